What follows belongs to an exercise in optimizing a design on an open flow for small area and a short achievable clock period; a production flow would make more cautious choices.
At most, simulation tests tie the RTL to the original design; equivalence was not proved.
The runs stand in the order in which they began. Some may have run side by side, so a run need not build on the results above it, and the first need not be the original design.
The series may have gaps, and a smaller design here may also do less where the tests do not look.
Function not checked in runs 5 to 8, 10 to 12 and 16: the RTL went through the layout flow alone.
No activity file was given, so power comes from the tool's default toggle rates.

==> design/flow/design.v <==
module frame_codec (
    input  wire        clk,
    input  wire        rst,           
    input  wire        cmd_valid,
    input  wire [7:0]  cmd_op,
    input  wire [7:0]  cmd_arg,       
    input  wire [63:0] cmd_value,     
    output reg         resp_valid,
    output reg  [7:0]  resp_status,
    output reg  [63:0] resp_data,
    output reg         pay_valid,
    output reg  [7:0]  pay_byte,
    output reg  [15:0] frm_version,
    output reg  [15:0] frm_flags,
    output reg  [63:0] frm_sequence,
    output reg  [63:0] frm_reserved
);
    localparam [63:0] MAX_PAYLOAD_CAP = 64'd4096;
    localparam [7:0] OP_CRC_INIT  = 8'h01;
    localparam [7:0] OP_CRC_BYTE  = 8'h02;
    localparam [7:0] OP_CRC_READ  = 8'h04;
    localparam [7:0] OP_RX_START  = 8'h30;
    localparam [7:0] OP_RX_BYTE   = 8'h31;
    localparam [7:0] OP_RX_EOS    = 8'h32;
    localparam [7:0] OP_CFG_READ  = 8'h40;
    localparam [7:0] OP_CFG_WRITE = 8'h41;
    localparam [7:0] ST_OK          = 8'h00;
    localparam [7:0] ST_NEED_MORE   = 8'h01;
    localparam [7:0] ST_HEADER_OK   = 8'h02;
    localparam [7:0] ST_FRAME       = 8'h03;
    localparam [7:0] ST_INV_HEADER  = 8'h10;
    localparam [7:0] ST_BAD_VERSION = 8'h11;
    localparam [7:0] ST_TOO_LARGE   = 8'h12;
    localparam [7:0] ST_CRC_MISMATCH= 8'h13;
    localparam [7:0] ST_CLOSED      = 8'h20;
    localparam [7:0] ST_ILLEGAL     = 8'h30;
    localparam [1:0] S_HEADER  = 2'd0;
    localparam [1:0] S_PAYLOAD = 2'd1;
    localparam [1:0] S_RESYNC  = 2'd2;
    localparam [1:0] S_CLOSED  = 2'd3;
    function [31:0] crc_step;
        input [31:0] acc;
        input [7:0]  b;
        integer k;
        reg [31:0] a;
        begin
            a = acc ^ {24'd0, b};
            for (k = 0; k < 8; k = k + 1)
                a = a[0] ? ((a >> 1) ^ 32'hEDB88320) : (a >> 1);
            crc_step = a;
        end
    endfunction
    reg [31:0] reg_magic;
    reg [15:0] reg_version;
    reg [63:0] reg_max_payload;
    reg [31:0] reg_crc_acc;
    reg [1:0]  rx_state;
    reg [287:0] rx_hdr;       
    reg [5:0]  rx_hdr_len;
    reg [63:0] rx_remain;
    reg [7:0]  rx_last_err;
    reg [31:0] rx_crc;        
    wire take = cmd_valid && !rst;
    wire [7:0] b = cmd_arg;
    wire [31:0] h_magic   = {rx_hdr[24 +: 8], rx_hdr[16 +: 8], rx_hdr[8 +: 8], rx_hdr[0 +: 8]};
    wire [15:0] h_version = {rx_hdr[40 +: 8], rx_hdr[32 +: 8]};
    wire [15:0] h_flags   = {rx_hdr[56 +: 8], rx_hdr[48 +: 8]};
    wire [63:0] h_seq     = {rx_hdr[120 +: 8], rx_hdr[112 +: 8], rx_hdr[104 +: 8], rx_hdr[96 +: 8],
                             rx_hdr[88 +: 8], rx_hdr[80 +: 8], rx_hdr[72 +: 8],  rx_hdr[64 +: 8]};
    wire [63:0] h_size    = {rx_hdr[184 +: 8], rx_hdr[176 +: 8], rx_hdr[168 +: 8], rx_hdr[160 +: 8],
                             rx_hdr[152 +: 8], rx_hdr[144 +: 8], rx_hdr[136 +: 8], rx_hdr[128 +: 8]};
    wire [63:0] h_resv    = {rx_hdr[248 +: 8], rx_hdr[240 +: 8], rx_hdr[232 +: 8], rx_hdr[224 +: 8],
                             rx_hdr[216 +: 8], rx_hdr[208 +: 8], rx_hdr[200 +: 8], rx_hdr[192 +: 8]};
    wire [31:0] h_crc_at36 = {b, rx_hdr[272 +: 8], rx_hdr[264 +: 8], rx_hdr[256 +: 8]};
    wire [31:0] h_crc     = {rx_hdr[280 +: 8], rx_hdr[272 +: 8], rx_hdr[264 +: 8], rx_hdr[256 +: 8]};
    wire [31:0] crc_hdr_end = crc_step(rx_crc, 8'h00) ^ 32'hFFFFFFFF;
    wire [31:0] crc_pay_end = crc_step(rx_crc, b) ^ 32'hFFFFFFFF;
    wire [7:0]  hdr_crc_byte = (rx_hdr_len >= 6'd32) ? 8'h00 : b;
    wire [31:0] window = {b, rx_hdr[16 +: 8], rx_hdr[8 +: 8], rx_hdr[0 +: 8]};
    wire [31:0] crc_window = crc_step(crc_step(crc_step(crc_step(32'hFFFFFFFF,
                                 rx_hdr[0 +: 8]), rx_hdr[8 +: 8]), rx_hdr[16 +: 8]), b);
    wire [63:0] status_view = {42'd0, rx_hdr_len, rx_last_err, 6'd0, rx_state};
    always @(posedge clk) begin
        if (rst) begin
            reg_magic       <= 32'h44535746;
            reg_version     <= 16'd1;
            reg_max_payload <= MAX_PAYLOAD_CAP;
            reg_crc_acc     <= 32'hFFFFFFFF;
            rx_state        <= S_HEADER;
            rx_hdr_len      <= 6'd0;
            rx_remain       <= 64'd0;
            rx_last_err     <= 8'h00;
            rx_crc          <= 32'hFFFFFFFF;
            resp_valid      <= 1'b0;
            resp_status     <= 8'h00;
            resp_data       <= 64'd0;
            pay_valid       <= 1'b0;
            pay_byte        <= 8'h00;
            frm_version     <= 16'd0;
            frm_flags       <= 16'd0;
            frm_sequence    <= 64'd0;
            frm_reserved    <= 64'd0;
            rx_hdr          <= 288'd0;
        end else begin
            resp_valid <= take;
            pay_valid  <= 1'b0;
            if (take) begin
                resp_data <= 64'd0;
                case (cmd_op)
                    OP_CRC_INIT: begin
                        reg_crc_acc <= 32'hFFFFFFFF;
                        resp_status <= ST_OK;
                    end
                    OP_CRC_BYTE: begin
                        reg_crc_acc <= crc_step(reg_crc_acc, b);
                        resp_status <= ST_OK;
                    end
                    OP_CRC_READ: begin
                        resp_status <= ST_OK;
                        resp_data   <= {32'd0, reg_crc_acc ^ 32'hFFFFFFFF};
                    end
                    OP_CFG_READ: begin
                        resp_status <= ST_OK;
                        case (cmd_arg)
                            8'h00: resp_data <= {32'd0, reg_magic};
                            8'h01: resp_data <= {48'd0, reg_version};
                            8'h02: resp_data <= reg_max_payload;
                            8'h03: resp_data <= {32'd0, reg_crc_acc};
                            8'h04: resp_data <= MAX_PAYLOAD_CAP;
                            8'h10: resp_data <= status_view;
                            8'h11: resp_data <= rx_remain;
                            default: resp_status <= ST_ILLEGAL;
                        endcase
                    end
                    OP_CFG_WRITE: begin
                        resp_status <= ST_OK;
                        case (cmd_arg)
                            8'h00: reg_magic   <= cmd_value[31:0];
                            8'h01: reg_version <= cmd_value[15:0];
                            8'h02: reg_max_payload <= (cmd_value > MAX_PAYLOAD_CAP) ?
                                                      MAX_PAYLOAD_CAP : cmd_value;
                            8'h03: reg_crc_acc <= cmd_value[31:0];
                            default: resp_status <= ST_ILLEGAL;
                        endcase
                    end
                    OP_RX_START: begin
                        rx_state    <= S_HEADER;
                        rx_hdr_len  <= 6'd0;
                        rx_remain   <= 64'd0;
                        rx_last_err <= 8'h00;
                        rx_crc      <= 32'hFFFFFFFF;
                        resp_status <= ST_OK;
                    end
                    OP_RX_EOS: begin
                        rx_state    <= S_CLOSED;
                        rx_hdr_len  <= 6'd0;
                        rx_remain   <= 64'd0;
                        rx_crc      <= 32'hFFFFFFFF;
                        resp_status <= ST_CLOSED;
                    end
                    OP_RX_BYTE: begin
                        case (rx_state)
                            S_CLOSED: begin
                                resp_status <= ST_CLOSED;
                            end
                            S_RESYNC: begin
                                resp_status <= ST_NEED_MORE;
                                if (rx_hdr_len == 6'd3) begin
                                    if (window == reg_magic) begin
                                        rx_hdr[24 +: 8]  <= b;
                                        rx_hdr_len <= 6'd4;
                                        rx_crc     <= crc_window;
                                        rx_state   <= S_HEADER;
                                    end else begin
                                        rx_hdr[0 +: 8] <= rx_hdr[8 +: 8];
                                        rx_hdr[8 +: 8] <= rx_hdr[16 +: 8];
                                        rx_hdr[16 +: 8] <= b;
                                    end
                                end else begin
                                    rx_hdr[8*rx_hdr_len +: 8] <= b;
                                    rx_hdr_len <= rx_hdr_len + 6'd1;
                                end
                            end
                            S_PAYLOAD: begin
                                pay_valid <= 1'b1;
                                pay_byte  <= b;
                                if (rx_remain > 64'd1) begin
                                    rx_remain   <= rx_remain - 64'd1;
                                    rx_crc      <= crc_step(rx_crc, b);
                                    resp_status <= ST_NEED_MORE;
                                end else begin
                                    rx_remain  <= 64'd0;
                                    rx_hdr_len <= 6'd0;
                                    rx_crc     <= 32'hFFFFFFFF;
                                    if (crc_pay_end == h_crc) begin
                                        rx_state     <= S_HEADER;
                                        resp_status  <= ST_FRAME;
                                        resp_data    <= h_size;
                                        frm_version  <= h_version;
                                        frm_flags    <= h_flags;
                                        frm_sequence <= h_seq;
                                        frm_reserved <= h_resv;
                                    end else begin
                                        rx_state    <= S_RESYNC;
                                        rx_last_err <= ST_CRC_MISMATCH;
                                        resp_status <= ST_CRC_MISMATCH;
                                    end
                                end
                            end
                            default: begin  
                                rx_hdr[8*rx_hdr_len +: 8] <= b;
                                if (rx_hdr_len != 6'd35) begin
                                    rx_hdr_len  <= rx_hdr_len + 6'd1;
                                    rx_crc      <= crc_step(rx_crc, hdr_crc_byte);
                                    resp_status <= ST_NEED_MORE;
                                end else if (h_magic != reg_magic) begin
                                    rx_hdr_len  <= 6'd0;
                                    rx_crc      <= 32'hFFFFFFFF;
                                    rx_state    <= S_RESYNC;
                                    rx_last_err <= ST_INV_HEADER;
                                    resp_status <= ST_INV_HEADER;
                                end else if (h_version > reg_version) begin
                                    rx_hdr_len  <= 6'd0;
                                    rx_crc      <= 32'hFFFFFFFF;
                                    rx_state    <= S_RESYNC;
                                    rx_last_err <= ST_BAD_VERSION;
                                    resp_status <= ST_BAD_VERSION;
                                end else if (h_size > reg_max_payload) begin
                                    rx_hdr_len  <= 6'd0;
                                    rx_crc      <= 32'hFFFFFFFF;
                                    rx_state    <= S_RESYNC;
                                    rx_last_err <= ST_TOO_LARGE;
                                    resp_status <= ST_TOO_LARGE;
                                end else if (h_size != 64'd0) begin
                                    rx_hdr_len   <= 6'd36;
                                    rx_crc       <= crc_step(rx_crc, 8'h00);
                                    rx_remain    <= h_size;
                                    rx_state     <= S_PAYLOAD;
                                    resp_status  <= ST_HEADER_OK;
                                    resp_data    <= h_size;
                                    frm_version  <= h_version;
                                    frm_flags    <= h_flags;
                                    frm_sequence <= h_seq;
                                    frm_reserved <= h_resv;
                                end else if (crc_hdr_end == h_crc_at36) begin
                                    rx_hdr_len   <= 6'd0;
                                    rx_crc       <= 32'hFFFFFFFF;
                                    rx_state     <= S_HEADER;
                                    resp_status  <= ST_FRAME;
                                    resp_data    <= 64'd0;
                                    frm_version  <= h_version;
                                    frm_flags    <= h_flags;
                                    frm_sequence <= h_seq;
                                    frm_reserved <= h_resv;
                                end else begin
                                    rx_hdr_len  <= 6'd0;
                                    rx_crc      <= 32'hFFFFFFFF;
                                    rx_state    <= S_RESYNC;
                                    rx_last_err <= ST_CRC_MISMATCH;
                                    resp_status <= ST_CRC_MISMATCH;
                                end
                            end
                        endcase
                    end
                    default: begin
                        resp_status <= ST_ILLEGAL;
                    end
                endcase
            end
        end
    end
endmodule
==> design/flow/run.sh <==
#!/bin/bash
# synth_recipe.tcl (not shown) runs the flow's synth.tcl, then flattens the netlist and writes it again
# the make line also repeats each setting of config.mk as NAME=value (left out here)
make -C /OpenROAD-flow-scripts/flow DESIGN_CONFIG=/design/flow/config.mk WORK_HOME=/design/flow/orfs CLKGATE_MAP_FILE= SYNTH_SCRIPT=/design/flow/synth_recipe.tcl finish
==> design/flow/config.mk <==
export PLATFORM = sky130hd
export DESIGN_NAME = frame_codec
export DESIGN_NICKNAME = frame_codec
export VERILOG_FILES = /design/flow/design.v
export SDC_FILE = /design/flow/constraint.sdc
export NUM_CORES = 4
export LEC_CHECK = 0
export CAP_MARGIN = 20
export CORE_MARGIN = 2
export CORE_UTILIZATION = 40
export SLEW_MARGIN = 20
==> design/flow/constraint.sdc <==
create_clock -name core_clock -period 5.0 [get_ports {clk}]
set_input_delay 1.0000 -clock core_clock [delete_from_list [all_inputs] [get_ports {clk}]]
set_output_delay 1.0000 -clock core_clock [all_outputs]
set_load 0.01 [all_outputs]
==> results by group, run 1 <==
Setup path
  – Worst reg2reg endpoint: rx_last_err[1]
  – Worst setup EP type: register
  – Worst-path maximum fanout: 10
  – CP Launch Type: register
  – Data required, critical path: 5.59 ns
  – RR Startpoint: rx_crc[5]
  – Crit path from: rx_crc[5]
  – Reg2Reg Depth: 10
  – Critical path arrival: around 5.2 ns
  – R2R Setup Slk: about 0.4 ns
  – Critical path class: reg2reg

Placed design
  – RePlAce Congestion: slightly below 1
  – Dpl hpwl: about 120000 µm
  – Port buffer count: 320

Timing
  – Max frequency: between 200 and 250 MHz
  – Finish-stage setup viols: 0
  – Period utilisation layout: 92.2%
  – Skew final: around 0.034 ns
  – TNS Setup: 0 ns
  – Slew headroom: 14.9%
  – RSZ-0062 raised after global routing: false
  – Fin crit period: 4.61 ns
  – Worst hold margin: 0.458 ns
  – Final hold vios: 0
  – Slew Viols, Final: 0
  – Worst Max-Slew Pin Slew: about 1.3 ns

Power and ir drop
  – Sw Share: approximately 25%
  – Maximum vdd drop: 0.213 mV
  – PnR Total Power: 14.0 mW
  – Leakage power total: between 15 and 20 nW
  – Gate power share: 8.8%
  – Power per cell area: roughly 280 nW/µm²
  – Clock network fraction of total power: 46.8%
  – Int Pwr: 10.4 mW
  – Sw power: 3.54 mW
  – Share of power burned in registers: 44.4%

Clock tree
  – Clock Sinks: 777
  – TritonCTS clock tree: built
  – Post-CTS Resized: 0
  – Worst-path clk slew: 0.06 ns
  – Root buffer cell: clkbuf_16
  – CTS H-tree lvls: 3
  – Clock tree buffer depth: 3
  – Post-CTS Hold Buffers: 0
  – Total CTS buffers: 86
  – Later-pin clock latency in the skew report: between 0.6 and 0.7 ns
  – Post-CTS setup buffers: 0

Yosys
  – Cell taking the most area after synthesis: dfxtp_1
  – Synth Flop Type: dfxtp_1
  – Synth Area per Inst: 8.51 µm²
  – Cells after Synth: 4957
  – Synthesized area: 42200 µm²
  – Post-synth EDFFs: 0
  – Count of cell types in the netlist: 87
  – Area contributors post-synth: dfxtp_1 (37%), xnor2_1 (8.0%), mux2i_1 (6.7%), nor2_1 (4.4%), a21oi_1 (4.3%)
  – Post-synth top area share: a little under two fifths
  – FFs w/ async S/R, synth: 0%
  – Post-synthesis sequential area ratio: 36.9%
  – #FFs+latches synth: 777
  – Yosys warns: 1

Floorplanning
  – Initial Util: 40.2%
  – Die Height: 329 µm
  – IO Pins: 325
  – Die Footprint: 108000 µm²
  – Cell Rows: 119
  – Core outline area: 105000 µm²
  – Chip width: between 300 and 400 µm

Run status
  – Outcome: complete, no violations

Route
  – DRT Wirelength: 166000 µm
  – Post-DR wirelength/cell: 25.0 µm
  – Via count: 38.9k
  – First-pass detailed-route iteration total: 8
  – Vias per cell: 5.85
  – Initial DRC count: 3972
  – Drt drc: 0
  – Post-route ant nets: 0

Global routing
  – Total track usage: 29.8%
  – GR Util met1: 41.7%
  – Pin count of the biggest net entering global routing: 224
  – Grt met3 use: 5.13%
  – Routing usage on met2: between 40% and 50%
  – Via count of the first global-routing pass: between 30k and 40k
  – First-pass GRT wire length: 246000 µm
  – Antenna violations before repair: 4
  – Global route overflow: 0
  – Gr busiest metal: met2

Cells and area
  – FILL cells: 10.2k
  – Fin nets: 5358
  – Utilization after layout: 47.9%
  – Most frequent cells in the layout: dfxtp_1 (777), nor2_1 (484), nand2_1 (395), xnor2_1 (386), a21oi_1 (362)
  – Most common cell after layout, fill and taps aside: dfxtp_1
  – Fraction of layout cells with a size suffix above 1: between 7 and 8%
  – Area grow syn2layout: 19.2%

Worst hold path
  – Min-Delay Path Depth: 2
  – Worst Hold Class: reg2reg
  – Hold_sp: rx_hdr[230]
  – Hold path endpoint: rx_hdr[230]

Flow run
  – Max-Cap Viols: 0
## per-layer routing
metal / up-vias / part of all wire (%)
met5: - / 0.045
li1: 17900 / -
met3: 352 / 8.5
met4: 6 / 4.4
met1: 18900 / 44
met2: 1772 / 43
## cells in the mapped netlist, drive strengths merged (18+ instances only)
cell / number
xor2: 166
xnor2: 407
a22oi: 59
nand4: 34
ha: 90
o22ai: 49
nor2b: 22
a31oi: 18
nand3: 236
a221oi: 41
o211ai: 43
inv: 111
a22o: 48
nor2: 489
clkbuf: 304
mux2i: 281
nor3: 125
dfxtp: 777
buf: 74
nor4: 63
a211oi: 57
or3: 31
nand2: 396
a21oi: 362
o21ai: 355
and3: 20
xnor3: 42
a21o: 75
## how the worst max path moves through the flow
stage | endpoint | slack (ns)
2_1_floorplan | frm_flags[0] | 0.79
3_3_place_gp | rx_last_err[1] | 0.18
3_5_place_dp | frm_version[12] | 0.21
4_1_cts | rx_last_err[1] | 0.61
5_1_grt | rx_last_err[0] | 0.39
6_report | rx_last_err[1] | 0.39
## cells by family (layout without fill, tap and decap cells)
kind of cell             Yosys count  count (layout)  synth area share [%]
other                              1               5               0.00889
XOR/XNOR                         625             625                  15.4
buffers and inverters            492             785                  4.80
flip-flops                       777             777                  36.9
AO/OA/AOI/OAI                   1219            1219                  17.9
adder cells (fa/ha/maj)           90              90                  2.67
AND/OR/NAND/NOR                 1472            1472                  15.7
multiplexers                     281             281                  6.67
## registers in the layout (all words and copies together), names as in the netlist, 3 cells and up
signal and count:
frm_sequence 64, rx_remain 64, reg_crc_acc 32, reg_magic 32, rx_hdr_len 6, resp_status 4, reg_version 16, frm_flags 16
rx_last_err 3, frm_reserved 64, reg_max_payload 64, pay_byte 8, resp_data 64, rx_hdr 288, frm_version 16, rx_crc 32
## layout make-up
cell class	count	area, µm²	share of cell area [%]
timing repair buffer	515	4940	9.84
inverter	114	428	0.851
multi-input combinational	3691	24700	49.2
clock inverter	31	330	0.657
tap	1391	1740	3.46
clock buffer	125	2540	5.05
sequential	777	15600	30.9
antenna	1	2.50	0.00498
## through the flow
stage	cell area (µm²)	worst slack [ns]	instances
after global placement	47400	0.181	6488
after floorplan	42200	0.787	4960
final	50300	0.389	6645
after CTS	50300	0.609	6644
after global routing	50300	0.394	6644
after detailed placement	47400	0.212	6488
## power groups by stage
stage / registers (mW) / clock network (mW) / logic (mW)
after global routing: 6.19 / 6.82 / 1.29
after global placement: 6.33 / 0 / 1.21
after floorplan: 6.33 / 0 / 0.765
after CTS: 6.20 / 6.61 / 1.21
after detailed placement: 6.33 / 0 / 1.20
final: 6.20 / 6.53 / 1.23
## worst max-delay path: stages (launching register included)
cell and delay, ns:
dfxtp_1 0.82, xnor2_4 0.30, xnor2_4 0.60, xnor2_1 0.21, or3_1 0.38, or4_1 0.41
a2111o_1 0.39, o21ai_0 0.69, o31ai_1 0.29, o21ai_0 0.30, o2bb2ai_1 0.14
==> run 2: changes to the inputs <==
==> design/flow/design.v (replaced) <==
module frame_codec (
    input  wire        clk,
    input  wire        rst,           
    input  wire        cmd_valid,
    input  wire [7:0]  cmd_op,
    input  wire [7:0]  cmd_arg,       
    input  wire [63:0] cmd_value,     
    output reg         resp_valid,
    output wire [7:0]  resp_status,
    output wire [63:0] resp_data,
    output reg         pay_valid,
    output reg  [7:0]  pay_byte,
    output wire [15:0] frm_version,
    output wire [15:0] frm_flags,
    output wire [63:0] frm_sequence,
    output wire [63:0] frm_reserved
);
    localparam [1:0] S_HEADER  = 2'd0;
    localparam [1:0] S_PAYLOAD = 2'd1;
    localparam [1:0] S_RESYNC  = 2'd2;
    localparam [1:0] S_CLOSED  = 2'd3;
    function [31:0] crc_t;
        input [7:0] d;
        integer k;
        reg [31:0] a;
        begin
            a = {24'd0, d};
            for (k = 0; k < 8; k = k + 1)
                a = a[0] ? ((a >> 1) ^ 32'hEDB88320) : (a >> 1);
            crc_t = a;
        end
    endfunction
    function [31:0] crc_zeros;
        input [31:0] x;
        input integer n;
        integer k;
        reg [31:0] a;
        begin
            a = x;
            for (k = 0; k < 8 * n; k = k + 1)
                a = a[0] ? ((a >> 1) ^ 32'hEDB88320) : (a >> 1);
            crc_zeros = a;
        end
    endfunction
    reg [31:0] cfg_magic;
    reg [15:0] cfg_ver;
    reg [12:0] cfg_max;           
    reg [31:0] crc_acc;
    reg [1:0]  st;
    reg        chk;               
    reg [12:0] cnt;               
    reg        err_nz;            
    reg [1:0]  err_lo;
    reg [31:0] rx_crc;            
    reg [31:0] h_magic;
    reg [15:0] h_ver;
    reg [15:0] h_flags;
    reg [63:0] h_seq;
    reg [12:0] h_size;
    reg        h_big;             
    reg [63:0] h_resv;
    reg [31:0] h_crc;
    reg [3:0]  rs;                
    reg        rd_acc, rd_inv, rd_magic, rd_ver, rd_max, rd_cap, rd_st, rd_rem, rd_size;
    wire [7:0] b = cmd_arg;
    wire take = cmd_valid & ~rst;
    wire op_crc_init  = (cmd_op == 8'h01);
    wire op_crc_byte  = (cmd_op == 8'h02);
    wire op_crc_read  = (cmd_op == 8'h04);
    wire op_rx_start  = (cmd_op == 8'h30);
    wire op_rx_byte   = (cmd_op == 8'h31);
    wire op_rx_eos    = (cmd_op == 8'h32);
    wire op_cfg_read  = (cmd_op == 8'h40);
    wire op_cfg_write = (cmd_op == 8'h41);
    wire crc_ok = ((rx_crc ^ 32'hFFFFFFFF) == h_crc);
    wire bad    = chk & ~crc_ok;
    wire [1:0] st_eff = bad ? S_RESYNC : st;
    wire in_hdr = (st == S_HEADER);
    wire in_pay = (st == S_PAYLOAD);
    wire in_rsy = (st == S_RESYNC);
    wire in_cls = (st == S_CLOSED);
    wire [5:0] c6 = cnt[5:0];
    wire fresh   = (cnt == 13'd0);
    wire zero_b  = in_hdr & (c6[5] == 1'b1);            
    wire last35  = in_hdr & (c6 == 6'd35);
    wire rsy3    = in_rsy & (c6 == 6'd3);
    wire pay_end = (cnt == 13'd1);
    wire magic_bad = (h_magic != cfg_magic);
    wire ver_bad   = (h_ver > cfg_ver);
    wire size_bad  = h_big | (h_size > cfg_max);
    wire size_zero = (h_size == 13'd0);
    wire win_match = ({b, h_magic[23:0]} == cfg_magic);
    wire [31:0] rx_base = fresh ? 32'hFFFFFFFF : rx_crc;
    wire [7:0]  d_rx  = rx_base[7:0] ^ (zero_b ? 8'h00 : b);
    wire [7:0]  d_acc = crc_acc[7:0] ^ b;
    wire [31:0] t_out = crc_t(cmd_op[0] ? d_rx : d_acc);
    wire [31:0] rx_step  = {8'h00, rx_base[31:8]} ^ t_out;
    wire [31:0] acc_step = {8'h00, crc_acc[31:8]} ^ t_out;
    wire [31:0] drop_w0 = crc_zeros({24'd0, h_magic[7:0]}, 4) ^
                          crc_zeros(32'hFFFFFFFF, 4) ^ crc_zeros(32'hFFFFFFFF, 3);
    wire        rsy_drop = rsy3 & ~win_match;
    wire [31:0] rx_next  = rx_step ^ (rsy_drop ? drop_w0 : 32'd0);
    wire v_big = (|cmd_value[63:13]) | (cmd_value[12] & (|cmd_value[11:0]));
    wire [12:0] v_max = v_big ? 13'd4096 : cmd_value[12:0];
    wire r_cfg_ok = (cmd_arg[7:2] == 6'd0);                   
    wire r_rd_ok  = r_cfg_ok | (cmd_arg == 8'h04) | (cmd_arg == 8'h10) | (cmd_arg == 8'h11);
    always @(posedge clk) begin
        chk <= 1'b0;
        if (bad) begin
            st     <= S_RESYNC;
            err_nz <= 1'b1;
            err_lo <= 2'd3;
        end
        resp_valid <= take;
        pay_valid  <= take & op_rx_byte & in_pay;
        pay_byte   <= b;
        rd_acc  <= op_crc_read | (op_cfg_read & cmd_arg == 8'h03);
        rd_inv  <= op_crc_read;
        rd_magic <= op_cfg_read & (cmd_arg == 8'h00);
        rd_ver  <= op_cfg_read & (cmd_arg == 8'h01);
        rd_max  <= op_cfg_read & (cmd_arg == 8'h02);
        rd_cap  <= op_cfg_read & (cmd_arg == 8'h04);
        rd_st   <= op_cfg_read & (cmd_arg == 8'h10);
        rd_rem  <= op_cfg_read & (cmd_arg == 8'h11);
        rd_size <= 1'b0;
        rs <= 4'b1100;
        if (take) begin
            if (op_crc_init) begin
                crc_acc <= 32'hFFFFFFFF;
                rs <= 4'b0000;
            end
            if (op_crc_byte) begin
                crc_acc <= acc_step;
                rs <= 4'b0000;
            end
            if (op_crc_read)
                rs <= 4'b0000;
            if (op_cfg_read)
                rs <= r_rd_ok ? 4'b0000 : 4'b1100;
            if (op_cfg_write) begin
                rs <= r_cfg_ok ? 4'b0000 : 4'b1100;
                if (cmd_arg == 8'h00) cfg_magic <= cmd_value[31:0];
                if (cmd_arg == 8'h01) cfg_ver   <= cmd_value[15:0];
                if (cmd_arg == 8'h02) cfg_max   <= v_max;
                if (cmd_arg == 8'h03) crc_acc   <= cmd_value[31:0];
            end
            if (op_rx_start) begin
                st     <= S_HEADER;
                cnt    <= 13'd0;
                err_nz <= 1'b0;
                err_lo <= 2'd0;
                rs     <= 4'b0000;
            end
            if (op_rx_eos) begin
                st  <= S_CLOSED;
                cnt <= 13'd0;
                rs  <= 4'b1000;
            end
            if (op_rx_byte) begin
                if (!in_cls)
                    rx_crc <= rx_next;
                if (in_cls) begin
                    rs <= 4'b1000;                        
                end else if (in_pay) begin
                    if (pay_end) begin
                        cnt     <= 13'd0;
                        st      <= S_HEADER;
                        chk     <= 1'b1;
                        rs      <= 4'b0011;               
                        rd_size <= 1'b1;
                    end else begin
                        cnt <= cnt - 13'd1;
                        rs  <= 4'b0001;                   
                    end
                end else begin
                    rs <= 4'b0001;                        
                    if (in_hdr || c6 != 6'd3) begin
                        case (c6)
                            6'd0:  h_magic[7:0]   <= b;
                            6'd1:  h_magic[15:8]  <= b;
                            6'd2:  h_magic[23:16] <= b;
                            6'd3:  h_magic[31:24] <= b;
                            6'd4:  h_ver[7:0]     <= b;
                            6'd5:  h_ver[15:8]    <= b;
                            6'd6:  h_flags[7:0]   <= b;
                            6'd7:  h_flags[15:8]  <= b;
                            6'd8:  h_seq[7:0]     <= b;
                            6'd9:  h_seq[15:8]    <= b;
                            6'd10: h_seq[23:16]   <= b;
                            6'd11: h_seq[31:24]   <= b;
                            6'd12: h_seq[39:32]   <= b;
                            6'd13: h_seq[47:40]   <= b;
                            6'd14: h_seq[55:48]   <= b;
                            6'd15: h_seq[63:56]   <= b;
                            6'd16: h_size[7:0]    <= b;
                            6'd17: begin
                                h_size[12:8] <= b[4:0];
                                h_big        <= |b[7:5];
                            end
                            6'd18, 6'd19, 6'd20, 6'd21, 6'd22, 6'd23:
                                h_big <= h_big | (|b);
                            6'd24: h_resv[7:0]    <= b;
                            6'd25: h_resv[15:8]   <= b;
                            6'd26: h_resv[23:16]  <= b;
                            6'd27: h_resv[31:24]  <= b;
                            6'd28: h_resv[39:32]  <= b;
                            6'd29: h_resv[47:40]  <= b;
                            6'd30: h_resv[55:48]  <= b;
                            6'd31: h_resv[63:56]  <= b;
                            6'd32: h_crc[7:0]     <= b;
                            6'd33: h_crc[15:8]    <= b;
                            6'd34: h_crc[23:16]   <= b;
                            6'd35: h_crc[31:24]   <= b;
                            default: ;
                        endcase
                    end
                    if (rsy3) begin
                        if (win_match) begin
                            h_magic[31:24] <= b;
                            cnt <= 13'd4;
                            st  <= S_HEADER;
                        end else begin
                            h_magic[23:0] <= {b, h_magic[23:8]};
                        end
                    end else if (last35) begin
                        cnt <= 13'd0;
                        if (magic_bad) begin
                            st <= S_RESYNC; err_nz <= 1'b1; err_lo <= 2'd0; rs <= 4'b0100;
                        end else if (ver_bad) begin
                            st <= S_RESYNC; err_nz <= 1'b1; err_lo <= 2'd1; rs <= 4'b0101;
                        end else if (size_bad) begin
                            st <= S_RESYNC; err_nz <= 1'b1; err_lo <= 2'd2; rs <= 4'b0110;
                        end else if (!size_zero) begin
                            cnt     <= h_size;
                            st      <= S_PAYLOAD;
                            rs      <= 4'b0010;           
                            rd_size <= 1'b1;
                        end else begin
                            st      <= S_HEADER;
                            chk     <= 1'b1;
                            rs      <= 4'b0011;           
                            rd_size <= 1'b1;
                        end
                    end else begin
                        cnt <= cnt + 13'd1;
                    end
                end
            end
        end
        if (rst) begin
            cfg_magic  <= 32'h44535746;
            cfg_ver    <= 16'd1;
            cfg_max    <= 13'd4096;
            crc_acc    <= 32'hFFFFFFFF;
            st         <= S_HEADER;
            chk        <= 1'b0;
            cnt        <= 13'd0;
            err_nz     <= 1'b0;
            err_lo     <= 2'd0;
            resp_valid <= 1'b0;
            pay_valid  <= 1'b0;
        end
    end
    assign resp_status = {2'b00, rs[3], rs[2] | bad, 2'b00, rs[1], rs[0]};
    wire [5:0]  hdr_count = in_pay ? 6'd36 : c6;
    wire [21:0] status_view = {hdr_count, 3'b000, err_nz, 2'b00, err_lo, 6'd0, st};
    assign resp_data[63:32] = 32'd0;
    assign resp_data[31:0] =
          ({32{rd_acc}}   & (crc_acc ^ {32{rd_inv}}))
        | ({32{rd_magic}} & cfg_magic)
        | ({32{rd_ver}}   & {16'd0, cfg_ver})
        | ({32{rd_max}}   & {19'd0, cfg_max})
        | ({32{rd_cap}}   & 32'd4096)
        | ({32{rd_st}}    & {10'd0, status_view})
        | ({32{rd_rem & in_pay}} & {19'd0, cnt})
        | ({32{rd_size}}  & {19'd0, h_size});
    assign frm_version  = h_ver;
    assign frm_flags    = h_flags;
    assign frm_sequence = h_seq;
    assign frm_reserved = h_resv;
endmodule
==> run 2 against run 1 <==
  * Sequential share of layout area increased by 11 points
  * Via count decreased by 58%
  * Wire length fell by 56%
  * Largest cell class is now flip-flops and latches
  * Clock-buffer cell count is 74 lower
  * Die area fell by 51%
  * Combinational power fell by 49%
  * Synthesized area decreased by 52%
  * Register-to-register slack improved by 0.18 ns
  * Global-route usage down 2.9 points
  * Utilization increased by 2.8 points
  * Design area is 49% lower
==> results by group, run 2 <==
Setup path
  – Critical-path cell list: inv_1 > ha_1 > or3b_1 > nor4_4 > buf_4 > o32ai_2 > a21oi_4 > xnor2_4 > xor2_2 > xnor2_1 > a21oi_1 > a2111o_1
  – CP max-delay cell: nor4_4
  – Critical path class: reg2reg
  – Crit path largest cell delay: 0.58 ns
  – Crit path buffers/inverters: 2
  – Delay-heaviest family, CP: simple AND/OR/NAND/NOR gates
  – CP Launch Type: register
  – Critical path arrival: 4.88 ns
  – Data required, critical path: 5.45 ns
  – Worst-path maximum fanout: 26
  – Worst setup EP type: register

Power and ir drop
  – Leakage power total: ~9 nW
  – Maximum vdd drop: roughly 0.20 mV
  – PnR Total Power: 7.38 mW
  – Power per cell area: ~290 nW/µm²

Timing
  – Final hold vios: 0
  – Slew headroom: 29.5%
  – Max frequency: around 230 MHz
  – Skew final: 0.0220 ns
  – Fin crit period: 4.43 ns
  – Slew Viols, Final: 0
  – Worst Max-Slew Pin Slew: 1.06 ns
  – Period utilisation layout: approximately nine tenths
  – TNS Setup: 0 ns
  – RSZ-0062 raised after global routing: false
  – Finish-stage setup viols: 0

Clock tree
  – Total CTS buffers: 44
  – Post-CTS Hold Buffers: 0
  – Post-CTS Resized: 0
  – CTS H-tree lvls: 2
  – Post-CTS setup buffers: 0
  – Later-pin clock latency in the skew report: 0.58 ns
  – TritonCTS clock tree: built
  – Root buffer cell: clkbuf_16
  – Clock tree buffer depth: 3
  – Worst-path clk slew: 0.07 ns
  – Clock Sinks: 405

Global routing
  – Pin count of the biggest net entering global routing: ~100
  – Total track usage: 27.0%
  – Antenna violations before repair: 0
  – Via count of the first global-routing pass: approximately 16k
  – Global route overflow: 0
  – First-pass GRT wire length: 106000 µm

Yosys
  – Post-synth EDFFs: 270
  – Cells after Synth: 1904
  – Count of cell types in the netlist: 88
  – Commonest cells post-synth: edfxtp_1 (270), nand2_1 (199), nor2_1 (155)
  – Yosys warns: 1
  – Post-synthesis sequential area ratio: 53.0%
  – Synth Area per Inst: about 11 µm²
  – Area contributors post-synth: edfxtp_1 (40%), dfxtp_1 (13%), xnor2_1 (5.9%), xor2_1 (5.7%), nand2_1 (3.7%)
  – FFs w/ async S/R, synth: 0%
  – Synth Flop Type: edfxtp_1
  – Cell taking the most area after synthesis: edfxtp_1
  – #FFs+latches synth: between 400 and 500
  – Synthesized area: 20400 µm²
  – Post-synth top area share: 39.7%
  – Most common cell in the netlist: edfxtp_1

Floorplanning
  – IO Pins: 325
  – Initial Util: 40.6%
  – Chip width: roughly 230 µm
  – Die Height: roughly 230 µm
  – Die Footprint: 52800 µm²
  – Core outline area: between 50000 and 60000 µm²
  – Cell Rows: 82

Route
  – Post-DR wirelength/cell: 25.1 µm
  – DRT Wirelength: approximately 73000 µm
  – Drt drc: 0
  – Initial DRC count: 1649
  – First-pass detailed-route iteration total: 8
  – Post-route ant nets: 0
  – Via count: 16.3k
  – Vias per cell: between 5 and 6

Cells and area
  – Area occupied by multi-input gates: 8840 µm²
  – Fin nets: 2319
  – Area grow syn2layout: 24.9%
  – FF+latch area: 10800 µm²
  – Fraction of layout cells with a size suffix above 1: roughly 10%
  – FILL cells: 4531
  – Most common cell after layout, fill and taps aside: clkdlybuf4s50_1
  – Most frequent cells in the layout: clkdlybuf4s50_1 (279), edfxtp_1 (270), nand2_1 (198), nor2_1 (154), xnor2_1 (138)
  – Largest regs: h_resv (64), h_seq (64)

Placed design
  – Dpl hpwl: 54300 µm
  – Port buffer count: 288
  – RePlAce Congestion: 0.968

Run status
  – Outcome: complete, no violations

Worst hold path
  – Worst Hold Class: reg2reg

Flow run
  – Max-Cap Viols: 0
## run 2: cell count changes after synthesis, moves of 102 or more
cell	delta
dfxtp_1	-642
nor2_1	-334
o21ai_0	-313
edfxtp_1	+270
mux2i_1	-263
xnor2_1	-248
a21oi_1	-241
clkbuf_1	-212
nand2_1	-197
nand3_1	-189
nor3_1	-102
## run 2: final cells by class
cell class                 count  share of cell area, %
inverter                      47                  0.693
antenna                        1                0.00982
multi-input combinational   1338                   34.7
tap                          672                   3.30
clock buffer                  51                   4.46
clock inverter                29                  0.904
sequential                   405                   42.4
timing repair buffer         366                   13.5
## run 2: worst register-to-register path: cells and delay by family, from the launching register on
kind / cells / cell delay, ns
buf+inv: 2 / 0.64
xor+xnor: 3 / 0.91
simple gates: 2 / 1.13
compound gates: 4 / 0.99
flops: 1 / 0.42
fa+ha+maj: 1 / 0.22
## run 2: final timing paths
| path | cells past startpoint | endpoint | slack (ns) | from |
|---|---|---|---|---|
| setup / recovery | 12 | crc_acc[26] | 0.57 | cnt[0] |
| hold / removal | 2 | cfg_ver[15] | 0.47 | cfg_ver[15] |
| hold reg to reg | 2 | cfg_ver[15] | 0.47 | cfg_ver[15] |
| setup reg to reg | 12 | crc_acc[26] | 0.57 | cnt[0] |
## run 2: logic make-up (layout without fill, tap and decap cells)
kind of cell    count (synthesis)  after routing  share of synthesized area, %
xor+xnor                      279            279                          12.6
flops                         405            405                          53.0
mux                            33             33                          1.71
compound gates                347            347                          11.7
other cells                     1             37                        0.0184
simple gates                  609            609                          14.4
fa+ha+maj                      34             34                          2.09
buf+inv                       196            493                          4.44
## run 2: where the power goes
group | total [mW] | leakage, nW | switching, mW | internal [mW]
clock network | 3.15 | 0.670 | 1.40 | 1.75
logic | 0.623 | 4.64 | 0.379 | 0.244
registers | 3.60 | 3.52 | 0.0138 | 3.59
## run 2: stage by stage
stage	hold slack [ns]	std cells	util (%)	setup WS, ns	cell area, µm²
after floorplan	0.444	1939	-	0.643	20500
after global placement	0.463	2828	47.9	0.558	24100
after detailed placement	0.467	2828	47.9	0.566	24100
after CTS	0.473	2908	50.7	0.600	25500
after global routing	0.498	2908	50.7	0.351	25500
final	0.474	2909	50.7	0.571	25500
## run 2: layer usage
metal / GRT usage [%] / up-vias / share of wire (%)
met4: 11.5 / 0 / 4.5
met3: 4.86 / 166 / 7.6
li1: - / 7377 / -
met2: 43.0 / 835 / 46
met5: 0 / - / 0
met1: 36.1 / 7954 / 42
==> run 3: changes to the inputs <==
--- a/design/flow/design.v
+++ b/design/flow/design.v
@@ -50,4 +50,5 @@
     reg        chk;               
     reg [12:0] cnt;               
+    reg        fresh;             
     reg        err_nz;            
     reg [1:0]  err_lo;
@@ -81,28 +82,74 @@
     wire in_cls = (st == S_CLOSED);
     wire [5:0] c6 = cnt[5:0];
-    wire fresh   = (cnt == 13'd0);
     wire zero_b  = in_hdr & (c6[5] == 1'b1);            
     wire last35  = in_hdr & (c6 == 6'd35);
     wire rsy3    = in_rsy & (c6 == 6'd3);
     wire pay_end = (cnt == 13'd1);
-    wire magic_bad = (h_magic != cfg_magic);
+    wire [12:0] cnt_dec = cnt - 13'd1;
+    wire magic_lo_eq = (h_magic[23:0] == cfg_magic[23:0]);
+    wire magic_bad = ~magic_lo_eq | (h_magic[31:24] != cfg_magic[31:24]);
     wire ver_bad   = (h_ver > cfg_ver);
     wire size_bad  = h_big | (h_size > cfg_max);
     wire size_zero = (h_size == 13'd0);
-    wire win_match = ({b, h_magic[23:0]} == cfg_magic);
-    wire [31:0] rx_base = fresh ? 32'hFFFFFFFF : rx_crc;
-    wire [7:0]  d_rx  = rx_base[7:0] ^ (zero_b ? 8'h00 : b);
-    wire [7:0]  d_acc = crc_acc[7:0] ^ b;
-    wire [31:0] t_out = crc_t(cmd_op[0] ? d_rx : d_acc);
-    wire [31:0] rx_step  = {8'h00, rx_base[31:8]} ^ t_out;
-    wire [31:0] acc_step = {8'h00, crc_acc[31:8]} ^ t_out;
-    wire [31:0] drop_w0 = crc_zeros({24'd0, h_magic[7:0]}, 4) ^
-                          crc_zeros(32'hFFFFFFFF, 4) ^ crc_zeros(32'hFFFFFFFF, 3);
+    wire win_match = magic_lo_eq & (b == cfg_magic[31:24]);
+    wire [31:0] rx_base = rx_crc | {32{fresh}};
+    wire [31:0] rx_step  = {8'h00, rx_base[31:8]} ^ crc_t(rx_base[7:0] ^ (zero_b ? 8'h00 : b));
+    wire [31:0] acc_step = {8'h00, crc_acc[31:8]} ^ crc_t(crc_acc[7:0] ^ b);
     wire        rsy_drop = rsy3 & ~win_match;
-    wire [31:0] rx_next  = rx_step ^ (rsy_drop ? drop_w0 : 32'd0);
+    wire [31:0] drop_w0  = crc_zeros({24'd0, h_magic[7:0]}, 4) ^
+                           crc_zeros(32'hFFFFFFFF, 4) ^ crc_zeros(32'hFFFFFFFF, 3);
+    wire [31:0] rx_next  = rx_step ^ (drop_w0 & {32{rsy_drop}});
     wire v_big = (|cmd_value[63:13]) | (cmd_value[12] & (|cmd_value[11:0]));
     wire [12:0] v_max = v_big ? 13'd4096 : cmd_value[12:0];
     wire r_cfg_ok = (cmd_arg[7:2] == 6'd0);                   
     wire r_rd_ok  = r_cfg_ok | (cmd_arg == 8'h04) | (cmd_arg == 8'h10) | (cmd_arg == 8'h11);
+    wire cap = in_hdr | (in_rsy & (c6[5:2] == 4'd0) & (c6 != 6'd3));
+    always @(posedge clk) begin
+        if (cap) begin
+            case (c6)
+                6'd0:  h_magic[7:0]   <= b;
+                6'd1:  h_magic[15:8]  <= b;
+                6'd2:  h_magic[23:16] <= b;
+                6'd3:  h_magic[31:24] <= b;
+                6'd4:  h_ver[7:0]     <= b;
+                6'd5:  h_ver[15:8]    <= b;
+                6'd6:  h_flags[7:0]   <= b;
+                6'd7:  h_flags[15:8]  <= b;
+                6'd8:  h_seq[7:0]     <= b;
+                6'd9:  h_seq[15:8]    <= b;
+                6'd10: h_seq[23:16]   <= b;
+                6'd11: h_seq[31:24]   <= b;
+                6'd12: h_seq[39:32]   <= b;
+                6'd13: h_seq[47:40]   <= b;
+                6'd14: h_seq[55:48]   <= b;
+                6'd15: h_seq[63:56]   <= b;
+                6'd16: h_size[7:0]    <= b;
+                6'd17: h_size[12:8]   <= b[4:0];
+                6'd24: h_resv[7:0]    <= b;
+                6'd25: h_resv[15:8]   <= b;
+                6'd26: h_resv[23:16]  <= b;
+                6'd27: h_resv[31:24]  <= b;
+                6'd28: h_resv[39:32]  <= b;
+                6'd29: h_resv[47:40]  <= b;
+                6'd30: h_resv[55:48]  <= b;
+                6'd31: h_resv[63:56]  <= b;
+                6'd32: h_crc[7:0]     <= b;
+                6'd33: h_crc[15:8]    <= b;
+                6'd34: h_crc[23:16]   <= b;
+                6'd35: h_crc[31:24]   <= b;
+                default: ;
+            endcase
+        end
+        if (in_hdr && c6 == 6'd17)
+            h_big <= |b[7:5];
+        if (take && op_rx_byte && in_hdr && c6 >= 6'd18 && c6 <= 6'd23)
+            h_big <= h_big | (|b);
+        if (take && op_rx_byte && rsy3) begin
+            if (win_match)
+                h_magic[31:24] <= b;
+            else
+                h_magic[23:0] <= {b, h_magic[23:8]};
+        end
+    end
     always @(posedge clk) begin
         chk <= 1'b0;
@@ -148,4 +195,5 @@
                 st     <= S_HEADER;
                 cnt    <= 13'd0;
+                fresh  <= 1'b1;
                 err_nz <= 1'b0;
                 err_lo <= 2'd0;
@@ -155,4 +203,5 @@
                 st  <= S_CLOSED;
                 cnt <= 13'd0;
+                fresh <= 1'b1;
                 rs  <= 4'b1000;
             end
@@ -165,4 +214,5 @@
                     if (pay_end) begin
                         cnt     <= 13'd0;
+                        fresh   <= 1'b1;
                         st      <= S_HEADER;
                         chk     <= 1'b1;
@@ -170,59 +220,19 @@
                         rd_size <= 1'b1;
                     end else begin
-                        cnt <= cnt - 13'd1;
+                        cnt <= cnt_dec;
+                        fresh <= 1'b0;
                         rs  <= 4'b0001;                   
                     end
                 end else begin
                     rs <= 4'b0001;                        
-                    if (in_hdr || c6 != 6'd3) begin
-                        case (c6)
-                            6'd0:  h_magic[7:0]   <= b;
-                            6'd1:  h_magic[15:8]  <= b;
-                            6'd2:  h_magic[23:16] <= b;
-                            6'd3:  h_magic[31:24] <= b;
-                            6'd4:  h_ver[7:0]     <= b;
-                            6'd5:  h_ver[15:8]    <= b;
-                            6'd6:  h_flags[7:0]   <= b;
-                            6'd7:  h_flags[15:8]  <= b;
-                            6'd8:  h_seq[7:0]     <= b;
-                            6'd9:  h_seq[15:8]    <= b;
-                            6'd10: h_seq[23:16]   <= b;
-                            6'd11: h_seq[31:24]   <= b;
-                            6'd12: h_seq[39:32]   <= b;
-                            6'd13: h_seq[47:40]   <= b;
-                            6'd14: h_seq[55:48]   <= b;
-                            6'd15: h_seq[63:56]   <= b;
-                            6'd16: h_size[7:0]    <= b;
-                            6'd17: begin
-                                h_size[12:8] <= b[4:0];
-                                h_big        <= |b[7:5];
-                            end
-                            6'd18, 6'd19, 6'd20, 6'd21, 6'd22, 6'd23:
-                                h_big <= h_big | (|b);
-                            6'd24: h_resv[7:0]    <= b;
-                            6'd25: h_resv[15:8]   <= b;
-                            6'd26: h_resv[23:16]  <= b;
-                            6'd27: h_resv[31:24]  <= b;
-                            6'd28: h_resv[39:32]  <= b;
-                            6'd29: h_resv[47:40]  <= b;
-                            6'd30: h_resv[55:48]  <= b;
-                            6'd31: h_resv[63:56]  <= b;
-                            6'd32: h_crc[7:0]     <= b;
-                            6'd33: h_crc[15:8]    <= b;
-                            6'd34: h_crc[23:16]   <= b;
-                            6'd35: h_crc[31:24]   <= b;
-                            default: ;
-                        endcase
-                    end
                     if (rsy3) begin
                         if (win_match) begin
-                            h_magic[31:24] <= b;
                             cnt <= 13'd4;
+                            fresh <= 1'b0;
                             st  <= S_HEADER;
-                        end else begin
-                            h_magic[23:0] <= {b, h_magic[23:8]};
                         end
                     end else if (last35) begin
                         cnt <= 13'd0;
+                        fresh <= 1'b1;
                         if (magic_bad) begin
                             st <= S_RESYNC; err_nz <= 1'b1; err_lo <= 2'd0; rs <= 4'b0100;
@@ -233,4 +243,5 @@
                         end else if (!size_zero) begin
                             cnt     <= h_size;
+                            fresh   <= 1'b0;
                             st      <= S_PAYLOAD;
                             rs      <= 4'b0010;           
@@ -243,5 +254,6 @@
                         end
                     end else begin
-                        cnt <= cnt + 13'd1;
+                        cnt <= {7'd0, c6 + 6'd1};
+                        fresh <= 1'b0;
                     end
                 end
@@ -256,4 +268,5 @@
             chk        <= 1'b0;
             cnt        <= 13'd0;
+            fresh      <= 1'b1;
             err_nz     <= 1'b0;
             err_lo     <= 2'd0;
==> run 3 against run 2 <==
  * Setup slack better by 0.17 ns
  * Sequential power is 5% higher
  * Clock-buffer cell count is 6 higher
  * Die area is 1.1% lower
  * Utilization is 0.46 points lower
  * Sequential cell count is 1 higher
  * Synthesized area is 1.1% lower
  * Critical path type is now reg2out
  * Largest power group unchanged
==> results by group, run 3 <==
Yosys
  – Synth Flop Type: edfxtp_1
  – FFs w/ async S/R, synth: 0%
  – Count of cell types in the netlist: 80
  – Most common cell in the netlist: edfxtp_1
  – Commonest cells post-synth: edfxtp_1 (238), nand2_1 (235), xnor2_1 (196)
  – Post-synth EDFFs: 238
  – Synth Area per Inst: 10.6 µm²
  – Yosys warns: 1
  – #FFs+latches synth: about 410
  – Synthesized area: 20200 µm²
  – Post-synthesis sequential area ratio: 52.1%
  – Cell taking the most area after synthesis: edfxtp_1
  – Area contributors post-synth: edfxtp_1 (35%), dfxtp_1 (17%), xnor2_1 (8.5%), xor2_1 (5.3%), nand2_1 (4.4%)
  – Post-synth top area share: 35.4%
  – Cells after Synth: roughly 1.9k

Power and ir drop
  – Maximum vdd drop: 0.282 mV
  – PnR Total Power: 8.66 mW
  – Power per cell area: 345 nW/µm²
  – Leakage power total: 8.69 nW

Global routing
  – First-pass GRT wire length: approximately 100000 µm
  – Antenna violations before repair: 1
  – Global route overflow: 0
  – Total track usage: 25.8%
  – Pin count of the biggest net entering global routing: 71
  – Via count of the first global-routing pass: ~15k

Cells and area
  – Finished Cell Area: 25100 µm²
  – Area grow syn2layout: 24.3%
  – Most common cell after layout, fill and taps aside: clkdlybuf4s50_1
  – Largest regs: h_resv (64), h_seq (64)
  – Utilization after layout: 50.2%
  – Fin nets: 2284
  – Most frequent cells in the layout: clkdlybuf4s50_1 (278), edfxtp_1 (238), nand2_1 (235), xnor2_1 (196), dfxtp_1 (167)
  – Fin cells: 2875
  – Fraction of layout cells with a size suffix above 1: under 10%

Clock tree
  – Post-CTS Hold Buffers: 0
  – Post-CTS setup buffers: 0
  – Post-CTS Resized: 0
  – TritonCTS clock tree: built
  – CTS H-tree lvls: 2
  – Worst-path clk slew: 0.07 ns
  – Root buffer cell: clkbuf_16
  – Total CTS buffers: 45
  – Later-pin clock latency in the skew report: 0.60 ns
  – Clock tree buffer depth: 3
  – Clock Sinks: 406

Floorplanning
  – Cell Rows: 82
  – Chip width: 229 µm
  – Core outline area: 50000 µm²
  – Initial Util: 40.4%
  – Die Footprint: 52300 µm²
  – IO Pins: 325
  – Die Height: about 230 µm

Flow run
  – Max-Cap Viols: 0

Timing
  – Max frequency: around 230 MHz
  – Final hold vios: 0
  – Post-route setup slack: 0.744 ns
  – Worst Max-Slew Pin Slew: 1.09 ns
  – Slew headroom: ~27%
  – Period utilisation layout: 85.1%
  – Worst hold margin: around 0.48 ns
  – Finish-stage setup viols: 0
  – Skew final: roughly 0.032 ns
  – RSZ-0062 raised after global routing: false
  – Fin crit period: 4.26 ns
  – TNS Setup: 0 ns
  – Slew Viols, Final: 0

Setup path
  – CP Launch Type: register
  – R2R Setup Slk: roughly 1.5 ns
  – CP max-delay cell: nor2b_1
  – Worst Setup EP: resp_data[1]
  – Critical path class: reg2out
  – Critical-path cell list: nor2b_1 > and2_1 > a22oi_1 > nand3_1 > clkdlybuf4s50_1
  – Crit path from: st[1]
  – Crit path largest cell delay: 0.66 ns
  – Critical path arrival: 3.26 ns
  – Worst setup EP type: primary output
  – Worst-path maximum fanout: 14
  – RR Startpoint: st[1]
  – Data required, critical path: 4.00 ns
  – Worst reg2reg endpoint: rx_crc[21]
  – Reg2Reg Depth: 7

Route
  – Vias per cell: approximately 5.5
  – Drt drc: 0
  – Via count: 15.8k
  – DRT Wirelength: 68500 µm
  – Post-route ant nets: 0
  – Initial DRC count: 1514
  – First-pass detailed-route iteration total: 6
  – Post-DR wirelength/cell: 23.8 µm

Placed design
  – RePlAce Congestion: 0.924
  – Port buffer count: 288
  – Pre-CTS WS: 0.728 ns
  – Dpl hpwl: between 40000 and 50000 µm
  – Area after DPL: 23500 µm²
  – Post-Place Cells: 2792

Worst hold path
  – Worst Hold Class: reg2reg

Run status
  – Outcome: complete, no violations
[run 3: cell types whose count changed after synthesis, moves of 12 or more]
cell	delta
o22a_1	-13
nand3_1	+15
dfxtp_1	+33
clkbuf_1	-12
or2_2	-16
xnor2_1	+58
a21oi_1	-50
nor2_1	-36
nand3b_1	-13
o21ai_0	+33
edfxtp_1	-32
nand2_1	+36
[run 3: critical path: cells and delay by family, from the launching register on]
kind                   cells  cell delay (ns)
AND/OR/NAND/NOR            3             1.38
AO/OA/AOI/OAI              1             0.18
flip-flops                 1             0.52
buffers and inverters      1             0.57
[run 3: logic make-up after synthesis]
kind of cell	share of synthesized area, %
and+or+nand+nor	13.9
muxes	1.54
adders and majority gates	2.11
buffers and inverters	4.69
AOI/OAI and AO/OA	10.8
xor gates and xnor gates	14.8
other	0.0186
DFF	52.1
[run 3: routing by layer]
layer,up-vias,GRT usage [%],routed length (µm)
met2,740,41.4,31800
met3,108,4.47,5300
met1,7687,35.4,29400
met4,0,8.33,1980
met5,-,0,0
li1,7255,-,-
[run 3: layout make-up]
class / instances / area, µm²
Clock inverter: 25 / 360
Tap cell: 672 / 841
Antenna cell: 1 / 2.50
Multi-Input combinational cell: 1342 / 8870
Timing Repair Buffer: 324 / 3100
Sequential cell: 406 / 10500
Inverter: 48 / 180
Fill cell: 4556 / 24900
Clock buffer: 57 / 1220
[run 3: how the worst min path moves through the flow]
stage | from | to | slack (ns) | cells past startpoint
finish | h_magic[20] | h_magic[12] | 0.48 | 2
global route | cfg_ver[15] | cfg_ver[15] | 0.50 | 2
CTS | h_magic[20] | h_magic[12] | 0.47 | 2
detailed placement | cfg_ver[5] | cfg_ver[5] | 0.47 | 2
global placement | cfg_ver[7] | cfg_ver[7] | 0.47 | 2
floorplan | cfg_ver[13] | cfg_ver[13] | 0.44 | 2
[run 3: power by group]
group          switching [mW]  internal, mW  leakage (nW)
clock                    1.46          2.08         0.766
combinational           0.715         0.613          4.41
sequential              0.145          3.64          3.51
total                    2.32          6.34          8.69
==> run 4: changes to the inputs <==
--- a/design/flow/config.mk
+++ b/design/flow/config.mk
@@ -9,3 +9,5 @@
 export CORE_MARGIN = 2
 export CORE_UTILIZATION = 40
+export CTS_BUF_LIST = sky130_fd_sc_hd__clkbuf_4 sky130_fd_sc_hd__clkbuf_8
+export SETUP_SLACK_MARGIN = 2.0
 export SLEW_MARGIN = 20
==> run 4 against run 3 <==
  * Clock skew rose by 0.0049 ns
  * Non-clock buffer count is 58 higher
  * Combinational power about the same
  * Synthesized area unchanged
  * Largest power group unchanged
  * Maximum frequency rose by 25%
  * Highest routed layer unchanged
  * Synthesized cell count is the same
  * Register-to-register slack better by 0.58 ns
  * Utilization increased by 1.9 points
  * First-iteration DRC count is 20% higher
==> results by group, run 4 <==
Run status
  – Outcome: complete, no violations

Yosys
  – Cell taking the most area after synthesis: edfxtp_1
  – Commonest cells post-synth: edfxtp_1 (238), nand2_1 (235), xnor2_1 (196)
  – Synth Area per Inst: ~11 µm²
  – Post-synthesis sequential area ratio: 52.1%
  – Synth Flop Type: edfxtp_1
  – Cells after Synth: 1911
  – Post-synth EDFFs: 238
  – #FFs+latches synth: 406
  – Count of cell types in the netlist: 80
  – Most common cell in the netlist: edfxtp_1
  – Yosys warns: 1
  – Synthesized area: 20200 µm²
  – Post-synth top area share: 35.4%
  – FFs w/ async S/R, synth: 0%
  – Area contributors post-synth: edfxtp_1 (35%), dfxtp_1 (17%), xnor2_1 (8.5%), xor2_1 (5.3%), nand2_1 (4.4%)

Power and ir drop
  – Power per cell area: 324 nW/µm²
  – Maximum vdd drop: 0.166 mV
  – PnR Total Power: approximately 8.4 mW
  – Leakage power total: 9.26 nW

Cells and area
  – Diode count: 0
  – Largest regs: h_resv (64), h_seq (64)
  – Area grow syn2layout: 29.1%
  – Most common cell after layout, fill and taps aside: clkdlybuf4s50_1
  – Fin nets: 2373
  – Most frequent cells in the layout: clkdlybuf4s50_1 (244), edfxtp_1 (238), nand2_1 (231), xnor2_1 (192), dfxtp_1 (152)
  – Fraction of layout cells with a size suffix above 1: 16.8%
  – Fin cells: 2982

Route
  – Drt drc: 0
  – First-pass detailed-route iteration total: 6
  – Vias per cell: 5.57
  – Via count: 16.6k
  – Initial DRC count: 1810
  – Post-DR wirelength/cell: 24.1 µm
  – Post-route ant nets: 0
  – DRT Wirelength: 71800 µm

Worst hold path
  – Worst Hold Class: reg2reg

Placed design
  – Dpl hpwl: 49800 µm
  – Port buffer count: 288
  – RePlAce Congestion: between 0.9 and 1
  – Post-Place Cells: roughly 2.8k

Setup path
  – Worst Setup EP: resp_status[4]
  – Crit path from: rx_crc[14]
  – R2R Setup Slk: 2.05 ns
  – Worst setup EP type: primary output
  – Critical path class: reg2out
  – Reg2Reg Depth: 9
  – Critical path arrival: around 2.4 ns
  – RR Startpoint: h_ver[11]
  – Data required, critical path: 4.00 ns
  – Worst-path maximum fanout: 2
  – CP Launch Type: register
  – Worst reg2reg endpoint: cnt[2]

Timing
  – Final hold vios: 0
  – RSZ-0062 raised after global routing: true
  – Skew final: around 0.037 ns
  – Period utilisation layout: roughly two thirds
  – TNS Setup: 0 ns
  – Finish-stage setup viols: 0
  – Fin crit period: 3.40 ns
  – Max frequency: 294 MHz
  – Slew headroom: 37.1%
  – Slew Viols, Final: 0
  – Worst Max-Slew Pin Slew: 0.938 ns

Floorplanning
  – Die Height: 229 µm
  – Die Footprint: 52300 µm²
  – Cell Rows: 82
  – Chip width: 229 µm
  – Core outline area: roughly 50000 µm²
  – Initial Util: 40.4%
  – IO Pins: 325

Global routing
  – Via count of the first global-routing pass: 16.0k
  – Antenna violations before repair: 1
  – Pin count of the biggest net entering global routing: 72
  – Total track usage: 26.8%
  – First-pass GRT wire length: 106000 µm
  – Global route overflow: 0

Clock tree
  – Later-pin clock latency in the skew report: 0.67 ns
  – CTS H-tree lvls: 3
  – Root buffer cell: clkbuf_8
  – Clock tree buffer depth: 3
  – Total CTS buffers: 72
  – TritonCTS clock tree: built
  – Worst-path clk slew: roughly 0.060 ns
  – Clock Sinks: between 400 and 500

Flow run
  – Max-Cap Viols: 0
==> run 4: cell counts after synthesis <==
Identical to the previous run, type by type.
==> run 4: worst min-delay path by stage <==
| stage | start | end | slack, ns | cells past startpoint |
|---|---|---|---|---|
| 3_5_place_dp | cfg_ver[7] | cfg_ver[7] | 0.47 | 2 |
| 3_3_place_gp | cfg_ver[7] | cfg_ver[7] | 0.46 | 2 |
| 4_1_cts | h_magic[22] | h_magic[14] | 0.48 | 2 |
| 5_1_grt | h_magic[20] | h_magic[12] | 0.51 | 2 |
| 2_1_floorplan | cfg_ver[13] | cfg_ver[13] | 0.44 | 2 |
| 6_report | h_magic[22] | h_magic[14] | 0.47 | 2 |
==> run 4: routing by layer <==
metal	global-route usage [%]	vias to the layer above	routed length, µm
met2	42.6	869	33200
met3	5.31	144	6020
li1	-	7442	-
met4	8.68	0	2340
met1	36.8	8145	30200
met5	0	-	0
==> run 4: worst max-delay path, stage by stage (launching register included) <==
cell	delay, ns
edfxtp_1	0.44
xor2_1	0.19
nand4_1	0.18
nor4_4	0.44
a21boi_4	0.09
or2_4	0.26
buf_6	0.12
==> run 4: timing repair <==
item,CTS,global route
gates cloned,2,4
setup endpoints to repair,169,117
setup buffers,36,13
gates resized for setup,167,74
pin swaps,37,26
hold endpoints to repair,0,0
hold buffers,0,0
==> run 4: cell families after synthesis <==
| logic type | synth area share (%) |
|---|---|
| adders and majority gates | 2.11 |
| xor gates and xnor gates | 14.8 |
| muxes | 1.54 |
| and+or+nand+nor | 13.9 |
| AOI/OAI and AO/OA | 10.8 |
| other | 0.0186 |
| buffers and inverters | 4.69 |
| DFF | 52.1 |
==> run 4: layout make-up <==
class                      instances  area (µm²)
fill                            4479       23900
sequential                       406       10500
multi-input combinational       1345        9370
timing repair buffer             382        3590
clock buffer                     100        1270
tap                              672         841
clock inverter                    28         245
inverter                          48         188
timing repair inverter             1        7.51
==> run 4: through the flow <==
step / setup WS, ns / utilization (%) / hold WS, ns / area [µm²]
after floorplan: 1.76 / - / 0.444 / 20500
after global placement: 1.00 / 47.4 / 0.463 / 23700
after detailed placement: 0.979 / 47.4 / 0.469 / 23700
after CTS: 1.52 / 51.5 / 0.479 / 25700
after global routing: 1.52 / 52.2 / 0.513 / 26100
final: 1.60 / 52.2 / 0.465 / 26100
==> run 4: report_power, final <==
part	total (mW)	leakage (nW)	switching (mW)	internal [mW]
Combinational	1.36	4.95	0.733	0.630
Clock	3.28	0.798	1.47	1.81
Sequential	3.79	3.52	0.148	3.64
Total	8.43	9.26	2.35	6.09
==> run 5: changes to the inputs <==
--- a/design/flow/design.v
+++ b/design/flow/design.v
@@ -20,4 +20,14 @@
     localparam [1:0] S_RESYNC  = 2'd2;
     localparam [1:0] S_CLOSED  = 2'd3;
+    localparam [3:0] R_OK        = 4'b0000;
+    localparam [3:0] R_NEED_MORE = 4'b0001;
+    localparam [3:0] R_HEADER_OK = 4'b0010;
+    localparam [3:0] R_FRAME     = 4'b0011;
+    localparam [3:0] R_INV_HDR   = 4'b0100;
+    localparam [3:0] R_BAD_VER   = 4'b0101;
+    localparam [3:0] R_TOO_LARGE = 4'b0110;
+    localparam [3:0] R_CRC_MISM  = 4'b0111;
+    localparam [3:0] R_CLOSED    = 4'b1000;
+    localparam [3:0] R_ILLEGAL   = 4'b1100;
     function [31:0] crc_t;
         input [7:0] d;
@@ -48,5 +58,4 @@
     reg [31:0] crc_acc;
     reg [1:0]  st;
-    reg        chk;               
     reg [12:0] cnt;               
     reg        fresh;             
@@ -63,5 +72,5 @@
     reg [31:0] h_crc;
     reg [3:0]  rs;                
-    reg        rd_acc, rd_inv, rd_magic, rd_ver, rd_max, rd_cap, rd_st, rd_rem, rd_size;
+    reg [31:0] rdata;             
     wire [7:0] b = cmd_arg;
     wire take = cmd_valid & ~rst;
@@ -74,7 +83,4 @@
     wire op_cfg_read  = (cmd_op == 8'h40);
     wire op_cfg_write = (cmd_op == 8'h41);
-    wire crc_ok = ((rx_crc ^ 32'hFFFFFFFF) == h_crc);
-    wire bad    = chk & ~crc_ok;
-    wire [1:0] st_eff = bad ? S_RESYNC : st;
     wire in_hdr = (st == S_HEADER);
     wire in_pay = (st == S_PAYLOAD);
@@ -82,5 +88,5 @@
     wire in_cls = (st == S_CLOSED);
     wire [5:0] c6 = cnt[5:0];
-    wire zero_b  = in_hdr & (c6[5] == 1'b1);            
+    wire zero_b  = in_hdr & c6[5];                    
     wire last35  = in_hdr & (c6 == 6'd35);
     wire rsy3    = in_rsy & (c6 == 6'd3);
@@ -93,5 +99,5 @@
     wire size_zero = (h_size == 13'd0);
     wire win_match = magic_lo_eq & (b == cfg_magic[31:24]);
-    wire [31:0] rx_base = rx_crc | {32{fresh}};
+    wire [31:0] rx_base  = rx_crc | {32{fresh}};
     wire [31:0] rx_step  = {8'h00, rx_base[31:8]} ^ crc_t(rx_base[7:0] ^ (zero_b ? 8'h00 : b));
     wire [31:0] acc_step = {8'h00, crc_acc[31:8]} ^ crc_t(crc_acc[7:0] ^ b);
@@ -100,8 +106,32 @@
                            crc_zeros(32'hFFFFFFFF, 4) ^ crc_zeros(32'hFFFFFFFF, 3);
     wire [31:0] rx_next  = rx_step ^ (drop_w0 & {32{rsy_drop}});
+    wire [31:0] crc_want = {last35 ? b : h_crc[31:24], h_crc[23:0]};
+    wire        crc_ok   = ((rx_step ^ 32'hFFFFFFFF) == crc_want);
     wire v_big = (|cmd_value[63:13]) | (cmd_value[12] & (|cmd_value[11:0]));
     wire [12:0] v_max = v_big ? 13'd4096 : cmd_value[12:0];
     wire r_cfg_ok = (cmd_arg[7:2] == 6'd0);                   
     wire r_rd_ok  = r_cfg_ok | (cmd_arg == 8'h04) | (cmd_arg == 8'h10) | (cmd_arg == 8'h11);
+    wire [5:0]  hdr_count   = in_pay ? 6'd36 : c6;
+    wire [21:0] status_view = {hdr_count, 3'b000, err_nz, 2'b00, err_lo, 6'd0, st};
+    wire [12:0] remain      = in_pay ? cnt : 13'd0;
+    wire [31:0] acc_view    = crc_acc ^ {32{op_crc_read}};
+    reg  [31:0] rdata_n;
+    always @(*) begin
+        if (op_crc_read)
+            rdata_n = acc_view;
+        else if (op_cfg_read) begin
+            if (cmd_arg[4])
+                rdata_n = cmd_arg[0] ? {19'd0, remain} : {10'd0, status_view};
+            else if (cmd_arg[2])
+                rdata_n = 32'd4096;
+            else case (cmd_arg[1:0])
+                2'd0: rdata_n = cfg_magic;
+                2'd1: rdata_n = {16'd0, cfg_ver};
+                2'd2: rdata_n = {19'd0, cfg_max};
+                default: rdata_n = acc_view;
+            endcase
+        end else
+            rdata_n = {19'd0, h_size};                
+    end
     wire cap = in_hdr | (in_rsy & (c6[5:2] == 4'd0) & (c6 != 6'd3));
     always @(posedge clk) begin
@@ -153,38 +183,24 @@
     end
     always @(posedge clk) begin
-        chk <= 1'b0;
-        if (bad) begin
-            st     <= S_RESYNC;
-            err_nz <= 1'b1;
-            err_lo <= 2'd3;
-        end
         resp_valid <= take;
         pay_valid  <= take & op_rx_byte & in_pay;
         pay_byte   <= b;
-        rd_acc  <= op_crc_read | (op_cfg_read & cmd_arg == 8'h03);
-        rd_inv  <= op_crc_read;
-        rd_magic <= op_cfg_read & (cmd_arg == 8'h00);
-        rd_ver  <= op_cfg_read & (cmd_arg == 8'h01);
-        rd_max  <= op_cfg_read & (cmd_arg == 8'h02);
-        rd_cap  <= op_cfg_read & (cmd_arg == 8'h04);
-        rd_st   <= op_cfg_read & (cmd_arg == 8'h10);
-        rd_rem  <= op_cfg_read & (cmd_arg == 8'h11);
-        rd_size <= 1'b0;
-        rs <= 4'b1100;
+        rdata      <= rdata_n;
+        rs         <= R_ILLEGAL;
         if (take) begin
             if (op_crc_init) begin
                 crc_acc <= 32'hFFFFFFFF;
-                rs <= 4'b0000;
+                rs <= R_OK;
             end
             if (op_crc_byte) begin
                 crc_acc <= acc_step;
-                rs <= 4'b0000;
+                rs <= R_OK;
             end
             if (op_crc_read)
-                rs <= 4'b0000;
+                rs <= R_OK;
             if (op_cfg_read)
-                rs <= r_rd_ok ? 4'b0000 : 4'b1100;
+                rs <= r_rd_ok ? R_OK : R_ILLEGAL;
             if (op_cfg_write) begin
-                rs <= r_cfg_ok ? 4'b0000 : 4'b1100;
+                rs <= r_cfg_ok ? R_OK : R_ILLEGAL;
                 if (cmd_arg == 8'h00) cfg_magic <= cmd_value[31:0];
                 if (cmd_arg == 8'h01) cfg_ver   <= cmd_value[15:0];
@@ -198,11 +214,11 @@
                 err_nz <= 1'b0;
                 err_lo <= 2'd0;
-                rs     <= 4'b0000;
+                rs     <= R_OK;
             end
             if (op_rx_eos) begin
-                st  <= S_CLOSED;
-                cnt <= 13'd0;
+                st    <= S_CLOSED;
+                cnt   <= 13'd0;
                 fresh <= 1'b1;
-                rs  <= 4'b1000;
+                rs    <= R_CLOSED;
             end
             if (op_rx_byte) begin
@@ -210,49 +226,49 @@
                     rx_crc <= rx_next;
                 if (in_cls) begin
-                    rs <= 4'b1000;                        
+                    rs <= R_CLOSED;
                 end else if (in_pay) begin
                     if (pay_end) begin
-                        cnt     <= 13'd0;
-                        fresh   <= 1'b1;
-                        st      <= S_HEADER;
-                        chk     <= 1'b1;
-                        rs      <= 4'b0011;               
-                        rd_size <= 1'b1;
+                        cnt   <= 13'd0;
+                        fresh <= 1'b1;
+                        if (crc_ok) begin
+                            st <= S_HEADER;
+                            rs <= R_FRAME;
+                        end else begin
+                            st <= S_RESYNC; err_nz <= 1'b1; err_lo <= 2'd3; rs <= R_CRC_MISM;
+                        end
                     end else begin
-                        cnt <= cnt_dec;
+                        cnt   <= cnt_dec;
                         fresh <= 1'b0;
-                        rs  <= 4'b0001;                   
+                        rs    <= R_NEED_MORE;
                     end
                 end else begin
-                    rs <= 4'b0001;                        
+                    rs <= R_NEED_MORE;
                     if (rsy3) begin
                         if (win_match) begin
-                            cnt <= 13'd4;
+                            cnt   <= 13'd4;
                             fresh <= 1'b0;
-                            st  <= S_HEADER;
+                            st    <= S_HEADER;
                         end
                     end else if (last35) begin
-                        cnt <= 13'd0;
+                        cnt   <= 13'd0;
                         fresh <= 1'b1;
                         if (magic_bad) begin
-                            st <= S_RESYNC; err_nz <= 1'b1; err_lo <= 2'd0; rs <= 4'b0100;
+                            st <= S_RESYNC; err_nz <= 1'b1; err_lo <= 2'd0; rs <= R_INV_HDR;
                         end else if (ver_bad) begin
-                            st <= S_RESYNC; err_nz <= 1'b1; err_lo <= 2'd1; rs <= 4'b0101;
+                            st <= S_RESYNC; err_nz <= 1'b1; err_lo <= 2'd1; rs <= R_BAD_VER;
                         end else if (size_bad) begin
-                            st <= S_RESYNC; err_nz <= 1'b1; err_lo <= 2'd2; rs <= 4'b0110;
+                            st <= S_RESYNC; err_nz <= 1'b1; err_lo <= 2'd2; rs <= R_TOO_LARGE;
                         end else if (!size_zero) begin
-                            cnt     <= h_size;
-                            fresh   <= 1'b0;
-                            st      <= S_PAYLOAD;
-                            rs      <= 4'b0010;           
-                            rd_size <= 1'b1;
+                            cnt   <= h_size;
+                            fresh <= 1'b0;
+                            st    <= S_PAYLOAD;
+                            rs    <= R_HEADER_OK;
+                        end else if (crc_ok) begin
+                            rs <= R_FRAME;
                         end else begin
-                            st      <= S_HEADER;
-                            chk     <= 1'b1;
-                            rs      <= 4'b0011;           
-                            rd_size <= 1'b1;
+                            st <= S_RESYNC; err_nz <= 1'b1; err_lo <= 2'd3; rs <= R_CRC_MISM;
                         end
                     end else begin
-                        cnt <= {7'd0, c6 + 6'd1};
+                        cnt   <= {7'd0, c6 + 6'd1};
                         fresh <= 1'b0;
                     end
@@ -266,5 +282,4 @@
             crc_acc    <= 32'hFFFFFFFF;
             st         <= S_HEADER;
-            chk        <= 1'b0;
             cnt        <= 13'd0;
             fresh      <= 1'b1;
@@ -275,17 +290,6 @@
         end
     end
-    assign resp_status = {2'b00, rs[3], rs[2] | bad, 2'b00, rs[1], rs[0]};
-    wire [5:0]  hdr_count = in_pay ? 6'd36 : c6;
-    wire [21:0] status_view = {hdr_count, 3'b000, err_nz, 2'b00, err_lo, 6'd0, st};
-    assign resp_data[63:32] = 32'd0;
-    assign resp_data[31:0] =
-          ({32{rd_acc}}   & (crc_acc ^ {32{rd_inv}}))
-        | ({32{rd_magic}} & cfg_magic)
-        | ({32{rd_ver}}   & {16'd0, cfg_ver})
-        | ({32{rd_max}}   & {19'd0, cfg_max})
-        | ({32{rd_cap}}   & 32'd4096)
-        | ({32{rd_st}}    & {10'd0, status_view})
-        | ({32{rd_rem & in_pay}} & {19'd0, cnt})
-        | ({32{rd_size}}  & {19'd0, h_size});
+    assign resp_status = {2'b00, rs[3], rs[2], 2'b00, rs[1], rs[0]};
+    assign resp_data   = {32'd0, rdata};
     assign frm_version  = h_ver;
     assign frm_flags    = h_flags;
==> run 5 against run 4 <==
  * Final cell count grew 6.0%
  * Synthesized area grew 5.6%
  * Clock-buffer cell count grew 3
  * Clock skew grew 0.016 ns
  * Non-clock buffer count grew 35
  * Sequential cell count grew 22
  * Critical path type is now reg2reg
  * Largest power group unchanged
==> results by group, run 5 <==
Setup path
  – Crit path largest cell delay: 0.37 ns
  – RR Startpoint: st[1]
  – Data required, critical path: 5.59 ns
  – Crit path from: st[1]
  – Reg2Reg Depth: 14
  – Worst setup EP type: register
  – Critical path arrival: 4.10 ns
  – Critical-path cell list: buf_4 > nor3b_4 > buf_12 > or3_1 > and2_1 > xnor2_4 > xnor3_1 > o2111ai_1 > nor3_1 > o2111ai_1 > nor3_4 > buf_12 > o22ai_1 > a32o_1
  – CP max-delay cell: or3_1
  – CP Launch Type: register
  – Worst-path maximum fanout: 17
  – Worst reg2reg endpoint: err_lo[0]
  – Critical path class: reg2reg
  – R2R Setup Slk: between 1 and 1.5 ns
  – Worst Setup EP: err_lo[0]

Route
  – DRT Wirelength: 77000 µm
  – Initial DRC count: 1916
  – Via count: 17.6k
  – Vias per cell: 5.58
  – Post-route ant nets: 0
  – Drt drc: 0
  – First-pass detailed-route iteration total: 5
  – Post-DR wirelength/cell: roughly 24 µm

Timing
  – Max frequency: between 200 and 300 MHz
  – Fin crit period: ~3.5 ns
  – Final hold vios: 0
  – TNS Setup: 0 ns
  – Slew headroom: between 20% and 30%
  – Post-route setup slack: 1.48 ns
  – Worst Max-Slew Pin Slew: 1.07 ns
  – RSZ-0062 raised after global routing: true
  – Skew final: approximately 0.053 ns
  – Slew Viols, Final: 0
  – Period utilisation layout: 70.3%
  – Finish-stage setup viols: 0

Power and ir drop
  – Share of power burned in registers: 45.9%
  – Gate power share: a little over an eighth
  – Power per cell area: 302 nW/µm²
  – PnR Total Power: 8.33 mW
  – Leakage power total: 9.75 nW
  – Maximum vdd drop: 0.232 mV
  – Sw power: around 2.2 mW
  – Sw Share: 27.0%
  – Clock network fraction of total power: 40.8%
  – Int Pwr: 6.08 mW

Placed design
  – Dpl hpwl: 53000 µm
  – RePlAce Congestion: just over 0.9
  – Area after DPL: 24900 µm²
  – Port buffer count: 288
  – Pre-CTS WS: 0.489 ns

Run status
  – Outcome: complete, no violations

Clock tree
  – CTS H-tree lvls: 3
  – Root buffer cell: clkbuf_8
  – Clock tree buffer depth: 3
  – Total CTS buffers: 75
  – Clock Sinks: 428
  – TritonCTS clock tree: built
  – Worst-path clk slew: 0.07 ns
  – Post-CTS Hold Buffers: 0
  – Later-pin clock latency in the skew report: 0.70 ns

Cells and area
  – Most common cell after layout, fill and taps aside: clkdlybuf4s50_1
  – FF+latch area: 11000 µm²
  – Largest regs: h_resv (64), h_seq (64)
  – Fraction of layout cells with a size suffix above 1: 15.4%
  – Area grow syn2layout: 29.3%
  – Fin nets: 2529
  – Finished Cell Area: 27500 µm²
  – Utilization after layout: between 50 and 60%
  – Most frequent cells in the layout: clkdlybuf4s50_1 (277), nand2_1 (269), edfxtp_1 (238), dfxtp_1 (184), xnor2_1 (179)
  – Area occupied by multi-input gates: approximately 10000 µm²
  – FILL cells: 4679

Yosys
  – Cells after Synth: 2041
  – FFs w/ async S/R, synth: 0%
  – Post-synth EDFFs: about 240
  – #FFs+latches synth: 428
  – Count of cell types in the netlist: 83
  – Post-synth top area share: 33.6%
  – Area contributors post-synth: edfxtp_1 (34%), dfxtp_1 (18%), xnor2_1 (7.6%), nand2_1 (4.8%), xor2_1 (3.4%)
  – Cell taking the most area after synthesis: edfxtp_1
  – Synthesized area: around 21000 µm²
  – Yosys warns: 1
  – Most common cell in the netlist: nand2_1
  – Synth Flop Type: edfxtp_1
  – Commonest cells post-synth: nand2_1 (273), edfxtp_1 (238), dfxtp_1 (190)
  – Synth Area per Inst: about 10 µm²
  – Post-synthesis sequential area ratio: 51.4%

Floorplanning
  – Die Footprint: 55100 µm²
  – Die Height: 235 µm
  – Core outline area: 52700 µm²
  – Cell Rows: 84
  – Initial Util: 40.5%
  – Chip width: 235 µm
  – IO Pins: approximately 330

Global routing
  – Total track usage: 26.8%
  – Via count of the first global-routing pass: 16.8k
  – Global route overflow: 0
  – First-pass GRT wire length: 111000 µm
  – Antenna violations before repair: 5
  – Pin count of the biggest net entering global routing: 84

Worst hold path
  – Worst Hold Class: reg2reg

Flow run
  – Max-Cap Viols: 0
-- run 5: through the flow --
step / std cells / hold slack, ns
global route: 3160 / 0.486
CTS: 3135 / 0.463
floorplan: 2076 / 0.436
detailed placement: 2956 / 0.455
global placement: 2956 / 0.442
finish: 3160 / 0.458
-- run 5: how the worst min path moves through the flow --
| stage | from | to | slack (ns) | cells past startpoint |
|---|---|---|---|---|
| 2_1_floorplan | cfg_ver[13] | cfg_ver[13] | 0.44 | 2 |
| 3_3_place_gp | cfg_ver[14] | cfg_ver[14] | 0.44 | 2 |
| 3_5_place_dp | cfg_ver[13] | cfg_ver[13] | 0.46 | 2 |
| 4_1_cts | cfg_ver[13] | cfg_ver[13] | 0.46 | 2 |
| 5_1_grt | cfg_ver[15] | cfg_ver[15] | 0.49 | 2 |
| 6_report | cfg_ver[15] | cfg_ver[15] | 0.46 | 2 |
-- run 5: layer usage --
layer	global-route usage (%)	part of all wire [%]	vias up
met5	0	0	-
met2	41.6	46	871
li1	-	-	7950
met3	5.58	8.3	159
met4	10.4	3.5	0
met1	36.7	42	8640
-- run 5: area by class of cell --
type	count	area share, %
Antenna cell	1	0.00909
Clock buffer	103	4.72
Clock inverter	33	0.932
Inverter	49	0.704
Multi-Input combinational cell	1441	36.2
Sequential cell	428	39.8
Tap cell	688	3.13
Timing Repair Buffer	417	14.5
-- run 5: critical path, delay by kind of cell, from the launching register on --
kind	cells	cell delay (ns)
AOI/OAI and AO/OA	4	0.69
xor gates and xnor gates	2	0.61
DFF	1	0.35
and+or+nand+nor	5	1.17
buffers and inverters	3	0.58
-- run 5: cells by family (layout without fill, tap and decap cells) --
logic type	count (synthesis)	in the layout	synth area share (%)
AND/OR/NAND/NOR	644	644	14.2
flip-flops	428	428	51.4
AO/OA/AOI/OAI	393	393	11.7
XOR/XNOR	297	297	14.1
buffers and inverters	207	602	4.45
multiplexers	37	37	2.10
adder cells (fa/ha/maj)	34	34	2.00
other	1	37	0.0176
-- run 5: timing repair --
item | 4_1_cts | 5_1_grt
gates cloned | 0 | 1
endpoints found under the hold margin | 0 | 0
endpoints found under the setup margin | 209 | 118
resized for setup | 54 | 52
setup buffers | 43 | 23
pin swaps | 45 | 17
-- run 5: power groups by stage --
stage	Sequential, mW	Clock (mW)	Combinational [mW]
after CTS	3.82	3.45	1.07
after floorplan	3.87	0	0.726
after detailed placement	3.90	0	1.01
after global placement	3.90	0	1.01
after global routing	3.83	3.59	1.17
final	3.82	3.40	1.11
==> run 6: changes to the inputs <==
--- a/design/flow/config.mk
+++ b/design/flow/config.mk
@@ -10,4 +10,4 @@
 export CORE_UTILIZATION = 40
 export CTS_BUF_LIST = sky130_fd_sc_hd__clkbuf_4 sky130_fd_sc_hd__clkbuf_8
-export SETUP_SLACK_MARGIN = 2.0
+export SETUP_SLACK_MARGIN = 2.6
 export SLEW_MARGIN = 20
==> run 6 against run 5 <==
  * Design area up 14%
  * Wire length up 12%
  * Synthesized cell count unchanged
  * Clock power up 6.8%
  * Combinational power up 35%
  * First-iteration DRC count up 23%
  * Non-clock buffer count up 149
  * Total power up 7.5%
  * Utilization up 7.3 points
  * Sequential power about the same
  * Critical path type is now in2reg
==> results by group, run 6 <==
Route
  – Post-DR wirelength/cell: 25.9 µm
  – Initial DRC count: 2363
  – DRT Wirelength: about 86000 µm
  – Via count: 19.0k
  – Vias per cell: 5.73
  – First-pass detailed-route iteration total: 6
  – Drt drc: 0
  – Post-route ant nets: 0

Timing
  – Final hold vios: 0
  – Worst hold margin: ~0.47 ns
  – Max frequency: 290 MHz
  – Fin crit period: 3.44 ns
  – RSZ-0062 raised after global routing: true
  – Skew final: 0.0316 ns
  – Finish-stage setup viols: 0
  – Slew headroom: 36.7%
  – Worst Max-Slew Pin Slew: ~0.95 ns
  – Slew Viols, Final: 0
  – Period utilisation layout: 68.9%
  – TNS Setup: 0 ns

Setup path
  – Critical path arrival: 4.00 ns
  – Data required, critical path: 5.56 ns
  – Worst setup EP type: register
  – CP Launch Type: input port
  – Worst-path maximum fanout: 8
  – Critical path class: in2reg

Floorplanning
  – Cell Rows: 84
  – IO Pins: 325
  – Chip width: 235 µm
  – Core outline area: 52700 µm²
  – Initial Util: 40.5%
  – Die Footprint: 55100 µm²
  – Die Height: ~230 µm

Global routing
  – Global route overflow: 0
  – Via count of the first global-routing pass: 17.8k
  – First-pass GRT wire length: 120000 µm
  – Antenna violations before repair: 2
  – Pin count of the biggest net entering global routing: 84
  – Total track usage: about 29%

Clock tree
  – Total CTS buffers: 76
  – CTS H-tree lvls: 3
  – Worst-path clk slew: 0.07 ns
  – Clock tree buffer depth: 3
  – Later-pin clock latency in the skew report: just under 0.7 ns
  – Root buffer cell: clkbuf_8
  – TritonCTS clock tree: built
  – Clock Sinks: ~430

Cells and area
  – Area grow syn2layout: 47.3%
  – Fraction of layout cells with a size suffix above 1: 31.4%
  – Most common cell after layout, fill and taps aside: edfxtp_1
  – Largest regs: h_resv (64), h_seq (64)
  – Utilization after layout: 59.6%
  – Most frequent cells in the layout: edfxtp_1 (238), nand2_1 (200), buf_4 (170), dfxtp_1 (159), dlygate4sd2_1 (158)
  – Fin nets: 2686

Yosys
  – Commonest cells post-synth: nand2_1 (273), edfxtp_1 (238), dfxtp_1 (190)
  – FFs w/ async S/R, synth: 0%
  – Cells after Synth: 2041
  – Synth Area per Inst: 10.4 µm²
  – Synthesized area: 21300 µm²
  – Yosys warns: 1
  – Post-synthesis sequential area ratio: 51.4%
  – #FFs+latches synth: 428
  – Post-synth EDFFs: 238
  – Post-synth top area share: 33.6%
  – Most common cell in the netlist: nand2_1
  – Cell taking the most area after synthesis: edfxtp_1
  – Count of cell types in the netlist: 83
  – Area contributors post-synth: edfxtp_1 (34%), dfxtp_1 (18%), xnor2_1 (7.6%), nand2_1 (4.8%), xor2_1 (3.4%)
  – Synth Flop Type: edfxtp_1

Power and ir drop
  – Power per cell area: ~290 nW/µm²
  – Leakage power total: 12.0 nW
  – PnR Total Power: ~9 mW
  – Maximum vdd drop: approximately 0.24 mV

Placed design
  – Dpl hpwl: approximately 54000 µm
  – RePlAce Congestion: ~0.94
  – Port buffer count: 288

Worst hold path
  – Worst Hold Class: reg2reg

Flow run
  – Max-Cap Viols: 0

Run status
  – Outcome: complete, no violations
## run 6: kinds of logic after synthesis
group	after synthesis	synth area share, %
muxes	37	2.10
AOI/OAI and AO/OA	393	11.7
other	1	0.0176
xor gates and xnor gates	297	14.1
and+or+nand+nor	644	14.2
buffers and inverters	207	4.45
adders and majority gates	34	2.00
DFF	428	51.4
## run 6: metrics by stage
stage	cell area [µm²]	setup slack (ns)	cells
after floorplan	22500	1.40	2076
after global placement	25400	0.761	2941
after detailed placement	25400	0.713	2941
after CTS	29400	1.67	3233
after global routing	31400	1.44	3321
final	31400	1.56	3322
## run 6: area by class of cell
class | instances | area, µm²
Antenna cell | 2 | 5.00
Clock buffer | 118 | 1450
Clock inverter | 23 | 259
Fill cell | 4325 | 21300
Inverter | 49 | 203
Multi-Input combinational cell | 1448 | 11900
Sequential cell | 428 | 11000
Tap cell | 688 | 861
Timing Repair Buffer | 566 | 5690
## run 6: path summary, 6_finish.rpt
| kind | start | end | slack [ns] | cells after the start |
|---|---|---|---|---|
| worst max-delay path | cmd_arg[4] | err_lo[1] | 1.56 | 13 |
| worst min-delay path | cfg_ver[15] | cfg_ver[15] | 0.47 | 2 |
| worst max register to register | st[1] | err_lo[1] | 1.58 | 14 |
| worst min register to register | cfg_ver[15] | cfg_ver[15] | 0.47 | 2 |
## run 6: per-layer routing
metal	vias to the layer above	track usage, %	share of wire [%]
li1	8274	-	-
met5	-	0	0
met4	0	8.98	4.0
met2	1069	46.4	47
met3	243	6.13	9.1
met1	9440	39.2	40
## run 6: repair_timing
item	CTS	global route
setup buffers	140	73
cloned	11	14
hold buffers	0	0
pin swaps	91	112
gates resized for setup	497	306
endpoints found under the setup margin	529	291
## run 6: power breakdown
group,internal [mW],switching (mW),leakage (nW)
sequential,3.77,0.0553,3.70
clock,2.04,1.59,0.908
combinational,0.698,0.802,7.38
total,6.50,2.45,12.0
## run 6: critical path: stages
cell        delay, ns
buf_4            0.18
clkinvlp_4       0.26
or3_4            0.42
nand2_4          0.12
xnor3_2          0.47
xnor3_1          0.23
xor2_1           0.17
nor4_2           0.22
nand3_1          0.15
nor3_4           0.24
buf_12           0.16
o22ai_2          0.09
a32o_1           0.27
==> run 7: changes to the inputs <==
--- a/design/flow/design.v
+++ b/design/flow/design.v
@@ -60,4 +60,8 @@
     reg [12:0] cnt;               
     reg        fresh;             
+    reg        zb;                
+    reg        l35;               
+    reg        r3;                
+    reg        pe;                
     reg        err_nz;            
     reg [1:0]  err_lo;
@@ -88,8 +92,8 @@
     wire in_cls = (st == S_CLOSED);
     wire [5:0] c6 = cnt[5:0];
-    wire zero_b  = in_hdr & c6[5];                    
-    wire last35  = in_hdr & (c6 == 6'd35);
-    wire rsy3    = in_rsy & (c6 == 6'd3);
-    wire pay_end = (cnt == 13'd1);
+    wire zero_b  = zb;
+    wire last35  = l35;
+    wire rsy3    = r3;
+    wire pay_end = pe;
     wire [12:0] cnt_dec = cnt - 13'd1;
     wire magic_lo_eq = (h_magic[23:0] == cfg_magic[23:0]);
@@ -100,5 +104,6 @@
     wire win_match = magic_lo_eq & (b == cfg_magic[31:24]);
     wire [31:0] rx_base  = rx_crc | {32{fresh}};
-    wire [31:0] rx_step  = {8'h00, rx_base[31:8]} ^ crc_t(rx_base[7:0] ^ (zero_b ? 8'h00 : b));
+    wire [31:0] t_rx     = crc_t(rx_base[7:0] ^ (zero_b ? 8'h00 : b));
+    wire [31:0] rx_step  = {8'h00, rx_base[31:8]} ^ t_rx;
     wire [31:0] acc_step = {8'h00, crc_acc[31:8]} ^ crc_t(crc_acc[7:0] ^ b);
     wire        rsy_drop = rsy3 & ~win_match;
@@ -106,6 +111,6 @@
                            crc_zeros(32'hFFFFFFFF, 4) ^ crc_zeros(32'hFFFFFFFF, 3);
     wire [31:0] rx_next  = rx_step ^ (drop_w0 & {32{rsy_drop}});
-    wire [31:0] crc_want = {last35 ? b : h_crc[31:24], h_crc[23:0]};
-    wire        crc_ok   = ((rx_step ^ 32'hFFFFFFFF) == crc_want);
+    wire [31:0] crc_y    = {last35 ? ~b : ~h_crc[31:24], ~h_crc[23:0] ^ rx_base[31:8]};
+    wire        crc_ok   = (t_rx == crc_y);
     wire v_big = (|cmd_value[63:13]) | (cmd_value[12] & (|cmd_value[11:0]));
     wire [12:0] v_max = v_big ? 13'd4096 : cmd_value[12:0];
@@ -212,4 +217,5 @@
                 cnt    <= 13'd0;
                 fresh  <= 1'b1;
+                {zb, l35, r3, pe} <= 4'b0000;
                 err_nz <= 1'b0;
                 err_lo <= 2'd0;
@@ -220,4 +226,5 @@
                 cnt   <= 13'd0;
                 fresh <= 1'b1;
+                {zb, l35, r3, pe} <= 4'b0000;
                 rs    <= R_CLOSED;
             end
@@ -231,4 +238,5 @@
                         cnt   <= 13'd0;
                         fresh <= 1'b1;
+                        pe    <= 1'b0;
                         if (crc_ok) begin
                             st <= S_HEADER;
@@ -240,4 +248,5 @@
                         cnt   <= cnt_dec;
                         fresh <= 1'b0;
+                        pe    <= (cnt == 13'd2);
                         rs    <= R_NEED_MORE;
                     end
@@ -248,4 +257,5 @@
                             cnt   <= 13'd4;
                             fresh <= 1'b0;
+                            r3    <= 1'b0;
                             st    <= S_HEADER;
                         end
@@ -253,4 +263,5 @@
                         cnt   <= 13'd0;
                         fresh <= 1'b1;
+                        {zb, l35} <= 2'b00;
                         if (magic_bad) begin
                             st <= S_RESYNC; err_nz <= 1'b1; err_lo <= 2'd0; rs <= R_INV_HDR;
@@ -262,4 +273,5 @@
                             cnt   <= h_size;
                             fresh <= 1'b0;
+                            pe    <= (h_size == 13'd1);
                             st    <= S_PAYLOAD;
                             rs    <= R_HEADER_OK;
@@ -272,4 +284,7 @@
                         cnt   <= {7'd0, c6 + 6'd1};
                         fresh <= 1'b0;
+                        zb    <= in_hdr & (c6 >= 6'd31);
+                        l35   <= in_hdr & (c6 == 6'd34);
+                        r3    <= in_rsy & (c6 == 6'd2);
                     end
                 end
@@ -284,4 +299,5 @@
             cnt        <= 13'd0;
             fresh      <= 1'b1;
+            {zb, l35, r3, pe} <= 4'b0000;
             err_nz     <= 1'b0;
             err_lo     <= 2'd0;
==> design/flow/flow/run.sh (new file) <==
#!/bin/bash
set -euo pipefail
bash standard.sh finish "BUFFER_PORTS_ARGS=-buffer_cell sky130_fd_sc_hd__buf_2" > make.log 2>&1
==> design/flow/standard.sh (new file) <==
#!/bin/bash
# synth_recipe.tcl (not shown) runs the flow's synth.tcl, then flattens the netlist and writes it again
# the make line also repeats each setting of config.mk as NAME=value (left out here)
make -C /OpenROAD-flow-scripts/flow DESIGN_CONFIG=/design/flow/config.mk WORK_HOME=/design/flow/orfs CLKGATE_MAP_FILE= SYNTH_SCRIPT=/design/flow/synth_recipe.tcl "${@:-finish}"
--- a/design/flow/config.mk
+++ b/design/flow/config.mk
@@ -10,4 +10,4 @@
 export CORE_UTILIZATION = 40
 export CTS_BUF_LIST = sky130_fd_sc_hd__clkbuf_4 sky130_fd_sc_hd__clkbuf_8
-export SETUP_SLACK_MARGIN = 2.6
+export SETUP_SLACK_MARGIN = 2.0
 export SLEW_MARGIN = 20
removed: design/flow/run.sh
==> run 7 against run 6 <==
  * Register-to-register slack improved by 0.02 ns
  * Sequential cell count rose by 4
  * Critical path depth fell by 2
  * Synthesized cell count rose by 2.3%
  * Clock-buffer cell count fell by 1
  * Global-route usage fell by 1.9 points
  * Sequential power rose by 2%
  * Total power fell by 0.40%
==> results by group, run 7 <==
Placed design
  – Port buffer count: 288
  – Dpl hpwl: about 57000 µm
  – Post-Place Cells: between 3k and 4k
  – Pre-CTS WS: 0.596 ns
  – RePlAce Congestion: 0.931

Route
  – Via count: 18.1k
  – Post-DR wirelength/cell: approximately 25 µm
  – Post-route ant nets: 0
  – Drt drc: 0
  – Vias per cell: between 5 and 6
  – DRT Wirelength: approximately 80000 µm
  – First-pass detailed-route iteration total: 5
  – Initial DRC count: 1777

Yosys
  – Synthesized area: 22300 µm²
  – Post-synthesis sequential area ratio: 49.4%
  – Cells after Synth: 2087
  – Most common cell in the netlist: edfxtp_1
  – Post-synth top area share: 32.0%
  – #FFs+latches synth: around 430
  – Count of cell types in the netlist: 90
  – Cell taking the most area after synthesis: edfxtp_1
  – FFs w/ async S/R, synth: 0%
  – Synth Area per Inst: 10.7 µm²
  – Synth Flop Type: edfxtp_1
  – Area contributors post-synth: edfxtp_1 (32%), dfxtp_1 (17%), xnor2_1 (8.9%), nand2_1 (3.6%), xor2_1 (2.9%)
  – Post-synth EDFFs: between 200 and 250
  – Yosys warns: 1
  – Commonest cells post-synth: edfxtp_1 (238), xnor2_1 (228), nand2_1 (214)

Setup path
  – Crit path largest cell delay: 0.47 ns
  – Reg2Reg Depth: 11
  – Data required, critical path: 5.57 ns
  – Critical path class: in2reg
  – Worst setup EP type: register
  – Worst-path maximum fanout: 5
  – Critical-path cell list: clkbuf_4 > xnor2_2 > nor2_4 > xnor3_2 > xnor2_2 > or4_1 > or4_1 > a2111o_1 > a2111o_1 > a32oi_1 > a311oi_1
  – Critical path arrival: between 3 and 4 ns
  – CP Launch Type: input port
  – CP max-delay cell: xnor3_2

Global routing
  – Global route overflow: 0
  – Antenna violations before repair: 3
  – Routing usage on met2: 42.4%
  – First-pass GRT wire length: 115000 µm
  – Gr busiest metal: met2
  – Via count of the first global-routing pass: 17.5k
  – Pin count of the biggest net entering global routing: 88
  – Total track usage: 27.1%
  – Grt met3 use: 4.24%
  – GR Util met1: ~37%

Timing
  – Final hold vios: 0
  – Fin crit period: around 3.4 ns
  – Worst Max-Slew Pin Slew: between 1 and 1.5 ns
  – Period utilisation layout: between 60% and 70%
  – Max frequency: 292 MHz
  – Finish-stage setup viols: 0
  – Post-route setup slack: 1.58 ns
  – Skew final: just over 0.05 ns
  – TNS Setup: 0 ns
  – RSZ-0062 raised after global routing: true
  – Slew Viols, Final: 0
  – Worst hold margin: 0.491 ns
  – Slew headroom: 30.6%

Cells and area
  – Fin cells: 3241
  – Fin nets: 2546
  – FILL cells: slightly above 5k
  – Fraction of layout cells with a size suffix above 1: a little over a quarter
  – Area grow syn2layout: 21.4%
  – Most frequent cells in the layout: buf_2 (283), edfxtp_1 (238), nand2_1 (213), xnor2_1 (207), dfxtp_1 (192)
  – Most common cell after layout, fill and taps aside: buf_2
  – Largest regs: h_resv (64), h_seq (64)

Power and ir drop
  – PnR Total Power: 8.92 mW
  – Leakage power total: 10.1 nW
  – Sw power: 2.38 mW
  – Int Pwr: 6.53 mW
  – Power per cell area: 329 nW/µm²
  – Sw Share: 26.7%
  – Share of power burned in registers: 43.6%
  – Gate power share: about 14%
  – Maximum vdd drop: between 0.2 and 0.25 mV
  – Clock network fraction of total power: a little over two fifths

Floorplanning
  – Chip width: roughly 240 µm
  – Core outline area: around 55000 µm²
  – Die Height: 240 µm
  – Initial Util: 40.5%
  – Die Footprint: 57800 µm²
  – Cell Rows: 86
  – IO Pins: about 330

Clock tree
  – Clock tree buffer depth: 3
  – Post-CTS Hold Buffers: 0
  – Root buffer cell: clkbuf_8
  – Later-pin clock latency in the skew report: 0.70 ns
  – Total CTS buffers: 78
  – CTS H-tree lvls: 3
  – Clock Sinks: 432
  – TritonCTS clock tree: built
  – Worst-path clk slew: 0.06 ns

Worst hold path
  – Min-Delay Path Depth: 2
  – Worst Hold Class: reg2reg

Flow run
  – Max-Cap Viols: 0

Run status
  – Outcome: complete, no violations
==> run 7: cell count changes after synthesis, sizes merged, moves of 13 or more <==
cell / delta
nand2: -63
nand2b: +31
a21oi: -19
nor2: +17
a221o: +14
xnor2: +40
mux2i: +22
clkbuf: -13
o21ai: -28
nand3b: +18
buf: +16
==> run 7: power groups by stage <==
stage	clock network, mW	logic [mW]	registers (mW)
finish	3.75	1.28	3.89
global route	3.97	1.37	3.89
CTS	3.81	1.24	3.89
detailed placement	0	1.17	3.96
global placement	0	1.16	3.96
floorplan	0	0.915	3.91
==> run 7: final timing paths <==
check | slack, ns | startpoint | endpoint
setup / recovery | 1.58 | cmd_arg[4] | st[1]
hold / removal | 0.49 | h_magic[16] | h_magic[8]
setup reg to reg | 1.60 | rx_crc[5] | st[1]
hold reg to reg | 0.49 | h_magic[16] | h_magic[8]
==> run 7: cell families after synthesis <==
logic type      Yosys count  synth area share [%]
flops                   432                  49.4
xor+xnor                336                  15.1
other cells               1                0.0168
fa+ha+maj                34                  1.90
mux                      73                  4.10
buf+inv                 211                  4.74
compound gates          355                  10.7
simple gates            645                  14.0
==> run 7: metrics by stage <==
| step | utilization, % | area (µm²) |
|---|---|---|
| floorplan | - | 22600 |
| global placement | 44.4 | 24500 |
| detailed placement | 44.4 | 24500 |
| CTS | 48.6 | 26800 |
| global route | 49.1 | 27100 |
| finish | 49.1 | 27100 |
==> run 7: per-layer routing <==
layer / vias up / share of wire, %
li1: 8105 / -
met1: 9001 / 43
met2: 788 / 46
met3: 175 / 6.4
met4: 4 / 3.9
met5: - / 0.035
==> run 7: repair_timing <==
item | 4_1_cts | 5_1_grt
resized for setup | 46 | 31
setup buffers | 39 | 14
endpoints found under the setup margin | 132 | 131
gates cloned | 1 | 0
pin swaps | 25 | 12
==> run 7: critical path: cells and delay by family <==
kind | cells | cell delay [ns]
buffers and inverters | 1 | 0.17
XOR/XNOR | 3 | 0.80
AO/OA/AOI/OAI | 4 | 0.99
AND/OR/NAND/NOR | 3 | 1.01
==> run 7: layout make-up <==
type / instances / area (µm²) / area share [%]
Inverter: 49 / 188 / 0.692
Multi-Input combinational cell: 1479 / 10900 / 40.0
Tap cell: 748 / 936 / 3.45
Sequential cell: 432 / 11000 / 40.7
Timing Repair Buffer: 389 / 2340 / 8.62
Clock buffer: 117 / 1450 / 5.36
Antenna cell: 1 / 2.50 / 0.00923
Clock inverter: 26 / 303 / 1.12
==> run 8: changes to the inputs <==
==> design/flow/run.sh (new file) <==
#!/bin/bash
# synth_recipe.tcl (not shown) runs the flow's synth.tcl, then flattens the netlist and writes it again
# the make line also repeats each setting of config.mk as NAME=value (left out here)
make -C /OpenROAD-flow-scripts/flow DESIGN_CONFIG=/design/flow/config.mk WORK_HOME=/design/flow/orfs CLKGATE_MAP_FILE= SYNTH_SCRIPT=/design/flow/synth_recipe.tcl finish
removed: design/flow/flow/run.sh
removed: design/flow/standard.sh
==> run 8 against run 7 <==
  * Still clean
  * Clock skew decreased by 0.013 ns
  * Combinational power barely moved
  * Critical path depth is 1 higher
  * Synthesized cell count did not move
  * Global-route usage rose by 0.68 points
  * Sequential cell count did not move
  * Final cell count fell by 0.25%
  * Critical path type unchanged
  * Largest cell class unchanged
  * Largest power group unchanged
  * Highest routed layer is now met4
==> results by group, run 8 <==
Route
  – Drt drc: 0
  – DRT Wirelength: 81200 µm
  – Initial DRC count: 2058
  – Post-DR wirelength/cell: 25.1 µm
  – Vias per cell: about 5.5
  – First-pass detailed-route iteration total: 5
  – Via count: 17.9k
  – Post-route ant nets: 0

Setup path
  – Crit path from: cmd_arg[5]
  – Worst setup EP type: register
  – CP Launch Type: input port
  – Worst-path maximum fanout: 4
  – RR Startpoint: rx_crc[1]
  – Critical path class: in2reg
  – Data required, critical path: 5.56 ns
  – Critical path arrival: 4.08 ns

Yosys
  – Post-synth top area share: 32.0%
  – Yosys warns: 1
  – Synth Flop Type: edfxtp_1
  – Compound-Gate Fraction of Synth Area: 10.7%
  – Mux cell area share after synthesis: 4.10%
  – Most common cell in the netlist: edfxtp_1
  – Count of cell types in the netlist: 90
  – Commonest cells post-synth: edfxtp_1 (238), xnor2_1 (228), nand2_1 (214)
  – Post-synthesis sequential area ratio: between 40% and 50%
  – Post-synth EDFFs: 238
  – Synth Area per Inst: 10.7 µm²
  – Largest family of logic cells by synthesized area: XOR/XNOR gates
  – Xor and xnor area share after synthesis: 15.1%
  – Area contributors post-synth: edfxtp_1 (32%), dfxtp_1 (17%), xnor2_1 (8.9%), nand2_1 (3.6%), xor2_1 (2.9%)
  – FFs w/ async S/R, synth: 0%
  – Adder-cell share of the synthesized area: about 1.9%
  – Cells after Synth: 2087
  – Synthesized area: 22300 µm²
  – Simple-gate share of the synthesized area: 14.0%
  – #FFs+latches synth: 432
  – Cell taking the most area after synthesis: edfxtp_1

Worst hold path
  – Worst Hold Class: reg2reg
  – Hold_sp: cfg_ver[14]

Global routing
  – Global route overflow: 0
  – First-pass GRT wire length: 117000 µm
  – Via count of the first global-routing pass: between 15k and 20k
  – Pin count of the biggest net entering global routing: between 80 and 90
  – Antenna violations before repair: 1
  – Total track usage: between 20% and 30%

Placed design
  – Area after DPL: 25900 µm²
  – Dpl hpwl: around 57000 µm
  – Port buffer count: ~290
  – Post-Place Cells: 3043
  – RePlAce Congestion: 0.950

Cells and area
  – Fraction of layout cells with a size suffix above 1: 16.1%
  – Fin nets: 2546
  – Area grow syn2layout: 27.7%
  – Largest regs: h_resv (64), h_seq (64)
  – Most common cell after layout, fill and taps aside: clkdlybuf4s50_1
  – Fin cells: 3233
  – Finished Cell Area: ~29000 µm²
  – Most frequent cells in the layout: clkdlybuf4s50_1 (278), edfxtp_1 (238), nand2_1 (212), xnor2_1 (201), dfxtp_1 (190)

Floorplanning
  – Core outline area: 55200 µm²
  – Die Footprint: 57800 µm²
  – Cell Rows: 86
  – Die Height: 240 µm
  – IO Pins: ~330
  – Chip width: 240 µm
  – Initial Util: 40.5%

Timing
  – Final hold vios: 0
  – Fin crit period: 3.52 ns
  – Finish-stage setup viols: 0
  – TNS Setup: 0 ns
  – Slew Viols, Final: 0
  – Skew final: 0.0389 ns
  – Max frequency: about 280 MHz
  – Slew headroom: 32.3%
  – Period utilisation layout: around 70%
  – RSZ-0062 raised after global routing: true
  – Worst Max-Slew Pin Slew: between 1 and 1.5 ns

Clock tree
  – TritonCTS clock tree: built
  – Clock Sinks: 432
  – Root buffer cell: clkbuf_8
  – Clock tree buffer depth: 3
  – Later-pin clock latency in the skew report: 0.68 ns
  – Total CTS buffers: 75
  – Worst-path clk slew: around 0.070 ns
  – CTS H-tree lvls: 3

Run status
  – Outcome: complete, no violations

Power and ir drop
  – Power per cell area: around 310 nW/µm²
  – Maximum vdd drop: 0.188 mV
  – Leakage power total: 10.0 nW

Flow run
  – Max-Cap Viols: 0
## run 8: worst max-delay path, cell delays in order
cell      delay, ns
buf_8          0.09
buf_4          0.11
nor2b_4        0.27
xnor2_1        0.22
xnor3_2        0.53
xnor2_2        0.21
nand2_1        0.09
or4_4          0.49
a2111o_1       0.35
a2111o_1       0.42
a32oi_1        0.21
a311oi_1       0.06
## run 8: path summary, 6_finish.rpt
path                                     to  slack (ns)  depth (start not counted)
worst max-delay path                  st[1]        1.48                         12
worst min-delay path            cfg_ver[14]        0.49                          2
worst max register to register        st[1]        1.51                         10
worst min register to register  cfg_ver[14]        0.49                          2
## run 8: power breakdown
| part | leakage (nW) | internal (mW) | switching (mW) |
|---|---|---|---|
| clock network | 0.867 | 1.97 | 1.58 |
| logic | 5.45 | 0.605 | 0.682 |
| registers | 3.73 | 3.80 | 0.0841 |
## run 8: metal layers
| metal | track usage (%) | vias up | part of all wire (%) |
|---|---|---|---|
| met4 | 10.6 | 0 | 3.2 |
| li1 | - | 8079 | - |
| met3 | 4.19 | 147 | 7.1 |
| met1 | 38.5 | 8863 | 43 |
| met5 | 0 | - | 0 |
| met2 | 43.7 | 841 | 47 |
## run 8: kinds of logic after synthesis
kind of cell | after synthesis
fa+ha+maj | 34
mux | 73
simple gates | 645
compound gates | 355
flops | 432
other cells | 1
xor+xnor | 336
buf+inv | 211
## run 8: per-stage QoR
step / setup slack (ns) / power (mW) / util (%) / hold slack, ns
5_1_grt: 1.42 / 9.05 / 51.7 / 0.522
2_1_floorplan: 1.24 / 4.82 / - / 0.433
4_1_cts: 1.56 / 8.73 / 50.7 / 0.501
3_3_place_gp: 0.682 / 5.15 / 46.9 / 0.480
3_5_place_dp: 0.666 / 5.15 / 46.9 / 0.485
6_report: 1.48 / 8.73 / 51.7 / 0.495
## run 8: cell type report
cell class	instances	area [µm²]
tap	748	936
clock buffer	110	1400
sequential	432	11000
fill	5008	26700
clock inverter	22	248
timing repair buffer	392	3740
multi-input combinational	1479	11000
antenna	1	2.50
inverter	49	188
## run 8: repair_timing
action,in CTS,in global routing
hold endpoints to repair,0,0
hold buffers,0,0
endpoints found under the setup margin,46,157
setup buffers,32,23
gates resized for setup,50,60
pin swaps,21,25
cloned,0,1
==> run 9: changes to the inputs <==
--- a/design/flow/design.v
+++ b/design/flow/design.v
@@ -104,13 +104,19 @@
     wire win_match = magic_lo_eq & (b == cfg_magic[31:24]);
     wire [31:0] rx_base  = rx_crc | {32{fresh}};
-    wire [31:0] t_rx     = crc_t(rx_base[7:0] ^ (zero_b ? 8'h00 : b));
-    wire [31:0] rx_step  = {8'h00, rx_base[31:8]} ^ t_rx;
-    wire [31:0] acc_step = {8'h00, crc_acc[31:8]} ^ crc_t(crc_acc[7:0] ^ b);
+    wire [31:0] t_b      = crc_t(b);
+    wire [31:0] rx_m     = {8'h00, rx_base[31:8]} ^ crc_t(rx_base[7:0]);    
+    wire [31:0] rx_step  = rx_m ^ (zero_b ? 32'd0 : t_b);
+    wire [31:0] acc_step = {8'h00, crc_acc[31:8]} ^ crc_t(crc_acc[7:0]) ^ t_b;
     wire        rsy_drop = rsy3 & ~win_match;
     wire [31:0] drop_w0  = crc_zeros({24'd0, h_magic[7:0]}, 4) ^
                            crc_zeros(32'hFFFFFFFF, 4) ^ crc_zeros(32'hFFFFFFFF, 3);
     wire [31:0] rx_next  = rx_step ^ (drop_w0 & {32{rsy_drop}});
-    wire [31:0] crc_y    = {last35 ? ~b : ~h_crc[31:24], ~h_crc[23:0] ^ rx_base[31:8]};
-    wire        crc_ok   = (t_rx == crc_y);
+    wire        ok_pay   = ({rx_crc[31:8], rx_crc[7:0] ^ b} == h_crc);
+    wire        ok_zero  = ((rx_m ^ 32'hFFFFFFFF) == {b, h_crc[23:0]});
+    wire [31:0] crc_field_q = {h_crc[23:0], 8'h00} ^ 32'hf0958fd9 ^
+        ({32{b[0]}} & 32'hdb710641) ^ ({32{b[1]}} & 32'h6d930ac3) ^
+        ({32{b[2]}} & 32'hdb261586) ^ ({32{b[3]}} & 32'h6d3d2d4d) ^
+        ({32{b[4]}} & 32'hda7a5a9a) ^ ({32{b[5]}} & 32'h6f85b375) ^
+        ({32{b[6]}} & 32'hdf0b66ea) ^ ({32{b[7]}} & 32'h6567cb95);
     wire v_big = (|cmd_value[63:13]) | (cmd_value[12] & (|cmd_value[11:0]));
     wire [12:0] v_max = v_big ? 13'd4096 : cmd_value[12:0];
@@ -172,5 +178,4 @@
                 6'd33: h_crc[15:8]    <= b;
                 6'd34: h_crc[23:16]   <= b;
-                6'd35: h_crc[31:24]   <= b;
                 default: ;
             endcase
@@ -180,4 +185,6 @@
         if (take && op_rx_byte && in_hdr && c6 >= 6'd18 && c6 <= 6'd23)
             h_big <= h_big | (|b);
+        if (take && op_rx_byte && last35)
+            h_crc <= crc_field_q;
         if (take && op_rx_byte && rsy3) begin
             if (win_match)
@@ -239,5 +246,5 @@
                         fresh <= 1'b1;
                         pe    <= 1'b0;
-                        if (crc_ok) begin
+                        if (ok_pay) begin
                             st <= S_HEADER;
                             rs <= R_FRAME;
@@ -276,5 +283,5 @@
                             st    <= S_PAYLOAD;
                             rs    <= R_HEADER_OK;
-                        end else if (crc_ok) begin
+                        end else if (ok_zero) begin
                             rs <= R_FRAME;
                         end else begin
==> design/flow/flow/run.sh (new file) <==
#!/bin/bash
set -euo pipefail
bash standard.sh finish "BUFFER_PORTS_ARGS=-buffer_cell sky130_fd_sc_hd__buf_2" > make.log 2>&1
==> design/flow/standard.sh (new file) <==
#!/bin/bash
# synth_recipe.tcl (not shown) runs the flow's synth.tcl, then flattens the netlist and writes it again
# the make line also repeats each setting of config.mk as NAME=value (left out here)
make -C /OpenROAD-flow-scripts/flow DESIGN_CONFIG=/design/flow/config.mk WORK_HOME=/design/flow/orfs CLKGATE_MAP_FILE= SYNTH_SCRIPT=/design/flow/synth_recipe.tcl "${@:-finish}"
--- a/design/flow/config.mk
+++ b/design/flow/config.mk
@@ -10,4 +10,4 @@
 export CORE_UTILIZATION = 40
 export CTS_BUF_LIST = sky130_fd_sc_hd__clkbuf_4 sky130_fd_sc_hd__clkbuf_8
-export SETUP_SLACK_MARGIN = 2.0
+export SETUP_SLACK_MARGIN = 2.4
 export SLEW_MARGIN = 20
removed: design/flow/run.sh
==> run 9 against run 8 <==
  * Hold slack lost 0.0020 ns
  * Sequential power grew 2%
  * Design area increased by 1.7%
  * Register-to-register slack improved by 0.32 ns
  * Synthesized area up 4.6%
  * Clock power is 6.5% lower
  * Final cell count up 9.6%
  * Global-route usage rose by 0.86 points
  * Total power grew 2.1%
  * Largest cell class is now multi-input combinational cells
  * Highest routed layer unchanged
==> results by group, run 9 <==
Flow run
  – Max-Cap Viols: 0

Setup path
  – Worst Setup EP: cnt[4]
  – Data required, critical path: 5.55 ns
  – Crit path from: h_size[12]
  – Critical path arrival: 3.72 ns
  – Reg2Reg Depth: 11
  – Worst reg2reg endpoint: cnt[4]
  – Worst setup EP type: register
  – Worst-path maximum fanout: 8
  – CP Launch Type: register
  – R2R Setup Slk: roughly 1.8 ns
  – Critical path class: reg2reg
  – RR Startpoint: h_size[12]

Clock tree
  – Total CTS buffers: 74
  – Clock Sinks: 432
  – TritonCTS clock tree: built
  – Clock tree buffer depth: 3
  – Root buffer cell: clkbuf_8
  – Later-pin clock latency in the skew report: 0.67 ns
  – Worst-path clk slew: 0.07 ns
  – CTS H-tree lvls: 3

Yosys
  – Post-synth top area share: around 31%
  – Yosys warns: 1
  – FFs w/ async S/R, synth: 0%
  – Cells after Synth: about 2.4k
  – Synthesized area: 23400 µm²
  – Commonest cells post-synth: xnor2_1 (358), nand2_1 (285), edfxtp_1 (238)
  – #FFs+latches synth: 432
  – Cell taking the most area after synthesis: edfxtp_1
  – Post-synth EDFFs: roughly 240
  – Synth Flop Type: edfxtp_1
  – Most common cell in the netlist: xnor2_1
  – Count of cell types in the netlist: between 70 and 80
  – Post-synthesis sequential area ratio: around 47%
  – Synth Area per Inst: about 9.8 µm²
  – Area contributors post-synth: edfxtp_1 (31%), dfxtp_1 (17%), xnor2_1 (13%), nand2_1 (4.6%), xor2_1 (4.3%)

Cells and area
  – Fin cells: between 3k and 4k
  – Area occupied by multi-input gates: 12500 µm²
  – Most frequent cells in the layout: xnor2_1 (332), buf_2 (281), nand2_1 (245), edfxtp_1 (238), dfxtp_1 (179)
  – Largest regs: h_resv (64), h_seq (64)
  – Fin nets: 2844
  – FF+latch area: 11100 µm²
  – FILL cells: 5322
  – Most common cell after layout, fill and taps aside: xnor2_1
  – Area grow syn2layout: 24.1%
  – Utilization after layout: 50.3%
  – Finished Cell Area: approximately 29000 µm²
  – Fraction of layout cells with a size suffix above 1: 26.8%

Power and ir drop
  – Clock network fraction of total power: between 30% and 40%
  – Share of power burned in registers: 44.4%
  – Sw power: around 2.6 mW
  – Int Pwr: 6.29 mW
  – Sw Share: 29.5%
  – Gate power share: 18.2%
  – Maximum vdd drop: 0.200 mV
  – Leakage power total: between 10 and 15 nW
  – Power per cell area: between 300 and 400 nW/µm²

Timing
  – Fin crit period: between 3 and 4 ns
  – RSZ-0062 raised after global routing: true
  – Skew final: 0.0274 ns
  – Period utilisation layout: 63.4%
  – Worst Max-Slew Pin Slew: 1.07 ns
  – Post-route setup slack: 1.83 ns
  – Final hold vios: 0
  – Finish-stage setup viols: 0
  – Max frequency: 316 MHz
  – TNS Setup: 0 ns
  – Slew headroom: 28.3%
  – Slew Viols, Final: 0

Floorplanning
  – Die Footprint: just over 60000 µm²
  – Chip width: 246 µm
  – Cell Rows: roughly 90
  – Die Height: roughly 250 µm
  – IO Pins: 325
  – Initial Util: 40.5%
  – Core outline area: 57700 µm²

Route
  – DRT Wirelength: between 80000 and 90000 µm
  – Post-DR wirelength/cell: 25.0 µm
  – Initial DRC count: roughly 2.4k
  – Via count: 20.2k
  – Drt drc: 0
  – Vias per cell: 5.70
  – First-pass detailed-route iteration total: 8
  – Post-route ant nets: 0

Worst hold path
  – Worst Hold Class: reg2reg

Placed design
  – Port buffer count: 288
  – Area after DPL: ~26000 µm²
  – Dpl hpwl: roughly 62000 µm
  – RePlAce Congestion: 0.967
  – Pre-CTS WS: 1.02 ns
  – Post-Place Cells: 3324

Global routing
  – Total track usage: about 29%
  – Via count of the first global-routing pass: 19.2k
  – Global route overflow: 0
  – Pin count of the biggest net entering global routing: 75
  – First-pass GRT wire length: 128000 µm
  – Antenna violations before repair: 1

Run status
  – Outcome: complete, no violations
==> run 9: changes by cell type after synthesis, moves of 20 or more <==
cell / before / now
nor2_1: 148 / 177
clkbuf_1: 89 / 120
mux2i_1: 42 / 9
nand2b_1: 41 / 13
a21oi_1: 72 / 116
nand2_1: 214 / 285
xor2_1: 74 / 115
xnor2_1: 228 / 358
nand3b_1: 20 / 0
o21ai_0: 79 / 109
==> run 9: worst min-delay path by stage <==
stage,from,endpoint,slack (ns),cells after the start
floorplan,err_nz,err_nz,0.44,2
global placement,cfg_ver[15],cfg_ver[15],0.47,2
detailed placement,cfg_ver[5],cfg_ver[5],0.48,2
CTS,cfg_ver[5],cfg_ver[5],0.49,2
global route,cfg_ver[9],cfg_ver[9],0.50,2
finish,cfg_ver[14],cfg_ver[14],0.49,2
==> run 9: power by group through the flow <==
stage	Clock, mW	Sequential (mW)	Combinational (mW)
2_1_floorplan	0	3.95	1.15
3_3_place_gp	0	4.03	1.47
3_5_place_dp	0	4.03	1.49
4_1_cts	3.38	3.95	1.56
5_1_grt	3.52	3.96	1.72
6_report	3.33	3.96	1.62
==> run 9: critical path, stage by stage, from the launching register on <==
cell	delay [ns]
edfxtp_1	0.52
nor4_1	0.34
nand3_1	0.19
nor2_1	0.75
nor2_1	0.16
inv_1	0.18
a2111oi_4	0.06
buf_4	0.18
buf_6	0.13
a221oi_2	0.25
nor2_1	0.07
o221a_2	0.23
==> run 9: what timing repair did <==
item,in CTS,in global routing
pin swaps,39,23
setup buffers,55,23
endpoints found under the hold margin,0,0
resized for setup,102,68
endpoints found under the setup margin,251,214
cloned,4,1
hold buffers,0,0
==> run 9: layout make-up <==
| cell class | instances | area share, % |
|---|---|---|
| clock inverter | 39 | 0.927 |
| tap | 765 | 3.30 |
| timing repair buffer | 410 | 9.29 |
| clock buffer | 97 | 4.26 |
| timing repair inverter | 1 | 0.0259 |
| multi-input combinational | 1742 | 43.1 |
| antenna | 1 | 0.00863 |
| inverter | 57 | 1.01 |
| sequential | 432 | 38.1 |
==> run 9: through the flow <==
stage	hold slack (ns)	total power, mW
2_1_floorplan	0.441	5.10
3_3_place_gp	0.472	5.50
3_5_place_dp	0.477	5.51
4_1_cts	0.490	8.88
5_1_grt	0.501	9.20
6_report	0.493	8.91
==> run 9: layer usage <==
metal | part of all wire [%] | vias up | GRT usage (%)
met5 | 0 | - | 0
met4 | 4.7 | 0 | 13.6
met3 | 8.9 | 229 | 5.14
met2 | 45 | 1139 | 44.1
met1 | 41 | 9869 | 38.9
li1 | - | 8981 | -
==> run 9: kinds of logic (layout without fill, tap and decap cells) <==
kind of cell / count (synthesis) / count (layout) / share of synthesized area (%)
adder cells (fa/ha/maj): 43 / 43 / 2.30
AND/OR/NAND/NOR: 713 / 714 / 13.8
XOR/XNOR: 487 / 487 / 19.0
AO/OA/AOI/OAI: 436 / 436 / 11.9
multiplexers: 26 / 26 / 1.20
buffers and inverters: 243 / 604 / 4.62
flip-flops: 432 / 432 / 47.2
other: 1 / 37 / 0.0160
==> run 10: changes to the inputs <==
--- a/design/flow/design.v
+++ b/design/flow/design.v
@@ -64,4 +64,5 @@
     reg        r3;                
     reg        pe;                
+    reg        chk_magic_bad, chk_ver_bad, chk_size_bad, chk_size_zero;
     reg        err_nz;            
     reg [1:0]  err_lo;
@@ -78,5 +79,5 @@
     reg [31:0] rdata;             
     wire [7:0] b = cmd_arg;
-    wire take = cmd_valid & ~rst;
+    wire cv = cmd_valid;
     wire op_crc_init  = (cmd_op == 8'h01);
     wire op_crc_byte  = (cmd_op == 8'h02);
@@ -98,8 +99,8 @@
     wire [12:0] cnt_dec = cnt - 13'd1;
     wire magic_lo_eq = (h_magic[23:0] == cfg_magic[23:0]);
-    wire magic_bad = ~magic_lo_eq | (h_magic[31:24] != cfg_magic[31:24]);
-    wire ver_bad   = (h_ver > cfg_ver);
-    wire size_bad  = h_big | (h_size > cfg_max);
-    wire size_zero = (h_size == 13'd0);
+    wire magic_bad = chk_magic_bad;
+    wire ver_bad   = chk_ver_bad;
+    wire size_bad  = chk_size_bad;
+    wire size_zero = chk_size_zero;
     wire win_match = magic_lo_eq & (b == cfg_magic[31:24]);
     wire [31:0] rx_base  = rx_crc | {32{fresh}};
@@ -112,6 +113,4 @@
                            crc_zeros(32'hFFFFFFFF, 4) ^ crc_zeros(32'hFFFFFFFF, 3);
     wire [31:0] rx_next  = rx_step ^ (drop_w0 & {32{rsy_drop}});
-    wire        ok_pay   = ({rx_crc[31:8], rx_crc[7:0] ^ b} == h_crc);
-    wire        ok_zero  = ((rx_m ^ 32'hFFFFFFFF) == {b, h_crc[23:0]});
     wire [31:0] crc_field_q = {h_crc[23:0], 8'h00} ^ 32'hf0958fd9 ^
         ({32{b[0]}} & 32'hdb710641) ^ ({32{b[1]}} & 32'h6d930ac3) ^
@@ -119,4 +118,6 @@
         ({32{b[4]}} & 32'hda7a5a9a) ^ ({32{b[5]}} & 32'h6f85b375) ^
         ({32{b[6]}} & 32'hdf0b66ea) ^ ({32{b[7]}} & 32'h6567cb95);
+    wire        ok_pay   = ({rx_crc[31:8], rx_crc[7:0] ^ b} == h_crc);
+    wire        ok_zero  = (rx_crc == crc_field_q);
     wire v_big = (|cmd_value[63:13]) | (cmd_value[12] & (|cmd_value[11:0]));
     wire [12:0] v_max = v_big ? 13'd4096 : cmd_value[12:0];
@@ -145,4 +146,20 @@
             rdata_n = {19'd0, h_size};                
     end
+    wire wr_cmd   = cv & op_cfg_write;
+    wire wr_magic = wr_cmd & (cmd_arg == 8'h00);
+    wire wr_ver   = wr_cmd & (cmd_arg == 8'h01);
+    wire wr_max   = wr_cmd & (cmd_arg == 8'h02);
+    wire magic_eq_now = magic_lo_eq & (h_magic[31:24] == cfg_magic[31:24]);
+    wire magic_eq_new = (h_magic == cmd_value[31:0]);
+    wire ver_gt_now   = (h_ver > cfg_ver);
+    wire ver_gt_new   = (h_ver > cmd_value[15:0]);
+    wire size_gt_now  = (h_size > cfg_max);
+    wire size_gt_new  = v_big ? (h_size[12] & (|h_size[11:0])) : (h_size > cmd_value[12:0]);
+    always @(posedge clk) begin
+        chk_magic_bad <= ~(wr_magic ? magic_eq_new : magic_eq_now);
+        chk_ver_bad   <= wr_ver ? ver_gt_new : ver_gt_now;
+        chk_size_bad  <= h_big | (wr_max ? size_gt_new : size_gt_now);
+        chk_size_zero <= (h_size == 13'd0);
+    end
     wire cap = in_hdr | (in_rsy & (c6[5:2] == 4'd0) & (c6 != 6'd3));
     always @(posedge clk) begin
@@ -183,9 +200,9 @@
         if (in_hdr && c6 == 6'd17)
             h_big <= |b[7:5];
-        if (take && op_rx_byte && in_hdr && c6 >= 6'd18 && c6 <= 6'd23)
+        if (cv && op_rx_byte && in_hdr && c6 >= 6'd18 && c6 <= 6'd23)
             h_big <= h_big | (|b);
-        if (take && op_rx_byte && last35)
+        if (cv && op_rx_byte && last35)
             h_crc <= crc_field_q;
-        if (take && op_rx_byte && rsy3) begin
+        if (cv && op_rx_byte && rsy3) begin
             if (win_match)
                 h_magic[31:24] <= b;
@@ -195,10 +212,10 @@
     end
     always @(posedge clk) begin
-        resp_valid <= take;
-        pay_valid  <= take & op_rx_byte & in_pay;
+        resp_valid <= cv;
+        pay_valid  <= cv & op_rx_byte & in_pay;
         pay_byte   <= b;
         rdata      <= rdata_n;
         rs         <= R_ILLEGAL;
-        if (take) begin
+        if (cv) begin
             if (op_crc_init) begin
                 crc_acc <= 32'hFFFFFFFF;
==> run 10 against run 9 <==
  * Wire length grew 3.9%
  * Utilization shrank 0.64 points
  * Clock-buffer cell count grew 25
  * Final cell count grew 3.5%
  * Still clean
  * Sequential power shrank 2%
  * Register-to-register slack gained 0.33 ns
  * Non-clock buffer count shrank 12
  * Setup slack gained 0.23 ns
  * Clock power grew 14%
  * Clock skew grew 0.021 ns
  * Largest power group unchanged
  * Highest routed layer unchanged
==> results by group, run 10 <==
Run status
  – Outcome: complete, no violations

Worst hold path
  – Min-Delay Path Depth: 2
  – Worst Hold Class: reg2reg
  – Hold_sp: cfg_max[8]
  – Hold path endpoint: cfg_max[8]

Cells and area
  – Area occupied by multi-input gates: 13400 µm²
  – Area grow syn2layout: 22.1%
  – Fraction of layout cells with a size suffix above 1: roughly 26%
  – Largest regs: h_resv (64), h_seq (64)
  – FF+latch area: 11100 µm²
  – FILL cells: 5548
  – Most frequent cells in the layout: xnor2_1 (400), buf_2 (278), nand2_1 (239), edfxtp_1 (238), dfxtp_1 (187)
  – Most common cell after layout, fill and taps aside: xnor2_1
  – Fin nets: 2975

Route
  – Post-route ant nets: 0
  – Via count: around 21k
  – DRT Wirelength: 92100 µm
  – Vias per cell: about 5.6
  – Drt drc: 0
  – Post-DR wirelength/cell: 25.1 µm
  – First-pass detailed-route iteration total: 9
  – Initial DRC count: 2543

Yosys
  – Cells after Synth: approximately 2.5k
  – Commonest cells post-synth: xnor2_1 (419), nand2_1 (265), edfxtp_1 (238)
  – Mux cell area share after synthesis: under 10%
  – Count of cell types in the netlist: 74
  – Synth Area per Inst: 9.84 µm²
  – Most common cell in the netlist: xnor2_1
  – Xor and xnor area share after synthesis: 20.2%
  – Post-synth EDFFs: 238
  – #FFs+latches synth: 436
  – Largest family of logic cells by synthesized area: XOR/XNOR gates
  – Post-synthesis sequential area ratio: 45.1%
  – Compound-Gate Fraction of Synth Area: 10.9%
  – Simple-gate share of the synthesized area: 13.9%
  – Synth Flop Type: edfxtp_1
  – FFs w/ async S/R, synth: 0%
  – Adder-cell share of the synthesized area: 3.66%
  – Cell taking the most area after synthesis: edfxtp_1
  – Post-synth top area share: between 20% and 30%
  – Yosys warns: 1
  – Area contributors post-synth: edfxtp_1 (29%), dfxtp_1 (16%), xnor2_1 (15%), nand2_1 (4.0%), xor2_1 (3.7%)
  – Synthesized area: roughly 25000 µm²

Clock tree
  – Worst-path clk slew: 0.07 ns
  – Later-pin clock latency in the skew report: 0.72 ns
  – Total CTS buffers: 79
  – Post-CTS Hold Buffers: 0
  – Clock tree buffer depth: 3
  – Root buffer cell: clkbuf_8
  – CTS H-tree lvls: 3
  – TritonCTS clock tree: built
  – Clock Sinks: 436

Power and ir drop
  – Int Pwr: 6.57 mW
  – Power per cell area: 303 nW/µm²
  – Clock network fraction of total power: approximately two fifths
  – Leakage power total: 11.1 nW
  – Share of power burned in registers: 42.4%
  – Gate power share: between 10% and 20%
  – Maximum vdd drop: between 0.15 and 0.2 mV
  – Sw power: 2.54 mW
  – Sw Share: 27.9%

Timing
  – Skew final: 0.0486 ns
  – Slew headroom: 39.6%
  – Fin crit period: 2.94 ns
  – Period utilisation layout: 58.8%
  – Worst Max-Slew Pin Slew: 0.904 ns
  – TNS Setup: 0 ns
  – Finish-stage setup viols: 0
  – Final hold vios: 0
  – Worst hold margin: roughly 0.47 ns
  – RSZ-0062 raised after global routing: true
  – Slew Viols, Final: 0
  – Max frequency: 340 MHz

Global routing
  – First-pass GRT wire length: 133000 µm
  – Antenna violations before repair: 1
  – Via count of the first global-routing pass: 19.9k
  – Global route overflow: 0
  – Total track usage: 28.4%
  – Pin count of the biggest net entering global routing: 67

Setup path
  – Critical path arrival: 3.48 ns
  – R2R Setup Slk: 2.16 ns
  – Crit path largest cell delay: 0.42 ns
  – Worst reg2reg endpoint: err_lo[0]
  – CP Launch Type: input port
  – Reg2Reg Depth: 10
  – CP max-delay cell: o41ai_4
  – Worst-path maximum fanout: 7
  – Critical-path cell list: buf_12 > buf_12 > xor2_4 > buf_6 > xnor2_4 > xnor2_1 > nor4_2 > nand4_1 > o41ai_4 > buf_4 > a22oi_2 > o32ai_2 > a221oi_1
  – Data required, critical path: roughly 5.5 ns
  – Critical path class: in2reg
  – Crit path from: cmd_arg[5]
  – RR Startpoint: rx_crc[14]
  – Crit path top cell by count: buf_12
  – Worst setup EP type: register

Flow run
  – Max-Cap Viols: 0

Floorplanning
  – Die Footprint: 63600 µm²
  – Die Height: 252 µm
  – Initial Util: about two fifths
  – Core outline area: 60600 µm²
  – Cell Rows: 90
  – IO Pins: 325
  – Chip width: 252 µm

Placed design
  – RePlAce Congestion: 0.959
  – Port buffer count: 288
  – Dpl hpwl: 67300 µm
==> run 10: what timing repair did <==
item                       CTS  global route
setup endpoints to repair  359           193
setup buffers               39            22
resized for setup          107            52
pin swaps                   28            21
cloned                       1             0
==> run 10: cells by family after synthesis <==
logic type               Yosys count
buffers and inverters            265
XOR/XNOR                         540
adder cells (fa/ha/maj)           72
multiplexers                      32
AND/OR/NAND/NOR                  728
flip-flops                       436
other                              1
AO/OA/AOI/OAI                    428
==> run 10: power by group through the flow <==
| stage | sequential, mW | combinational [mW] | clock, mW |
|---|---|---|---|
| floorplan | 3.92 | 0.946 | 0 |
| global placement | 3.94 | 1.28 | 0 |
| detailed placement | 3.94 | 1.29 | 0 |
| CTS | 3.86 | 1.39 | 3.84 |
| global route | 3.87 | 1.54 | 4.00 |
| finish | 3.87 | 1.45 | 3.80 |
==> run 10: critical path: cells and delay by family <==
kind / cells / cell delay [ns]
xor gates and xnor gates: 3 / 0.46
and+or+nand+nor: 2 / 0.58
AOI/OAI and AO/OA: 4 / 0.79
buffers and inverters: 4 / 0.63
==> run 10: how the worst max path moves through the flow <==
| stage | endpoint | slack (ns) | cells after the start |
|---|---|---|---|
| 2_1_floorplan | st[1] | 1.60 | 13 |
| 3_3_place_gp | st[1] | 0.74 | 11 |
| 3_5_place_dp | st[1] | 0.65 | 12 |
| 4_1_cts | st[1] | 2.15 | 11 |
| 5_1_grt | err_lo[0] | 2.05 | 13 |
| 6_report | err_lo[0] | 2.06 | 13 |
==> run 10: area by class of cell <==
| class | count | share of cell area [%] |
|---|---|---|
| Tap cell | 782 | 3.25 |
| Antenna cell | 1 | 0.00832 |
| Clock buffer | 122 | 4.98 |
| Multi-Input combinational cell | 1837 | 44.6 |
| Sequential cell | 436 | 37.0 |
| Clock inverter | 23 | 0.903 |
| Timing Repair Buffer | 398 | 8.34 |
| Inverter | 68 | 0.928 |
==> run 10: layer usage <==
metal	vias to the layer above	GRT usage (%)	share of wire, %
met1	10100	38.4	41
met4	0	9.99	3.5
li1	9303	-	-
met5	-	0	0
met3	183	5.88	9.1
met2	1108	45.0	46
==> run 10: through the flow <==
stage	power, mW	std cells	setup WS (ns)	cell area (µm²)	util, %
after floorplan	4.86	2537	1.60	25500	-
after global placement	5.22	3459	0.745	27100	44.7
after detailed placement	5.23	3459	0.655	27100	44.7
after CTS	9.10	3644	2.15	29700	49.0
after global routing	9.40	3667	2.05	30100	49.6
final	9.11	3667	2.06	30100	49.6
==> run 11: changes to the inputs <==
--- a/design/flow/config.mk
+++ b/design/flow/config.mk
@@ -10,4 +10,4 @@
 export CORE_UTILIZATION = 40
 export CTS_BUF_LIST = sky130_fd_sc_hd__clkbuf_4 sky130_fd_sc_hd__clkbuf_8
-export SETUP_SLACK_MARGIN = 2.4
+export SETUP_SLACK_MARGIN = 2.0
 export SLEW_MARGIN = 20
==> run 11 against run 10 <==
  * Total power is 0.54% lower
  * Setup slack worse by 0.035 ns
  * Critical endpoint unchanged
  * Design area is 2.3% lower
  * Sequential power is essentially flat
  * Non-clock buffer count down 13
  * First-iteration DRC count fell by 0.28%
  * Still clean on timing, DRC and antenna
  * Global-route usage shrank 0.28 points
  * Largest power group unchanged
==> results by group, run 11 <==
Timing
  – Finish-stage setup viols: 0
  – Post-route setup slack: 2.02 ns
  – Worst Max-Slew Pin Slew: 1.09 ns
  – RSZ-0062 raised after global routing: true
  – Skew final: 0.0466 ns
  – Slew headroom: 26.7%
  – Fin crit period: 2.98 ns
  – Final hold vios: 0
  – Period utilisation layout: 59.5%
  – TNS Setup: 0 ns
  – Slew Viols, Final: 0
  – Max frequency: ~340 MHz

Floorplanning
  – Die Height: 252 µm
  – Core outline area: 60600 µm²
  – Die Footprint: approximately 64000 µm²
  – IO Pins: 325
  – Chip width: about 250 µm
  – Initial Util: 40.6%
  – Cell Rows: 90

Placed design
  – Pre-CTS WS: 0.707 ns
  – Dpl hpwl: between 60000 and 70000 µm
  – Port buffer count: roughly 290
  – RePlAce Congestion: around 1

Yosys
  – Yosys warns: 1
  – #FFs+latches synth: 436
  – Cell taking the most area after synthesis: edfxtp_1
  – Commonest cells post-synth: xnor2_1 (419), nand2_1 (265), edfxtp_1 (238)
  – FFs w/ async S/R, synth: 0%
  – Post-synth top area share: 29.0%
  – Post-synthesis sequential area ratio: 45.1%
  – Synthesized area: 24600 µm²
  – Cells after Synth: around 2.5k
  – Count of cell types in the netlist: 74
  – Post-synth EDFFs: between 200 and 250
  – Most common cell in the netlist: xnor2_1
  – Synth Flop Type: edfxtp_1
  – Area contributors post-synth: edfxtp_1 (29%), dfxtp_1 (16%), xnor2_1 (15%), nand2_1 (4.0%), xor2_1 (3.7%)
  – Synth Area per Inst: 9.84 µm²

Route
  – Post-DR wirelength/cell: 25.0 µm
  – First-pass detailed-route iteration total: 7
  – Post-route ant nets: 0
  – Vias per cell: 5.61
  – Via count: 20.5k
  – Initial DRC count: 2536
  – Drt drc: 0
  – DRT Wirelength: 91300 µm

Power and ir drop
  – Maximum vdd drop: 0.173 mV
  – Power per cell area: between 300 and 400 nW/µm²
  – Leakage power total: about 11 nW

Clock tree
  – CTS H-tree lvls: 3
  – Worst-path clk slew: about 0.070 ns
  – Clock tree buffer depth: 3
  – Post-CTS Hold Buffers: 0
  – Total CTS buffers: 78
  – TritonCTS clock tree: built
  – Root buffer cell: clkbuf_8
  – Later-pin clock latency in the skew report: 0.71 ns
  – Clock Sinks: 436

Cells and area
  – Most frequent cells in the layout: xnor2_1 (403), buf_2 (279), nand2_1 (262), edfxtp_1 (238), dfxtp_1 (197)
  – Area occupied by multi-input gates: 12900 µm²
  – Utilization after layout: 48.5%
  – FF+latch area: roughly 11000 µm²
  – Fraction of layout cells with a size suffix above 1: 21.9%
  – Largest regs: h_resv (64), h_seq (64)
  – Area grow syn2layout: 19.3%
  – Most common cell after layout, fill and taps aside: xnor2_1
  – Fin nets: 2961
  – FILL cells: approximately 5.7k

Global routing
  – Via count of the first global-routing pass: 19.7k
  – Pin count of the biggest net entering global routing: 75
  – Antenna violations before repair: 4
  – Total track usage: 28.1%
  – First-pass GRT wire length: 132000 µm
  – Global route overflow: 0

Setup path
  – R2R Setup Slk: around 2.2 ns
  – Crit path from: cmd_arg[1]
  – Worst-path maximum fanout: 6
  – Reg2Reg Depth: 11
  – Worst setup EP type: register
  – Worst Setup EP: err_lo[0]
  – CP Launch Type: input port
  – RR Startpoint: h_magic[1]
  – Critical path class: in2reg
  – Critical path arrival: 3.50 ns
  – Data required, critical path: between 5 and 6 ns
  – Worst reg2reg endpoint: h_magic[30]

Run status
  – Outcome: complete, no violations

Flow run
  – Max-Cap Viols: 0

Worst hold path
  – Worst Hold Class: reg2reg
## run 11: cell counts after synthesis
No cell type changed its count.
## run 11: worst max-delay path: stages
cell	delay (ns)
buf_6	0.15
xnor3_2	0.52
xnor2_2	0.18
xnor2_2	0.24
and2_4	0.18
o2111ai_2	0.16
o41ai_4	0.46
buf_4	0.19
a22oi_1	0.07
o32ai_2	0.23
a221oi_1	0.10
## run 11: kinds of logic (layout without fill, tap and decap cells)
family	after synthesis	after routing	synth area share, %
flops	436	436	45.1
fa+ha+maj	72	72	3.66
mux	32	32	1.38
xor+xnor	540	540	20.2
simple gates	728	728	13.9
buf+inv	265	597	4.77
other cells	1	39	0.0152
compound gates	428	428	10.9
## run 11: power by group
group | internal [mW] | leakage, nW | switching (mW) | total (mW)
combinational | 0.578 | 6.12 | 0.804 | 1.38
sequential | 3.82 | 3.75 | 0.0407 | 3.86
clock | 2.19 | 0.925 | 1.63 | 3.82
total | 6.59 | 10.8 | 2.47 | 9.06
## run 11: what timing repair did
action	CTS	global route
cloned	1	0
resized for setup	43	54
pin swaps	11	6
setup buffers	23	6
endpoints found under the setup margin	82	188
## run 11: final cells by class
cell class / instances / area share, %
inverter: 68 / 0.933
timing repair buffer: 385 / 8.02
timing repair inverter: 1 / 0.0255
clock buffer: 110 / 4.58
tap: 782 / 3.33
multi-input combinational: 1836 / 43.8
clock inverter: 33 / 1.46
sequential: 436 / 37.8
antenna: 3 / 0.0255
## run 11: stage by stage
| stage | hold slack [ns] | area, µm² | cells | power, mW |
|---|---|---|---|---|
| after floorplan | 0.438 | 24900 | 2537 | 4.83 |
| after global placement | 0.455 | 26800 | 3477 | 5.19 |
| after detailed placement | 0.465 | 26900 | 3478 | 5.20 |
| after CTS | 0.472 | 29000 | 3645 | 9.04 |
| after global routing | 0.505 | 29400 | 3654 | 9.35 |
| final | 0.472 | 29400 | 3654 | 9.06 |
## run 11: routing by layer
metal / global-route usage [%] / vias up / wire length [µm]
li1: - / 9259 / -
met5: 0 / - / 0
met4: 8.89 / 0 / 2760
met1: 38.6 / 10000 / 38600
met2: 45.5 / 1083 / 42700
met3: 4.32 / 163 / 7240
## run 11: how the worst min path moves through the flow
stage | startpoint | end | slack, ns | depth (start not counted)
after floorplan | h_big | chk_size_bad | 0.44 | 2
after global placement | cfg_max[10] | cfg_max[10] | 0.46 | 2
after detailed placement | cfg_max[6] | cfg_max[6] | 0.46 | 2
after CTS | cfg_max[6] | cfg_max[6] | 0.47 | 2
after global routing | cfg_max[6] | cfg_max[6] | 0.51 | 2
final | cfg_max[6] | cfg_max[6] | 0.47 | 2
==> run 12: changes to the inputs <==
--- a/design/flow/design.v
+++ b/design/flow/design.v
@@ -62,4 +62,6 @@
     reg        zb;                
     reg        l35;               
+    reg        l34;               
+    reg        zc;                
     reg        r3;                
     reg        pe;                
@@ -119,5 +121,12 @@
         ({32{b[6]}} & 32'hdf0b66ea) ^ ({32{b[7]}} & 32'h6567cb95);
     wire        ok_pay   = ({rx_crc[31:8], rx_crc[7:0] ^ b} == h_crc);
-    wire        ok_zero  = (rx_crc == crc_field_q);
+    wire [31:0] v34      = rx_m ^ {b, h_crc[15:0], 8'h00} ^ 32'hf0958fd9;   
+    wire [23:0] v34_l3   = ({24{v34[0]}} & 24'h073096) ^ ({24{v34[1]}} & 24'h0e612c) ^
+                           ({24{v34[2]}} & 24'h6dc419) ^ ({24{v34[3]}} & 24'hdb8832) ^
+                           ({24{v34[4]}} & 24'hb71064) ^ ({24{v34[5]}} & 24'h6e20c8) ^
+                           ({24{v34[6]}} & 24'hdc4190) ^ ({24{v34[7]}} & 24'hb88320);
+    wire        zc_next  = (v34[31:8] == v34_l3);
+    wire [31:0] t_vlo    = crc_t(rx_crc[7:0] ^ 8'hd9);
+    wire        ok_zero  = zc & (t_vlo[31:24] == b);
     wire v_big = (|cmd_value[63:13]) | (cmd_value[12] & (|cmd_value[11:0]));
     wire [12:0] v_max = v_big ? 13'd4096 : cmd_value[12:0];
@@ -202,4 +211,6 @@
         if (cv && op_rx_byte && in_hdr && c6 >= 6'd18 && c6 <= 6'd23)
             h_big <= h_big | (|b);
+        if (cv && op_rx_byte && l34)
+            zc <= zc_next;
         if (cv && op_rx_byte && last35)
             h_crc <= crc_field_q;
@@ -241,5 +252,5 @@
                 cnt    <= 13'd0;
                 fresh  <= 1'b1;
-                {zb, l35, r3, pe} <= 4'b0000;
+                {zb, l35, l34, r3, pe} <= 5'b00000;
                 err_nz <= 1'b0;
                 err_lo <= 2'd0;
@@ -250,5 +261,5 @@
                 cnt   <= 13'd0;
                 fresh <= 1'b1;
-                {zb, l35, r3, pe} <= 4'b0000;
+                {zb, l35, l34, r3, pe} <= 5'b00000;
                 rs    <= R_CLOSED;
             end
@@ -287,5 +298,5 @@
                         cnt   <= 13'd0;
                         fresh <= 1'b1;
-                        {zb, l35} <= 2'b00;
+                        {zb, l35, l34} <= 3'b000;
                         if (magic_bad) begin
                             st <= S_RESYNC; err_nz <= 1'b1; err_lo <= 2'd0; rs <= R_INV_HDR;
@@ -310,4 +321,5 @@
                         zb    <= in_hdr & (c6 >= 6'd31);
                         l35   <= in_hdr & (c6 == 6'd34);
+                        l34   <= in_hdr & (c6 == 6'd33);
                         r3    <= in_rsy & (c6 == 6'd2);
                     end
@@ -323,5 +335,5 @@
             cnt        <= 13'd0;
             fresh      <= 1'b1;
-            {zb, l35, r3, pe} <= 4'b0000;
+            {zb, l35, l34, r3, pe} <= 5'b00000;
             err_nz     <= 1'b0;
             err_lo     <= 2'd0;
--- a/design/flow/config.mk
+++ b/design/flow/config.mk
@@ -10,4 +10,4 @@
 export CORE_UTILIZATION = 40
 export CTS_BUF_LIST = sky130_fd_sc_hd__clkbuf_4 sky130_fd_sc_hd__clkbuf_8
-export SETUP_SLACK_MARGIN = 2.0
+export SETUP_SLACK_MARGIN = 2.4
 export SLEW_MARGIN = 20
==> run 12 against run 11 <==
  * Still clean on timing, DRC and antenna
  * Final cell count is 3.8% higher
  * Setup slack worse by 0.094 ns
  * Utilization hardly changed
  * Non-clock buffer count is 2 higher
  * Synthesized cell count is 3.1% higher
  * Maximum frequency is 3.1% lower
  * Design area is 3.5% higher
  * Global-route usage is 1.4 points higher
  * Via count is 3.3% higher
  * First-iteration DRC count is 12% lower
  * Wire length is 7.0% higher
  * Critical endpoint is now zc
  * Largest power group unchanged
==> results by group, run 12 <==
Floorplanning
  – Die Footprint: 65000 µm²
  – Core outline area: 62700 µm²
  – Cell Rows: 92
  – Initial Util: 40.2%
  – IO Pins: 325
  – Die Height: 255 µm
  – Chip width: 255 µm

Placed design
  – Port buffer count: 288
  – RePlAce Congestion: 0.961
  – Dpl hpwl: 71900 µm
  – Pre-CTS WS: 1.16 ns

Route
  – Vias per cell: 5.58
  – Post-route ant nets: 0
  – Drt drc: 0
  – Post-DR wirelength/cell: 25.7 µm
  – Via count: 21.2k
  – DRT Wirelength: ~98000 µm
  – Initial DRC count: 2231
  – First-pass detailed-route iteration total: 9

Cells and area
  – Most frequent cells in the layout: xnor2_1 (381), buf_2 (281), nand2_1 (276), edfxtp_1 (239), dfxtp_1 (188)
  – Fraction of layout cells with a size suffix above 1: 22.8%
  – Fin nets: around 3.0k
  – FILL cells: 5806
  – Largest regs: h_resv (64), h_seq (64)
  – Area grow syn2layout: 20.7%
  – Most common cell after layout, fill and taps aside: xnor2_1

Global routing
  – Antenna violations before repair: 7
  – Total track usage: 29.4%
  – GR Util met1: 37.3%
  – Gr busiest metal: met2
  – Pin count of the biggest net entering global routing: 85
  – Global route overflow: 0
  – Grt met3 use: 5.94%
  – Routing usage on met2: 48.2%
  – First-pass GRT wire length: ~140000 µm
  – Via count of the first global-routing pass: 20.6k

Power and ir drop
  – Sw power: 2.54 mW
  – Maximum vdd drop: 0.260 mV
  – Clock network fraction of total power: slightly above 40%
  – Gate power share: around 15%
  – Share of power burned in registers: 44.1%
  – Int Pwr: around 6.5 mW
  – Power per cell area: 296 nW/µm²
  – Sw Share: 28.2%
  – Leakage power total: roughly 11 nW

Setup path
  – Data required, critical path: roughly 5.6 ns
  – Critical path class: reg2reg
  – RR Startpoint: rx_crc[4]
  – Crit path from: rx_crc[4]
  – Worst setup EP type: register
  – Reg2Reg Depth: 11
  – Worst-path maximum fanout: 5
  – CP Launch Type: register
  – Critical path arrival: 3.64 ns

Worst hold path
  – Min-Delay Path Depth: 2
  – Hold_sp: cfg_max[11]
  – Worst Hold Class: reg2reg

Timing
  – Slew headroom: around 42%
  – Worst Max-Slew Pin Slew: 0.869 ns
  – Max frequency: 326 MHz
  – Slew Viols, Final: 0
  – Fin crit period: 3.07 ns
  – TNS Setup: 0 ns
  – Skew final: 0.0470 ns
  – Finish-stage setup viols: 0
  – Period utilisation layout: 61.4%
  – RSZ-0062 raised after global routing: true
  – Post-route setup slack: 1.93 ns
  – Final hold vios: 0
  – Worst hold margin: 0.473 ns

Clock tree
  – Worst-path clk slew: 0.06 ns
  – Later-pin clock latency in the skew report: 0.71 ns
  – Total CTS buffers: 79
  – Root buffer cell: clkbuf_8
  – Clock Sinks: roughly 440
  – Post-CTS Hold Buffers: 0
  – TritonCTS clock tree: built
  – Clock tree buffer depth: 3
  – CTS H-tree lvls: 3

Yosys
  – #FFs+latches synth: 438
  – Synth Area per Inst: 9.77 µm²
  – Area contributors post-synth: edfxtp_1 (28%), dfxtp_1 (16%), xnor2_1 (14%), xor2_1 (4.3%), nand2_1 (4.2%)
  – FFs w/ async S/R, synth: 0%
  – Cell taking the most area after synthesis: edfxtp_1
  – Most common cell in the netlist: xnor2_1
  – Post-synthesis sequential area ratio: between 40 and 50%
  – Commonest cells post-synth: xnor2_1 (406), nand2_1 (283), edfxtp_1 (239)
  – Post-synth EDFFs: 239
  – Post-synth top area share: between 20 and 30%
  – Synthesized area: 25200 µm²
  – Synth Flop Type: edfxtp_1
  – Yosys warns: 1
  – Count of cell types in the netlist: 78
  – Cells after Synth: 2579

Run status
  – Outcome: complete, no violations

Flow run
  – Max-Cap Viols: 0
-- run 12: cell count changes in the layout (fill, tap and decap cells not counted), sizes merged, moves of 12 or more --
cell and delta:
nand2 +19, mux2i -12, o22ai +16, xor2 +20
o21ai +15, o221ai -12, a21o +14
-- run 12: repair_timing --
| action | CTS | global route |
|---|---|---|
| setup buffers | 41 | 12 |
| pin swaps | 17 | 10 |
| resized for setup | 84 | 44 |
| endpoints found under the setup margin | 279 | 196 |
| cloned | 2 | 0 |
-- run 12: worst paths after layout --
path	endpoint	slack, ns
worst max-delay path	zc	1.93
worst max register to register	zc	1.93
worst min register to register	cfg_max[11]	0.47
worst min-delay path	cfg_max[11]	0.47
-- run 12: layout make-up --
type                            instances  area [µm²]  share of cell area, %
Clock inverter                         28         274                  0.901
Multi-Input combinational cell       1913       13800                   45.4
Antenna cell                            1        2.50                0.00823
Inverter                               65         300                  0.987
Tap cell                              846        1060                   3.48
Clock buffer                          114        1430                   4.71
Timing Repair inverter                  1        7.51                 0.0247
Timing Repair Buffer                  387        2350                   7.72
Sequential cell                       438       11200                   36.7
-- run 12: power groups by stage --
| stage | registers [mW] | logic [mW] | clock network [mW] |
|---|---|---|---|
| after floorplan | 3.98 | 0.948 | 0 |
| after global placement | 4.03 | 1.27 | 0 |
| after detailed placement | 4.03 | 1.28 | 0 |
| after CTS | 3.95 | 1.32 | 3.73 |
| after global routing | 3.96 | 1.43 | 3.89 |
| final | 3.96 | 1.35 | 3.68 |
-- run 12: cells by family (layout without fill, tap and decap cells) --
group	count (synthesis)	count (layout)	share of synthesized area (%)
and+or+nand+nor	744	745	14.0
xor gates and xnor gates	563	563	21.1
AOI/OAI and AO/OA	483	483	11.9
DFF	438	438	44.3
buffers and inverters	264	595	4.59
adders and majority gates	72	72	3.57
muxes	14	14	0.606
other	1	37	0.0149
-- run 12: critical path, cell delays in order (launching register included) --
cell and delay [ns]:
edfxtp_1 0.35, buf_4 0.18, buf_4 0.17, xor3_2 0.48
xnor3_2 0.34, xnor2_2 0.24, xor2_1 0.17, nor2_1 0.05
a221oi_1 0.24, o221ai_1 0.18, a2111oi_2 0.29, and4_1 0.26
-- run 12: per-stage QoR --
step | utilization, % | instance area (µm²) | instances | total power, mW
after floorplan | - | 25900 | 2614 | 4.93
after global placement | 44.0 | 27600 | 3595 | 5.30
after detailed placement | 44.0 | 27600 | 3595 | 5.31
after CTS | 48.0 | 30100 | 3780 | 9.00
after global routing | 48.5 | 30400 | 3793 | 9.28
final | 48.5 | 30400 | 3793 | 8.99
-- run 12: per-layer routing --
layer / part of all wire (%) / wire (µm) / vias up
met5: 0.059 / 58 / -
met3: 8.6 / 8400 / 258
met1: 39 / 38100 / 10300
li1: - / - / 9530
met4: 4.8 / 4640 / 8
met2: 48 / 46500 / 1063
==> run 13: changes to the inputs <==
==> design/flow/design.v: back to that of run 9 <==
--- a/design/flow/config.mk
+++ b/design/flow/config.mk
@@ -10,4 +10,4 @@
 export CORE_UTILIZATION = 40
 export CTS_BUF_LIST = sky130_fd_sc_hd__clkbuf_4 sky130_fd_sc_hd__clkbuf_8
-export SETUP_SLACK_MARGIN = 2.4
+export SETUP_SLACK_MARGIN = 2.0
 export SLEW_MARGIN = 20
==> run 13 against run 12 <==
  * Sequential share of layout area increased by 2.9 points
  * Total power decreased by 0.64%
  * Hold slack improved by 0.026 ns
  * Register-to-register slack about the same
  * Critical path depth unchanged
  * Wire length decreased by 8.3%
  * Synthesized cell count decreased by 7.7%
  * Combinational power increased by 11%
  * Sequential power about the same
  * Setup slack got worse by 0.013 ns
  * Sequential cell count decreased by 6
  * Design area decreased by 8.3%
  * Critical endpoint is now st[1]
==> results by group, run 13 <==
Yosys
  – Synth Area per Inst: 9.82 µm²
  – #FFs+latches synth: 432
  – Post-synth EDFFs: 238
  – Most common cell in the netlist: xnor2_1
  – Count of cell types in the netlist: 77
  – Commonest cells post-synth: xnor2_1 (358), nand2_1 (285), edfxtp_1 (238)
  – Cells after Synth: about 2.4k
  – Synthesized area: 23400 µm²
  – Area contributors post-synth: edfxtp_1 (31%), dfxtp_1 (17%), xnor2_1 (13%), nand2_1 (4.6%), xor2_1 (4.3%)
  – Post-synthesis sequential area ratio: 47.2%
  – Yosys warns: 1
  – Post-synth top area share: 30.6%
  – Cell taking the most area after synthesis: edfxtp_1
  – FFs w/ async S/R, synth: 0%
  – Synth Flop Type: edfxtp_1

Clock tree
  – Clock Sinks: 432
  – Total CTS buffers: 77
  – TritonCTS clock tree: built
  – Clock tree buffer depth: 3
  – Root buffer cell: clkbuf_8
  – Later-pin clock latency in the skew report: 0.71 ns
  – CTS H-tree lvls: 3
  – Worst-path clk slew: 0.06 ns

Floorplanning
  – Core outline area: a little under 60000 µm²
  – Die Footprint: 60400 µm²
  – Cell Rows: 88
  – Chip width: 246 µm
  – Initial Util: 40.5%
  – IO Pins: 325
  – Die Height: roughly 250 µm

Placed design
  – Port buffer count: roughly 290
  – RePlAce Congestion: 1.00
  – Dpl hpwl: around 64000 µm
  – Area after DPL: 25600 µm²

Cells and area
  – Finished Cell Area: about 28000 µm²
  – Most common cell after layout, fill and taps aside: xnor2_1
  – Fraction of layout cells with a size suffix above 1: 22.5%
  – Area occupied by multi-input gates: 11800 µm²
  – Most frequent cells in the layout: xnor2_1 (345), buf_2 (285), nand2_1 (281), edfxtp_1 (238), dfxtp_1 (189)
  – FILL cells: between 5k and 6k
  – Largest regs: h_resv (64), h_seq (64)
  – FF+latch area: roughly 11000 µm²
  – Fin nets: 2825
  – Area grow syn2layout: 19.2%

Timing
  – Worst Max-Slew Pin Slew: slightly above 1 ns
  – Slew headroom: around 33%
  – Final hold vios: 0
  – Max frequency: 324 MHz
  – Slew Viols, Final: 0
  – Skew final: 0.0593 ns
  – Period utilisation layout: approximately three fifths
  – RSZ-0062 raised after global routing: true
  – TNS Setup: 0 ns
  – Fin crit period: roughly 3 ns
  – Finish-stage setup viols: 0

Worst hold path
  – Worst Hold Class: reg2reg

Power and ir drop
  – Power per cell area: around 320 nW/µm²
  – Leakage power total: ~10 nW
  – Gate power share: 16.8%
  – Int Pwr: 6.35 mW
  – Maximum vdd drop: 0.198 mV
  – Sw power: 2.59 mW
  – Clock network fraction of total power: between 30 and 40%
  – Sw Share: 29.0%
  – Share of power burned in registers: ~44%

Run status
  – Outcome: complete, no violations

Setup path
  – Critical path arrival: 3.61 ns
  – Worst-path maximum fanout: 5
  – Worst setup EP type: register
  – Data required, critical path: 5.53 ns
  – CP Launch Type: register
  – Critical path class: reg2reg

Flow run
  – Max-Cap Viols: 0

Global routing
  – First-pass GRT wire length: between 100000 and 150000 µm
  – Global route overflow: 0
  – Antenna violations before repair: 2
  – Pin count of the biggest net entering global routing: 75
  – Via count of the first global-routing pass: 18.9k
  – Total track usage: 28.7%

Route
  – First-pass detailed-route iteration total: 8
  – Post-DR wirelength/cell: approximately 25 µm
  – Post-route ant nets: 0
  – Drt drc: 0
  – DRT Wirelength: between 80000 and 90000 µm
  – Via count: 20.2k
  – Initial DRC count: 2529
  – Vias per cell: roughly 5.7
## run 13: cell types whose count changed after synthesis, moves of 11 or more
cell | previous run | this run
a21oi_1 | 143 | 116
clkbuf_1 | 136 | 120
ha_1 | 72 | 43
inv_1 | 59 | 45
nand2b_1 | 40 | 13
nand3_1 | 41 | 66
nand3b_1 | 18 | 0
nor2_1 | 166 | 177
o21a_1 | 16 | 2
o21ai_0 | 122 | 109
o221ai_1 | 4 | 17
xnor2_1 | 406 | 358
## run 13: layout make-up
cell class                      count  share of cell area [%]
Multi-Input combinational cell   1741                    42.4
Sequential cell                   432                    39.6
Timing Repair Buffer              388                    8.03
Clock buffer                      113                    5.00
Tap cell                          765                    3.43
Inverter                           57                   0.821
Clock inverter                     23                   0.718
Timing Repair inverter              2                  0.0359
Antenna cell                        1                 0.00898
## run 13: cells by family after synthesis
kind of cell / Yosys count / share of synthesized area (%)
muxes: 26 / 1.20
AOI/OAI and AO/OA: 436 / 11.9
DFF: 432 / 47.2
xor gates and xnor gates: 487 / 19.0
adders and majority gates: 43 / 2.30
buffers and inverters: 243 / 4.62
and+or+nand+nor: 713 / 13.8
other: 1 / 0.0160
## run 13: timing repair
action	CTS	global route
setup buffers	34	7
gates resized for setup	37	44
pin swaps	8	34
cloned	1	2
hold buffers	0	0
endpoints found under the setup margin	116	158
## run 13: metrics by stage
| stage | worst slack, ns | power, mW | hold slack, ns | std cells | util [%] |
|---|---|---|---|---|---|
| finish | 1.92 | 8.93 | 0.500 | 3522 | 48.3 |
| global route | 1.84 | 9.23 | 0.523 | 3522 | 48.3 |
| CTS | 1.99 | 8.94 | 0.495 | 3512 | 47.8 |
| detailed placement | 1.01 | 5.46 | 0.485 | 3341 | 44.4 |
| global placement | 1.03 | 5.45 | 0.482 | 3341 | 44.3 |
| floorplan | 1.87 | 5.03 | 0.438 | 2416 | - |
## run 13: worst max-delay path, stage by stage (launching register included)
cell	delay, ns
edfxtp_1	0.49
buf_4	0.19
xnor2_1	0.34
xor3_1	0.30
nor2_2	0.28
xnor2_1	0.17
nand4_1	0.15
a2111oi_4	0.32
nand4b_1	0.16
buf_6	0.17
a211oi_4	0.26
o22ai_1	0.12
## run 13: worst paths after layout
kind | from | end | slack (ns) | cells after the start
setup / recovery | rx_crc[2] | st[1] | 1.92 | 11
hold reg to reg | h_magic[30] | h_magic[30] | 0.50 | 1
setup reg to reg | rx_crc[2] | st[1] | 1.92 | 11
hold / removal | h_magic[30] | h_magic[30] | 0.50 | 1
## run 13: metal layers
layer	GRT usage, %	up-vias	wire [µm]
li1	-	8929	-
met5	0	-	0
met1	39.5	9871	37200
met4	11.0	0	3140
met3	4.79	184	8080
met2	45.1	1191	41100
## run 13: power groups by stage
| stage | Clock, mW | Sequential [mW] | Combinational, mW |
|---|---|---|---|
| 2_1_floorplan | 0 | 3.95 | 1.08 |
| 3_3_place_gp | 0 | 4.01 | 1.44 |
| 3_5_place_dp | 0 | 4.01 | 1.45 |
| 4_1_cts | 3.55 | 3.94 | 1.46 |
| 5_1_grt | 3.69 | 3.94 | 1.61 |
| 6_report | 3.49 | 3.94 | 1.50 |
==> run 14: changes to the inputs <==
--- a/design/flow/design.v
+++ b/design/flow/design.v
@@ -62,6 +62,9 @@
     reg        zb;                
     reg        l35;               
+    reg        l34;               
+    reg        zc;                
     reg        r3;                
     reg        pe;                
+    reg        chk_magic_bad, chk_ver_bad, chk_size_bad, chk_size_zero;
     reg        err_nz;            
     reg [1:0]  err_lo;
@@ -78,5 +81,5 @@
     reg [31:0] rdata;             
     wire [7:0] b = cmd_arg;
-    wire take = cmd_valid & ~rst;
+    wire cv = cmd_valid;
     wire op_crc_init  = (cmd_op == 8'h01);
     wire op_crc_byte  = (cmd_op == 8'h02);
@@ -98,8 +101,8 @@
     wire [12:0] cnt_dec = cnt - 13'd1;
     wire magic_lo_eq = (h_magic[23:0] == cfg_magic[23:0]);
-    wire magic_bad = ~magic_lo_eq | (h_magic[31:24] != cfg_magic[31:24]);
-    wire ver_bad   = (h_ver > cfg_ver);
-    wire size_bad  = h_big | (h_size > cfg_max);
-    wire size_zero = (h_size == 13'd0);
+    wire magic_bad = chk_magic_bad;
+    wire ver_bad   = chk_ver_bad;
+    wire size_bad  = chk_size_bad;
+    wire size_zero = chk_size_zero;
     wire win_match = magic_lo_eq & (b == cfg_magic[31:24]);
     wire [31:0] rx_base  = rx_crc | {32{fresh}};
@@ -112,6 +115,4 @@
                            crc_zeros(32'hFFFFFFFF, 4) ^ crc_zeros(32'hFFFFFFFF, 3);
     wire [31:0] rx_next  = rx_step ^ (drop_w0 & {32{rsy_drop}});
-    wire        ok_pay   = ({rx_crc[31:8], rx_crc[7:0] ^ b} == h_crc);
-    wire        ok_zero  = ((rx_m ^ 32'hFFFFFFFF) == {b, h_crc[23:0]});
     wire [31:0] crc_field_q = {h_crc[23:0], 8'h00} ^ 32'hf0958fd9 ^
         ({32{b[0]}} & 32'hdb710641) ^ ({32{b[1]}} & 32'h6d930ac3) ^
@@ -119,4 +120,33 @@
         ({32{b[4]}} & 32'hda7a5a9a) ^ ({32{b[5]}} & 32'h6f85b375) ^
         ({32{b[6]}} & 32'hdf0b66ea) ^ ({32{b[7]}} & 32'h6567cb95);
+    wire        ok_pay   = ({rx_crc[31:8], rx_crc[7:0] ^ b} == h_crc);
+    wire [23:0] zc_vec;
+    assign zc_vec[0] = ^(rx_crc & 32'h000104d1) ^ ^(b & 8'h00) ^ ^(h_crc[15:0] & 16'h0001) ^ 1'b1;
+    assign zc_vec[1] = ^(rx_crc & 32'h000209a2) ^ ^(b & 8'h00) ^ ^(h_crc[15:0] & 16'h0002) ^ 1'b1;
+    assign zc_vec[2] = ^(rx_crc & 32'h00041344) ^ ^(b & 8'h00) ^ ^(h_crc[15:0] & 16'h0004) ^ 1'b1;
+    assign zc_vec[3] = ^(rx_crc & 32'h00082688) ^ ^(b & 8'h00) ^ ^(h_crc[15:0] & 16'h0008) ^ 1'b1;
+    assign zc_vec[4] = ^(rx_crc & 32'h00104d10) ^ ^(b & 8'h00) ^ ^(h_crc[15:0] & 16'h0010) ^ 1'b1;
+    assign zc_vec[5] = ^(rx_crc & 32'h00209a20) ^ ^(b & 8'h00) ^ ^(h_crc[15:0] & 16'h0020) ^ 1'b1;
+    assign zc_vec[6] = ^(rx_crc & 32'h00403091) ^ ^(b & 8'h00) ^ ^(h_crc[15:0] & 16'h0040) ^ 1'b1;
+    assign zc_vec[7] = ^(rx_crc & 32'h00806122) ^ ^(b & 8'h00) ^ ^(h_crc[15:0] & 16'h0080) ^ 1'b1;
+    assign zc_vec[8] = ^(rx_crc & 32'h0100c245) ^ ^(b & 8'h00) ^ ^(h_crc[15:0] & 16'h0100) ^ 1'b1;
+    assign zc_vec[9] = ^(rx_crc & 32'h0200805a) ^ ^(b & 8'h00) ^ ^(h_crc[15:0] & 16'h0200) ^ 1'b1;
+    assign zc_vec[10] = ^(rx_crc & 32'h04000464) ^ ^(b & 8'h00) ^ ^(h_crc[15:0] & 16'h0400) ^ 1'b1;
+    assign zc_vec[11] = ^(rx_crc & 32'h080008c8) ^ ^(b & 8'h00) ^ ^(h_crc[15:0] & 16'h0800) ^ 1'b1;
+    assign zc_vec[12] = ^(rx_crc & 32'h10001191) ^ ^(b & 8'h00) ^ ^(h_crc[15:0] & 16'h1000) ^ 1'b1;
+    assign zc_vec[13] = ^(rx_crc & 32'h20002323) ^ ^(b & 8'h00) ^ ^(h_crc[15:0] & 16'h2000) ^ 1'b1;
+    assign zc_vec[14] = ^(rx_crc & 32'h40004646) ^ ^(b & 8'h00) ^ ^(h_crc[15:0] & 16'h4000) ^ 1'b1;
+    assign zc_vec[15] = ^(rx_crc & 32'h80008c8c) ^ ^(b & 8'h00) ^ ^(h_crc[15:0] & 16'h8000) ^ 1'b1;
+    assign zc_vec[16] = ^(rx_crc & 32'h00001dc9) ^ ^(b & 8'h01) ^ ^(h_crc[15:0] & 16'h0000) ^ 1'b1;
+    assign zc_vec[17] = ^(rx_crc & 32'h00003b93) ^ ^(b & 8'h02) ^ ^(h_crc[15:0] & 16'h0000) ^ 1'b1;
+    assign zc_vec[18] = ^(rx_crc & 32'h00007726) ^ ^(b & 8'h04) ^ ^(h_crc[15:0] & 16'h0000) ^ 1'b1;
+    assign zc_vec[19] = ^(rx_crc & 32'h0000ee4d) ^ ^(b & 8'h08) ^ ^(h_crc[15:0] & 16'h0000) ^ 1'b1;
+    assign zc_vec[20] = ^(rx_crc & 32'h0000d84b) ^ ^(b & 8'h10) ^ ^(h_crc[15:0] & 16'h0000) ^ 1'b1;
+    assign zc_vec[21] = ^(rx_crc & 32'h0000b446) ^ ^(b & 8'h20) ^ ^(h_crc[15:0] & 16'h0000) ^ 1'b1;
+    assign zc_vec[22] = ^(rx_crc & 32'h00006c5c) ^ ^(b & 8'h40) ^ ^(h_crc[15:0] & 16'h0000) ^ 1'b1;
+    assign zc_vec[23] = ^(rx_crc & 32'h0000d8b8) ^ ^(b & 8'h80) ^ ^(h_crc[15:0] & 16'h0000) ^ 1'b1;
+    wire        zc_next  = (zc_vec == 24'd0);
+    wire [31:0] t_vlo    = crc_t(rx_crc[7:0] ^ 8'hd9);
+    wire        ok_zero  = zc & (t_vlo[31:24] == b);
     wire v_big = (|cmd_value[63:13]) | (cmd_value[12] & (|cmd_value[11:0]));
     wire [12:0] v_max = v_big ? 13'd4096 : cmd_value[12:0];
@@ -145,4 +175,20 @@
             rdata_n = {19'd0, h_size};                
     end
+    wire wr_cmd   = cv & op_cfg_write;
+    wire wr_magic = wr_cmd & (cmd_arg == 8'h00);
+    wire wr_ver   = wr_cmd & (cmd_arg == 8'h01);
+    wire wr_max   = wr_cmd & (cmd_arg == 8'h02);
+    wire magic_eq_now = magic_lo_eq & (h_magic[31:24] == cfg_magic[31:24]);
+    wire magic_eq_new = (h_magic == cmd_value[31:0]);
+    wire ver_gt_now   = (h_ver > cfg_ver);
+    wire ver_gt_new   = (h_ver > cmd_value[15:0]);
+    wire size_gt_now  = (h_size > cfg_max);
+    wire size_gt_new  = v_big ? (h_size[12] & (|h_size[11:0])) : (h_size > cmd_value[12:0]);
+    always @(posedge clk) begin
+        chk_magic_bad <= ~(wr_magic ? magic_eq_new : magic_eq_now);
+        chk_ver_bad   <= wr_ver ? ver_gt_new : ver_gt_now;
+        chk_size_bad  <= h_big | (wr_max ? size_gt_new : size_gt_now);
+        chk_size_zero <= (h_size == 13'd0);
+    end
     wire cap = in_hdr | (in_rsy & (c6[5:2] == 4'd0) & (c6 != 6'd3));
     always @(posedge clk) begin
@@ -183,9 +229,11 @@
         if (in_hdr && c6 == 6'd17)
             h_big <= |b[7:5];
-        if (take && op_rx_byte && in_hdr && c6 >= 6'd18 && c6 <= 6'd23)
+        if (cv && op_rx_byte && in_hdr && c6 >= 6'd18 && c6 <= 6'd23)
             h_big <= h_big | (|b);
-        if (take && op_rx_byte && last35)
+        if (cv && op_rx_byte && l34)
+            zc <= zc_next;
+        if (cv && op_rx_byte && last35)
             h_crc <= crc_field_q;
-        if (take && op_rx_byte && rsy3) begin
+        if (cv && op_rx_byte && rsy3) begin
             if (win_match)
                 h_magic[31:24] <= b;
@@ -195,10 +243,10 @@
     end
     always @(posedge clk) begin
-        resp_valid <= take;
-        pay_valid  <= take & op_rx_byte & in_pay;
+        resp_valid <= cv;
+        pay_valid  <= cv & op_rx_byte & in_pay;
         pay_byte   <= b;
         rdata      <= rdata_n;
         rs         <= R_ILLEGAL;
-        if (take) begin
+        if (cv) begin
             if (op_crc_init) begin
                 crc_acc <= 32'hFFFFFFFF;
@@ -224,5 +272,5 @@
                 cnt    <= 13'd0;
                 fresh  <= 1'b1;
-                {zb, l35, r3, pe} <= 4'b0000;
+                {zb, l35, l34, r3, pe} <= 5'b00000;
                 err_nz <= 1'b0;
                 err_lo <= 2'd0;
@@ -233,5 +281,5 @@
                 cnt   <= 13'd0;
                 fresh <= 1'b1;
-                {zb, l35, r3, pe} <= 4'b0000;
+                {zb, l35, l34, r3, pe} <= 5'b00000;
                 rs    <= R_CLOSED;
             end
@@ -270,5 +318,5 @@
                         cnt   <= 13'd0;
                         fresh <= 1'b1;
-                        {zb, l35} <= 2'b00;
+                        {zb, l35, l34} <= 3'b000;
                         if (magic_bad) begin
                             st <= S_RESYNC; err_nz <= 1'b1; err_lo <= 2'd0; rs <= R_INV_HDR;
@@ -293,4 +341,5 @@
                         zb    <= in_hdr & (c6 >= 6'd31);
                         l35   <= in_hdr & (c6 == 6'd34);
+                        l34   <= in_hdr & (c6 == 6'd33);
                         r3    <= in_rsy & (c6 == 6'd2);
                     end
@@ -306,5 +355,5 @@
             cnt        <= 13'd0;
             fresh      <= 1'b1;
-            {zb, l35, r3, pe} <= 4'b0000;
+            {zb, l35, l34, r3, pe} <= 5'b00000;
             err_nz     <= 1'b0;
             err_lo     <= 2'd0;
--- a/design/flow/config.mk
+++ b/design/flow/config.mk
@@ -8,6 +8,6 @@
 export CAP_MARGIN = 20
 export CORE_MARGIN = 2
-export CORE_UTILIZATION = 40
+export CORE_UTILIZATION = 55
 export CTS_BUF_LIST = sky130_fd_sc_hd__clkbuf_4 sky130_fd_sc_hd__clkbuf_8
-export SETUP_SLACK_MARGIN = 2.0
+export SETUP_SLACK_MARGIN = 2.6
 export SLEW_MARGIN = 20
==> run 14 against run 13 <==
  * Non-clock buffer count increased by 49
  * Critical path depth decreased by 3
  * First-iteration DRC count increased by 16%
  * Register-to-register slack improved by 0.44 ns
  * Clock-buffer cell count increased by 3
  * Critical endpoint unchanged
  * Wire length increased by 7.5%
  * Still clean on timing, DRC and antenna
  * Global-route usage increased by 11 points
  * Largest cell class unchanged
==> results by group, run 14 <==
Cells and area
  – FILL cells: 3627
  – Fin nets: 3084
  – Area grow syn2layout: 24.8%
  – Largest regs: h_resv (64), h_seq (64)
  – Finished Cell Area: 31200 µm²
  – Most common cell after layout, fill and taps aside: xnor2_1
  – Fraction of layout cells with a size suffix above 1: 27.1%
  – Most frequent cells in the layout: xnor2_1 (413), buf_2 (278), edfxtp_1 (239), nand2_1 (196), dfxtp_1 (174)

Floorplanning
  – Die Height: between 200 and 250 µm
  – Initial Util: 55.4%
  – Die Footprint: 47100 µm²
  – Cell Rows: 78
  – Chip width: 217 µm
  – Core outline area: 45100 µm²
  – IO Pins: 325

Timing
  – Period utilisation layout: 52.9%
  – RSZ-0062 raised after global routing: true
  – Worst Max-Slew Pin Slew: 0.802 ns
  – Fin crit period: 2.65 ns
  – Slew headroom: 46.5%
  – TNS Setup: 0 ns
  – Slew Viols, Final: 0
  – Finish-stage setup viols: 0
  – Final hold vios: 0
  – Worst hold margin: 0.473 ns
  – Skew final: 0.0449 ns
  – Max frequency: 378 MHz

Route
  – Initial DRC count: 2935
  – Post-route ant nets: 0
  – First-pass detailed-route iteration total: 9
  – Post-DR wirelength/cell: around 27 µm
  – Via count: approximately 22k
  – DRT Wirelength: 96300 µm
  – Drt drc: 0
  – Vias per cell: a little over 6

Setup path
  – CP max-delay cell: edfxtp_1
  – Critical path class: reg2reg
  – Worst setup EP type: register
  – CP Launch Type: register
  – Crit path largest cell delay: 0.53 ns
  – Delay-heaviest family, CP: compound AO/OA/AOI/OAI gates
  – Critical path arrival: 3.18 ns
  – Crit path buffers/inverters: 0
  – Worst-path maximum fanout: 3
  – Data required, critical path: 5.53 ns
  – Critical-path cell list: xor2_4 > xor2_2 > or3_1 > a2111o_1 > o41ai_4 > nand2_2 > a21oi_4 > o22ai_1

Yosys
  – Post-synthesis sequential area ratio: 44.7%
  – Synth Flop Type: edfxtp_1
  – #FFs+latches synth: 438
  – Most common cell in the netlist: xnor2_1
  – Yosys warns: 1
  – Simple-gate share of the synthesized area: 13.3%
  – Commonest cells post-synth: xnor2_1 (451), edfxtp_1 (239), nand2_1 (231)
  – Xor and xnor area share after synthesis: 20.9%
  – Adder-cell share of the synthesized area: between 3 and 4%
  – Count of cell types in the netlist: 78
  – Largest family of logic cells by synthesized area: XOR/XNOR gates
  – Cell taking the most area after synthesis: edfxtp_1
  – Compound-Gate Fraction of Synth Area: 12.5%
  – Mux cell area share after synthesis: 0.125%
  – Synth Area per Inst: 9.69 µm²
  – Post-synth EDFFs: 239
  – Post-synth top area share: 28.7%
  – FFs w/ async S/R, synth: 0%
  – Synthesized area: 25000 µm²
  – Cells after Synth: ~2.6k
  – Area contributors post-synth: edfxtp_1 (29%), dfxtp_1 (16%), xnor2_1 (16%), xor2_1 (4.6%), ha_1 (3.6%)

Placed design
  – Area after DPL: about 27000 µm²
  – Dpl hpwl: roughly 67000 µm
  – RePlAce Congestion: 0.996
  – Port buffer count: 288

Global routing
  – Antenna violations before repair: 3
  – Global route overflow: 0
  – Pin count of the biggest net entering global routing: slightly above 70
  – Total track usage: between 30 and 40%
  – Via count of the first global-routing pass: 21.1k
  – First-pass GRT wire length: 138000 µm

Power and ir drop
  – Maximum vdd drop: 0.342 mV
  – Power per cell area: 285 nW/µm²
  – Leakage power total: 11.5 nW

Clock tree
  – Clock tree buffer depth: 3
  – Post-CTS Hold Buffers: 0
  – Root buffer cell: clkbuf_8
  – Total CTS buffers: 76
  – Clock Sinks: 438
  – Worst-path clk slew: around 0.07 ns
  – Later-pin clock latency in the skew report: 0.69 ns
  – CTS H-tree lvls: 3
  – TritonCTS clock tree: built

Flow run
  – Max-Cap Viols: 0

Worst hold path
  – Worst Hold Class: reg2reg

Run status
  – Outcome: complete, no violations
==> run 14: changes by cell type after synthesis, moves of 17 or more <==
| cell | change |
|---|---|
| nand2_1 | -54 |
| nand2b_1 | +20 |
| xnor2_1 | +93 |
| ha_1 | +29 |
| o21ai_0 | +23 |
| a21oi_1 | +35 |
| xor2_1 | +17 |
==> run 14: logic make-up (layout without fill, tap and decap cells) <==
kind of cell	after synthesis	count (layout)
DFF	438	438
buffers and inverters	272	643
AOI/OAI and AO/OA	501	503
and+or+nand+nor	701	704
other	1	38
adders and majority gates	72	72
muxes	3	3
xor gates and xnor gates	589	589
==> run 14: final timing paths <==
path	startpoint	to	slack (ns)	cells past startpoint
hold reg to reg	cfg_max[7]	cfg_max[7]	0.47	2
setup reg to reg	rx_crc[0]	st[1]	2.35	8
hold / removal	cfg_max[7]	cfg_max[7]	0.47	2
setup / recovery	rx_crc[0]	st[1]	2.35	8
==> run 14: per-stage QoR <==
step | setup slack [ns] | std cells | utilization (%) | total power [mW]
2_1_floorplan | 2.25 | 2612 | - | 4.71
3_3_place_gp | 1.19 | 3349 | 60.7 | 4.99
3_5_place_dp | 1.11 | 3349 | 60.7 | 5.01
4_1_cts | 2.37 | 3549 | 67.2 | 8.82
5_1_grt | 2.28 | 3588 | 69.1 | 9.10
6_report | 2.35 | 3590 | 69.1 | 8.88
==> run 14: final cells by class <==
cell class	count	area, µm²	share of cell area [%]
multi-input combinational	1907	14300	45.8
sequential	438	11200	36.0
antenna	2	5.00	0.0161
inverter	69	322	1.03
tap	600	751	2.41
clock inverter	21	323	1.04
clock buffer	116	1430	4.58
timing repair buffer	437	2860	9.19
==> run 14: repair_timing <==
action / in CTS / in global routing
gates resized for setup: 131 / 110
cloned: 4 / 3
setup buffers: 59 / 35
setup endpoints to repair: 422 / 182
endpoints found under the hold margin: 0 / 0
pin swaps: 21 / 31
==> run 14: worst min-delay path, cell delays in order, from the launching register on <==
cell and delay, ns:
dfxtp_1 0.32, nand2_1 0.06, a21oi_1 0.05
==> run 14: routing by layer <==
| metal | track usage [%] | wire, µm | up-vias |
|---|---|---|---|
| li1 | - | - | 9677 |
| met1 | 52.3 | 37600 | 10700 |
| met2 | 61.4 | 43500 | 1355 |
| met3 | 10.3 | 10200 | 332 |
| met4 | 17.5 | 4980 | 4 |
| met5 | 0 | 30 | - |
==> run 14: report_power, final <==
part	total (mW)	leakage [nW]	switching [mW]	internal [mW]
Combinational	1.18	6.79	0.699	0.485
Clock	3.82	0.916	1.62	2.21
Sequential	3.87	3.78	0.0396	3.83
==> run 15: changes to the inputs <==
==> design/flow/flow/run.sh (replaced) <==
#!/bin/bash
set -euo pipefail
bash standard.sh finish "BUFFER_PORTS_ARGS=-buffer_cell sky130_fd_sc_hd__buf_1" > make.log 2>&1
--- a/design/flow/config.mk
+++ b/design/flow/config.mk
@@ -10,4 +10,4 @@
 export CORE_UTILIZATION = 55
 export CTS_BUF_LIST = sky130_fd_sc_hd__clkbuf_4 sky130_fd_sc_hd__clkbuf_8
-export SETUP_SLACK_MARGIN = 2.6
+export SETUP_SLACK_MARGIN = 2.4
 export SLEW_MARGIN = 20
==> run 15 against run 14 <==
  * Still clean on timing, DRC and antenna
  * Sequential cell count unchanged
  * Combinational power decreased by 5%
  * Utilization decreased by 3.3 points
  * Global-route usage decreased by 0.52 points
  * Via count decreased by 2.0%
  * Design area decreased by 4.8%
  * Critical endpoint is now err_lo[0]
  * Largest cell class unchanged
==> results by group, run 15 <==
Worst hold path
  – Worst Hold Class: reg2reg

Clock tree
  – Clock Sinks: 438
  – Total CTS buffers: 77
  – Root buffer cell: clkbuf_8
  – TritonCTS clock tree: built
  – Worst-path clk slew: 0.07 ns
  – CTS H-tree lvls: 3
  – Clock tree buffer depth: 3
  – Post-CTS Hold Buffers: 0
  – Later-pin clock latency in the skew report: around 0.71 ns

Yosys
  – Yosys warns: 1
  – Post-synth EDFFs: 239
  – Synth Flop Type: edfxtp_1
  – Compound-Gate Fraction of Synth Area: between 10% and 20%
  – Largest family of logic cells by synthesized area: XOR/XNOR gates
  – Synthesized area: 25000 µm²
  – Cells after Synth: 2577
  – Cell taking the most area after synthesis: edfxtp_1
  – Xor and xnor area share after synthesis: 20.9%
  – Synth Area per Inst: 9.69 µm²
  – Mux cell area share after synthesis: less than 1%
  – #FFs+latches synth: roughly 440
  – FFs w/ async S/R, synth: 0%
  – Most common cell in the netlist: xnor2_1
  – Count of cell types in the netlist: 78
  – Adder-cell share of the synthesized area: around 3.6%
  – Area contributors post-synth: edfxtp_1 (29%), dfxtp_1 (16%), xnor2_1 (16%), xor2_1 (4.6%), ha_1 (3.6%)
  – Commonest cells post-synth: xnor2_1 (451), edfxtp_1 (239), nand2_1 (231)
  – Post-synthesis sequential area ratio: 44.7%
  – Simple-gate share of the synthesized area: 13.3%
  – Post-synth top area share: around 29%

Global routing
  – Pin count of the biggest net entering global routing: 63
  – GR Util met1: 52.0%
  – Total track usage: about two fifths
  – Routing usage on met2: about 61%
  – Gr busiest metal: met2
  – Global route overflow: 0
  – Antenna violations before repair: 6
  – Via count of the first global-routing pass: 20.7k
  – Grt met3 use: 9.11%
  – First-pass GRT wire length: 136000 µm

Floorplanning
  – Cell Rows: 78
  – Die Height: 217 µm
  – Initial Util: 55.4%
  – IO Pins: 325
  – Core outline area: 45100 µm²
  – Chip width: 217 µm
  – Die Footprint: 47100 µm²

Timing
  – Finish-stage setup viols: 0
  – Final hold vios: 0
  – Slew Viols, Final: 0
  – Worst hold margin: 0.470 ns
  – TNS Setup: 0 ns
  – Worst Max-Slew Pin Slew: 0.865 ns
  – Max frequency: 364 MHz
  – Skew final: between 0.05 and 0.06 ns
  – RSZ-0062 raised after global routing: true
  – Period utilisation layout: 54.9%
  – Slew headroom: between 40% and 50%
  – Fin crit period: 2.75 ns

Cells and area
  – Most frequent cells in the layout: xnor2_1 (428), buf_1 (275), edfxtp_1 (239), nand2_1 (223), dfxtp_1 (191)
  – Fin nets: 3047
  – Fraction of layout cells with a size suffix above 1: 13.1%
  – Largest regs: h_resv (64), h_seq (64)
  – Most common cell after layout, fill and taps aside: xnor2_1
  – FILL cells: 3785
  – Utilization after layout: between 60% and 70%
  – Area grow syn2layout: 18.8%

Route
  – Via count: roughly 22k
  – Drt drc: 0
  – Vias per cell: roughly 6.1
  – Post-route ant nets: 0
  – Post-DR wirelength/cell: 26.3 µm
  – DRT Wirelength: about 94000 µm
  – Initial DRC count: roughly 2.8k
  – First-pass detailed-route iteration total: 9

Power and ir drop
  – Clock network fraction of total power: a little over two fifths
  – Leakage power total: 10.2 nW
  – Gate power share: 13.0%
  – Maximum vdd drop: 0.333 mV
  – Sw power: 2.32 mW
  – Share of power burned in registers: 45.0%
  – Sw Share: 26.9%
  – Power per cell area: 290 nW/µm²
  – Int Pwr: 6.28 mW

Placed design
  – RePlAce Congestion: 0.994
  – Dpl hpwl: around 67000 µm
  – Port buffer count: between 200 and 300

Setup path
  – Data required, critical path: 5.62 ns
  – Critical path arrival: 3.37 ns
  – Worst setup EP type: register
  – Worst-path maximum fanout: 16
  – CP Launch Type: input port
  – Critical path class: in2reg

Flow run
  – Max-Cap Viols: 0

Run status
  – Outcome: complete, no violations
run 15: worst paths after layout:
path	cells after the start	to	slack, ns	from
worst max register to register	9	st[1]	2.31	rx_crc[6]
worst min-delay path	2	cfg_max[3]	0.47	cfg_max[3]
worst max-delay path	7	err_lo[0]	2.25	cmd_valid
worst min register to register	2	cfg_max[3]	0.47	cfg_max[3]
run 15: stage by stage:
| step | total power [mW] | instance area, µm² | instances | worst slack [ns] |
|---|---|---|---|---|
| finish | 8.59 | 29700 | 3561 | 2.25 |
| global route | 8.83 | 29700 | 3561 | 2.21 |
| CTS | 8.56 | 29200 | 3537 | 2.26 |
| detailed placement | 4.96 | 26800 | 3359 | 1.15 |
| global placement | 4.94 | 26800 | 3358 | 1.12 |
| floorplan | 4.67 | 25600 | 2612 | 2.25 |
run 15: cells by family after synthesis:
kind of cell,after synthesis
compound gates,501
mux,3
other cells,1
simple gates,701
flops,438
xor+xnor,589
fa+ha+maj,72
buf+inv,272
run 15: critical path, stage by stage:
cell	delay, ns
clkbuf_2	0.46
clkinvlp_4	0.35
nor2_1	0.65
nand3_1	0.36
a21oi_1	0.20
o21ai_0	0.13
o21ai_0	0.19
run 15: area by class of cell:
class | instances | area, µm² | area share, %
Timing Repair inverter | 1 | 5.00 | 0.0169
Timing Repair Buffer | 401 | 2130 | 7.18
Tap cell | 600 | 751 | 2.53
Antenna cell | 4 | 10.0 | 0.0337
Sequential cell | 438 | 11200 | 37.7
Clock inverter | 33 | 292 | 0.983
Clock buffer | 111 | 1400 | 4.71
Multi-Input combinational cell | 1904 | 13600 | 45.8
Inverter | 69 | 329 | 1.11
run 15: timing repair:
item	CTS	global route
setup buffers	31	18
gates resized for setup	81	58
cloned	3	2
pin swaps	7	14
setup endpoints to repair	330	119
run 15: power by group through the flow:
stage                     Sequential [mW]  Combinational, mW  Clock, mW
after global routing                 3.86               1.18       3.78
after detailed placement             3.94               1.02          0
after global placement               3.94               1.00          0
after floorplan                      3.93              0.741          0
final                                3.86               1.12       3.61
after CTS                            3.86               1.06       3.63
run 15: routing by layer:
layer	vias up	share of wire [%]
met5	-	0.027
met4	4	4.8
met3	277	11
met2	1321	46
met1	10400	39
li1	9604	-
==> run 16: changes to the inputs <==
--- a/design/flow/design.v
+++ b/design/flow/design.v
@@ -62,6 +62,4 @@
     reg        zb;                
     reg        l35;               
-    reg        l34;               
-    reg        zc;                
     reg        r3;                
     reg        pe;                
@@ -107,8 +105,6 @@
     wire win_match = magic_lo_eq & (b == cfg_magic[31:24]);
     wire [31:0] rx_base  = rx_crc | {32{fresh}};
-    wire [31:0] t_b      = crc_t(b);
-    wire [31:0] rx_m     = {8'h00, rx_base[31:8]} ^ crc_t(rx_base[7:0]);    
-    wire [31:0] rx_step  = rx_m ^ (zero_b ? 32'd0 : t_b);
-    wire [31:0] acc_step = {8'h00, crc_acc[31:8]} ^ crc_t(crc_acc[7:0]) ^ t_b;
+    wire [31:0] rx_step  = {8'h00, rx_base[31:8]} ^ crc_t(rx_base[7:0] ^ (zero_b ? 8'h00 : b));
+    wire [31:0] acc_step = {8'h00, crc_acc[31:8]} ^ crc_t(crc_acc[7:0] ^ b);
     wire        rsy_drop = rsy3 & ~win_match;
     wire [31:0] drop_w0  = crc_zeros({24'd0, h_magic[7:0]}, 4) ^
@@ -121,31 +117,11 @@
         ({32{b[6]}} & 32'hdf0b66ea) ^ ({32{b[7]}} & 32'h6567cb95);
     wire        ok_pay   = ({rx_crc[31:8], rx_crc[7:0] ^ b} == h_crc);
-    wire [23:0] zc_vec;
-    assign zc_vec[0] = ^(rx_crc & 32'h000104d1) ^ ^(b & 8'h00) ^ ^(h_crc[15:0] & 16'h0001) ^ 1'b1;
-    assign zc_vec[1] = ^(rx_crc & 32'h000209a2) ^ ^(b & 8'h00) ^ ^(h_crc[15:0] & 16'h0002) ^ 1'b1;
-    assign zc_vec[2] = ^(rx_crc & 32'h00041344) ^ ^(b & 8'h00) ^ ^(h_crc[15:0] & 16'h0004) ^ 1'b1;
-    assign zc_vec[3] = ^(rx_crc & 32'h00082688) ^ ^(b & 8'h00) ^ ^(h_crc[15:0] & 16'h0008) ^ 1'b1;
-    assign zc_vec[4] = ^(rx_crc & 32'h00104d10) ^ ^(b & 8'h00) ^ ^(h_crc[15:0] & 16'h0010) ^ 1'b1;
-    assign zc_vec[5] = ^(rx_crc & 32'h00209a20) ^ ^(b & 8'h00) ^ ^(h_crc[15:0] & 16'h0020) ^ 1'b1;
-    assign zc_vec[6] = ^(rx_crc & 32'h00403091) ^ ^(b & 8'h00) ^ ^(h_crc[15:0] & 16'h0040) ^ 1'b1;
-    assign zc_vec[7] = ^(rx_crc & 32'h00806122) ^ ^(b & 8'h00) ^ ^(h_crc[15:0] & 16'h0080) ^ 1'b1;
-    assign zc_vec[8] = ^(rx_crc & 32'h0100c245) ^ ^(b & 8'h00) ^ ^(h_crc[15:0] & 16'h0100) ^ 1'b1;
-    assign zc_vec[9] = ^(rx_crc & 32'h0200805a) ^ ^(b & 8'h00) ^ ^(h_crc[15:0] & 16'h0200) ^ 1'b1;
-    assign zc_vec[10] = ^(rx_crc & 32'h04000464) ^ ^(b & 8'h00) ^ ^(h_crc[15:0] & 16'h0400) ^ 1'b1;
-    assign zc_vec[11] = ^(rx_crc & 32'h080008c8) ^ ^(b & 8'h00) ^ ^(h_crc[15:0] & 16'h0800) ^ 1'b1;
-    assign zc_vec[12] = ^(rx_crc & 32'h10001191) ^ ^(b & 8'h00) ^ ^(h_crc[15:0] & 16'h1000) ^ 1'b1;
-    assign zc_vec[13] = ^(rx_crc & 32'h20002323) ^ ^(b & 8'h00) ^ ^(h_crc[15:0] & 16'h2000) ^ 1'b1;
-    assign zc_vec[14] = ^(rx_crc & 32'h40004646) ^ ^(b & 8'h00) ^ ^(h_crc[15:0] & 16'h4000) ^ 1'b1;
-    assign zc_vec[15] = ^(rx_crc & 32'h80008c8c) ^ ^(b & 8'h00) ^ ^(h_crc[15:0] & 16'h8000) ^ 1'b1;
-    assign zc_vec[16] = ^(rx_crc & 32'h00001dc9) ^ ^(b & 8'h01) ^ ^(h_crc[15:0] & 16'h0000) ^ 1'b1;
-    assign zc_vec[17] = ^(rx_crc & 32'h00003b93) ^ ^(b & 8'h02) ^ ^(h_crc[15:0] & 16'h0000) ^ 1'b1;
-    assign zc_vec[18] = ^(rx_crc & 32'h00007726) ^ ^(b & 8'h04) ^ ^(h_crc[15:0] & 16'h0000) ^ 1'b1;
-    assign zc_vec[19] = ^(rx_crc & 32'h0000ee4d) ^ ^(b & 8'h08) ^ ^(h_crc[15:0] & 16'h0000) ^ 1'b1;
-    assign zc_vec[20] = ^(rx_crc & 32'h0000d84b) ^ ^(b & 8'h10) ^ ^(h_crc[15:0] & 16'h0000) ^ 1'b1;
-    assign zc_vec[21] = ^(rx_crc & 32'h0000b446) ^ ^(b & 8'h20) ^ ^(h_crc[15:0] & 16'h0000) ^ 1'b1;
-    assign zc_vec[22] = ^(rx_crc & 32'h00006c5c) ^ ^(b & 8'h40) ^ ^(h_crc[15:0] & 16'h0000) ^ 1'b1;
-    assign zc_vec[23] = ^(rx_crc & 32'h0000d8b8) ^ ^(b & 8'h80) ^ ^(h_crc[15:0] & 16'h0000) ^ 1'b1;
-    wire        zc_next  = (zc_vec == 24'd0);
-    wire [31:0] t_vlo    = crc_t(rx_crc[7:0] ^ 8'hd9);
+    wire [31:0] v35      = rx_crc ^ {h_crc[23:0], 8'h00} ^ 32'hf0958fd9;
+    wire [23:0] v35_l3   = ({24{v35[0]}} & 24'h073096) ^ ({24{v35[1]}} & 24'h0e612c) ^
+                           ({24{v35[2]}} & 24'h6dc419) ^ ({24{v35[3]}} & 24'hdb8832) ^
+                           ({24{v35[4]}} & 24'hb71064) ^ ({24{v35[5]}} & 24'h6e20c8) ^
+                           ({24{v35[6]}} & 24'hdc4190) ^ ({24{v35[7]}} & 24'hb88320);
+    wire        zc       = (v35[31:8] == v35_l3);
+    wire [31:0] t_vlo    = crc_t(v35[7:0]);
     wire        ok_zero  = zc & (t_vlo[31:24] == b);
     wire v_big = (|cmd_value[63:13]) | (cmd_value[12] & (|cmd_value[11:0]));
@@ -231,6 +207,4 @@
         if (cv && op_rx_byte && in_hdr && c6 >= 6'd18 && c6 <= 6'd23)
             h_big <= h_big | (|b);
-        if (cv && op_rx_byte && l34)
-            zc <= zc_next;
         if (cv && op_rx_byte && last35)
             h_crc <= crc_field_q;
@@ -272,5 +246,5 @@
                 cnt    <= 13'd0;
                 fresh  <= 1'b1;
-                {zb, l35, l34, r3, pe} <= 5'b00000;
+                {zb, l35, r3, pe} <= 4'b0000;
                 err_nz <= 1'b0;
                 err_lo <= 2'd0;
@@ -281,5 +255,5 @@
                 cnt   <= 13'd0;
                 fresh <= 1'b1;
-                {zb, l35, l34, r3, pe} <= 5'b00000;
+                {zb, l35, r3, pe} <= 4'b0000;
                 rs    <= R_CLOSED;
             end
@@ -318,5 +292,5 @@
                         cnt   <= 13'd0;
                         fresh <= 1'b1;
-                        {zb, l35, l34} <= 3'b000;
+                        {zb, l35} <= 2'b00;
                         if (magic_bad) begin
                             st <= S_RESYNC; err_nz <= 1'b1; err_lo <= 2'd0; rs <= R_INV_HDR;
@@ -341,5 +315,4 @@
                         zb    <= in_hdr & (c6 >= 6'd31);
                         l35   <= in_hdr & (c6 == 6'd34);
-                        l34   <= in_hdr & (c6 == 6'd33);
                         r3    <= in_rsy & (c6 == 6'd2);
                     end
@@ -355,5 +328,5 @@
             cnt        <= 13'd0;
             fresh      <= 1'b1;
-            {zb, l35, l34, r3, pe} <= 5'b00000;
+            {zb, l35, r3, pe} <= 4'b0000;
             err_nz     <= 1'b0;
             err_lo     <= 2'd0;
==> design/flow/flow/run.sh (replaced) <==
#!/bin/bash
set -euo pipefail
bash standard.sh finish "BUFFER_PORTS_ARGS=-buffer_cell sky130_fd_sc_hd__buf_2" > make.log 2>&1
--- a/design/flow/config.mk
+++ b/design/flow/config.mk
@@ -10,4 +10,4 @@
 export CORE_UTILIZATION = 55
 export CTS_BUF_LIST = sky130_fd_sc_hd__clkbuf_4 sky130_fd_sc_hd__clkbuf_8
-export SETUP_SLACK_MARGIN = 2.4
+export SETUP_SLACK_MARGIN = 2.6
 export SLEW_MARGIN = 20
==> run 16 against run 15 <==
  * Clock power decreased by 1%
  * Final cell count fell by 1.9%
  * Synthesized area decreased by 4.1%
  * Combinational power rose by 21%
  * Setup slack worse by 0.23 ns
  * Hold slack improved by 0.0089 ns
  * Sequential power about the same
  * Global-route usage is 0.18 points higher
  * Critical path depth up 3
  * Still clean
  * Register-to-register slack got worse by 0.29 ns
  * Utilization is 7.6 points higher
  * Die area shrank 4.0%
==> results by group, run 16 <==
Timing
  – Final hold vios: 0
  – Fin crit period: 2.98 ns
  – Slew Viols, Final: 0
  – Max frequency: 336 MHz
  – RSZ-0062 raised after global routing: true
  – TNS Setup: 0 ns
  – Post-route setup slack: 2.02 ns
  – Skew final: 0.0291 ns
  – Period utilisation layout: 59.6%
  – Finish-stage setup viols: 0
  – Worst Max-Slew Pin Slew: approximately 0.95 ns
  – Slew headroom: between 30% and 40%

Clock tree
  – Total CTS buffers: 75
  – TritonCTS clock tree: built
  – Root buffer cell: clkbuf_8
  – Clock tree buffer depth: 3
  – Clock Sinks: between 400 and 500
  – CTS H-tree lvls: 3
  – Worst-path clk slew: 0.07 ns
  – Later-pin clock latency in the skew report: 0.70 ns

Yosys
  – FFs w/ async S/R, synth: 0%
  – Count of cell types in the netlist: 78
  – Post-synth top area share: 29.8%
  – Synth Area per Inst: about 10 µm²
  – Commonest cells post-synth: xnor2_1 (337), nand2_1 (241), edfxtp_1 (238)
  – Area contributors post-synth: edfxtp_1 (30%), dfxtp_1 (17%), xnor2_1 (12%), xor2_1 (5.5%), nand2_1 (3.8%)
  – Yosys warns: 1
  – Post-synthesis sequential area ratio: 46.4%
  – #FFs+latches synth: between 400 and 500
  – Synth Flop Type: edfxtp_1
  – Cells after Synth: 2417
  – Post-synth EDFFs: 238
  – Cell taking the most area after synthesis: edfxtp_1
  – Most common cell in the netlist: xnor2_1
  – Synthesized area: roughly 24000 µm²

Setup path
  – CP max-delay cell: or4_4
  – Crit path buffers/inverters: 3
  – R2R Setup Slk: 2.02 ns
  – Critical-path cell list: buf_6 > buf_8 > buf_12 > xor2_4 > xnor2_4 > or3_4 > a211oi_4 > o2111ai_2 > or4_4 > a2111oi_4
  – Worst-path maximum fanout: 4
  – Critical path arrival: 3.57 ns
  – RR Startpoint: rx_crc[1]
  – Crit path from: rx_crc[1]
  – Worst reg2reg endpoint: st[0]
  – Data required, critical path: 5.59 ns
  – Worst setup EP type: register
  – CP Launch Type: register
  – Crit path largest cell delay: 0.48 ns
  – Instance count on the critical path: 10
  – Critical path class: reg2reg
  – Worst Setup EP: st[0]
  – Delay-heaviest family, CP: simple AND/OR/NAND/NOR gates
  – Reg2Reg Depth: 10

Route
  – Met1 Routed Length: 35800 µm
  – Met3 routed WL: 10300 µm
  – First-pass detailed-route iteration total: 9
  – DRT Wirelength: 92100 µm
  – Vias per cell: roughly 6
  – Post-route ant nets: 0
  – Highest routed layer: met4
  – Via count: 21.6k
  – Initial DRC count: 2659
  – Post-DR wirelength/cell: 26.4 µm
  – Drt drc: 0
  – Met2 wire len: 41900 µm

Placed design
  – Post-Place Cells: 3185
  – RePlAce Congestion: 0.974
  – Port buffer count: 288
  – Pre-CTS WS: about 1.1 ns
  – Dpl hpwl: about 61000 µm

Global routing
  – First-pass GRT wire length: 130000 µm
  – Total track usage: 39.2%
  – Antenna violations before repair: 1
  – Pin count of the biggest net entering global routing: between 80 and 90
  – Global route overflow: 0
  – Via count of the first global-routing pass: 20.2k

Floorplanning
  – Die Footprint: 45200 µm²
  – Die Height: 213 µm
  – Initial Util: 55.7%
  – Chip width: 213 µm
  – Cell Rows: 76
  – IO Pins: 325
  – Core outline area: 43000 µm²

Cells and area
  – Area grow syn2layout: 31.8%
  – Fin nets: ~3.0k
  – Fraction of layout cells with a size suffix above 1: between 30% and 40%
  – Most frequent cells in the layout: xnor2_1 (283), buf_2 (272), edfxtp_1 (238), nand2_1 (179), dfxtp_1 (171)
  – FILL cells: 3042
  – Largest regs: h_resv (64), h_seq (64)
  – Utilization after layout: 73.4%
  – Fin cells: approximately 3.5k
  – Most common cell after layout, fill and taps aside: xnor2_1

Flow run
  – Max-Cap Viols: 0

Worst hold path
  – Hold_sp: err_nz
  – Worst Hold Class: reg2reg

Power and ir drop
  – Power per cell area: roughly 280 nW/µm²
  – Leakage power total: 12.1 nW
  – Maximum vdd drop: 0.261 mV

Run status
  – Outcome: complete, no violations
==> run 16: logic make-up after synthesis <==
| kind of cell | share of synthesized area, % |
|---|---|
| AOI/OAI and AO/OA | 12.2 |
| xor gates and xnor gates | 18.6 |
| adders and majority gates | 3.76 |
| buffers and inverters | 4.55 |
| DFF | 46.4 |
| muxes | 0.836 |
| other | 0.0157 |
| and+or+nand+nor | 13.7 |
==> run 16: report_power, final <==
part / switching [mW] / internal (mW) / total [mW]
logic: 0.767 / 0.588 / 1.35
registers: 0.0622 / 3.82 / 3.89
clock network: 1.62 / 1.95 / 3.57
==> run 16: final cells by class <==
type                    instances  area (µm²)  area share [%]
diodes                          2        5.00          0.0159
repair inverters                3        27.5          0.0872
repair buffers                482        3620            11.5
inverters                      66         317            1.00
multi-input cells            1781       14100            44.6
clock inverters                35         328            1.04
well taps                     585         732            2.32
clock buffers                 104        1310            4.16
flip-flops and latches        436       11200            35.4
==> run 16: per-stage QoR <==
stage	area, µm²	power (mW)	hold slack, ns
floorplan	25400	4.74	0.432
global placement	26500	5.01	0.449
detailed placement	26500	5.03	0.459
CTS	30000	8.66	0.472
global route	31600	9.05	0.505
finish	31600	8.82	0.479
==> run 16: metal layers <==
metal,up-vias,global-route usage [%]
li1,9354,-
met1,10400,52.0
met2,1465,61.0
met3,307,10.4
met4,0,16.5
met5,-,0
==> run 16: worst reg2reg max path: stages (launching register included) <==
cell and delay, ns:
edfxtp_1 0.44, buf_6 0.17, buf_8 0.14, buf_12 0.13
xor2_4 0.19, xnor2_4 0.19, or3_4 0.39, a211oi_4 0.27
o2111ai_2 0.21, or4_4 0.48, a2111oi_4 0.29
==> run 16: worst min path at each step <==
stage	endpoint	cells after the start
CTS	err_nz	2
detailed placement	err_nz	2
global placement	err_nz	2
floorplan	err_nz	2
global route	err_nz	2
finish	err_nz	2
==> run 16: repair_timing <==
| action | 4_1_cts | 5_1_grt |
|---|---|---|
| resized for setup | 185 | 174 |
| setup buffers | 91 | 58 |
| endpoints found under the setup margin | 264 | 192 |
| pin swaps | 48 | 79 |
| cloned | 12 | 7 |
| hold buffers | 0 | 0 |
==> run 17: changes to the inputs <==
--- a/design/flow/design.v
+++ b/design/flow/design.v
@@ -62,4 +62,6 @@
     reg        zb;                
     reg        l35;               
+    reg        l34;               
+    reg        zc;                
     reg        r3;                
     reg        pe;                
@@ -117,11 +119,31 @@
         ({32{b[6]}} & 32'hdf0b66ea) ^ ({32{b[7]}} & 32'h6567cb95);
     wire        ok_pay   = ({rx_crc[31:8], rx_crc[7:0] ^ b} == h_crc);
-    wire [31:0] v35      = rx_crc ^ {h_crc[23:0], 8'h00} ^ 32'hf0958fd9;
-    wire [23:0] v35_l3   = ({24{v35[0]}} & 24'h073096) ^ ({24{v35[1]}} & 24'h0e612c) ^
-                           ({24{v35[2]}} & 24'h6dc419) ^ ({24{v35[3]}} & 24'hdb8832) ^
-                           ({24{v35[4]}} & 24'hb71064) ^ ({24{v35[5]}} & 24'h6e20c8) ^
-                           ({24{v35[6]}} & 24'hdc4190) ^ ({24{v35[7]}} & 24'hb88320);
-    wire        zc       = (v35[31:8] == v35_l3);
-    wire [31:0] t_vlo    = crc_t(v35[7:0]);
+    wire [23:0] zc_vec;
+    assign zc_vec[0] = ^(rx_crc & 32'h000104d1) ^ ^(b & 8'h00) ^ ^(h_crc[15:0] & 16'h0001) ^ 1'b1;
+    assign zc_vec[1] = ^(rx_crc & 32'h000209a2) ^ ^(b & 8'h00) ^ ^(h_crc[15:0] & 16'h0002) ^ 1'b1;
+    assign zc_vec[2] = ^(rx_crc & 32'h00041344) ^ ^(b & 8'h00) ^ ^(h_crc[15:0] & 16'h0004) ^ 1'b1;
+    assign zc_vec[3] = ^(rx_crc & 32'h00082688) ^ ^(b & 8'h00) ^ ^(h_crc[15:0] & 16'h0008) ^ 1'b1;
+    assign zc_vec[4] = ^(rx_crc & 32'h00104d10) ^ ^(b & 8'h00) ^ ^(h_crc[15:0] & 16'h0010) ^ 1'b1;
+    assign zc_vec[5] = ^(rx_crc & 32'h00209a20) ^ ^(b & 8'h00) ^ ^(h_crc[15:0] & 16'h0020) ^ 1'b1;
+    assign zc_vec[6] = ^(rx_crc & 32'h00403091) ^ ^(b & 8'h00) ^ ^(h_crc[15:0] & 16'h0040) ^ 1'b1;
+    assign zc_vec[7] = ^(rx_crc & 32'h00806122) ^ ^(b & 8'h00) ^ ^(h_crc[15:0] & 16'h0080) ^ 1'b1;
+    assign zc_vec[8] = ^(rx_crc & 32'h0100c245) ^ ^(b & 8'h00) ^ ^(h_crc[15:0] & 16'h0100) ^ 1'b1;
+    assign zc_vec[9] = ^(rx_crc & 32'h0200805a) ^ ^(b & 8'h00) ^ ^(h_crc[15:0] & 16'h0200) ^ 1'b1;
+    assign zc_vec[10] = ^(rx_crc & 32'h04000464) ^ ^(b & 8'h00) ^ ^(h_crc[15:0] & 16'h0400) ^ 1'b1;
+    assign zc_vec[11] = ^(rx_crc & 32'h080008c8) ^ ^(b & 8'h00) ^ ^(h_crc[15:0] & 16'h0800) ^ 1'b1;
+    assign zc_vec[12] = ^(rx_crc & 32'h10001191) ^ ^(b & 8'h00) ^ ^(h_crc[15:0] & 16'h1000) ^ 1'b1;
+    assign zc_vec[13] = ^(rx_crc & 32'h20002323) ^ ^(b & 8'h00) ^ ^(h_crc[15:0] & 16'h2000) ^ 1'b1;
+    assign zc_vec[14] = ^(rx_crc & 32'h40004646) ^ ^(b & 8'h00) ^ ^(h_crc[15:0] & 16'h4000) ^ 1'b1;
+    assign zc_vec[15] = ^(rx_crc & 32'h80008c8c) ^ ^(b & 8'h00) ^ ^(h_crc[15:0] & 16'h8000) ^ 1'b1;
+    assign zc_vec[16] = ^(rx_crc & 32'h00001dc9) ^ ^(b & 8'h01) ^ ^(h_crc[15:0] & 16'h0000) ^ 1'b1;
+    assign zc_vec[17] = ^(rx_crc & 32'h00003b93) ^ ^(b & 8'h02) ^ ^(h_crc[15:0] & 16'h0000) ^ 1'b1;
+    assign zc_vec[18] = ^(rx_crc & 32'h00007726) ^ ^(b & 8'h04) ^ ^(h_crc[15:0] & 16'h0000) ^ 1'b1;
+    assign zc_vec[19] = ^(rx_crc & 32'h0000ee4d) ^ ^(b & 8'h08) ^ ^(h_crc[15:0] & 16'h0000) ^ 1'b1;
+    assign zc_vec[20] = ^(rx_crc & 32'h0000d84b) ^ ^(b & 8'h10) ^ ^(h_crc[15:0] & 16'h0000) ^ 1'b1;
+    assign zc_vec[21] = ^(rx_crc & 32'h0000b446) ^ ^(b & 8'h20) ^ ^(h_crc[15:0] & 16'h0000) ^ 1'b1;
+    assign zc_vec[22] = ^(rx_crc & 32'h00006c5c) ^ ^(b & 8'h40) ^ ^(h_crc[15:0] & 16'h0000) ^ 1'b1;
+    assign zc_vec[23] = ^(rx_crc & 32'h0000d8b8) ^ ^(b & 8'h80) ^ ^(h_crc[15:0] & 16'h0000) ^ 1'b1;
+    wire        zc_next  = (zc_vec == 24'd0);
+    wire [31:0] t_vlo    = crc_t(rx_crc[7:0] ^ 8'hd9);
     wire        ok_zero  = zc & (t_vlo[31:24] == b);
     wire v_big = (|cmd_value[63:13]) | (cmd_value[12] & (|cmd_value[11:0]));
@@ -207,4 +229,6 @@
         if (cv && op_rx_byte && in_hdr && c6 >= 6'd18 && c6 <= 6'd23)
             h_big <= h_big | (|b);
+        if (cv && op_rx_byte && l34)
+            zc <= zc_next;
         if (cv && op_rx_byte && last35)
             h_crc <= crc_field_q;
@@ -246,5 +270,5 @@
                 cnt    <= 13'd0;
                 fresh  <= 1'b1;
-                {zb, l35, r3, pe} <= 4'b0000;
+                {zb, l35, l34, r3, pe} <= 5'b00000;
                 err_nz <= 1'b0;
                 err_lo <= 2'd0;
@@ -255,5 +279,5 @@
                 cnt   <= 13'd0;
                 fresh <= 1'b1;
-                {zb, l35, r3, pe} <= 4'b0000;
+                {zb, l35, l34, r3, pe} <= 5'b00000;
                 rs    <= R_CLOSED;
             end
@@ -292,5 +316,5 @@
                         cnt   <= 13'd0;
                         fresh <= 1'b1;
-                        {zb, l35} <= 2'b00;
+                        {zb, l35, l34} <= 3'b000;
                         if (magic_bad) begin
                             st <= S_RESYNC; err_nz <= 1'b1; err_lo <= 2'd0; rs <= R_INV_HDR;
@@ -315,4 +339,5 @@
                         zb    <= in_hdr & (c6 >= 6'd31);
                         l35   <= in_hdr & (c6 == 6'd34);
+                        l34   <= in_hdr & (c6 == 6'd33);
                         r3    <= in_rsy & (c6 == 6'd2);
                     end
@@ -328,5 +353,5 @@
             cnt        <= 13'd0;
             fresh      <= 1'b1;
-            {zb, l35, r3, pe} <= 4'b0000;
+            {zb, l35, l34, r3, pe} <= 5'b00000;
             err_nz     <= 1'b0;
             err_lo     <= 2'd0;
--- a/design/flow/config.mk
+++ b/design/flow/config.mk
@@ -6,8 +6,10 @@
 export NUM_CORES = 4
 export LEC_CHECK = 0
-export CAP_MARGIN = 20
+export CAP_MARGIN = 10
 export CORE_MARGIN = 2
-export CORE_UTILIZATION = 55
+export CORE_UTILIZATION = 65
 export CTS_BUF_LIST = sky130_fd_sc_hd__clkbuf_4 sky130_fd_sc_hd__clkbuf_8
+export CTS_CLUSTER_SIZE = 12
+export PLACE_DENSITY = 0.72
 export SETUP_SLACK_MARGIN = 2.6
-export SLEW_MARGIN = 20
+export SLEW_MARGIN = 10
==> run 17 against run 16 <==
  * Largest cell class unchanged
  * Sequential power about the same
  * Still clean on timing, DRC and antenna
  * Via count grew 8.2%
  * Global-route usage increased by 8.3 points
  * Highest routed layer is now met5
==> results by group, run 17 <==
Floorplanning
  – Chip width: approximately 200 µm
  – Core outline area: 37600 µm²
  – Initial Util: 65.9%
  – IO Pins: 325
  – Die Footprint: 39700 µm²
  – Cell Rows: 71
  – Die Height: 199 µm

Route
  – Via count: roughly 23k
  – Post-DR wirelength/cell: 29.7 µm
  – First-pass detailed-route iteration total: 9
  – Vias per cell: 6.68
  – Drt drc: 0
  – Initial DRC count: 3414
  – DRT Wirelength: just over 100000 µm
  – Post-route ant nets: 0

Run status
  – Outcome: complete, no violations

Timing
  – RSZ-0062 raised after global routing: true
  – Fin crit period: 3.13 ns
  – Final hold vios: 0
  – Skew final: 0.0558 ns
  – Post-route setup slack: 1.87 ns
  – Period utilisation layout: a little over three fifths
  – Slew headroom: 22.0%
  – TNS Setup: 0 ns
  – Max frequency: 319 MHz
  – Worst Max-Slew Pin Slew: 1.16 ns
  – Slew Viols, Final: 0
  – Finish-stage setup viols: 0

Yosys
  – Post-synthesis sequential area ratio: 45.0%
  – Count of cell types in the netlist: 83
  – Synthesized area: 24800 µm²
  – Commonest cells post-synth: xnor2_1 (354), nand2_1 (275), edfxtp_1 (239)
  – Synth Flop Type: edfxtp_1
  – Synth Area per Inst: 9.80 µm²
  – Post-synth EDFFs: 239
  – FFs w/ async S/R, synth: 0%
  – Yosys warns: 1
  – Most common cell in the netlist: xnor2_1
  – Cell taking the most area after synthesis: edfxtp_1
  – #FFs+latches synth: about 440
  – Post-synth top area share: 29.0%
  – Area contributors post-synth: edfxtp_1 (29%), dfxtp_1 (16%), xnor2_1 (13%), xor2_1 (5.3%), nand2_1 (4.2%)
  – Cells after Synth: 2529

Cells and area
  – Area grow syn2layout: 24.5%
  – Utilization after layout: 82.1%
  – Fin cells: 3496
  – Most common cell after layout, fill and taps aside: xnor2_1
  – Area occupied by multi-input gates: ~14000 µm²
  – Fraction of layout cells with a size suffix above 1: 28.1%
  – Largest regs: h_resv (64), h_seq (64)
  – Most frequent cells in the layout: xnor2_1 (311), buf_2 (276), nand2_1 (244), edfxtp_1 (239), dfxtp_1 (174)
  – Fin nets: 3080
  – FILL cells: 2192
  – FF+latch area: ~11000 µm²

Global routing
  – First-pass GRT wire length: 138000 µm
  – Global route overflow: 0
  – Pin count of the biggest net entering global routing: 104
  – Via count of the first global-routing pass: roughly 22k
  – Antenna violations before repair: 5
  – Total track usage: 47.5%

Clock tree
  – Later-pin clock latency in the skew report: between 0.7 and 0.8 ns
  – CTS H-tree lvls: 3
  – Worst-path clk slew: 0.07 ns
  – Clock Sinks: between 400 and 500
  – Root buffer cell: clkbuf_8
  – Total CTS buffers: 73
  – Clock tree buffer depth: 3
  – TritonCTS clock tree: built

Power and ir drop
  – Sw Share: around 29%
  – Leakage power total: 11.7 nW
  – PnR Total Power: 8.74 mW
  – Share of power burned in registers: 44.9%
  – Clock network fraction of total power: 38.4%
  – Maximum vdd drop: 0.296 mV
  – Sw power: approximately 2.5 mW
  – Int Pwr: 6.21 mW
  – Gate power share: around 17%
  – Power per cell area: 283 nW/µm²

Placed design
  – RePlAce Congestion: ~1.1
  – Pre-CTS WS: 1.14 ns
  – Dpl hpwl: 63900 µm
  – Port buffer count: approximately 290
  – Post-Place Cells: 3211

Flow run
  – Max-Cap Viols: 0

Setup path
  – Worst-path maximum fanout: 6
  – Data required, critical path: around 5.5 ns
  – R2R Setup Slk: between 1.5 and 2 ns
  – Critical path class: reg2reg
  – CP Launch Type: register
  – Worst setup EP type: register
  – Critical path arrival: 3.63 ns

Worst hold path
  – Worst Hold Class: reg2reg
## run 17: changes by cell type after synthesis, sizes merged, moves of 13 or more
cell | before | now
nor2 | 161 | 174
o21ai | 91 | 105
nand3 | 62 | 49
nor3 | 26 | 40
nand2 | 241 | 275
nand2b | 26 | 40
xnor2 | 343 | 373
buf | 64 | 81
a21oi | 151 | 168
## run 17: cells by family after synthesis
logic type	synth area share, %
and+or+nand+nor	14.3
xor gates and xnor gates	20.1
AOI/OAI and AO/OA	11.7
DFF	45.0
buffers and inverters	4.65
adders and majority gates	3.64
muxes	0.530
other	0.0151
## run 17: final timing paths
path                            cells after the start          to        from
worst max-delay path                                7          zc   rx_crc[6]
worst max register to register                      7          zc   rx_crc[6]
worst min register to register                      2  cfg_max[7]  cfg_max[7]
worst min-delay path                                2  cfg_max[7]  cfg_max[7]
## run 17: critical path: stages, from the launching register on
cell	delay (ns)
edfxtp_1	0.44
buf_12	0.18
buf_4	0.18
xor2_1	0.86
xnor2_1	0.28
o41ai_2	0.45
o2111ai_2	0.19
nor4_2	0.32
## run 17: through the flow
stage	cell area (µm²)	hold WS, ns
floorplan	25900	0.440
global placement	27000	0.478
detailed placement	27000	0.481
CTS	29600	0.490
global route	30800	0.517
finish	30900	0.499
## run 17: per-layer routing
layer	vias up	GRT usage, %	wire (µm)
met5	-	0	80
met4	6	34.2	9330
met3	705	15.0	16100
met2	2135	71.8	44400
met1	10900	57.4	33800
li1	9560	-	-
## run 17: layout make-up
| class | count | area share [%] |
|---|---|---|
| multi-input cells | 1876 | 45.3 |
| flip-flops and latches | 438 | 36.3 |
| repair buffers | 465 | 10.4 |
| clock buffers | 107 | 4.41 |
| well taps | 511 | 2.07 |
| inverters | 68 | 1.05 |
| clock inverters | 24 | 0.422 |
| repair inverters | 3 | 0.0649 |
| diodes | 4 | 0.0324 |
## run 17: what timing repair did
action / CTS / global route
setup buffers: 76 / 66
hold buffers: 0 / 0
pin swaps: 21 / 48
setup endpoints to repair: 316 / 196
gates resized for setup: 89 / 140
gates cloned: 5 / 3
## run 17: power by group through the flow
stage | clock network, mW | logic, mW | registers [mW]
finish | 3.36 | 1.46 | 3.92
CTS | 3.28 | 1.28 | 3.92
global placement | 0 | 1.18 | 3.99
floorplan | 0 | 0.960 | 3.96
global route | 3.45 | 1.52 | 3.92
detailed placement | 0 | 1.21 | 3.99
==> run 18: changes to the inputs <==
--- a/design/flow/config.mk
+++ b/design/flow/config.mk
@@ -8,8 +8,7 @@
 export CAP_MARGIN = 10
 export CORE_MARGIN = 2
-export CORE_UTILIZATION = 65
+export CORE_UTILIZATION = 55
 export CTS_BUF_LIST = sky130_fd_sc_hd__clkbuf_4 sky130_fd_sc_hd__clkbuf_8
 export CTS_CLUSTER_SIZE = 12
-export PLACE_DENSITY = 0.72
-export SETUP_SLACK_MARGIN = 2.6
+export SETUP_SLACK_MARGIN = 2.8
 export SLEW_MARGIN = 10
==> run 18 against run 17 <==
  * Global-route usage is 7.5 points lower
  * Setup slack better by 0.63 ns
  * Sequential share of layout area is 1.9 points lower
  * Hold slack worse by 0.0089 ns
  * Non-clock buffer count is 77 higher
  * Utilization is 8.3 points lower
  * Critical path depth is 3 higher
  * Design area is 5.9% higher
  * Critical endpoint is now err_lo[1]
  * Largest power group unchanged
  * Highest routed layer is now met4
==> results by group, run 18 <==
Global routing
  – Global route overflow: 0
  – Antenna violations before repair: 1
  – First-pass GRT wire length: 140000 µm
  – Via count of the first global-routing pass: 21.6k
  – Total track usage: approximately 40%
  – Pin count of the biggest net entering global routing: 97

Route
  – Post-DR wirelength/cell: around 27 µm
  – Vias per cell: roughly 6.2
  – Post-route ant nets: 0
  – Via count: 22.7k
  – First-pass detailed-route iteration total: 6
  – Drt drc: 0
  – Initial DRC count: 2819
  – DRT Wirelength: 98600 µm

Cells and area
  – Area grow syn2layout: 31.9%
  – Area occupied by multi-input gates: approximately 15000 µm²
  – FILL cells: 3186
  – FF+latch area: 11300 µm²
  – Most common cell after layout, fill and taps aside: xnor2_1
  – Fraction of layout cells with a size suffix above 1: approximately 33%
  – Largest regs: h_resv (64), h_seq (64)
  – Finished Cell Area: around 33000 µm²
  – Fin nets: 3162
  – Most frequent cells in the layout: xnor2_1 (291), buf_2 (248), edfxtp_1 (239), nand2_1 (231), buf_4 (197)

Yosys
  – Count of cell types in the netlist: 83
  – Post-synth EDFFs: 239
  – Yosys warns: 1
  – Synthesized area: 24800 µm²
  – Synth Area per Inst: 9.80 µm²
  – #FFs+latches synth: 438
  – Cell taking the most area after synthesis: edfxtp_1
  – Post-synth top area share: approximately 29%
  – Area contributors post-synth: edfxtp_1 (29%), dfxtp_1 (16%), xnor2_1 (13%), xor2_1 (5.3%), nand2_1 (4.2%)
  – Synth Flop Type: edfxtp_1
  – Post-synthesis sequential area ratio: roughly 45%
  – FFs w/ async S/R, synth: 0%
  – Cells after Synth: 2529
  – Commonest cells post-synth: xnor2_1 (354), nand2_1 (275), edfxtp_1 (239)
  – Most common cell in the netlist: xnor2_1

Setup path
  – Critical path class: reg2reg
  – Worst-path maximum fanout: 3
  – CP Launch Type: register
  – Critical path arrival: around 3 ns
  – Worst setup EP type: register
  – Data required, critical path: 5.56 ns

Floorplanning
  – Chip width: roughly 220 µm
  – Cell Rows: 77
  – IO Pins: 325
  – Initial Util: between 50% and 60%
  – Die Height: ~220 µm
  – Die Footprint: roughly 47000 µm²
  – Core outline area: 44300 µm²

Timing
  – Slew headroom: about 30%
  – Fin crit period: 2.50 ns
  – Period utilisation layout: 50.1%
  – Skew final: around 0.043 ns
  – Worst Max-Slew Pin Slew: around 1.1 ns
  – Slew Viols, Final: 0
  – Post-route setup slack: 2.50 ns
  – RSZ-0062 raised after global routing: true
  – TNS Setup: 0 ns
  – Worst hold margin: a little under 0.5 ns
  – Finish-stage setup viols: 0
  – Final hold vios: 0
  – Max frequency: 399 MHz

Clock tree
  – Clock tree buffer depth: 3
  – Later-pin clock latency in the skew report: 0.71 ns
  – CTS H-tree lvls: 3
  – Root buffer cell: clkbuf_8
  – Clock Sinks: 438
  – TritonCTS clock tree: built
  – Total CTS buffers: 76
  – Worst-path clk slew: 0.07 ns
  – Post-CTS Hold Buffers: 0

Power and ir drop
  – PnR Total Power: 9.12 mW
  – Gate power share: between 15 and 20%
  – Leakage power total: 12.5 nW
  – Power per cell area: 279 nW/µm²
  – Clock network fraction of total power: 39.0%
  – Maximum vdd drop: 0.315 mV
  – Sw Share: 29.3%
  – Sw power: 2.67 mW
  – Share of power burned in registers: 43.0%
  – Int Pwr: 6.45 mW

Placed design
  – Port buffer count: 288
  – Dpl hpwl: 65700 µm
  – Area after DPL: 27200 µm²
  – RePlAce Congestion: slightly below 1
  – Pre-CTS WS: 1.33 ns

Flow run
  – Max-Cap Viols: 0

Worst hold path
  – Worst Hold Class: reg2reg

Run status
  – Outcome: complete, no violations
## run 18: cell types whose count changed in the layout (fill, tap and decap cells not counted), moves of 14 or more
cell	change
buf_4	+55
buf_6	+40
buf_2	-28
xnor2_1	-20
xnor2_2	+20
dfxtp_1	-19
o21ai_0	-15
o21ai_1	+14
## run 18: what timing repair did
action,CTS,global route
cloned,4,8
setup buffers,129,91
setup endpoints to repair,580,392
endpoints found under the hold margin,0,0
resized for setup,231,195
pin swaps,53,60
## run 18: logic make-up (layout without fill, tap and decap cells)
| logic type | after synthesis | after routing | synth area share, % |
|---|---|---|---|
| simple gates | 752 | 756 | 14.3 |
| xor+xnor | 531 | 531 | 20.1 |
| compound gates | 470 | 470 | 11.7 |
| flops | 438 | 438 | 45.0 |
| buf+inv | 253 | 750 | 4.65 |
| fa+ha+maj | 72 | 72 | 3.64 |
| mux | 12 | 12 | 0.530 |
| other cells | 1 | 37 | 0.0151 |
## run 18: final timing paths
path	start	to	slack, ns	cells after the start
worst max register to register	rx_crc[0]	err_lo[1]	2.50	10
worst min register to register	cfg_max[5]	cfg_max[5]	0.49	2
worst min-delay path	cfg_max[5]	cfg_max[5]	0.49	2
worst max-delay path	rx_crc[0]	err_lo[1]	2.50	10
## run 18: worst max-delay path: stages (launching register included)
cell and delay (ns):
edfxtp_1 0.48, buf_6 0.18, xor3_2 0.41, xnor2_2 0.23
and3_4 0.22, nor2_4 0.05, o41ai_4 0.33, buf_4 0.18
nor3_2 0.04, a2111oi_4 0.20, nor3_1 0.07
## run 18: per-layer routing
metal	share of wire, %	up-vias	global-route usage, %
met5	0	-	0
met4	5.7	0	18.2
met3	12	368	10.8
met2	43	1667	60.3
met1	39	10900	54.0
li1	-	9738	-
## run 18: final cells by class
class	count	share of cell area [%]
clock inverter	38	1.06
sequential	438	34.4
clock buffer	98	3.86
antenna	1	0.00765
timing repair inverter	4	0.103
inverter	68	1.08
timing repair buffer	542	12.8
tap	592	2.27
multi-input combinational	1877	44.4
## run 18: power groups by stage
stage | clock network (mW) | registers (mW) | logic (mW)
2_1_floorplan | 0 | 3.96 | 0.982
3_3_place_gp | 0 | 4.01 | 1.20
3_5_place_dp | 0 | 4.01 | 1.23
4_1_cts | 3.55 | 3.92 | 1.38
5_1_grt | 3.70 | 3.92 | 1.72
6_report | 3.55 | 3.92 | 1.64
## run 18: stage by stage
step	cells	util (%)
global placement	3289	61.4
floorplan	2564	-
finish	3658	73.8
global route	3658	73.8
CTS	3558	69.8
detailed placement	3289	61.4
==> run 19: changes to the inputs <==
--- a/design/flow/config.mk
+++ b/design/flow/config.mk
@@ -11,4 +11,4 @@
 export CTS_BUF_LIST = sky130_fd_sc_hd__clkbuf_4 sky130_fd_sc_hd__clkbuf_8
 export CTS_CLUSTER_SIZE = 12
-export SETUP_SLACK_MARGIN = 2.8
+export SETUP_SLACK_MARGIN = 2.6
 export SLEW_MARGIN = 10
==> run 19 against run 18 <==
  * Still clean on timing, DRC and antenna
  * Final cell count fell by 2.5%
  * Total power decreased by 4.8%
  * Clock skew decreased by 0.0019 ns
  * Hold slack got worse by 0.00081 ns
  * Design area shrank 6.3%
  * Sequential cell count did not move
  * Sequential power about the same
  * Clock-buffer cell count is 7 higher
  * Utilization shrank 4.7 points
  * Clock power shrank 5%
  * Synthesized area unchanged
  * Global-route usage down 1.4 points
  * Critical path type is now in2reg
  * Largest power group unchanged
==> results by group, run 19 <==
Route
  – Vias per cell: about 6
  – Post-DR wirelength/cell: between 20 and 30 µm
  – Via count: approximately 22k
  – Initial DRC count: 2936
  – Post-route ant nets: 0
  – First-pass detailed-route iteration total: 8
  – Drt drc: 0
  – DRT Wirelength: 93200 µm

Setup path
  – Data required, critical path: 5.56 ns
  – Critical path class: in2reg
  – Reg2Reg Depth: 9
  – Worst Setup EP: err_lo[1]
  – Crit path from: cmd_arg[2]
  – RR Startpoint: rx_crc[7]
  – Worst-path maximum fanout: 12
  – R2R Setup Slk: 2.44 ns
  – CP Launch Type: input port
  – Critical path arrival: ~3.1 ns
  – Worst setup EP type: register
  – Worst reg2reg endpoint: err_lo[1]

Global routing
  – Global route overflow: 0
  – First-pass GRT wire length: 134000 µm
  – Total track usage: 38.6%
  – Antenna violations before repair: 3
  – Pin count of the biggest net entering global routing: about 90
  – Via count of the first global-routing pass: 20.7k

Power and ir drop
  – Maximum vdd drop: roughly 0.33 mV
  – Power per cell area: roughly 280 nW/µm²
  – Leakage power total: 11.6 nW

Clock tree
  – Post-CTS Hold Buffers: 0
  – Clock Sinks: 438
  – TritonCTS clock tree: built
  – Worst-path clk slew: about 0.060 ns
  – Total CTS buffers: 75
  – Clock tree buffer depth: 3
  – CTS H-tree lvls: 3
  – Root buffer cell: clkbuf_8
  – Later-pin clock latency in the skew report: 0.70 ns

Cells and area
  – Fin nets: 3072
  – Most common cell after layout, fill and taps aside: xnor2_1
  – FF+latch area: roughly 11000 µm²
  – FILL cells: 3447
  – Area grow syn2layout: 23.6%
  – Fraction of layout cells with a size suffix above 1: 27.6%
  – Most frequent cells in the layout: xnor2_1 (314), buf_2 (278), nand2_1 (245), edfxtp_1 (239), dfxtp_1 (171)
  – Area occupied by multi-input gates: 13800 µm²
  – Diode count: 0
  – Largest regs: h_resv (64), h_seq (64)

Yosys
  – Cell taking the most area after synthesis: edfxtp_1
  – #FFs+latches synth: ~440
  – Mux cell area share after synthesis: less than 1%
  – Synth Flop Type: edfxtp_1
  – Synth Area per Inst: 9.80 µm²
  – Synthesized area: 24800 µm²
  – Most common cell in the netlist: xnor2_1
  – Xor and xnor area share after synthesis: roughly 20%
  – Yosys warns: 1
  – FFs w/ async S/R, synth: 0%
  – Compound-Gate Fraction of Synth Area: a little under an eighth
  – Cells after Synth: 2529
  – Largest family of logic cells by synthesized area: XOR/XNOR gates
  – Adder-cell share of the synthesized area: between 3 and 4%
  – Commonest cells post-synth: xnor2_1 (354), nand2_1 (275), edfxtp_1 (239)
  – Post-synth top area share: 29.0%
  – Count of cell types in the netlist: between 80 and 90
  – Post-synthesis sequential area ratio: 45.0%
  – Post-synth EDFFs: 239
  – Area contributors post-synth: edfxtp_1 (29%), dfxtp_1 (16%), xnor2_1 (13%), xor2_1 (5.3%), nand2_1 (4.2%)
  – Simple-gate share of the synthesized area: 14.3%

Worst hold path
  – Worst Hold Class: reg2reg
  – Min-Delay Path Depth: 1

Timing
  – Skew final: around 0.041 ns
  – Max frequency: about 400 MHz
  – RSZ-0062 raised after global routing: true
  – TNS Setup: 0 ns
  – Fin crit period: 2.56 ns
  – Slew headroom: 40.3%
  – Worst Max-Slew Pin Slew: 0.895 ns
  – Slew Viols, Final: 0
  – Final hold vios: 0
  – Period utilisation layout: 51.3%
  – Post-route setup slack: 2.44 ns
  – Finish-stage setup viols: 0

Floorplanning
  – Cell Rows: just under 80
  – Initial Util: 55.9%
  – Die Height: 216 µm
  – Chip width: 216 µm
  – IO Pins: 325
  – Core outline area: around 44000 µm²
  – Die Footprint: 46800 µm²

Placed design
  – Port buffer count: 288
  – RePlAce Congestion: 0.987
  – Dpl hpwl: approximately 64000 µm
  – Pre-CTS WS: between 1 and 1.5 ns

Run status
  – Outcome: complete, no violations

Flow run
  – Max-Cap Viols: 0
-- run 19: cell families (layout without fill, tap and decap cells) --
kind of cell / after synthesis / count (layout)
AO/OA/AOI/OAI: 470 / 471
multiplexers: 12 / 12
other: 1 / 36
adder cells (fa/ha/maj): 72 / 72
XOR/XNOR: 531 / 531
buffers and inverters: 253 / 660
flip-flops: 438 / 438
AND/OR/NAND/NOR: 752 / 754
-- run 19: worst min path at each step --
| stage | slack [ns] | endpoint | startpoint |
|---|---|---|---|
| detailed placement | 0.47 | l34 | l34 |
| finish | 0.49 | l34 | l34 |
| CTS | 0.48 | l34 | l34 |
| global route | 0.50 | l34 | l34 |
| floorplan | 0.44 | l34 | l34 |
| global placement | 0.47 | l34 | l34 |
-- run 19: stage by stage --
| stage | utilization, % | cell area, µm² | power [mW] | hold WS (ns) | std cells |
|---|---|---|---|---|---|
| final | 69.1 | 30600 | 8.68 | 0.489 | 3566 |
| after CTS | 66.9 | 29700 | 8.59 | 0.485 | 3503 |
| after global placement | 61.0 | 27000 | 5.19 | 0.469 | 3289 |
| after global routing | 69.1 | 30600 | 8.91 | 0.501 | 3566 |
| after detailed placement | 61.0 | 27000 | 5.22 | 0.471 | 3289 |
| after floorplan | - | 25900 | 4.92 | 0.440 | 2564 |
-- run 19: power by group --
group          internal (mW)  switching, mW
Sequential              3.85         0.0792
Combinational          0.595          0.782
Clock                   1.79           1.59
-- run 19: cell type report --
| type | count | share of cell area [%] |
|---|---|---|
| Inverter | 68 | 1.06 |
| Clock inverter | 29 | 0.727 |
| Timing Repair Buffer | 456 | 9.90 |
| Multi-Input combinational cell | 1876 | 45.0 |
| Tap cell | 592 | 2.42 |
| Timing Repair inverter | 2 | 0.0490 |
| Sequential cell | 438 | 36.6 |
| Clock buffer | 105 | 4.21 |
-- run 19: metal layers --
metal  vias up  routed length [µm]  global-route usage (%)
li1       9549                   -                       -
met1     10600               37100                    53.1
met2      1508               41400                    58.5
met4         6                4280                    16.3
met3       260               10400                    9.16
met5         -                  36                       0
-- run 19: critical path, cell delays in order --
cell and delay, ns:
buf_6 0.14, buf_12 0.17, xnor2_4 0.13, xnor2_1 0.15, nor4_1 0.31, nand4_1 0.23
o311a_4 0.45, nand2b_4 0.16, a2111oi_4 0.27, nor3_1 0.08
-- run 19: what timing repair did --
action                                  4_1_cts  5_1_grt
endpoints found under the setup margin      270      111
gates cloned                                  5        3
setup buffers                                75       60
pin swaps                                    20       30
gates resized for setup                      99       91
==> run 20: changes to the inputs <==
==> design/flow/flow/run.sh (replaced) <==
#!/bin/bash
set -euo pipefail
bash standard.sh finish "BUFFER_PORTS_ARGS=-buffer_cell sky130_fd_sc_hd__buf_1" > make.log 2>&1
==> run 20 against run 19 <==
  * First-iteration DRC count is 10% lower
  * Clock-buffer cell count increased by 7
  * Sequential cell count is the same
  * Total power is 3.0% higher
  * Clock power up 8.6%
  * Sequential power about the same
  * Register-to-register slack improved by 0.10 ns
  * Die area did not move
  * Via count grew 1.2%
  * Critical endpoint unchanged
  * Largest cell class unchanged
  * Largest power group unchanged
==> results by group, run 20 <==
Run status
  – Outcome: complete, no violations

Yosys
  – Compound-Gate Fraction of Synth Area: approximately an eighth
  – Synth Area per Inst: approximately 9.8 µm²
  – Synth Flop Type: edfxtp_1
  – Most common cell in the netlist: xnor2_1
  – FFs w/ async S/R, synth: 0%
  – Xor and xnor area share after synthesis: 20.1%
  – Cell taking the most area after synthesis: edfxtp_1
  – Commonest cells post-synth: xnor2_1 (354), nand2_1 (275), edfxtp_1 (239)
  – Area contributors post-synth: edfxtp_1 (29%), dfxtp_1 (16%), xnor2_1 (13%), xor2_1 (5.3%), nand2_1 (4.2%)
  – Adder-cell share of the synthesized area: 3.64%
  – Cells after Synth: 2529
  – Mux cell area share after synthesis: less than 1%
  – Largest family of logic cells by synthesized area: XOR/XNOR gates
  – Synthesized area: 24800 µm²
  – Simple-gate share of the synthesized area: 14.3%
  – Post-synth top area share: 29.0%
  – Yosys warns: 1
  – Post-synth EDFFs: roughly 240
  – #FFs+latches synth: 438
  – Post-synthesis sequential area ratio: 45.0%
  – Count of cell types in the netlist: 83

Setup path
  – Worst-path maximum fanout: 22
  – CP max-delay cell: a221o_1
  – Critical path arrival: between 3 and 4 ns
  – Crit path largest cell delay: 0.35 ns
  – R2R Setup Slk: 2.54 ns
  – Critical-path cell list: clkbuf_4 > buf_12 > xor2_4 > xor2_1 > a221o_1 > o41ai_4 > buf_4 > nor3_2 > a2111oi_4 > nor3_1
  – Crit path buffers/inverters: 3
  – Delay-heaviest family, CP: compound AO/OA/AOI/OAI gates
  – Worst setup EP type: register
  – Data required, critical path: 5.57 ns
  – Reg2Reg Depth: 8
  – CP Launch Type: input port
  – RR Startpoint: rx_crc[16]
  – Critical path class: in2reg
  – Worst reg2reg endpoint: err_lo[1]

Global routing
  – Via count of the first global-routing pass: approximately 21k
  – First-pass GRT wire length: 137000 µm
  – Pin count of the biggest net entering global routing: between 90 and 100
  – GR Util met1: 54.1%
  – Antenna violations before repair: 2
  – Grt met3 use: 10.2%
  – Global route overflow: 0
  – Total track usage: 39.6%
  – Routing usage on met2: 59.3%
  – Gr busiest metal: met2

Floorplanning
  – Cell Rows: between 70 and 80
  – Core outline area: 44300 µm²
  – Initial Util: 55.9%
  – Die Height: 216 µm
  – Die Footprint: 46800 µm²
  – Chip width: 216 µm
  – IO Pins: 325

Cells and area
  – Most common cell after layout, fill and taps aside: xnor2_1
  – Fin nets: 3071
  – Area grow syn2layout: 23.0%
  – Finished Cell Area: around 30000 µm²
  – Most frequent cells in the layout: xnor2_1 (315), buf_1 (264), nand2_1 (243), edfxtp_1 (239), dfxtp_1 (180)
  – Largest regs: h_resv (64), h_seq (64)
  – Fin cells: between 3k and 4k
  – Fraction of layout cells with a size suffix above 1: 18.2%
  – Utilization after layout: 68.8%

Clock tree
  – Root buffer cell: clkbuf_8
  – Total CTS buffers: 78
  – Clock Sinks: 438
  – Post-CTS Hold Buffers: 0
  – TritonCTS clock tree: built
  – Later-pin clock latency in the skew report: 0.71 ns
  – CTS H-tree lvls: 3
  – Clock tree buffer depth: 3
  – Worst-path clk slew: approximately 0.060 ns

Timing
  – Final hold vios: 0
  – Post-route setup slack: roughly 2.5 ns
  – Skew final: 0.0492 ns
  – TNS Setup: 0 ns
  – RSZ-0062 raised after global routing: true
  – Period utilisation layout: approximately half
  – Slew headroom: 38.6%
  – Max frequency: 402 MHz
  – Fin crit period: 2.49 ns
  – Worst hold margin: 0.482 ns
  – Slew Viols, Final: 0
  – Worst Max-Slew Pin Slew: 0.922 ns
  – Finish-stage setup viols: 0

Power and ir drop
  – Maximum vdd drop: 0.279 mV
  – Power per cell area: around 290 nW/µm²
  – PnR Total Power: about 8.9 mW
  – Leakage power total: 10.9 nW

Route
  – DRT Wirelength: 95500 µm
  – Post-DR wirelength/cell: 26.8 µm
  – Vias per cell: a little over 6
  – Via count: around 22k
  – Post-route ant nets: 0
  – Initial DRC count: 2638
  – First-pass detailed-route iteration total: 6
  – Drt drc: 0

Placed design
  – Area after DPL: between 20000 and 30000 µm²
  – RePlAce Congestion: slightly below 1
  – Port buffer count: 288
  – Pre-CTS WS: 1.03 ns
  – Post-Place Cells: approximately 3.3k
  – Dpl hpwl: 65600 µm

Flow run
  – Max-Cap Viols: 0

Worst hold path
  – Hold path endpoint: l34
  – Worst Hold Class: reg2reg
  – Min-Delay Path Depth: 1
  – Hold_sp: l34
-- run 20: cell counts after synthesis --
Identical to the previous run, type by type.
-- run 20: where the power goes --
group	internal, mW	leakage [nW]	switching (mW)
logic	0.568	6.20	0.784
clock network	2.02	0.880	1.64
registers	3.85	3.78	0.0786
-- run 20: cells by family after synthesis --
family,after synthesis
and+or+nand+nor,752
DFF,438
adders and majority gates,72
other,1
muxes,12
buffers and inverters,253
AOI/OAI and AO/OA,470
xor gates and xnor gates,531
-- run 20: area by class of cell --
class | count | area [µm²]
clock buffers | 112 | 1400
flip-flops and latches | 438 | 11200
diodes | 1 | 2.50
repair inverters | 2 | 15.0
well taps | 592 | 741
repair buffers | 451 | 2740
clock inverters | 25 | 265
inverters | 68 | 342
fillers | 3497 | 13800
multi-input cells | 1877 | 13800
-- run 20: what timing repair did --
action / CTS / global route
pin swaps: 25 / 32
setup endpoints to repair: 348 / 175
resized for setup: 108 / 93
setup buffers: 78 / 40
gates cloned: 8 / 0
-- run 20: routing by layer --
layer  up-vias  routed length [µm]  share of wire (%)
met3       297               11700                 12
met1     10800               37200                 39
li1       9556                   -                  -
met5         -                  13              0.014
met2      1518               42000                 44
met4         2                4570                4.8
-- run 20: how the worst max path moves through the flow --
stage               startpoint     endpoint  slack (ns)  cells past startpoint
finish              cmd_arg[4]    err_lo[1]        2.51                     10
global route         rx_crc[7]    err_lo[1]        2.42                      9
CTS                 cmd_arg[1]  crc_acc[23]        2.60                     11
detailed placement   cmd_op[1]    h_crc[13]        1.03                      9
global placement     cmd_op[1]    h_crc[18]        1.11                      9
floorplan            cmd_op[2]        st[0]        2.10                      9
-- run 20: worst reg2reg max path, cell delays in order, from the launching register on --
cell       delay [ns]
edfxtp_1         0.50
xnor2_2          0.21
nand4_1          0.19
nor4_2           0.25
nand3_1          0.21
o311a_1          0.43
nand2b_4         0.17
a2111oi_4        0.28
nor3_1           0.08
==> run 21: changes to the inputs <==
--- a/design/flow/config.mk
+++ b/design/flow/config.mk
@@ -6,5 +6,5 @@
 export NUM_CORES = 4
 export LEC_CHECK = 0
-export CAP_MARGIN = 10
+export CAP_MARGIN = 0
 export CORE_MARGIN = 2
 export CORE_UTILIZATION = 55
@@ -12,3 +12,3 @@
 export CTS_CLUSTER_SIZE = 12
 export SETUP_SLACK_MARGIN = 2.6
-export SLEW_MARGIN = 10
+export SLEW_MARGIN = 0
==> run 21 against run 20 <==
  * Highest routed layer unchanged
  * Wire length did not move
  * Largest cell class unchanged
  * Non-clock buffer count is the same
  * Critical endpoint unchanged
  * Die area unchanged
  * Combinational power about the same
==> results by group, run 21 <==
Yosys
  – Synth Area per Inst: 9.80 µm²
  – Post-synth EDFFs: 239
  – Post-synthesis sequential area ratio: 45.0%
  – FFs w/ async S/R, synth: 0%
  – #FFs+latches synth: ~440
  – Synthesized area: 24800 µm²
  – Most common cell in the netlist: xnor2_1
  – Cell taking the most area after synthesis: edfxtp_1
  – Commonest cells post-synth: xnor2_1 (354), nand2_1 (275), edfxtp_1 (239)
  – Count of cell types in the netlist: 83
  – Yosys warns: 1
  – Area contributors post-synth: edfxtp_1 (29%), dfxtp_1 (16%), xnor2_1 (13%), xor2_1 (5.3%), nand2_1 (4.2%)
  – Post-synth top area share: a little under 30%
  – Synth Flop Type: edfxtp_1
  – Cells after Synth: about 2.5k

Setup path
  – Crit path largest cell delay: roughly 0.35 ns
  – CP Launch Type: input port
  – Critical path class: in2reg
  – Worst-path maximum fanout: 22
  – Critical path arrival: 3.05 ns
  – Critical-path cell list: clkbuf_4 > buf_12 > xor2_4 > xor2_1 > a221o_1 > o41ai_4 > buf_4 > nor3_2 > a2111oi_4 > nor3_1
  – R2R Setup Slk: 2.54 ns
  – Reg2Reg Depth: 8
  – Data required, critical path: 5.57 ns
  – CP max-delay cell: a221o_1
  – RR Startpoint: rx_crc[16]
  – Worst setup EP type: register
  – Worst reg2reg endpoint: err_lo[1]

Timing
  – Max frequency: about 400 MHz
  – Fin crit period: between 2 and 2.5 ns
  – Worst hold margin: 0.482 ns
  – Period utilisation layout: between 40% and 50%
  – Finish-stage setup viols: 0
  – TNS Setup: 0 ns
  – Worst Max-Slew Pin Slew: 0.922 ns
  – Final hold vios: 0
  – Slew Viols, Final: 0
  – Skew final: 0.0492 ns
  – RSZ-0062 raised after global routing: true
  – Slew headroom: 38.6%

Worst hold path
  – Min-Delay Path Depth: 1
  – Hold_sp: l34
  – Worst Hold Class: reg2reg
  – Hold path endpoint: l34

Cells and area
  – Fraction of layout cells with a size suffix above 1: 18.2%
  – Most common cell after layout, fill and taps aside: xnor2_1
  – Area grow syn2layout: 23.0%
  – Most frequent cells in the layout: xnor2_1 (315), buf_1 (264), nand2_1 (243), edfxtp_1 (239), dfxtp_1 (180)
  – Utilization after layout: 68.8%
  – Largest regs: h_resv (64), h_seq (64)
  – FILL cells: 3497
  – Fin nets: 3071

Floorplanning
  – Chip width: about 220 µm
  – Core outline area: 44300 µm²
  – Die Footprint: about 47000 µm²
  – Cell Rows: 77
  – Die Height: 216 µm
  – IO Pins: 325
  – Initial Util: a little under three fifths

Route
  – Via count: 22.2k
  – Initial DRC count: 2638
  – Post-route ant nets: 0
  – Met1 Routed Length: around 37000 µm
  – Met2 wire len: 42000 µm
  – DRT Wirelength: 95500 µm
  – Post-DR wirelength/cell: 26.8 µm
  – First-pass detailed-route iteration total: 6
  – Met3 routed WL: 11700 µm
  – Highest routed layer: met5
  – Vias per cell: roughly 6.2
  – Drt drc: 0

Clock tree
  – Clock tree buffer depth: 3
  – Post-CTS Hold Buffers: 0
  – Root buffer cell: clkbuf_8
  – Total CTS buffers: 78
  – Clock Sinks: 438
  – Worst-path clk slew: 0.06 ns
  – CTS H-tree lvls: 3
  – Later-pin clock latency in the skew report: 0.71 ns
  – TritonCTS clock tree: built

Power and ir drop
  – Power per cell area: 293 nW/µm²
  – Leakage power total: between 10 and 15 nW
  – PnR Total Power: ~8.9 mW
  – Maximum vdd drop: ~0.28 mV

Placed design
  – Port buffer count: 288
  – Dpl hpwl: approximately 66000 µm
  – RePlAce Congestion: 0.985

Global routing
  – Pin count of the biggest net entering global routing: 91
  – Global route overflow: 0
  – Via count of the first global-routing pass: 21.0k
  – First-pass GRT wire length: 137000 µm
  – Total track usage: about two fifths
  – Antenna violations before repair: 2

Run status
  – Outcome: complete, no violations

Flow run
  – Max-Cap Viols: 0
[run 21: routing by layer]
layer,up-vias,GRT usage (%)
li1,9556,-
met1,10800,54.1
met2,1518,59.3
met3,297,10.2
met4,2,17.9
met5,-,0
[run 21: worst max path at each step]
stage	start	to	slack, ns	cells after the start
2_1_floorplan	cmd_op[2]	st[0]	2.10	9
3_3_place_gp	cmd_op[1]	h_crc[18]	1.11	9
3_5_place_dp	cmd_op[1]	h_crc[13]	1.03	9
4_1_cts	cmd_arg[1]	crc_acc[23]	2.60	11
5_1_grt	rx_crc[7]	err_lo[1]	2.42	9
6_report	cmd_arg[4]	err_lo[1]	2.51	10
[run 21: area by class of cell]
type                            instances  area, µm²  share of cell area [%]
Multi-Input combinational cell       1877      13800                    45.2
Timing Repair inverter                  2       15.0                  0.0493
Tap cell                              592        741                    2.43
Clock inverter                         25        265                   0.870
Timing Repair Buffer                  451       2740                    8.98
Clock buffer                          112       1400                    4.58
Sequential cell                       438      11200                    36.7
Inverter                               68        342                    1.12
Antenna cell                            1       2.50                 0.00821
[run 21: logic make-up (layout without fill, tap and decap cells)]
family,Yosys count,count (layout),share of synthesized area (%)
AO/OA/AOI/OAI,470,472,11.7
XOR/XNOR,531,531,20.1
adder cells (fa/ha/maj),72,72,3.64
buffers and inverters,253,658,4.65
flip-flops,438,438,45.0
multiplexers,12,12,0.530
other,1,37,0.0151
AND/OR/NAND/NOR,752,754,14.3
[run 21: power by group]
part	internal [mW]	total (mW)	switching, mW
combinational	0.568	1.35	0.784
clock	2.02	3.66	1.64
sequential	3.85	3.93	0.0786
[run 21: timing repair]
| item | CTS | global route |
|---|---|---|
| endpoints found under the hold margin | 0 | 0 |
| resized for setup | 108 | 93 |
| pin swaps | 25 | 32 |
| setup endpoints to repair | 348 | 175 |
| setup buffers | 78 | 40 |
| gates cloned | 8 | 0 |
[run 21: per-stage QoR]
| step | area (µm²) | instances | setup WS, ns |
|---|---|---|---|
| 3_3_place_gp | 26800 | 3302 | 1.11 |
| 3_5_place_dp | 26800 | 3302 | 1.03 |
| 4_1_cts | 29800 | 3525 | 2.60 |
| 6_report | 30500 | 3566 | 2.51 |
| 2_1_floorplan | 25900 | 2564 | 2.10 |
| 5_1_grt | 30500 | 3565 | 2.42 |
[run 21: worst max-delay path: cells and delay by family]
kind	cells	cell delay, ns
compound gates	3	0.83
buf+inv	3	0.72
xor+xnor	2	0.37
simple gates	2	0.12
==> run 22: changes to the inputs <==
--- a/design/flow/config.mk
+++ b/design/flow/config.mk
@@ -6,9 +6,9 @@
 export NUM_CORES = 4
 export LEC_CHECK = 0
-export CAP_MARGIN = 0
+export CAP_MARGIN = 10
 export CORE_MARGIN = 2
 export CORE_UTILIZATION = 55
 export CTS_BUF_LIST = sky130_fd_sc_hd__clkbuf_4 sky130_fd_sc_hd__clkbuf_8
 export CTS_CLUSTER_SIZE = 12
-export SETUP_SLACK_MARGIN = 2.6
-export SLEW_MARGIN = 0
+export SETUP_SLACK_MARGIN = 2.7
+export SLEW_MARGIN = 10
==> run 22 against run 21 <==
  * Largest power group unchanged
  * Final cell count up 2.0%
  * Synthesized cell count did not move
  * Clock-buffer cell count shrank 10
  * Still clean
  * Global-route usage up 0.33 points
  * Highest routed layer is now met4
==> results by group, run 22 <==
Run status
  – Outcome: complete, no violations

Route
  – Drt drc: 0
  – Post-route ant nets: 0
  – DRT Wirelength: 96900 µm
  – First-pass detailed-route iteration total: 9
  – Post-DR wirelength/cell: 26.6 µm
  – Initial DRC count: 2763
  – Via count: ~22k
  – Vias per cell: approximately 6

Setup path
  – Crit path largest cell delay: approximately 0.50 ns
  – Critical-path cell list: buf_6 > buf_12 > xor2_4 > xnor2_2 > xnor2_1 > o2111ai_2 > o41ai_4 > buf_4 > nor3_2 > a2111oi_4 > nor3_1
  – Data required, critical path: 5.57 ns
  – Critical path class: reg2reg
  – CP max-delay cell: o41ai_4
  – Worst-path maximum fanout: 4
  – Crit path buffers/inverters: 3
  – Delay-heaviest family, CP: compound AO/OA/AOI/OAI gates
  – Critical path arrival: 3.09 ns
  – CP Launch Type: register
  – Worst setup EP type: register

Clock tree
  – Clock Sinks: between 400 and 500
  – Total CTS buffers: 75
  – Worst-path clk slew: about 0.060 ns
  – Root buffer cell: clkbuf_8
  – Later-pin clock latency in the skew report: 0.72 ns
  – CTS H-tree lvls: 3
  – TritonCTS clock tree: built
  – Clock tree buffer depth: 3

Timing
  – Skew final: 0.0249 ns
  – Finish-stage setup viols: 0
  – Worst Max-Slew Pin Slew: between 0.7 and 0.8 ns
  – Slew headroom: between 40% and 50%
  – Period utilisation layout: 50.6%
  – RSZ-0062 raised after global routing: true
  – TNS Setup: 0 ns
  – Slew Viols, Final: 0
  – Max frequency: between 300 and 400 MHz
  – Final hold vios: 0
  – Worst hold margin: 0.469 ns
  – Fin crit period: approximately 2.5 ns

Power and ir drop
  – Int Pwr: 6.46 mW
  – Clock network fraction of total power: 40.0%
  – Sw Share: 28.2%
  – Leakage power total: 11.4 nW
  – Maximum vdd drop: 0.286 mV
  – Power per cell area: 285 nW/µm²
  – Sw power: 2.54 mW
  – Gate power share: roughly 17%
  – Share of power burned in registers: 43.5%
  – PnR Total Power: 9.00 mW

Global routing
  – Via count of the first global-routing pass: 21.4k
  – Pin count of the biggest net entering global routing: 54
  – Total track usage: 40.0%
  – Antenna violations before repair: 2
  – First-pass GRT wire length: 138000 µm
  – Global route overflow: 0

Placed design
  – Dpl hpwl: 66000 µm
  – Port buffer count: about 290
  – RePlAce Congestion: 1.02
  – Post-Place Cells: between 3k and 4k

Yosys
  – Cells after Synth: around 2.5k
  – Commonest cells post-synth: xnor2_1 (354), nand2_1 (275), edfxtp_1 (239)
  – Synth Flop Type: edfxtp_1
  – #FFs+latches synth: 438
  – Yosys warns: 1
  – Count of cell types in the netlist: 83
  – Synthesized area: 24800 µm²
  – Area contributors post-synth: edfxtp_1 (29%), dfxtp_1 (16%), xnor2_1 (13%), xor2_1 (5.3%), nand2_1 (4.2%)
  – Most common cell in the netlist: xnor2_1
  – FFs w/ async S/R, synth: 0%
  – Cell taking the most area after synthesis: edfxtp_1
  – Post-synth top area share: 29.0%
  – Synth Area per Inst: 9.80 µm²
  – Post-synthesis sequential area ratio: 45.0%
  – Post-synth EDFFs: 239

Floorplanning
  – Core outline area: about 44000 µm²
  – Chip width: roughly 220 µm
  – Die Footprint: 46800 µm²
  – IO Pins: about 330
  – Cell Rows: 77
  – Die Height: 216 µm
  – Initial Util: around 56%

Cells and area
  – Area grow syn2layout: 27.5%
  – Most frequent cells in the layout: xnor2_1 (313), buf_1 (249), nand2_1 (240), edfxtp_1 (239), buf_4 (185)
  – Utilization after layout: between 70% and 80%
  – Fraction of layout cells with a size suffix above 1: 22.8%
  – Largest regs: h_resv (64), h_seq (64)
  – Fin cells: 3636
  – Fin nets: 3136
  – Most common cell after layout, fill and taps aside: xnor2_1

Worst hold path
  – Worst Hold Class: in2reg

Flow run
  – Max-Cap Viols: 0
run 22: cell counts after synthesis:
No cell type changed its count.
run 22: kinds of logic after synthesis:
logic type               Yosys count  share of synthesized area (%)
adder cells (fa/ha/maj)           72                           3.64
XOR/XNOR                         531                           20.1
AND/OR/NAND/NOR                  752                           14.3
AO/OA/AOI/OAI                    470                           11.7
buffers and inverters            253                           4.65
multiplexers                      12                          0.530
flip-flops                       438                           45.0
other                              1                         0.0151
run 22: final timing paths:
path | endpoint | start | slack [ns] | depth (start not counted)
min reg2reg | cfg_max[11] | cfg_max[11] | 0.48 | 2
min | pay_byte[3] | cmd_arg[3] | 0.47 | 1
max reg2reg | err_lo[1] | rx_crc[5] | 2.47 | 11
max | err_lo[1] | rx_crc[5] | 2.47 | 11
run 22: worst reg2reg max path, delay by kind of cell (launching register included):
kind,cells,cell delay [ns]
compound gates,3,0.89
xor+xnor,3,0.51
buf+inv,3,0.49
flops,1,0.38
simple gates,2,0.11
run 22: through the flow:
stage                     cell area [µm²]  worst slack [ns]
after detailed placement            27000              1.18
after floorplan                     26100              2.10
final                               31600              2.47
after global placement              27000              1.26
after global routing                31600              2.39
after CTS                           30500              2.57
run 22: routing by layer:
layer	GRT usage [%]	vias to the layer above	wire, µm
li1	-	9670	-
met1	53.9	10800	37600
met2	61.3	1628	43300
met3	9.12	323	11100
met4	18.4	0	4930
met5	0	-	0
run 22: power by group through the flow:
stage                     sequential (mW)  combinational (mW)  clock, mW
final                                3.92                1.48       3.60
after global routing                 3.92                1.56       3.77
after CTS                            3.92                1.35       3.62
after detailed placement             3.99                1.25          0
after global placement               3.99                1.23          0
after floorplan                      3.96               0.978          0
run 22: area by class of cell:
type                       count  area [µm²]
fill                        3381       12700
antenna                        4        10.0
timing repair buffer         520        3410
multi-input combinational   1875       14100
sequential                   438       11200
clock inverter                34         348
tap                          592         741
timing repair inverter         3        20.0
clock buffer                 102        1290
inverter                      68         395
run 22: what timing repair did:
| action | 4_1_cts | 5_1_grt |
|---|---|---|
| gates cloned | 4 | 6 |
| gates resized for setup | 163 | 149 |
| setup buffers | 132 | 44 |
| pin swaps | 37 | 47 |
| hold buffers | 0 | 0 |
| setup endpoints to repair | 368 | 236 |
==> run 23: changes to the inputs <==
--- a/design/flow/config.mk
+++ b/design/flow/config.mk
@@ -11,4 +11,4 @@
 export CTS_BUF_LIST = sky130_fd_sc_hd__clkbuf_4 sky130_fd_sc_hd__clkbuf_8
 export CTS_CLUSTER_SIZE = 12
-export SETUP_SLACK_MARGIN = 2.7
+export SETUP_SLACK_MARGIN = 2.5
 export SLEW_MARGIN = 10
==> run 23 against run 22 <==
  * Highest routed layer is now met5
  * Maximum frequency up 0.26%
  * Critical path depth is 3 lower
  * Largest cell class unchanged
  * Critical endpoint is now rx_crc[25]
  * Largest power group unchanged
  * Utilization decreased by 4.4 points
  * Hold slack better by 0.023 ns
  * Design area down 6.2%
  * Still clean
  * Combinational power is 12% lower
==> results by group, run 23 <==
Global routing
  – Global route overflow: 0
  – First-pass GRT wire length: 135000 µm
  – Via count of the first global-routing pass: 21.0k
  – Pin count of the biggest net entering global routing: about 80
  – Antenna violations before repair: 3
  – Total track usage: just under 40%

Clock tree
  – Later-pin clock latency in the skew report: approximately 0.71 ns
  – CTS H-tree lvls: 3
  – Root buffer cell: clkbuf_8
  – TritonCTS clock tree: built
  – Clock Sinks: 438
  – Clock tree buffer depth: 3
  – Total CTS buffers: 76
  – Post-CTS Hold Buffers: 0
  – Worst-path clk slew: 0.06 ns

Placed design
  – Pre-CTS WS: 1.08 ns
  – Dpl hpwl: around 65000 µm
  – Port buffer count: 288
  – RePlAce Congestion: 1.02
  – Post-Place Cells: 3305

Cells and area
  – Fin nets: ~3k
  – Largest regs: h_resv (64), h_seq (64)
  – Fin cells: approximately 3.5k
  – Most common cell after layout, fill and taps aside: xnor2_1
  – Fraction of layout cells with a size suffix above 1: roughly 16%
  – FILL cells: roughly 3.6k
  – Most frequent cells in the layout: xnor2_1 (326), buf_1 (270), nand2_1 (260), edfxtp_1 (239), dfxtp_1 (181)
  – Area grow syn2layout: 19.5%

Yosys
  – Synthesized area: 24800 µm²
  – Yosys warns: 1
  – Area contributors post-synth: edfxtp_1 (29%), dfxtp_1 (16%), xnor2_1 (13%), xor2_1 (5.3%), nand2_1 (4.2%)
  – Count of cell types in the netlist: 83
  – Post-synth top area share: 29.0%
  – Post-synth EDFFs: 239
  – Most common cell in the netlist: xnor2_1
  – Commonest cells post-synth: xnor2_1 (354), nand2_1 (275), edfxtp_1 (239)
  – Synth Flop Type: edfxtp_1
  – FFs w/ async S/R, synth: 0%
  – Synth Area per Inst: 9.80 µm²
  – Post-synthesis sequential area ratio: 45.0%
  – #FFs+latches synth: 438
  – Cells after Synth: between 2k and 3k
  – Cell taking the most area after synthesis: edfxtp_1

Timing
  – Max frequency: 397 MHz
  – Final hold vios: 0
  – Fin crit period: between 2 and 3 ns
  – Slew Viols, Final: 0
  – Slew headroom: around a third
  – TNS Setup: 0 ns
  – Post-route setup slack: 2.48 ns
  – Finish-stage setup viols: 0
  – Skew final: 0.0434 ns
  – RSZ-0062 raised after global routing: true
  – Period utilisation layout: 50.4%
  – Worst hold margin: 0.492 ns
  – Worst Max-Slew Pin Slew: between 0.9 and 1 ns

Power and ir drop
  – Sw Share: roughly 28%
  – Power per cell area: 297 nW/µm²
  – Share of power burned in registers: 44.7%
  – Sw power: 2.48 mW
  – Clock network fraction of total power: 40.6%
  – Leakage power total: 10.5 nW
  – Int Pwr: 6.32 mW
  – Maximum vdd drop: 0.378 mV
  – Gate power share: 14.8%
  – PnR Total Power: 8.80 mW

Setup path
  – Worst-path maximum fanout: 16
  – CP Launch Type: input port
  – Crit path buffers/inverters: 4
  – Delay-heaviest family, CP: simple AND/OR/NAND/NOR gates
  – Critical-path cell list: clkbuf_4 > nor4b_4 > buf_4 > nand2_4 > nor2_4 > nand2_1 > clkinvlp_4 > buf_12
  – Worst setup EP type: register
  – Critical path arrival: roughly 2.9 ns
  – Critical path class: in2reg
  – Data required, critical path: 5.37 ns
  – CP max-delay cell: nor4b_4
  – Crit path largest cell delay: roughly 0.42 ns

Floorplanning
  – Die Height: about 220 µm
  – IO Pins: 325
  – Initial Util: between 50 and 60%
  – Chip width: 216 µm
  – Core outline area: 44300 µm²
  – Die Footprint: 46800 µm²
  – Cell Rows: 77

Route
  – Via count: 21.6k
  – Initial DRC count: 2772
  – Vias per cell: 6.12
  – Drt drc: 0
  – Post-route ant nets: 0
  – DRT Wirelength: ~93000 µm
  – First-pass detailed-route iteration total: 8
  – Post-DR wirelength/cell: 26.4 µm

Worst hold path
  – Worst Hold Class: reg2reg

Run status
  – Outcome: complete, no violations

Flow run
  – Max-Cap Viols: 0
run 23: timing repair:
| action | in CTS | in global routing |
|---|---|---|
| pin swaps | 11 | 12 |
| gates cloned | 4 | 1 |
| gates resized for setup | 50 | 80 |
| setup buffers | 52 | 31 |
| endpoints found under the setup margin | 300 | 165 |
run 23: cell type report:
cell class                      instances  area, µm²  share of cell area, %
Multi-Input combinational cell       1876      13500                   45.5
Sequential cell                       438      11200                   37.8
Timing Repair Buffer                  417       2250                   7.58
Clock buffer                          102       1280                   4.34
Tap cell                              592        741                   2.50
Clock inverter                         37        362                   1.22
Inverter                               68        308                   1.04
Timing Repair inverter                  2       15.0                 0.0507
Antenna cell                            3       7.51                 0.0253
run 23: power groups by stage:
stage / combinational [mW] / sequential, mW / clock (mW)
6_report: 1.30 / 3.93 / 3.57
5_1_grt: 1.38 / 3.93 / 3.75
4_1_cts: 1.23 / 3.92 / 3.60
3_5_place_dp: 1.21 / 4.00 / 0
3_3_place_gp: 1.19 / 4.00 / 0
2_1_floorplan: 0.935 / 3.96 / 0
run 23: cell families after synthesis:
kind of cell | count (synthesis) | share of synthesized area, %
AO/OA/AOI/OAI | 470 | 11.7
XOR/XNOR | 531 | 20.1
adder cells (fa/ha/maj) | 72 | 3.64
buffers and inverters | 253 | 4.65
flip-flops | 438 | 45.0
multiplexers | 12 | 0.530
other | 1 | 0.0151
AND/OR/NAND/NOR | 752 | 14.3
run 23: tightest hold or removal path: stages (launching register included):
cell,delay (ns)
dfxtp_1,0.33
nand2_1,0.06
a21oi_1,0.05
run 23: metal layers:
metal	up-vias	routed length [µm]	global-route usage [%]	share of wire, %
li1	9474	-	-	-
met1	10400	35500	50.4	38
met2	1425	41400	59.9	44
met3	317	11300	11.3	12
met4	4	5040	19.4	5.4
met5	-	110	1.04	0.12
run 23: metrics by stage:
step	utilization [%]	area (µm²)
floorplan	-	25700
global placement	60.2	26700
CTS	65.5	29000
global route	66.8	29600
finish	66.8	29600
detailed placement	60.2	26700
run 23: path summary, 6_finish.rpt:
path / slack (ns) / start / to / depth (start not counted)
min reg2reg: 0.49 / cfg_magic[23] / cfg_magic[23] / 2
min: 0.49 / cfg_magic[23] / cfg_magic[23] / 2
max: 2.48 / cmd_op[1] / rx_crc[25] / 8
max reg2reg: 2.52 / rx_crc[4] / err_nz / 9

==> port drivers added, routing unchanged <==
In the flow no input, the clock included, has a driving cell. The finished layouts below were timed again as built, in two steps.
Step 1, drivers: a clkbuf_16 drives clk and a buf_2 each remaining input, both assumed.
Step 2 moves the port delays by t, midway between the first and last clock arrival at a register: inputs arrive t later, outputs are due t later. That takes back most of the time a late clock gives input paths.
a / b / c = ideal ports / drivers / drivers and shift; a / b = the first two.
run | shift t [ns] | slack for setup (ns) | worst data-port slew with drivers (ns)
run 1 | 0.726 | 0.389 / 0.389 / -0.063 | 0.08
run 2 | 0.628 | 0.571 / 0.571 / 0.363 | 0.08
run 3 | 0.645 | 0.744 / 0.685 / 0.667 | 0.09
run 4 | 0.710 | 1.598 / 1.543 / 1.284 | 0.08
run 5 | 0.734 | 1.484 / 1.484 / 0.867 | 0.12
run 6 | 0.722 | 1.556 / 1.577 / 0.867 | 0.07
run 7 | 0.732 | 1.581 / 1.533 / 0.801 | 0.15
run 8 | 0.722 | 1.482 / 1.447 / 0.725 | 0.10
run 9 | 0.718 | 1.831 / 1.831 / 1.238 | 0.15
run 10 | 0.760 | 2.060 / 2.040 / 1.281 | 0.14
run 11 | 0.744 | 2.025 / 1.968 / 1.224 | 0.11
run 12 | 0.746 | 1.931 / 1.931 / 1.523 | 0.14
run 13 | 0.733 | 1.917 / 1.917 / 1.221 | 0.08
run 14 | 0.729 | 2.355 / 2.355 / 1.663 | 0.11
run 15 | 0.736 | 2.253 / 2.275 / 1.540 | 0.10
run 16 | 0.744 | 2.021 / 2.021 / 1.469 | 0.09
run 17 | 0.739 | 1.866 / 1.866 / 1.529 | 0.10
run 18 | 0.728 | 2.495 / 2.496 / 1.821 | 0.14
run 19 | 0.732 | 2.436 / 2.440 / 1.714 | 0.11
run 20 | 0.736 | 2.512 / 2.484 / 1.747 | 0.08
run 21 | 0.736 | 2.512 / 2.484 / 1.747 | 0.08
run 22 | 0.748 | 2.472 / 2.472 / 1.753 | 0.13
run 23 | 0.752 | 2.478 / 2.513 / 1.760 | 0.12
With both steps, setup timing fails in run 1, where it was met with ideal ports. For run 11, which loses most, drivers alone change the setup slack by -0.057 ns; drivers and shift together by -0.801 ns.
